From an optimization exercise on the open Yosys and OpenROAD flow, aimed at small area, a short achievable clock period and few clock cycles per item; shortcuts taken in it are not production practice. RTL that was checked went through simulation tests only; none was proved equivalent to the original. Order is by start time. A run may have started before the one above it ended, and the first run may already hold edits. Not every run is shown, and edits may drop behaviour that the tests do not exercise. No functional check of the RTL was part of runs 3, 4 and 6 to 8. No activity file was given, so power comes from the tool's default toggle rates.

--- flow/config.mk ---
export PLATFORM = sky130hd
export DESIGN_NAME = hme_refine
export DESIGN_NICKNAME = hme_refine
export VERILOG_FILES = /design/flow/design.v
export SDC_FILE = /design/flow/constraint.sdc
export NUM_CORES = 4
export LEC_CHECK = 0
export CAP_MARGIN = 20
export CORE_MARGIN = 2
export CORE_UTILIZATION = 25
export PLACE_DENSITY = 0.5
export SLEW_MARGIN = 20
--- flow/constraint.sdc ---
create_clock -name core_clock -period 24.0 [get_ports {clk}]
set_input_delay 4.8000 -clock core_clock [delete_from_list [all_inputs] [get_ports {clk}]]
set_output_delay 4.8000 -clock core_clock [all_outputs]
set_load 0.01 [all_outputs]
--- flow/design.v ---
module hme_refine (
    input  wire         clk,
    input  wire         rst,
    input  wire         start,
    input  wire         level,           
    input  wire [4:0]   grid_rows_m1,    
    input  wire [4:0]   grid_cols_m1,    
    output reg          busy,
    output reg          done,
    output wire         seed_req,
    output wire [4:0]   seed_mb_row,
    output wire [4:0]   seed_mb_col,
    input  wire [6:0]   seed_dy,
    input  wire [6:0]   seed_dx,
    output wire         ref_req,
    output wire [10:0]  ref_y,
    output wire [10:0]  ref_x,
    input  wire [127:0] ref_row,
    output wire         tgt_req,
    output wire [10:0]  tgt_y,
    output wire [10:0]  tgt_x,
    input  wire [127:0] tgt_row,
    output reg          res_valid,
    output reg  [4:0]   res_mb_row,
    output reg  [4:0]   res_mb_col,
    output reg  [7:0]   res_dy,
    output reg  [7:0]   res_dx,
    output reg  [19:0]  res_cost
);
    localparam S_IDLE  = 3'd0;
    localparam S_SREQ  = 3'd1;    
    localparam S_SWAIT = 3'd2;    
    localparam S_RUN   = 3'd3;    
    localparam S_NEXT  = 3'd4;    
    localparam S_DRAIN = 3'd5;
    reg [2:0] state;
    reg       lvl1;
    reg [4:0] gr_m1, gc_m1;
    reg [4:0] mb_r, mb_c;
    wire last_mb_c = (mb_c == gc_m1);
    wire last_mb_r = (mb_r == gr_m1);
    wire last_mb   = last_mb_c & last_mb_r;
    wire [10:0] ty = lvl1 ? {1'b0, mb_r, 5'd0} : {mb_r, 6'd0};
    wire [10:0] tx = lvl1 ? {1'b0, mb_c, 5'd0} : {mb_c, 6'd0};
    reg [3:0]  cand;
    reg [9:0]  exists;           
    reg [10:0] oy, ox;           
    reg [7:0]  vy, vx;           
    reg [7:0]  uy, ux;           
    reg [5:0] row;
    reg [1:0] seg;
    wire [5:0] row_max = lvl1 ? 6'd31 : 6'd63;
    wire [1:0] seg_max = lvl1 ? 2'd1 : 2'd3;
    wire last_seg  = (seg == seg_max);
    wire last_beat = last_seg & (row == row_max);
    reg [3:0] next_cand;
    reg       has_next;
    integer   n;
    always @(*) begin
        next_cand = 4'd0;
        has_next  = 1'b0;
        for (n = 9; n >= 1; n = n - 1) begin
            if (exists[n] && n > cand) begin
                next_cand = n[3:0];
                has_next  = 1'b1;
            end
        end
    end
    function [1:0] nb_a;    
        input [3:0] k;
        nb_a = (k <= 4'd3) ? 2'd0 : (k <= 4'd6) ? 2'd1 : 2'd2;
    endfunction
    function [1:0] nb_b;    
        input [3:0] k;
        nb_b = (k == 4'd1 || k == 4'd4 || k == 4'd7) ? 2'd0 :
               (k == 4'd2 || k == 4'd5 || k == 4'd8) ? 2'd1 : 2'd2;
    endfunction
    wire [1:0] na = nb_a(next_cand);
    wire [1:0] nb = nb_b(next_cand);
    wire [10:0] s_size = lvl1 ? 11'd32 : 11'd64;
    wire [7:0]  s_vec  = lvl1 ? 8'd32 : 8'd64;
    wire [7:0] sy2 = {seed_dy, 1'b0};
    wire [7:0] sx2 = {seed_dx, 1'b0};
    wire issue = (state == S_RUN);
    assign seed_req    = (state == S_SREQ);
    assign seed_mb_row = mb_r;
    assign seed_mb_col = mb_c;
    assign ref_req = issue;
    assign ref_y   = oy + {5'd0, row};
    assign ref_x   = ox + {5'd0, seg, 4'd0};
    assign tgt_req = issue;
    assign tgt_y   = ty + {5'd0, row};
    assign tgt_x   = tx + {5'd0, seg, 4'd0};
    reg        d_valid;
    reg        d_first;
    reg        d_last;
    reg        d_seed;
    reg        d_mb_end;
    reg        d_all_end;
    reg [7:0]  d_vy, d_vx;
    reg [4:0]  d_mb_r, d_mb_c;
    reg [11:0] seg_sad;
    integer k;
    always @(*) begin
        seg_sad = 12'd0;
        for (k = 0; k < 16; k = k + 1) begin
            if (ref_row[8*k +: 8] > tgt_row[8*k +: 8])
                seg_sad = seg_sad + {4'd0, ref_row[8*k +: 8] - tgt_row[8*k +: 8]};
            else
                seg_sad = seg_sad + {4'd0, tgt_row[8*k +: 8] - ref_row[8*k +: 8]};
        end
    end
    reg  [19:0] acc;
    wire [19:0] cand_cost = (d_first ? 20'd0 : acc) + {8'd0, seg_sad};
    reg  [19:0] cu;              
    reg         bn_valid;
    reg  [19:0] bn_cost;
    reg  [7:0]  bn_dy, bn_dx;
    wire better = !bn_valid || (cand_cost < bn_cost);
    wire [19:0] fin_cost = better ? cand_cost : bn_cost;
    wire [7:0]  fin_dy   = better ? d_vy : bn_dy;
    wire [7:0]  fin_dx   = better ? d_vx : bn_dx;
    always @(posedge clk) begin
        if (rst) begin
            state     <= S_IDLE;
            busy      <= 1'b0;
            done      <= 1'b0;
            d_valid   <= 1'b0;
            res_valid <= 1'b0;
            bn_valid  <= 1'b0;
        end else begin
            done      <= 1'b0;
            res_valid <= 1'b0;
            case (state)
                S_IDLE: begin
                    if (start) begin
                        lvl1  <= level;
                        gr_m1 <= grid_rows_m1;
                        gc_m1 <= grid_cols_m1;
                        mb_r  <= 5'd0;
                        mb_c  <= 5'd0;
                        busy  <= 1'b1;
                        state <= S_SREQ;
                    end
                end
                S_SREQ: begin
                    state <= S_SWAIT;
                end
                S_SWAIT: begin
                    uy     <= sy2;
                    ux     <= sx2;
                    vy     <= sy2;
                    vx     <= sx2;
                    oy     <= ty - {{3{sy2[7]}}, sy2};
                    ox     <= tx - {{3{sx2[7]}}, sx2};
                    cand   <= 4'd0;
                    exists <= {
                        (mb_r != gr_m1) & (mb_c != gc_m1),    
                        (mb_r != gr_m1),                      
                        (mb_r != gr_m1) & (mb_c != 5'd0),     
                        (mb_c != gc_m1),                      
                        1'b1,                                 
                        (mb_c != 5'd0),                       
                        (mb_r != 5'd0) & (mb_c != gc_m1),     
                        (mb_r != 5'd0),                       
                        (mb_r != 5'd0) & (mb_c != 5'd0),      
                        1'b1                                  
                    };
                    row    <= 6'd0;
                    seg    <= 2'd0;
                    state  <= S_RUN;
                end
                S_RUN: begin
                    seg <= last_seg ? 2'd0 : seg + 2'd1;
                    if (last_seg) row <= row + 6'd1;
                    if (last_beat) begin
                        row <= 6'd0;
                        if (has_next) begin
                            state <= S_NEXT;
                        end else if (last_mb) begin
                            state <= S_DRAIN;
                        end else begin
                            if (last_mb_c) begin
                                mb_c <= 5'd0;
                                mb_r <= mb_r + 5'd1;
                            end else begin
                                mb_c <= mb_c + 5'd1;
                            end
                            state <= S_SREQ;
                        end
                    end
                end
                S_NEXT: begin
                    cand <= next_cand;
                    oy <= (na == 2'd0) ? ty - s_size : (na == 2'd1) ? ty : ty + s_size;
                    ox <= (nb == 2'd0) ? tx - s_size : (nb == 2'd1) ? tx : tx + s_size;
                    vy <= (na == 2'd0) ? s_vec : (na == 2'd1) ? 8'd0 : 8'd0 - s_vec;
                    vx <= (nb == 2'd0) ? s_vec : (nb == 2'd1) ? 8'd0 : 8'd0 - s_vec;
                    state <= S_RUN;
                end
                S_DRAIN: begin
                end
                default: state <= S_IDLE;
            endcase
            d_valid   <= issue;
            d_first   <= (row == 6'd0) & (seg == 2'd0);
            d_last    <= last_beat;
            d_seed    <= (cand == 4'd0);
            d_mb_end  <= last_beat & ~has_next;
            d_all_end <= last_beat & ~has_next & last_mb;
            d_vy      <= vy;
            d_vx      <= vx;
            d_mb_r    <= mb_r;
            d_mb_c    <= mb_c;
            if (d_valid) begin
                acc <= cand_cost;
                if (d_last) begin
                    if (d_seed) begin
                        cu <= cand_cost;
                    end else if (d_mb_end) begin
                        res_valid  <= 1'b1;
                        res_mb_row <= d_mb_r;
                        res_mb_col <= d_mb_c;
                        if (fin_cost < cu) begin
                            res_cost <= fin_cost;
                            res_dy   <= fin_dy;
                            res_dx   <= fin_dx;
                        end else begin
                            res_cost <= cu;
                            res_dy   <= uy;
                            res_dx   <= ux;
                        end
                        bn_valid <= 1'b0;
                        if (d_all_end) begin
                            done  <= 1'b1;
                            busy  <= 1'b0;
                            state <= S_IDLE;
                        end
                    end else if (better) begin
                        bn_valid <= 1'b1;
                        bn_cost  <= cand_cost;
                        bn_dy    <= d_vy;
                        bn_dx    <= d_vx;
                    end
                end
            end
        end
    end
endmodule
--- flow/run.sh ---
#!/bin/bash
# synth_recipe.tcl (not shown) runs the flow's synth.tcl, then flattens the netlist and writes it again
# the make line also repeats each setting of config.mk as NAME=value (left out here)
make -C /OpenROAD-flow-scripts/flow DESIGN_CONFIG=/design/flow/config.mk WORK_HOME=/design/flow/orfs CLKGATE_MAP_FILE= SYNTH_SCRIPT=/design/flow/synth_recipe.tcl finish
==> impl_results.md, run 1 <==
* Mapped Avg Cell Area at 9.18 um2
* Post-Synthesis Cells at 3,060
* Run status: finished clean
* Post-route clock period utilization at 0.929
* Fin cells at 4,946
* Starting Density at 0.253
* Rel. slew slack at 0.277
* Commonest non-fill, non-tap cell in the layout: inv_1
* Hold Path Class: register to register
* Sink Count at 246
* Syn Std Cell Area at 28,100 um2
* GRT met3 Usage at 0.0199
* Synth cell types at 76
* Fin Clk Skew at 0.0130 ns
* Startpoint types: input port
* Met2 Use GR at 0.240
* Critical Path RT at 24.32 ns
* Vias at 22,281
* Setup violators final at 0
* Most used cell, CP: ha_1
* Critical-path top delay cell: clkdlybuf4s50_1
* Final Hold Vio Count at 0
* Clock latency (worst-skew pair) at 0.57 ns
* Max-cap viol count at 0
* Number of synthesized flops with an enable pin at 238
* M1 GR Usage at 0.171
* Die Span Y at 339 um
* WL/cell at 16.1 um
* IO Count at 390
* Vias in the first global route at 22,578
* Async SR Flop Fraction at 0
* Hold buffer count at CTS at 0
* Core area at 111,000 um2
* Layout area overhead at 23.8%
* Achievable Freq at 44.8 MHz
* TritonCTS clock tree: built
* Critical Path Max Stage Delay at 0.43 ns
* Inst Count DP at 4,891
* Setup TNS at 0 ns
* Clk slew on worst S/H paths at 0.06 ns
* RD Place Congestion at 0.806
* # port buffers at 384
* Largest buffer count on any clock path at 3
* Initial DRC Count at 910
* R2R depth at 38
* Overflow after GRT at 0
* Sequential element share of the synthesized area at 0.260
* Grt peak-use layer: met2
* Pin count of the biggest net entering global routing at 37
* Max H-tree Level at 1
* Most frequent cells in the layout: inv_1 (447), ha_1 (444), clkdlybuf4s50_1 (384)
* Final ANT Viol Nets at 0
* Crit path capture type: register
* Std cell rows at 122
* # DRC at 0
* Width of the chip at 339 um
* Cell chosen for the clock root: clkbuf_16
* Slew @ Worst Pin at 1.08 ns
* Yosys reg bits at 246
* Post-layout min period at 22.30 ns
* Cell count of the worst hold path at 0
* Detail Placement HPWL at 66,600 um
* Ratio of cells with drive above 1 in the final layout at 0.0556
* Prevailing post-synth register cell: edfxtp_1
* Fin nets at 4,212
* Crit path DAT at 22.62 ns
* Die area at 115,000 um2
* Global Route Usage Sum at 0.134
* Final slew viol count at 0
* Crit Path Category: input port to register
* Cts bufs inserted at 29
* Max FO, Critical Path at 23
* Via/cell ratio at 4.50
* Initial antenna violation count at 13
* Pre-antenna DRT Iters at 5
* Final wirelength at 79,700 um
* First-pass GRT wire length at 124,000 um
* Synth warnings at 1
==> Yosys cell counts (11+ instances only) <==
master | n | share of area
a211oi_1 | 51 | 0.014
a21o_1 | 157 | 0.042
a21oi_1 | 223 | 0.040
a221o_1 | 18 | 0.0064
a221oi_1 | 29 | 0.0090
a31oi_1 | 12 | 0.0027
and2_1 | 20 | 0.0045
and4_1 | 11 | 0.0034
buf_4 | 16 | 0.0043
clkbuf_1 | 52 | 0.0070
edfxtp_1 | 238 | 0.25
fa_1 | 50 | 0.036
ha_1 | 444 | 0.20
inv_1 | 447 | 0.060
mux2_2 | 82 | 0.033
mux2i_1 | 55 | 0.020
nand2_1 | 103 | 0.014
nand2b_1 | 37 | 0.0082
nand3_1 | 22 | 0.0039
nand4_1 | 33 | 0.0074
nor2_1 | 187 | 0.025
nor2b_1 | 82 | 0.018
nor3_1 | 34 | 0.0061
o21a_1 | 37 | 0.0099
o21ai_0 | 110 | 0.020
o21bai_1 | 56 | 0.015
o22ai_1 | 15 | 0.0033
xnor2_1 | 199 | 0.062
xor2_1 | 90 | 0.028
==> sequential cells by signal, indices dropped and copies added, names as in the netlist, 6 cells and up <==
| signal | flops |
|---|---|
| acc | 20 |
| vy | 7 |
| bn_dy | 8 |
| ox | 9 |
| res_dy | 8 |
| d_vx | 7 |
| vx | 7 |
| ux | 7 |
| d_vy | 7 |
| exists | 8 |
| oy | 9 |
| row | 6 |
| res_dx | 8 |
| cu | 20 |
| bn_dx | 8 |
| bn_cost | 20 |
| res_cost | 20 |
| uy | 7 |
==> final timing paths <==
| kind | start | slack (ns) | end |
|---|---|---|---|
| max reg2reg | d_first$_DFFE_PN_ | 15.47 | res_dx[3]$_DFFE_PP_ |
| min reg2reg | vx[3]$_SDFFCE_PP0P_ | 0.42 | d_vx[3]$_DFFE_PN_ |
| max | ref_row[8] | 1.70 | res_dx[3]$_DFFE_PP_ |
| min | vx[3]$_SDFFCE_PP0P_ | 0.42 | d_vx[3]$_DFFE_PN_ |
==> stage by stage <==
step                      instance area, um2  setup WS (ns)  hold slack (ns)  utilization
final                                  34800           1.70            0.416        0.313
after global routing                   34800        -0.0268            0.420        0.313
after CTS                              34700           1.11            0.415        0.313
after detailed placement               33700          0.586            0.405        0.304
after global placement                 33700          0.644            0.401        0.304
after floorplan                        28100           2.42            0.400            -
==> worst max-delay path: cells and delay by family <==
| kind | cells | cell delay [ns] |
|---|---|---|
| xor+xnor | 14 | 2.41 |
| fa+ha+maj | 19 | 5.95 |
| buf+inv | 6 | 1.06 |
| mux | 2 | 0.47 |
| simple gates | 18 | 2.20 |
| compound gates | 32 | 5.68 |
==> cells by family after synthesis <==
| kind of cell | Yosys count | share of synthesized area |
|---|---|---|
| compound gates | 790 | 0.186 |
| xor+xnor | 292 | 0.0926 |
| fa+ha+maj | 496 | 0.234 |
| buf+inv | 525 | 0.0723 |
| flops | 246 | 0.260 |
| mux | 137 | 0.0525 |
| other cells | 1 | 0.000134 |
| simple gates | 573 | 0.102 |
==> area by class of cell <==
type                       count  area, um2
clock inverter                20        240
fill                       11657      76200
inverter                     448       1680
timing repair buffer         416       4100
sequential                   246       7310
clock buffer                  33        741
multi-input combinational   2293      18800
antenna                        2       5.00
tap                         1488       1860
==> metal layers <==
metal | share of wire | vias to the layer above
met5 | 0.0013 | -
met4 | 0.019 | 18
met3 | 0.039 | 90
met2 | 0.49 | 359
met1 | 0.45 | 10326
li1 | - | 11488
==> repair_timing <==
item | 4_1_cts | 5_1_grt
gates resized for setup | 0 | 13
setup endpoints to repair | 0 | 36
setup buffers | 0 | 0
Testbench counts, summed over its fixed seeds: cycles 344,833, mbs 337.
Power of run 1 is not shown: default switching activity piles up to over one toggle a cycle in this logic, so the estimate is an artifact.
==> inputs of run 2 (changes only) <==
==> flow/design.v (replaced) <==
module hme_refine (
    input  wire         clk,
    input  wire         rst,
    input  wire         start,
    input  wire         level,           
    input  wire [4:0]   grid_rows_m1,    
    input  wire [4:0]   grid_cols_m1,    
    output reg          busy,
    output reg          done,
    output reg          seed_req,
    output reg  [4:0]   seed_mb_row,
    output reg  [4:0]   seed_mb_col,
    input  wire [6:0]   seed_dy,
    input  wire [6:0]   seed_dx,
    output wire         ref_req,
    output reg  [10:0]  ref_y,
    output reg  [10:0]  ref_x,
    input  wire [127:0] ref_row,
    output wire         tgt_req,
    output reg  [10:0]  tgt_y,
    output reg  [10:0]  tgt_x,
    input  wire [127:0] tgt_row,
    output reg          res_valid,
    output wire [4:0]   res_mb_row,
    output wire [4:0]   res_mb_col,
    output wire [7:0]   res_dy,
    output wire [7:0]   res_dx,
    output wire [19:0]  res_cost
);
    localparam S_IDLE = 3'd0;
    localparam S_SW1  = 3'd1;    
    localparam S_SW2  = 3'd2;    
    localparam S_LOAD = 3'd3;    
    localparam S_RUN  = 3'd4;    
    localparam S_FIN  = 3'd5;    
    reg [2:0] state;
    reg       lvl1;
    reg [4:0] gr_m1, gc_m1;
    reg [4:0]  mb_r, mb_c;       
    reg [3:0]  cand;             
    reg        cid;              
    reg        first;            
    reg [7:0]  uy, ux;           
    reg [6:0]  nsy, nsx;         
    reg        sp;               
    reg        pf;               
    reg [10:0] obx;              
    reg        req;
    assign ref_req = req;
    assign tgt_req = req;
    wire last_mb_c = (mb_c == gc_m1);
    wire last_mb_r = (mb_r == gr_m1);
    wire last_mb   = last_mb_c & last_mb_r;
    wire [4:0] nx_r = last_mb_c ? mb_r + 5'd1 : mb_r;
    wire [4:0] nx_c = last_mb_c ? 5'd0 : mb_c + 5'd1;
    wire [10:0] s_size = lvl1 ? 11'd32 : 11'd64;
    wire [7:0]  s_vec  = lvl1 ? 8'd32 : 8'd64;
    wire [10:0] ty  = lvl1 ? {1'b0, mb_r, 5'd0} : {mb_r, 6'd0};
    wire [10:0] tx  = lvl1 ? {1'b0, mb_c, 5'd0} : {mb_c, 6'd0};
    wire [10:0] nty = lvl1 ? {1'b0, nx_r, 5'd0} : {nx_r, 6'd0};
    wire [10:0] ntx = lvl1 ? {1'b0, nx_c, 5'd0} : {nx_c, 6'd0};
    wire seg_last = lvl1 ? tgt_x[4] : (tgt_x[5:4] == 2'b11);
    wire row_last = lvl1 ? (tgt_y[4:0] == 5'd31) : (tgt_y[5:0] == 6'd63);
    wire blk_last = seg_last & row_last;
    wire up_ok = (mb_r != 5'd0);
    wire dn_ok = !last_mb_r;
    wire lf_ok = (mb_c != 5'd0);
    wire rt_ok = !last_mb_c;
    wire uy_p = (uy == s_vec);           
    wire uy_0 = (uy == 8'd0);            
    wire uy_m = (uy == 8'd0 - s_vec);    
    wire ux_p = (ux == s_vec);
    wire ux_0 = (ux == 8'd0);
    wire ux_m = (ux == 8'd0 - s_vec);
    wire [9:1] nb_ok = {
        dn_ok & rt_ok & ~(uy_m & ux_m),
        dn_ok         & ~(uy_m & ux_0),
        dn_ok & lf_ok & ~(uy_m & ux_p),
                rt_ok & ~(uy_0 & ux_m),
                        ~(uy_0 & ux_0),
                lf_ok & ~(uy_0 & ux_p),
        up_ok & rt_ok & ~(uy_p & ux_m),
        up_ok         & ~(uy_p & ux_0),
        up_ok & lf_ok & ~(uy_p & ux_p)
    };
    reg [3:0] ncand;
    reg       nhas;
    integer   n;
    always @(*) begin
        ncand = 4'd0;
        nhas  = 1'b0;
        for (n = 9; n >= 1; n = n - 1) begin
            if (nb_ok[n] && n > cand) begin
                ncand = n[3:0];
                nhas  = 1'b1;
            end
        end
    end
    wire [1:0] na = (ncand <= 4'd3) ? 2'd0 : (ncand <= 4'd6) ? 2'd1 : 2'd2;
    wire [1:0] nb = (ncand == 4'd1 || ncand == 4'd4 || ncand == 4'd7) ? 2'd0 :
                    (ncand == 4'd2 || ncand == 4'd5 || ncand == 4'd8) ? 2'd1 : 2'd2;
    wire [10:0] n_oy = (na == 2'd0) ? ty - s_size : (na == 2'd1) ? ty : ty + s_size;
    wire [10:0] n_ox = (nb == 2'd0) ? tx - s_size : (nb == 2'd1) ? tx : tx + s_size;
    wire [7:0] nuy = {nsy, 1'b0};
    wire [7:0] nux = {nsx, 1'b0};
    reg  abort_r, abort_cid;
    wire ab = abort_r & (abort_cid == cid);
    wire cand_end = blk_last | ab;
    reg        d1_v, d1_first, d1_last, d1_fin, d1_cid;
    reg [3:0]  d1_cand;
    reg        d2_v, d2_first, d2_last, d2_fin, d2_cid;
    reg [3:0]  d2_cand;
    reg [7:0]  ad [0:15];
    reg        d3_v, d3_first, d3_last, d3_fin, d3_cid;
    reg [3:0]  d3_cand;
    reg [11:0] ssum;
    reg  [19:0] acc;
    reg         dead;
    reg  [19:0] thr;             
    reg  [7:0]  b_dy, b_dx;      
    reg  [4:0]  b_r, b_c;        
    reg         have;            
    assign res_mb_row = b_r;
    assign res_mb_col = b_c;
    assign res_dy     = b_dy;
    assign res_dx     = b_dx;
    assign res_cost   = thr;
    integer k;
    reg [11:0] tsum;
    always @(*) begin
        tsum = 12'd0;
        for (k = 0; k < 16; k = k + 1)
            tsum = tsum + {4'd0, ad[k]};
    end
    wire        live    = d3_v & (d3_first | ~dead);
    wire [19:0] acc_new = (d3_first ? 20'd0 : acc) + {8'd0, ssum};
    wire        is_seed = (d3_cand == 4'd0);
    wire        kill    = live & ~is_seed & (acc_new >= thr);
    wire [1:0]  fa = (d3_cand <= 4'd3) ? 2'd0 : (d3_cand <= 4'd6) ? 2'd1 : 2'd2;
    wire [1:0]  fb = (d3_cand == 4'd1 || d3_cand == 4'd4 || d3_cand == 4'd7) ? 2'd0 :
                     (d3_cand == 4'd2 || d3_cand == 4'd5 || d3_cand == 4'd8) ? 2'd1 : 2'd2;
    wire [7:0]  f_vy = (fa == 2'd0) ? s_vec : (fa == 2'd1) ? 8'd0 : 8'd0 - s_vec;
    wire [7:0]  f_vx = (fb == 2'd0) ? s_vec : (fb == 2'd1) ? 8'd0 : 8'd0 - s_vec;
    always @(posedge clk) begin
        for (k = 0; k < 16; k = k + 1)
            ad[k] <= (ref_row[8*k +: 8] > tgt_row[8*k +: 8]) ?
                     ref_row[8*k +: 8] - tgt_row[8*k +: 8] :
                     tgt_row[8*k +: 8] - ref_row[8*k +: 8];
        ssum <= tsum;
        acc  <= acc_new;
        {d2_first, d2_last, d2_cid, d2_cand} <= {d1_first, d1_last, d1_cid, d1_cand};
        {d3_first, d3_last, d3_cid, d3_cand} <= {d2_first, d2_last, d2_cid, d2_cand};
        d1_first <= first;
        d1_last  <= blk_last;
        d1_cid   <= cid;
        d1_cand  <= cand;
        abort_cid <= d3_cid;
        if (sp) begin
            nsy <= seed_dy;
            nsx <= seed_dx;
        end
        if (rst) begin
            state     <= S_IDLE;
            busy      <= 1'b0;
            done      <= 1'b0;
            req       <= 1'b0;
            seed_req  <= 1'b0;
            sp        <= 1'b0;
            pf        <= 1'b0;
            d1_v <= 1'b0; d2_v <= 1'b0; d3_v <= 1'b0;
            d1_fin <= 1'b0; d2_fin <= 1'b0; d3_fin <= 1'b0;
            abort_r   <= 1'b0;
            res_valid <= 1'b0;
            have      <= 1'b0;
            dead      <= 1'b0;
        end else begin
            sp       <= seed_req;
            seed_req <= 1'b0;
            d1_v   <= req;
            d1_fin <= (state == S_FIN);
            {d2_v, d2_fin} <= {d1_v, d1_fin};
            {d3_v, d3_fin} <= {d2_v, d2_fin};
            case (state)
                S_IDLE: begin
                    if (start && !busy) begin
                        lvl1        <= level;
                        gr_m1       <= grid_rows_m1;
                        gc_m1       <= grid_cols_m1;
                        mb_r        <= 5'd0;
                        mb_c        <= 5'd0;
                        busy        <= 1'b1;
                        seed_req    <= 1'b1;
                        seed_mb_row <= 5'd0;
                        seed_mb_col <= 5'd0;
                        state       <= S_SW1;
                    end
                end
                S_SW1: state <= S_SW2;
                S_SW2: state <= S_LOAD;
                S_LOAD: begin
                    uy    <= nuy;
                    ux    <= nux;
                    ref_y <= ty - {{3{nuy[7]}}, nuy};
                    ref_x <= tx - {{3{nux[7]}}, nux};
                    obx   <= tx - {{3{nux[7]}}, nux};
                    tgt_y <= ty;
                    tgt_x <= tx;
                    cand  <= 4'd0;
                    cid   <= ~cid;
                    first <= 1'b1;
                    req   <= 1'b1;
                    pf    <= 1'b1;
                    state <= S_RUN;
                end
                S_RUN: begin
                    first <= 1'b0;
                    pf    <= 1'b0;
                    if (pf && !last_mb) begin
                        seed_req    <= 1'b1;
                        seed_mb_row <= nx_r;
                        seed_mb_col <= nx_c;
                    end
                    if (!cand_end) begin
                        if (seg_last) begin
                            ref_x <= obx;
                            tgt_x <= tx;
                            ref_y <= ref_y + 11'd1;
                            tgt_y <= tgt_y + 11'd1;
                        end else begin
                            ref_x <= ref_x + 11'd16;
                            tgt_x <= tgt_x + 11'd16;
                        end
                    end else if (nhas) begin
                        ref_y <= n_oy;
                        ref_x <= n_ox;
                        obx   <= n_ox;
                        tgt_y <= ty;
                        tgt_x <= tx;
                        cand  <= ncand;
                        cid   <= ~cid;
                        first <= 1'b1;
                    end else if (!last_mb) begin
                        mb_r  <= nx_r;
                        mb_c  <= nx_c;
                        uy    <= nuy;
                        ux    <= nux;
                        ref_y <= nty - {{3{nuy[7]}}, nuy};
                        ref_x <= ntx - {{3{nux[7]}}, nux};
                        obx   <= ntx - {{3{nux[7]}}, nux};
                        tgt_y <= nty;
                        tgt_x <= ntx;
                        cand  <= 4'd0;
                        cid   <= ~cid;
                        first <= 1'b1;
                        pf    <= 1'b1;
                    end else begin
                        req   <= 1'b0;
                        state <= S_FIN;
                    end
                end
                S_FIN: state <= S_IDLE;
                default: state <= S_IDLE;
            endcase
            abort_r   <= kill;
            res_valid <= 1'b0;
            done      <= 1'b0;
            if (kill)
                dead <= 1'b1;
            else if (d3_v & d3_first)
                dead <= 1'b0;
            if (live & ~kill & d3_last) begin
                thr <= acc_new;
                if (is_seed) begin
                    b_dy <= uy;
                    b_dx <= ux;
                    b_r  <= mb_r;
                    b_c  <= mb_c;
                    have <= 1'b1;
                end else begin
                    b_dy <= f_vy;
                    b_dx <= f_vx;
                end
            end
            if (d3_v & d3_first & is_seed & have)
                res_valid <= 1'b1;
            if (d3_fin) begin
                res_valid <= have;
                have      <= 1'b0;
                done      <= 1'b1;
                busy      <= 1'b0;
            end
        end
    end
endmodule
==> run 2 against run 1 <==
Compared with the run above:
- maximum frequency grew to 2.8 times the previous value
- wire length is 2.8% higher
- flip-flop and latch count is 113 higher
- critical path depth fell by 77
- clock skew up 0.031 ns
==> impl_results.md, run 2 <==
* Synth warnings at 2 (was 1)
* Async SR Flop Fraction at 0 (unchanged)
* IO Count at 390 (unchanged)
* Pin count of the biggest net entering global routing at 49 (was 37)
* Post-route clock period utilization at 0.334 (was 0.929)
* Crit path cell chain: clkdlybuf4s50_1 > inv_1 > ha_1 > fa_1 > nor2b_1 > o21ai_0 > a21boi_0 > o21ai_0 > a21boi_0 > o221ai_1 > mux2_2 > a211oi_1 > and4_1 > nor3_1
* Ratio of cells with drive above 1 in the final layout at 0.0434 (was 0.0556)
* First-pass GRT wire length at 127,000 um (was 124,000 um)
* Commonest non-fill, non-tap cell in the layout: inv_1 (unchanged)
* Top delay family on crit path: compound AO/OA/AOI/OAI gates (was adder cells)
* Max FO, Critical Path at 5 (was 23)
* Final slew viol count at 0 (unchanged)
* Mux contribution to synthesized area at 0.0497 (was 0.0525)
* Setup violators final at 0 (unchanged)
* Starting Density at 0.252 (was 0.253)
* Largest cells by area after synthesis: edfxtp_1 (16%), ha_1 (14%), dfxtp_1 (14%) (was edfxtp_1 (25%), ha_1 (20%), xnor2_1 (6.2%))
* Cell count of the worst hold path at 0 (unchanged)
* # port buffers at 382 (was 384)
* Critical Path RT at 24.49 ns (was 24.32 ns)
* Vias at 22,125 (was 22,281)
* Die Span Y at 343 um (was 339 um)
* Sequential cell area at 8770 um2 (was 7310 um2)
* Commonest cells post-synth: inv_1 (594), ha_1 (328), dfxtp_1 (201) (was inv_1 (447), ha_1 (444), edfxtp_1 (238))
* Hold buffer count at CTS at 0 (unchanged)
* GRT met3 Usage at 0.0222 (was 0.0199)
* Run status: finished clean (unchanged)
* Yosys reg bits at 359 (was 246)
* Max FFs per register at 128
* Critical Path Max Stage Delay at 0.55 ns (was 0.43 ns)
* Postcts setup bufs at 0 (unchanged)
* # DRC at 0 (unchanged)
* Sink Count at 359 (was 246)
* Post-layout util at 0.315 (was 0.313)
* Grt peak-use layer: met2 (unchanged)
* Met2 Use GR at 0.228 (was 0.240)
* Largest buffer count on any clock path at 3 (unchanged)
* Syn Std Cell Area at 28,800 um2 (was 28,100 um2)
* Layout area overhead at 25.0% (was 23.8%)
* Achievable Freq at 125 MHz (was 44.8 MHz)
* Post-synthesis xor/xnor area fraction at 0.0551 (was 0.0926)
* Prevailing post-synth register cell: dfxtp_1 (was edfxtp_1)
* Crit Path Category: input port to register (unchanged)
* Core area at 114,000 um2 (was 111,000 um2)
* Final wirelength at 81,900 um (was 79,700 um)
* Cell chosen for the clock root: clkbuf_16 (unchanged)
* Std cell rows at 124 (was 122)
* Detail Placement HPWL at 68,200 um (was 66,600 um)
* Clk slew on worst S/H paths at 0.06 ns (about the same)
* Most frequent cells in the layout: inv_1 (594), clkdlybuf4s50_1 (382), ha_1 (328) (was inv_1 (447), ha_1 (444), clkdlybuf4s50_1 (384))
* Startpoint types: input port (unchanged)
* Max-cap viol count at 0 (unchanged)
* Bufs and invs on worst path at 2 (was 6)
* Number of synthesized flops with an enable pin at 158 (was 238)
* Main combinational cell family by area after synthesis: adder cells (unchanged)
* Vias in the first global route at 22,191 (was 22,578)
* Rel. slew slack at 0.321 (was 0.277)
* Slew @ Worst Pin at 1.01 ns (was 1.08 ns)
* Synth cell types at 85 (was 76)
* Final ANT Viol Nets at 0 (unchanged)
* Cts repair resizes at 0 (unchanged)
* Global Route Usage Sum at 0.138 (was 0.134)
* TritonCTS clock tree: built (unchanged)
* Final hold slack at 0.321 ns (was 0.416 ns)
* Top Registers: ad x128, acc x20, thr x20
* Fill cells at 12,011 (was 11,657)
* RD Place Congestion at 0.833 (was 0.806)
* Overflow after GRT at 0 (unchanged)
* Reg2reg setup slack at 18.10 ns (was 15.47 ns)
* R2r startpoint: ad[0][3]$_DFF_P_ (was d_first$_DFFE_PN_)
* Die area at 118,000 um2 (was 115,000 um2)
* Sequential element share of the synthesized area at 0.305 (was 0.260)
* Cts bufs inserted at 45 (was 29)
* Post-synthesis adder-cell area fraction at 0.241 (was 0.234)
* Width of the chip at 343 um (was 339 um)
* Compound-gate portion of the synthesized area at 0.151 (was 0.186)
* Post-Synthesis Cells at 3,098 (was 3,060)
* Initial antenna violation count at 13 (unchanged)
* Post-layout min period at 8.01 ns (was 22.30 ns)
* Fin Clk Skew at 0.0438 ns (was 0.0130 ns)
* Hold Path Class: register to register (unchanged)
* Yosys top cell by area: edfxtp_1 (unchanged)
* Simple-Gate Fraction of Synth Area at 0.106 (was 0.102)
* Critical-path top delay cell: clkdlybuf4s50_1 (unchanged)
* Worst Hold Path EP: d2_first$_DFF_P_ (was d_vx[3]$_DFFE_PN_)
* R2R depth at 21 (was 38)
* Fin cells at 5,016 (was 4,946)
* Fin nets at 4,217 (was 4,212)
* Inst Count DP at 4,928 (was 4,891)
* Largest Register: ad
* Final Hold Vio Count at 0 (unchanged)
* Via/cell ratio at 4.41 (was 4.50)
* Pre-antenna DRT Iters at 5 (unchanged)
* Initial DRC Count at 1,063 (was 910)
* Hold_sp: d1_first$_DFF_P_ (was vx[3]$_SDFFCE_PP0P_)
* Max H-tree Level at 2 (was 1)
* Most common cell in the netlist: inv_1 (unchanged)
* RSZ-0062 raised after global routing: no
* Crit path capture type: register (unchanged)
* Clock latency (worst-skew pair) at 0.60 ns (was 0.57 ns)
* Yosys top cell area share at 0.165 (was 0.255)
* Multi-input gate area at 17,400 um2 (was 18,800 um2)
* Mapped Avg Cell Area at 9.29 um2 (was 9.18 um2)
* M1 GR Usage at 0.186 (was 0.171)
* Reg2reg end: ssum[11]$_DFF_P_ (was res_dx[3]$_DFFE_PP_)
* Crit path DAT at 8.49 ns (was 22.62 ns)
* WL/cell at 16.3 um (was 16.1 um)
* Setup TNS at 0 ns (unchanged)
run 2: cell types whose count changed after synthesis, sizes merged, moves of 80 or more:
cell,before,now
dfxtp,8,201
inv,447,594
ha,444,328
fa,50,141
a21o,157,76
edfxtp,238,158
mux2i,55,135
run 2: cells by family (layout without fill, tap and decap cells):
kind of cell	after synthesis	count (layout)
flip-flops	359	359
adder cells (fa/ha/maj)	470	470
AND/OR/NAND/NOR	603	603
multiplexers	142	142
AO/OA/AOI/OAI	645	645
other	1	11
XOR/XNOR	181	181
buffers and inverters	697	1093
run 2: layout make-up:
cell class	instances	share of cell area
sequential	359	0.244
timing repair buffer	413	0.113
antenna	4	0.000278
multi-input combinational	2048	0.484
clock buffer	54	0.0336
inverter	597	0.0623
tap	1512	0.0526
clock inverter	29	0.0101
run 2: worst register-to-register path: stages, from the launching register on:
cell	delay, ns
dfxtp_1	0.31
inv_1	0.07
fa_1	0.56
inv_1	0.08
fa_1	0.52
fa_1	0.57
fa_1	0.53
fa_1	0.54
inv_1	0.05
fa_1	0.59
inv_1	0.06
ha_1	0.28
a21o_1	0.15
a21oi_1	0.22
o21bai_1	0.10
a21oi_1	0.22
nor2b_1	0.08
o21a_1	0.18
o21ai_0	0.14
nand2b_1	0.07
a21oi_1	0.17
xnor2_1	0.27
run 2: routing by layer:
metal  up-vias  routed length [um]
met1     10356               38400
met4         4                1650
met3        91                4070
li1      11182                   -
met2       492               37800
met5         -                  24
run 2: worst max-delay path by stage:
stage,startpoint,slack (ns),depth (start not counted),to
after global placement,ref_row[18],15.10,13,ad[2][5]$_DFF_P_
after detailed placement,ref_row[18],15.05,13,ad[2][5]$_DFF_P_
after floorplan,rst,16.18,3,ref_x[1]$_DFFE_PP_
after CTS,ref_row[18],15.69,13,ad[2][5]$_DFF_P_
final,ref_row[56],15.99,14,ad[7][5]$_DFF_P_
after global routing,ref_row[18],15.68,13,ad[2][7]$_DFF_P_
run 2: through the flow:
step / worst slack [ns] / cell area [um2]
detailed placement: 15.05 / 34300
floorplan: 16.18 / 28800
global placement: 15.10 / 34300
global route: 15.68 / 36000
finish: 15.99 / 36000
CTS: 15.69 / 35900
Testbench counts for the RTL of run 2, summed over its fixed seeds: cycles 162,504, mbs 337.
Power of run 2 is left out for the same reason.
==> inputs of run 3 (changes only) <==
--- a/flow/design.v
+++ b/flow/design.v
@@ -19,4 +19,4 @@
     output wire         tgt_req,
-    output reg  [10:0]  tgt_y,
-    output reg  [10:0]  tgt_x,
+    output wire [10:0]  tgt_y,
+    output wire [10:0]  tgt_x,
     input  wire [127:0] tgt_row,
@@ -39,2 +39,4 @@
     reg [4:0]  mb_r, mb_c;       
+    reg [5:0]  row;              
+    reg [1:0]  seg;              
     reg [3:0]  cand;             
@@ -46,3 +48,2 @@
     reg        pf;               
-    reg [10:0] obx;              
     reg        req;
@@ -50,2 +51,4 @@
     assign tgt_req = req;
+    assign tgt_y = lvl1 ? {1'b0, mb_r, row[4:0]} : {mb_r, row};
+    assign tgt_x = lvl1 ? {1'b0, mb_c, seg[0], 4'd0} : {mb_c, seg, 4'd0};
     wire last_mb_c = (mb_c == gc_m1);
@@ -61,4 +64,4 @@
     wire [10:0] ntx = lvl1 ? {1'b0, nx_c, 5'd0} : {nx_c, 6'd0};
-    wire seg_last = lvl1 ? tgt_x[4] : (tgt_x[5:4] == 2'b11);
-    wire row_last = lvl1 ? (tgt_y[4:0] == 5'd31) : (tgt_y[5:0] == 6'd63);
+    wire seg_last = lvl1 ? seg[0] : (seg == 2'b11);
+    wire row_last = lvl1 ? (row[4:0] == 5'd31) : (row == 6'd63);
     wire blk_last = seg_last & row_last;
@@ -108,2 +111,3 @@
     wire cand_end = blk_last | ab;
+    wire [6:0] rx_back = ref_x[10:4] - (lvl1 ? 7'd1 : 7'd3);
     reg        d1_v, d1_first, d1_last, d1_fin, d1_cid;
@@ -112,3 +116,3 @@
     reg [3:0]  d2_cand;
-    reg [7:0]  ad [0:15];
+    reg [8:0]  ad [0:15];        
     reg        d3_v, d3_first, d3_last, d3_fin, d3_cid;
@@ -132,3 +136,3 @@
         for (k = 0; k < 16; k = k + 1)
-            tsum = tsum + {4'd0, ad[k]};
+            tsum = tsum + {4'd0, ad[k][7:0] ^ {8{~ad[k][8]}}} + {11'd0, ad[k][8]};
     end
@@ -138,2 +142,3 @@
     wire        kill    = live & ~is_seed & (acc_new >= thr);
+    wire        fin_ok  = live & ~kill & d3_last;
     wire [1:0]  fa = (d3_cand <= 4'd3) ? 2'd0 : (d3_cand <= 4'd6) ? 2'd1 : 2'd2;
@@ -145,5 +150,3 @@
         for (k = 0; k < 16; k = k + 1)
-            ad[k] <= (ref_row[8*k +: 8] > tgt_row[8*k +: 8]) ?
-                     ref_row[8*k +: 8] - tgt_row[8*k +: 8] :
-                     tgt_row[8*k +: 8] - ref_row[8*k +: 8];
+            ad[k] <= {1'b0, ref_row[8*k +: 8]} + {1'b0, ~tgt_row[8*k +: 8]};
         ssum <= tsum;
@@ -152,6 +155,6 @@
         {d3_first, d3_last, d3_cid, d3_cand} <= {d2_first, d2_last, d2_cid, d2_cand};
-        d1_first <= first;
-        d1_last  <= blk_last;
-        d1_cid   <= cid;
-        d1_cand  <= cand;
+        d1_first  <= first;
+        d1_last   <= blk_last;
+        d1_cid    <= cid;
+        d1_cand   <= cand;
         abort_cid <= d3_cid;
@@ -161,2 +164,69 @@
         end
+        if (fin_ok) begin
+            thr <= acc_new;
+            if (is_seed) begin
+                b_dy <= uy;
+                b_dx <= ux;
+                b_r  <= mb_r;
+                b_c  <= mb_c;
+            end else begin
+                b_dy <= f_vy;
+                b_dx <= f_vx;
+            end
+        end
+        if (kill)
+            dead <= 1'b1;
+        else if (d3_v & d3_first)
+            dead <= 1'b0;
+        if (state == S_IDLE && start && !busy) begin
+            lvl1  <= level;
+            gr_m1 <= grid_rows_m1;
+            gc_m1 <= grid_cols_m1;
+            mb_r  <= 5'd0;
+            mb_c  <= 5'd0;
+            seed_mb_row <= 5'd0;
+            seed_mb_col <= 5'd0;
+        end
+        if (state == S_LOAD || (state == S_RUN && cand_end && !nhas && !last_mb)) begin
+            if (state == S_RUN) begin
+                mb_r <= nx_r;
+                mb_c <= nx_c;
+            end
+            uy    <= nuy;
+            ux    <= nux;
+            ref_y <= (state == S_RUN ? nty : ty) - {{3{nuy[7]}}, nuy};
+            ref_x <= (state == S_RUN ? ntx : tx) - {{3{nux[7]}}, nux};
+            row   <= 6'd0;
+            seg   <= 2'd0;
+            cand  <= 4'd0;
+            cid   <= ~cid;
+            first <= 1'b1;
+        end else if (state == S_RUN) begin
+            first <= 1'b0;
+            if (pf && !last_mb) begin
+                seed_mb_row <= nx_r;
+                seed_mb_col <= nx_c;
+            end
+            if (!cand_end) begin
+                if (seg_last) begin
+                    ref_x <= {rx_back, ref_x[3:0]};
+                    ref_y <= ref_y + 11'd1;
+                    row   <= row + 6'd1;
+                    seg   <= 2'd0;
+                end else begin
+                    ref_x <= ref_x + 11'd16;
+                    seg   <= seg + 2'd1;
+                end
+            end else if (nhas) begin
+                ref_y <= n_oy;
+                ref_x <= n_ox;
+                row   <= 6'd0;
+                seg   <= 2'd0;
+                cand  <= ncand;
+                cid   <= ~cid;
+                first <= 1'b1;
+            end
+        end
+    end
+    always @(posedge clk) begin
         if (rst) begin
@@ -174,3 +244,2 @@
             have      <= 1'b0;
-            dead      <= 1'b0;
         end else begin
@@ -178,2 +247,3 @@
             seed_req <= 1'b0;
+            pf       <= 1'b0;
             d1_v   <= req;
@@ -185,12 +255,5 @@
                     if (start && !busy) begin
-                        lvl1        <= level;
-                        gr_m1       <= grid_rows_m1;
-                        gc_m1       <= grid_cols_m1;
-                        mb_r        <= 5'd0;
-                        mb_c        <= 5'd0;
-                        busy        <= 1'b1;
-                        seed_req    <= 1'b1;
-                        seed_mb_row <= 5'd0;
-                        seed_mb_col <= 5'd0;
-                        state       <= S_SW1;
+                        busy     <= 1'b1;
+                        seed_req <= 1'b1;
+                        state    <= S_SW1;
                     end
@@ -200,12 +263,2 @@
                 S_LOAD: begin
-                    uy    <= nuy;
-                    ux    <= nux;
-                    ref_y <= ty - {{3{nuy[7]}}, nuy};
-                    ref_x <= tx - {{3{nux[7]}}, nux};
-                    obx   <= tx - {{3{nux[7]}}, nux};
-                    tgt_y <= ty;
-                    tgt_x <= tx;
-                    cand  <= 4'd0;
-                    cid   <= ~cid;
-                    first <= 1'b1;
                     req   <= 1'b1;
@@ -215,45 +268,11 @@
                 S_RUN: begin
-                    first <= 1'b0;
-                    pf    <= 1'b0;
-                    if (pf && !last_mb) begin
-                        seed_req    <= 1'b1;
-                        seed_mb_row <= nx_r;
-                        seed_mb_col <= nx_c;
-                    end
-                    if (!cand_end) begin
-                        if (seg_last) begin
-                            ref_x <= obx;
-                            tgt_x <= tx;
-                            ref_y <= ref_y + 11'd1;
-                            tgt_y <= tgt_y + 11'd1;
+                    if (pf && !last_mb)
+                        seed_req <= 1'b1;
+                    if (cand_end && !nhas) begin
+                        if (!last_mb) begin
+                            pf <= 1'b1;
                         end else begin
-                            ref_x <= ref_x + 11'd16;
-                            tgt_x <= tgt_x + 11'd16;
+                            req   <= 1'b0;
+                            state <= S_FIN;
                         end
-                    end else if (nhas) begin
-                        ref_y <= n_oy;
-                        ref_x <= n_ox;
-                        obx   <= n_ox;
-                        tgt_y <= ty;
-                        tgt_x <= tx;
-                        cand  <= ncand;
-                        cid   <= ~cid;
-                        first <= 1'b1;
-                    end else if (!last_mb) begin
-                        mb_r  <= nx_r;
-                        mb_c  <= nx_c;
-                        uy    <= nuy;
-                        ux    <= nux;
-                        ref_y <= nty - {{3{nuy[7]}}, nuy};
-                        ref_x <= ntx - {{3{nux[7]}}, nux};
-                        obx   <= ntx - {{3{nux[7]}}, nux};
-                        tgt_y <= nty;
-                        tgt_x <= ntx;
-                        cand  <= 4'd0;
-                        cid   <= ~cid;
-                        first <= 1'b1;
-                        pf    <= 1'b1;
-                    end else begin
-                        req   <= 1'b0;
-                        state <= S_FIN;
                     end
@@ -266,19 +285,4 @@
             done      <= 1'b0;
-            if (kill)
-                dead <= 1'b1;
-            else if (d3_v & d3_first)
-                dead <= 1'b0;
-            if (live & ~kill & d3_last) begin
-                thr <= acc_new;
-                if (is_seed) begin
-                    b_dy <= uy;
-                    b_dx <= ux;
-                    b_r  <= mb_r;
-                    b_c  <= mb_c;
-                    have <= 1'b1;
-                end else begin
-                    b_dy <= f_vy;
-                    b_dx <= f_vx;
-                end
-            end
+            if (fin_ok & is_seed)
+                have <= 1'b1;
             if (d3_v & d3_first & is_seed & have)
==> run 3 against run 2 <==
Compared with the run above:
- design area shrank 18%
- worst hold slack worse by 0.023 ns
- utilization up 0.99 points
- global-route usage is 0.21 points lower
- critical endpoint is now tgt_y[7]
==> impl_results.md, run 3 <==
* Synth cell types at 77 (was 85)
* Post-Synthesis Cells at 2,289 (was 3,098)
* Critical Path RT at 19.20 ns (was 24.49 ns)
* WL/cell at 16.4 um (was 16.3 um)
* Overflow after GRT at 0 (unchanged)
* Max FO, Critical Path at 43 (was 5)
* Final wirelength at 63,600 um (was 81,900 um)
* Sink Count at 355 (was 359)
* Cts repair resizes at 0 (unchanged)
* Hold buffer count at CTS at 0 (unchanged)
* Via/cell ratio at 4.16 (was 4.41)
* Crit path DAT at 2.98 ns (was 8.49 ns)
* Largest cells by area after synthesis: dfxtp_1 (22%), edfxtp_1 (14%), fa_1 (12%) (was edfxtp_1 (16%), ha_1 (14%), dfxtp_1 (14%))
* # port buffers at 382 (unchanged)
* Hold Path Class: register to register (unchanged)
* # DRC at 0 (unchanged)
* Sequential element share of the synthesized area at 0.357 (was 0.305)
* Startpoint types: register (was input port)
* Fin Clk Skew at 0.0317 ns (was 0.0438 ns)
* Clk slew on worst S/H paths at 0.06 ns (about the same)
* Ratio of cells with drive above 1 in the final layout at 0.0353 (was 0.0434)
* Fin nets at 3,289 (was 4,217)
* Final ANT Viol Nets at 0 (unchanged)
* Prevailing post-synth register cell: dfxtp_1 (unchanged)
* Vias in the first global route at 16,562 (was 22,191)
* RSZ-0062 raised after global routing: no (unchanged)
* Post-layout min period at 7.78 ns (was 8.01 ns)
* Top Registers: ad x144, acc x20, thr x20 (was ad x128, acc x20, thr x20)
* Mapped Avg Cell Area at 9.98 um2 (was 9.29 um2)
* Synth warnings at 2 (unchanged)
* Largest Register: ad (unchanged)
* Critical Path Max Stage Delay at 0.63 ns (was 0.55 ns)
* Starting Density at 0.253 (was 0.252)
* Detail Placement HPWL at 53,000 um (was 68,200 um)
* Max FFs per register at 144 (was 128)
* Clock latency (worst-skew pair) at 0.58 ns (was 0.60 ns)
* Vias at 16,074 (was 22,125)
* Fill cells at 9,334 (was 12,011)
* Pre-antenna DRT Iters at 5 (unchanged)
* Run status: finished clean (unchanged)
* Std cell rows at 110 (was 124)
* Yosys top cell by area: dfxtp_1 (was edfxtp_1)
* Crit path cell chain: buf_4 > inv_1 > o21ai_0 > clkdlybuf4s50_1 (was clkdlybuf4s50_1 > inv_1 > ha_1 > fa_1 > nor2b_1 > o21ai_0 > a21boi_0 > o21ai_0 > a21boi_0 > o221ai_1 > mux2_2 > a211oi_1 > and4_1 > nor3_1)
* Core area at 90,300 um2 (was 114,000 um2)
* Slew @ Worst Pin at 0.859 ns (was 1.01 ns)
* Cts bufs inserted at 43 (was 45)
* IO Count at 390 (unchanged)
* Achievable Freq at 129 MHz (was 125 MHz)
* Number of synthesized flops with an enable pin at 105 (was 158)
* Most common cell in the netlist: inv_1 (unchanged)
* First-pass GRT wire length at 97,300 um (was 127,000 um)
* Yosys top cell area share at 0.219 (was 0.165)
* Most frequent cells in the layout: inv_1 (384), clkdlybuf4s50_1 (382), dfxtp_1 (250) (was inv_1 (594), clkdlybuf4s50_1 (382), ha_1 (328))
* Global Route Usage Sum at 0.135 (was 0.138)
* Sequential cell area at 8160 um2 (was 8770 um2)
* Postcts setup bufs at 0 (unchanged)
* Critical-path top delay cell: clkdlybuf4s50_1 (unchanged)
* Post-route clock period utilization at 0.324 (was 0.334)
* Yosys reg bits at 355 (was 359)
* Crit path capture type: output pin (was register)
* Die Span Y at 306 um (was 343 um)
* Max H-tree Level at 2 (unchanged)
* Initial DRC Count at 828 (was 1,063)
* Final Hold Vio Count at 0 (unchanged)
* Multi-input gate area at 12,900 um2 (was 17,400 um2)
* Rel. slew slack at 0.424 (was 0.321)
* Layout area overhead at 28.4% (was 25.0%)
* Die area at 93,800 um2 (was 118,000 um2)
* Setup TNS at 0 ns (unchanged)
* RD Place Congestion at 0.864 (was 0.833)
* Crit Path Category: register to output pin (was input port to register)
* Async SR Flop Fraction at 0 (unchanged)
* Commonest non-fill, non-tap cell in the layout: inv_1 (unchanged)
* Commonest cells post-synth: inv_1 (384), dfxtp_1 (250), xnor2_1 (218) (was inv_1 (594), ha_1 (328), dfxtp_1 (201))
* Setup violators final at 0 (unchanged)
* Largest buffer count on any clock path at 3 (unchanged)
* Width of the chip at 306 um (was 343 um)
* TritonCTS clock tree: built (unchanged)
* Cell chosen for the clock root: clkbuf_16 (unchanged)
* Pin count of the biggest net entering global routing at 44 (was 49)
* Post-layout util at 0.325 (was 0.315)
* Syn Std Cell Area at 22,800 um2 (was 28,800 um2)
* Final slew viol count at 0 (unchanged)
* Max-cap viol count at 0 (unchanged)
* Initial antenna violation count at 4 (was 13)
## run 3: cell count changes in the layout (fill, tap and decap cells not counted), sizes merged, moves of 35 or more
cell    previous run  this run
mux2i            135        11
nor2             154        99
inv              598       389
ha               328       210
xnor2            124       218
o21ai            126        78
dfxtp            201       250
nand2            144        83
edfxtp           158       105
xor2              57        96
o21bai            20        55
## run 3: layout make-up
type,count,share of cell area
antenna,2,0.000171
clock buffer,59,0.0419
clock inverter,20,0.00764
inverter,386,0.0494
multi-input combinational,1481,0.441
sequential,355,0.278
tap,1176,0.0502
timing repair buffer,388,0.132
## run 3: logic make-up (layout without fill, tap and decap cells)
group / Yosys count / count (layout) / synth area share
fa+ha+maj: 350 / 350 / 0.238
simple gates: 386 / 386 / 0.0857
compound gates: 409 / 409 / 0.113
buf+inv: 459 / 853 / 0.0786
mux: 15 / 15 / 0.00696
flops: 355 / 355 / 0.357
xor+xnor: 314 / 314 / 0.120
other cells: 1 / 9 / 0.000164
## run 3: path summary, 6_finish.rpt
check,startpoint,endpoint,slack (ns),cells after the start
setup / recovery,lvl1$_DFFE_PP_,tgt_y[7],16.22,4
hold / removal,d3_cid$_DFF_P_,abort_cid$_DFF_P_,0.30,0
setup reg to reg,ad[10][8]$_DFF_P_,ssum[11]$_DFF_P_,17.60,23
hold reg to reg,d3_cid$_DFF_P_,abort_cid$_DFF_P_,0.30,0
## run 3: layer usage
metal | up-vias | global-route usage | part of all wire
met3 | 81 | 0.0268 | 0.057
met1 | 7346 | 0.182 | 0.46
met2 | 435 | 0.223 | 0.46
met4 | 6 | 0.0337 | 0.021
met5 | - | 0 | 0.00053
li1 | 8206 | - | -
## run 3: stage by stage
step,hold slack [ns],instances,worst slack (ns),instance area [um2]
4_1_cts,0.295,3865,16.20,29300
2_1_floorplan,0.310,2295,17.47,22900
5_1_grt,0.303,3865,16.03,29300
3_3_place_gp,0.310,3786,16.81,27900
6_report,0.297,3867,16.22,29300
3_5_place_dp,0.313,3786,16.84,27900
## run 3: critical path, delay by kind of cell, from the launching register on
| family | cells | cell delay (ns) |
|---|---|---|
| buffers and inverters | 3 | 1.53 |
| flip-flops | 1 | 0.32 |
| AO/OA/AOI/OAI | 1 | 0.52 |
Power of run 3 is left out for the same reason.
==> inputs of run 4 (changes only) <==
==> flow/flow/run.sh (new file) <==
#!/bin/bash
# The standard layout, with plain buf_1 cells as the port buffers.
set -euo pipefail
bash standard.sh "BUFFER_PORTS_ARGS=-buffer_cell sky130_fd_sc_hd__buf_1" finish > make_finish.log 2>&1
==> flow/standard.sh (new file) <==
#!/bin/bash
# synth_recipe.tcl (not shown) runs the flow's synth.tcl, then flattens the netlist and writes it again
# the make line also repeats each setting of config.mk as NAME=value (left out here)
make -C /OpenROAD-flow-scripts/flow DESIGN_CONFIG=/design/flow/config.mk WORK_HOME=/design/flow/orfs CLKGATE_MAP_FILE= SYNTH_SCRIPT=/design/flow/synth_recipe.tcl "${@:-finish}"
removed: flow/run.sh
==> run 4 against run 3 <==
Compared with the run above:
- register-to-register slack gained 0.05 ns
- clock-buffer cell count shrank 4
- still clean
- first-iteration DRC count shrank 2.9%
- wire length shrank 3.1%
- critical path depth grew 1
- flip-flop and latch count is the same
==> impl_results.md, run 4 <==
* Run status: finished clean (unchanged)
* Synth warnings at 2 (unchanged)
* Number of synthesized flops with an enable pin at 105 (unchanged)
* Std cell rows at 110 (unchanged)
* Vias at 16,194 (was 16,074)
* Post-route clock period utilization at 0.310 (was 0.324)
* Final wirelength at 61,600 um (was 63,600 um)
* Async SR Flop Fraction at 0 (unchanged)
* Pre-antenna DRT Iters at 5 (unchanged)
* Vias in the first global route at 16,390 (was 16,562)
* Critical-path top delay cell: inv_1 (was clkdlybuf4s50_1)
* Hold buffer count at CTS at 0 (unchanged)
* Final slew viol count at 0 (unchanged)
* Largest Register: ad (unchanged)
* Fin Clk Skew at 0.0531 ns (was 0.0317 ns)
* Yosys top cell area share at 0.219 (unchanged)
* Die area at 93,800 um2 (unchanged)
* Final Hold Vio Count at 0 (unchanged)
* Fin nets at 3,291 (was 3,289)
* Crit path capture type: output pin (unchanged)
* Critical Path RT at 19.20 ns (about the same)
* Crit path DAT at 2.65 ns (was 2.98 ns)
* Setup TNS at 0 ns (unchanged)
* Initial antenna violation count at 1 (was 4)
* Clock latency (worst-skew pair) at 0.60 ns (was 0.58 ns)
* IO Count at 390 (unchanged)
* Clk slew on worst S/H paths at 0.06 ns (about the same)
* Cts repair resizes at 0 (unchanged)
* Hold Path Class: register to register (unchanged)
* Crit Path Category: register to output pin (unchanged)
* Largest buffer count on any clock path at 3 (unchanged)
* Crit path cell chain: buf_4 > inv_1 > a21boi_0 > inv_1 > buf_1 (was buf_4 > inv_1 > o21ai_0 > clkdlybuf4s50_1)
* Via/cell ratio at 4.19 (was 4.16)
* Cell chosen for the clock root: clkbuf_16 (unchanged)
* Yosys reg bits at 355 (unchanged)
* Starting Density at 0.253 (unchanged)
* Max Used Layer: met4 (was met5)
* Post-layout min period at 7.45 ns (was 7.78 ns)
* Layout area overhead at 17.9% (was 28.4%)
* Commonest cells post-synth: inv_1 (384), dfxtp_1 (250), xnor2_1 (218) (unchanged)
* Syn Std Cell Area at 22,800 um2 (unchanged)
* Startpoint types: register (unchanged)
* Sink Count at 355 (unchanged)
* Sequential element share of the synthesized area at 0.357 (unchanged)
* Most used cell, CP: inv_1
* Achievable Freq at 134 MHz (was 129 MHz)
* Max-cap viol count at 0 (unchanged)
* Met3 WL at 3040 um (was 3650 um)
* Ratio of cells with drive above 1 in the final layout at 0.0372 (was 0.0353)
* Overflow after GRT at 0 (unchanged)
* Max H-tree Level at 2 (unchanged)
* TritonCTS clock tree: built (unchanged)
* N_diodes at 0 (was 2)
* # port buffers at 382 (unchanged)
* Slew @ Worst Pin at 0.837 ns (was 0.859 ns)
* Core area at 90,300 um2 (unchanged)
* Width of the chip at 306 um (unchanged)
* Setup violators final at 0 (unchanged)
* Cts bufs inserted at 43 (unchanged)
* Initial DRC Count at 804 (was 828)
* Max FO, Critical Path at 43 (unchanged)
* # DRC at 0 (unchanged)
* Pin count of the biggest net entering global routing at 44 (unchanged)
* WL/cell at 15.9 um (was 16.4 um)
* Commonest non-fill, non-tap cell in the layout: inv_1 (unchanged)
* Max FFs per register at 144 (unchanged)
* WL met1 at 29,200 um (was 29,300 um)
* Die Span Y at 306 um (unchanged)
* First-pass GRT wire length at 94,900 um (was 97,300 um)
* Largest cells by area after synthesis: dfxtp_1 (22%), edfxtp_1 (14%), fa_1 (12%) (unchanged)
* DR WL met2 at 28,200 um (was 29,200 um)
* Bufs and invs on worst path at 4 (was 3)
* Critical Path Max Stage Delay at 0.53 ns (was 0.63 ns)
* RSZ-0062 raised after global routing: no (unchanged)
* Most common cell in the netlist: inv_1 (unchanged)
* RD Place Congestion at 0.850 (was 0.864)
* Top delay family on crit path: buffers and inverters (unchanged)
* Global Route Usage Sum at 0.132 (was 0.135)
* Postcts setup bufs at 0 (unchanged)
* Rel. slew slack at 0.439 (was 0.424)
* Mapped Avg Cell Area at 9.98 um2 (unchanged)
* Yosys top cell by area: dfxtp_1 (unchanged)
* Synth cell types at 77 (unchanged)
* Detail Placement HPWL at 51,200 um (was 53,000 um)
* Final ANT Viol Nets at 0 (unchanged)
* Most frequent cells in the layout: inv_1 (384), buf_1 (382), dfxtp_1 (250) (was inv_1 (384), clkdlybuf4s50_1 (382), dfxtp_1 (250))
* Top Registers: ad x144, acc x20, thr x20 (unchanged)
* Post-Synthesis Cells at 2,289 (unchanged)
* Prevailing post-synth register cell: dfxtp_1 (unchanged)
run 4: cell counts after synthesis:
Identical to the previous run, type by type.
run 4: layer usage:
metal  up-vias  track usage
met2       412        0.216
li1       8200            -
met5         -            0
met4         0       0.0316
met3        69       0.0214
met1      7513        0.180
run 4: kinds of logic (layout without fill, tap and decap cells):
logic type | after synthesis | count (layout) | synth area share
muxes | 15 | 15 | 0.00696
adders and majority gates | 350 | 350 | 0.238
other | 1 | 7 | 0.000164
xor gates and xnor gates | 314 | 314 | 0.120
AOI/OAI and AO/OA | 409 | 409 | 0.113
DFF | 355 | 355 | 0.357
and+or+nand+nor | 386 | 386 | 0.0857
buffers and inverters | 459 | 855 | 0.0786
run 4: worst paths after layout:
check	from	endpoint	slack [ns]	depth (start not counted)
worst max-delay path	lvl1$_DFFE_PP_	tgt_x[8]	16.55	5
worst min-delay path	d2_cand[3]$_DFF_P_	d3_cand[3]$_DFF_P_	0.32	0
worst max register to register	ad[6][8]$_DFF_P_	ssum[11]$_DFF_P_	17.65	22
worst min register to register	d2_cand[3]$_DFF_P_	d3_cand[3]$_DFF_P_	0.32	0
run 4: stage by stage:
step | util | area (um2) | setup slack (ns) | hold WS (ns) | instances
after floorplan | - | 22900 | 17.47 | 0.310 | 2295
after global placement | 0.282 | 25500 | 17.24 | 0.310 | 3788
after detailed placement | 0.282 | 25500 | 17.19 | 0.312 | 3788
after CTS | 0.298 | 26900 | 16.53 | 0.323 | 3867
after global routing | 0.298 | 26900 | 16.37 | 0.328 | 3867
final | 0.298 | 26900 | 16.55 | 0.319 | 3867
run 4: layout make-up:
| cell class | count | area, um2 |
|---|---|---|
| fill | 9557 | 63400 |
| timing repair buffer | 390 | 1490 |
| tap | 1176 | 1470 |
| clock buffer | 55 | 1190 |
| clock inverter | 24 | 228 |
| multi-input combinational | 1481 | 12900 |
| sequential | 355 | 8160 |
| inverter | 386 | 1450 |
Power of run 4 is left out for the same reason.
==> inputs of run 5 (changes only) <==
--- a/flow/design.v
+++ b/flow/design.v
@@ -19,3 +19,3 @@
     output wire         tgt_req,
-    output wire [10:0]  tgt_y,
+    output reg  [10:0]  tgt_y,
     output wire [10:0]  tgt_x,
@@ -39,4 +39,3 @@
     reg [4:0]  mb_r, mb_c;       
-    reg [5:0]  row;              
-    reg [1:0]  seg;              
+    reg [6:0]  tgt_xh;           
     reg [3:0]  cand;             
@@ -51,4 +50,3 @@
     assign tgt_req = req;
-    assign tgt_y = lvl1 ? {1'b0, mb_r, row[4:0]} : {mb_r, row};
-    assign tgt_x = lvl1 ? {1'b0, mb_c, seg[0], 4'd0} : {mb_c, seg, 4'd0};
+    assign tgt_x = {tgt_xh, 4'd0};
     wire last_mb_c = (mb_c == gc_m1);
@@ -64,4 +62,4 @@
     wire [10:0] ntx = lvl1 ? {1'b0, nx_c, 5'd0} : {nx_c, 6'd0};
-    wire seg_last = lvl1 ? seg[0] : (seg == 2'b11);
-    wire row_last = lvl1 ? (row[4:0] == 5'd31) : (row == 6'd63);
+    wire seg_last = lvl1 ? tgt_xh[0] : (tgt_xh[1:0] == 2'b11);
+    wire row_last = lvl1 ? (tgt_y[4:0] == 5'd31) : (tgt_y[5:0] == 6'd63);
     wire blk_last = seg_last & row_last;
@@ -198,4 +196,4 @@
             ref_x <= (state == S_RUN ? ntx : tx) - {{3{nux[7]}}, nux};
-            row   <= 6'd0;
-            seg   <= 2'd0;
+            tgt_y <= state == S_RUN ? nty : ty;
+            tgt_xh <= state == S_RUN ? ntx[10:4] : tx[10:4];
             cand  <= 4'd0;
@@ -213,7 +211,7 @@
                     ref_y <= ref_y + 11'd1;
-                    row   <= row + 6'd1;
-                    seg   <= 2'd0;
+                    tgt_y <= tgt_y + 11'd1;
+                    tgt_xh <= tx[10:4];
                 end else begin
                     ref_x <= ref_x + 11'd16;
-                    seg   <= seg + 2'd1;
+                    tgt_xh <= tgt_xh + 7'd1;
                 end
@@ -222,4 +220,4 @@
                 ref_x <= n_ox;
-                row   <= 6'd0;
-                seg   <= 2'd0;
+                tgt_y <= ty;
+                tgt_xh <= tx[10:4];
                 cand  <= ncand;
==> run 5 against run 4 <==
Compared with the run above:
- still clean on timing, DRC and antenna
- cell count rose by 3.8%
- design area up 4.0%
- die area increased by 3.1%
- first-iteration DRC count shrank 2.4%
- non-clock buffer count up 6
- clock skew increased by 0.016 ns
- via count up 2.4%
- global-route usage fell by 0.25 points
- largest cell class unchanged
==> impl_results.md, run 5 <==
* Number of synthesized flops with an enable pin at 123 (was 105)
* Initial DRC Count at 785 (was 804)
* Die Span Y at 311 um (was 306 um)
* Setup violators final at 0 (unchanged)
* Inst Count DP at 3,929 (was 3,788)
* Layout area overhead at 18.8% (was 17.9%)
* Reg2reg setup slack at 17.63 ns (was 17.65 ns)
* Most used cell, CP: fa_1 (was inv_1)
* Max H-tree Level at 2 (unchanged)
* RSZ-0062 raised after global routing: no (unchanged)
* Post-Synthesis Cells at 2,343 (was 2,289)
* Die area at 96,700 um2 (was 93,800 um2)
* Largest buffer count on any clock path at 3 (unchanged)
* Critical-path top delay cell: dfxtp_1 (was inv_1)
* Fin Clk Skew at 0.0696 ns (was 0.0531 ns)
* Bufs and invs on worst path at 4 (unchanged)
* # port buffers at 382 (unchanged)
* Yosys top cell by area: dfxtp_1 (unchanged)
* Rel. slew slack at 0.317 (was 0.439)
* Crit path capture type: register (was output pin)
* Critical Path Max Stage Delay at 0.66 ns (was 0.53 ns)
* Most common cell in the netlist: inv_1 (unchanged)
* Cell chosen for the clock root: clkbuf_16 (unchanged)
* Cell area after placement at 26,400 um2 (was 25,500 um2)
* Pin count of the biggest net entering global routing at 64 (was 44)
* Slew @ Worst Pin at 1.02 ns (was 0.837 ns)
* Final wirelength at 62,600 um (was 61,600 um)
* Synth cell types at 76 (was 77)
* Largest Register: ad (unchanged)
* Yosys reg bits at 365 (was 355)
* Critical path depth in cells at 21 (was 5)
* Ratio of cells with drive above 1 in the final layout at 0.0457 (was 0.0372)
* Post-route clock period utilization at 0.265 (was 0.310)
* IO Count at 390 (unchanged)
* Critical Path RT at 24.49 ns (was 19.20 ns)
* Setup TNS at 0 ns (unchanged)
* Via/cell ratio at 4.13 (was 4.19)
* Max FFs per register at 144 (unchanged)
* Starting Density at 0.252 (was 0.253)
* Sequential element share of the synthesized area at 0.362 (was 0.357)
* Async SR Flop Fraction at 0 (unchanged)
* Run status: finished clean (unchanged)
* Syn Std Cell Area at 23,600 um2 (was 22,800 um2)
* Hold Path Class: register to register (unchanged)
* Commonest cells post-synth: inv_1 (374), dfxtp_1 (242), xnor2_1 (223) (was inv_1 (384), dfxtp_1 (250), xnor2_1 (218))
* Achievable Freq at 157 MHz (was 134 MHz)
* Max-cap viol count at 0 (unchanged)
* Width of the chip at 311 um (was 306 um)
* Initial antenna violation count at 4 (was 1)
* Crit Path Category: register to register (was register to output pin)
* RD Place Congestion at 0.827 (was 0.850)
* Fin nets at 3,357 (was 3,291)
* Post-layout util at 0.300 (was 0.298)
* Overflow after GRT at 0 (unchanged)
* Final ANT Viol Nets at 0 (unchanged)
* Post-layout min period at 6.37 ns (was 7.45 ns)
* Mapped Avg Cell Area at 10.1 um2 (was 9.98 um2)
* Cts bufs inserted at 45 (was 43)
* Detail Placement HPWL at 50,900 um (was 51,200 um)
* Clock latency (worst-skew pair) at 0.61 ns (was 0.60 ns)
* Crit path DAT at 6.86 ns (was 2.65 ns)
* Sink Count at 365 (was 355)
* R2R depth at 21 (was 22)
* Vias in the first global route at 16,982 (was 16,390)
* Yosys top cell area share at 0.206 (was 0.219)
* Largest cells by area after synthesis: dfxtp_1 (21%), edfxtp_1 (16%), fa_1 (12%) (was dfxtp_1 (22%), edfxtp_1 (14%), fa_1 (12%))
* Postcts setup bufs at 0 (unchanged)
* Vias at 16,577 (was 16,194)
* Max FO, Critical Path at 9 (was 43)
* Final slew viol count at 0 (unchanged)
* Final Hold Vio Count at 0 (unchanged)
* WL/cell at 15.6 um (was 15.9 um)
* Fin cells at 4,015 (was 3,867)
* Cts repair resizes at 0 (unchanged)
* TritonCTS clock tree: built (unchanged)
* First-pass GRT wire length at 97,400 um (was 94,900 um)
* Hold buffer count at CTS at 0 (unchanged)
* Most frequent cells in the layout: buf_1 (382), inv_1 (374), dfxtp_1 (242) (was inv_1 (384), buf_1 (382), dfxtp_1 (250))
* Crit path cell chain: xnor2_1 > fa_1 > inv_1 > fa_1 > fa_1 > inv_1 > fa_1 > fa_1 > inv_1 > fa_1 > inv_1 > ha_1 > a21o_1 > a21oi_1 > o21ai_0 > a21oi_1 > o21ai_0 > a21oi_1 > o21ai_0 > o41ai_1 > xnor2_1 (was buf_4 > inv_1 > a21boi_0 > inv_1 > buf_1)
* Top Registers: ad x144, acc x20, thr x20 (unchanged)
* # DRC at 0 (unchanged)
* Prevailing post-synth register cell: dfxtp_1 (unchanged)
* Startpoint types: register (unchanged)
* Fin area at 28,000 um2 (was 26,900 um2)
* Std cell rows at 112 (was 110)
* Cell count of the worst hold path at 0 (unchanged)
* Global Route Usage Sum at 0.129 (was 0.132)
* Pre-antenna DRT Iters at 5 (unchanged)
* Core area at 93,300 um2 (was 90,300 um2)
* Clk slew on worst S/H paths at 0.06 ns (about the same)
* Commonest non-fill, non-tap cell in the layout: buf_1 (was inv_1)
* Top delay family on crit path: adder cells (was buffers and inverters)
* Synth warnings at 2 (unchanged)
## run 5: layout make-up
| cell class | count | area [um2] |
|---|---|---|
| well taps | 1254 | 1570 |
| clock buffers | 55 | 1230 |
| repair buffers | 396 | 1560 |
| flip-flops and latches | 365 | 8540 |
| diodes | 2 | 5.00 |
| clock inverters | 28 | 344 |
| fillers | 9926 | 65400 |
| inverters | 377 | 1420 |
| multi-input cells | 1538 | 13300 |
## run 5: logic make-up after synthesis
logic type | count (synthesis) | share of synthesized area
flip-flops | 365 | 0.362
buffers and inverters | 446 | 0.0743
adder cells (fa/ha/maj) | 350 | 0.231
other | 1 | 0.000159
AO/OA/AOI/OAI | 415 | 0.111
multiplexers | 29 | 0.0127
XOR/XNOR | 324 | 0.120
AND/OR/NAND/NOR | 413 | 0.0888
## run 5: path summary, 6_finish.rpt
| path | startpoint | endpoint |
|---|---|---|
| max | ad[10][8]$_DFF_P_ | ssum[11]$_DFF_P_ |
| min | d1_cid$_DFF_P_ | d2_cid$_DFF_P_ |
| max reg2reg | ad[10][8]$_DFF_P_ | ssum[11]$_DFF_P_ |
| min reg2reg | d1_cid$_DFF_P_ | d2_cid$_DFF_P_ |
## run 5: worst reg2reg max path, cell delays in order (launching register included)
cell and delay (ns):
dfxtp_1 0.66, xnor2_1 0.25, fa_1 0.54, inv_1 0.07
fa_1 0.50, fa_1 0.51, inv_1 0.05, fa_1 0.47
fa_1 0.54, inv_1 0.05, fa_1 0.58, inv_1 0.05
ha_1 0.29, a21o_1 0.17, a21oi_1 0.24, o21ai_0 0.11
a21oi_1 0.21, o21ai_0 0.11, a21oi_1 0.24, o21ai_0 0.18
o41ai_1 0.33, xnor2_1 0.17
## run 5: stage by stage
stage | worst slack [ns] | hold slack [ns]
6_report | 17.63 | 0.325
5_1_grt | 17.12 | 0.330
4_1_cts | 17.56 | 0.327
3_5_place_dp | 17.05 | 0.312
3_3_place_gp | 17.17 | 0.310
2_1_floorplan | 17.59 | 0.310
## run 5: routing by layer
| layer | vias up | wire (um) | share of wire | global-route usage |
|---|---|---|---|---|
| met5 | - | 8 | 0.00013 | 0 |
| met4 | 2 | 1650 | 0.026 | 0.0377 |
| met3 | 82 | 2880 | 0.046 | 0.0212 |
| met2 | 398 | 27600 | 0.44 | 0.204 |
| met1 | 7635 | 30500 | 0.49 | 0.180 |
| li1 | 8460 | - | - | - |
Testbench counts for the RTL of run 5, summed over its fixed seeds: cycles 162,504, mbs 337.
Power of run 5 is left out for the same reason.
==> inputs of run 6 (changes only) <==
--- a/flow/design.v
+++ b/flow/design.v
@@ -106,4 +106,5 @@
     wire [7:0] nux = {nsx, 1'b0};
-    reg  abort_r, abort_cid;
-    wire ab = abort_r & (abort_cid == cid);
+    wire kill;
+    reg  g_cid;
+    wire ab = kill & (g_cid == cid);
     wire cand_end = blk_last | ab;
@@ -117,3 +118,5 @@
     reg [3:0]  d3_cand;
-    reg [11:0] ssum;
+    reg [11:0] ss_a, ss_b;
+    reg        g_v, g_first, g_last, g_fin;
+    reg [3:0]  g_cand;
     reg  [19:0] acc;
@@ -130,16 +133,293 @@
     integer k;
-    reg [11:0] tsum;
-    always @(*) begin
-        tsum = 12'd0;
-        for (k = 0; k < 16; k = k + 1)
-            tsum = tsum + {4'd0, ad[k][7:0] ^ {8{~ad[k][8]}}} + {11'd0, ad[k][8]};
-    end
-    wire        live    = d3_v & (d3_first | ~dead);
-    wire [19:0] acc_new = (d3_first ? 20'd0 : acc) + {8'd0, ssum};
-    wire        is_seed = (d3_cand == 4'd0);
-    wire        kill    = live & ~is_seed & (acc_new >= thr);
-    wire        fin_ok  = live & ~kill & d3_last;
-    wire [1:0]  fa = (d3_cand <= 4'd3) ? 2'd0 : (d3_cand <= 4'd6) ? 2'd1 : 2'd2;
-    wire [1:0]  fb = (d3_cand == 4'd1 || d3_cand == 4'd4 || d3_cand == 4'd7) ? 2'd0 :
-                     (d3_cand == 4'd2 || d3_cand == 4'd5 || d3_cand == 4'd8) ? 2'd1 : 2'd2;
+    wire [7:0]  ax [0:15];
+    wire [15:0] ac;
+    genvar gi;
+    generate
+        for (gi = 0; gi < 16; gi = gi + 1) begin : g_abs
+            assign ax[gi] = ad[gi][7:0] ^ {8{~ad[gi][8]}};
+            assign ac[gi] = ad[gi][8];
+        end
+    endgenerate
+    wire dt1, dt2, dt3, dt4, dt5, dt6, dt7, dt8, dt9, dt10, dt11, dt12, dt13, dt14, dt15, dt16, dt17, dt18, dt19, dt20, dt21, dt22, dt23, dt24, dt25, dt26, dt27, dt28, dt29, dt30, dt31, dt32, dt33, dt34, dt35, dt36, dt37, dt38, dt39, dt40, dt41, dt42, dt43, dt44, dt45, dt46, dt47, dt48, dt49, dt50, dt51, dt52, dt53, dt54, dt55, dt56, dt57, dt58, dt59, dt60, dt61, dt62, dt63, dt64, dt65, dt66, dt67, dt68, dt69, dt70, dt71, dt72, dt73, dt74, dt75, dt76, dt77, dt78, dt79, dt80, dt81, dt82, dt83, dt84, dt85, dt86, dt87, dt88, dt89, dt90, dt91, dt92, dt93, dt94, dt95, dt96, dt97, dt98, dt99, dt100, dt101, dt102, dt103, dt104, dt105, dt106, dt107, dt108, dt109, dt110, dt111, dt112, dt113, dt114, dt115, dt116, dt117, dt118, dt119, dt120, dt121, dt122, dt123, dt124, dt125, dt126, dt127, dt128, dt129, dt130, dt131, dt132, dt133, dt134, dt135, dt136, dt137, dt138, dt139, dt140, dt141, dt142, dt143, dt144, dt145, dt146, dt147, dt148, dt149, dt150, dt151, dt152, dt153, dt154, dt155, dt156, dt157, dt158, dt159, dt160, dt161, dt162, dt163, dt164, dt165, dt166, dt167, dt168, dt169, dt170, dt171, dt172, dt173, dt174, dt175, dt176, dt177, dt178, dt179, dt180, dt181, dt182, dt183, dt184, dt185, dt186, dt187, dt188, dt189, dt190, dt191, dt192, dt193, dt194, dt195, dt196, dt197, dt198, dt199, dt200, dt201, dt202, dt203, dt204, dt205, dt206, dt207, dt208, dt209, dt210, dt211, dt212, dt213, dt214, dt215, dt216, dt217, dt218, dt219, dt220, dt221, dt222, dt223, dt224, dt225, dt226, dt227, dt228, dt229, dt230, dt231, dt232, dt233, dt234, dt235, dt236, dt237, dt238, dt239, dt240, dt241, dt242, dt243, dt244, dt245, dt246, dt247, dt248, dt249, dt250, dt251, dt252, dt253, dt254, dt255, dt256, dt257, dt258, dt259, dt260, dt261, dt262, dt263, dt264, dt265, dt266, dt267, dt268, dt269, dt270, dt271, dt272;
+    assign dt1 = ax[0][0] ^ ac[0] ^ ax[1][0];
+    assign dt2 = (ax[0][0] & ac[0]) | (ax[0][0] & ax[1][0]) | (ac[0] & ax[1][0]);
+    assign dt3 = ac[1] ^ ax[2][0] ^ ac[2];
+    assign dt4 = (ac[1] & ax[2][0]) | (ac[1] & ac[2]) | (ax[2][0] & ac[2]);
+    assign dt5 = dt1 ^ dt3 ^ ax[3][0];
+    assign dt6 = (dt1 & dt3) | (dt1 & ax[3][0]) | (dt3 & ax[3][0]);
+    assign dt7 = ac[3] ^ ax[4][0] ^ ac[4];
+    assign dt8 = (ac[3] & ax[4][0]) | (ac[3] & ac[4]) | (ax[4][0] & ac[4]);
+    assign dt9 = ax[5][0] ^ ac[5] ^ ax[6][0];
+    assign dt10 = (ax[5][0] & ac[5]) | (ax[5][0] & ax[6][0]) | (ac[5] & ax[6][0]);
+    assign dt11 = ac[6] ^ ax[7][0] ^ ac[7];
+    assign dt12 = (ac[6] & ax[7][0]) | (ac[6] & ac[7]) | (ax[7][0] & ac[7]);
+    assign dt13 = ax[8][0] ^ ac[8];
+    assign dt14 = ax[8][0] & ac[8];
+    assign dt15 = dt2 ^ dt4 ^ ax[0][1];
+    assign dt16 = (dt2 & dt4) | (dt2 & ax[0][1]) | (dt4 & ax[0][1]);
+    assign dt17 = ax[1][1] ^ ax[2][1] ^ ax[3][1];
+    assign dt18 = (ax[1][1] & ax[2][1]) | (ax[1][1] & ax[3][1]) | (ax[2][1] & ax[3][1]);
+    assign dt19 = dt5 ^ dt7 ^ dt9;
+    assign dt20 = (dt5 & dt7) | (dt5 & dt9) | (dt7 & dt9);
+    assign dt21 = dt11 ^ dt13 ^ ax[9][0];
+    assign dt22 = (dt11 & dt13) | (dt11 & ax[9][0]) | (dt13 & ax[9][0]);
+    assign dt23 = ac[9] ^ ax[10][0] ^ ac[10];
+    assign dt24 = (ac[9] & ax[10][0]) | (ac[9] & ac[10]) | (ax[10][0] & ac[10]);
+    assign dt25 = dt6 ^ dt8 ^ dt10;
+    assign dt26 = (dt6 & dt8) | (dt6 & dt10) | (dt8 & dt10);
+    assign dt27 = dt12 ^ dt14 ^ dt15;
+    assign dt28 = (dt12 & dt14) | (dt12 & dt15) | (dt14 & dt15);
+    assign dt29 = dt17 ^ ax[4][1] ^ ax[5][1];
+    assign dt30 = (dt17 & ax[4][1]) | (dt17 & ax[5][1]) | (ax[4][1] & ax[5][1]);
+    assign dt31 = ax[6][1] ^ ax[7][1] ^ ax[8][1];
+    assign dt32 = (ax[6][1] & ax[7][1]) | (ax[6][1] & ax[8][1]) | (ax[7][1] & ax[8][1]);
+    assign dt33 = ax[9][1] ^ ax[10][1];
+    assign dt34 = ax[9][1] & ax[10][1];
+    assign dt35 = dt16 ^ dt18 ^ ax[0][2];
+    assign dt36 = (dt16 & dt18) | (dt16 & ax[0][2]) | (dt18 & ax[0][2]);
+    assign dt37 = ax[1][2] ^ ax[2][2] ^ ax[3][2];
+    assign dt38 = (ax[1][2] & ax[2][2]) | (ax[1][2] & ax[3][2]) | (ax[2][2] & ax[3][2]);
+    assign dt39 = ax[4][2] ^ ax[5][2] ^ ax[6][2];
+    assign dt40 = (ax[4][2] & ax[5][2]) | (ax[4][2] & ax[6][2]) | (ax[5][2] & ax[6][2]);
+    assign dt41 = ax[7][2] ^ ax[8][2] ^ ax[9][2];
+    assign dt42 = (ax[7][2] & ax[8][2]) | (ax[7][2] & ax[9][2]) | (ax[8][2] & ax[9][2]);
+    assign dt43 = ax[10][2] ^ ax[11][2] ^ ax[12][2];
+    assign dt44 = (ax[10][2] & ax[11][2]) | (ax[10][2] & ax[12][2]) | (ax[11][2] & ax[12][2]);
+    assign dt45 = ax[0][3] ^ ax[1][3] ^ ax[2][3];
+    assign dt46 = (ax[0][3] & ax[1][3]) | (ax[0][3] & ax[2][3]) | (ax[1][3] & ax[2][3]);
+    assign dt47 = ax[3][3] ^ ax[4][3] ^ ax[5][3];
+    assign dt48 = (ax[3][3] & ax[4][3]) | (ax[3][3] & ax[5][3]) | (ax[4][3] & ax[5][3]);
+    assign dt49 = ax[6][3] ^ ax[7][3] ^ ax[8][3];
+    assign dt50 = (ax[6][3] & ax[7][3]) | (ax[6][3] & ax[8][3]) | (ax[7][3] & ax[8][3]);
+    assign dt51 = ax[9][3] ^ ax[10][3] ^ ax[11][3];
+    assign dt52 = (ax[9][3] & ax[10][3]) | (ax[9][3] & ax[11][3]) | (ax[10][3] & ax[11][3]);
+    assign dt53 = ax[0][4] ^ ax[1][4] ^ ax[2][4];
+    assign dt54 = (ax[0][4] & ax[1][4]) | (ax[0][4] & ax[2][4]) | (ax[1][4] & ax[2][4]);
+    assign dt55 = ax[3][4] ^ ax[4][4] ^ ax[5][4];
+    assign dt56 = (ax[3][4] & ax[4][4]) | (ax[3][4] & ax[5][4]) | (ax[4][4] & ax[5][4]);
+    assign dt57 = ax[6][4] ^ ax[7][4] ^ ax[8][4];
+    assign dt58 = (ax[6][4] & ax[7][4]) | (ax[6][4] & ax[8][4]) | (ax[7][4] & ax[8][4]);
+    assign dt59 = ax[9][4] ^ ax[10][4];
+    assign dt60 = ax[9][4] & ax[10][4];
+    assign dt61 = ax[0][5] ^ ax[1][5] ^ ax[2][5];
+    assign dt62 = (ax[0][5] & ax[1][5]) | (ax[0][5] & ax[2][5]) | (ax[1][5] & ax[2][5]);
+    assign dt63 = ax[3][5] ^ ax[4][5] ^ ax[5][5];
+    assign dt64 = (ax[3][5] & ax[4][5]) | (ax[3][5] & ax[5][5]) | (ax[4][5] & ax[5][5]);
+    assign dt65 = ax[6][5] ^ ax[7][5] ^ ax[8][5];
+    assign dt66 = (ax[6][5] & ax[7][5]) | (ax[6][5] & ax[8][5]) | (ax[7][5] & ax[8][5]);
+    assign dt67 = ax[9][5] ^ ax[10][5];
+    assign dt68 = ax[9][5] & ax[10][5];
+    assign dt69 = ax[0][6] ^ ax[1][6] ^ ax[2][6];
+    assign dt70 = (ax[0][6] & ax[1][6]) | (ax[0][6] & ax[2][6]) | (ax[1][6] & ax[2][6]);
+    assign dt71 = ax[3][6] ^ ax[4][6] ^ ax[5][6];
+    assign dt72 = (ax[3][6] & ax[4][6]) | (ax[3][6] & ax[5][6]) | (ax[4][6] & ax[5][6]);
+    assign dt73 = ax[6][6] ^ ax[7][6] ^ ax[8][6];
+    assign dt74 = (ax[6][6] & ax[7][6]) | (ax[6][6] & ax[8][6]) | (ax[7][6] & ax[8][6]);
+    assign dt75 = ax[9][6] ^ ax[10][6];
+    assign dt76 = ax[9][6] & ax[10][6];
+    assign dt77 = ax[0][7] ^ ax[1][7] ^ ax[2][7];
+    assign dt78 = (ax[0][7] & ax[1][7]) | (ax[0][7] & ax[2][7]) | (ax[1][7] & ax[2][7]);
+    assign dt79 = ax[3][7] ^ ax[4][7] ^ ax[5][7];
+    assign dt80 = (ax[3][7] & ax[4][7]) | (ax[3][7] & ax[5][7]) | (ax[4][7] & ax[5][7]);
+    assign dt81 = ax[6][7] ^ ax[7][7] ^ ax[8][7];
+    assign dt82 = (ax[6][7] & ax[7][7]) | (ax[6][7] & ax[8][7]) | (ax[7][7] & ax[8][7]);
+    assign dt83 = ax[9][7] ^ ax[10][7];
+    assign dt84 = ax[9][7] & ax[10][7];
+    assign dt85 = dt19 ^ dt21 ^ dt23;
+    assign dt86 = (dt19 & dt21) | (dt19 & dt23) | (dt21 & dt23);
+    assign dt87 = ax[11][0] ^ ac[11] ^ ax[12][0];
+    assign dt88 = (ax[11][0] & ac[11]) | (ax[11][0] & ax[12][0]) | (ac[11] & ax[12][0]);
+    assign dt89 = dt20 ^ dt22 ^ dt24;
+    assign dt90 = (dt20 & dt22) | (dt20 & dt24) | (dt22 & dt24);
+    assign dt91 = dt25 ^ dt27 ^ dt29;
+    assign dt92 = (dt25 & dt27) | (dt25 & dt29) | (dt27 & dt29);
+    assign dt93 = dt31 ^ dt33 ^ ax[11][1];
+    assign dt94 = (dt31 & dt33) | (dt31 & ax[11][1]) | (dt33 & ax[11][1]);
+    assign dt95 = dt26 ^ dt28 ^ dt30;
+    assign dt96 = (dt26 & dt28) | (dt26 & dt30) | (dt28 & dt30);
+    assign dt97 = dt32 ^ dt34 ^ dt35;
+    assign dt98 = (dt32 & dt34) | (dt32 & dt35) | (dt34 & dt35);
+    assign dt99 = dt37 ^ dt39 ^ dt41;
+    assign dt100 = (dt37 & dt39) | (dt37 & dt41) | (dt39 & dt41);
+    assign dt101 = dt43 ^ ax[13][2];
+    assign dt102 = dt43 & ax[13][2];
+    assign dt103 = dt36 ^ dt38 ^ dt40;
+    assign dt104 = (dt36 & dt38) | (dt36 & dt40) | (dt38 & dt40);
+    assign dt105 = dt42 ^ dt44 ^ dt45;
+    assign dt106 = (dt42 & dt44) | (dt42 & dt45) | (dt44 & dt45);
+    assign dt107 = dt47 ^ dt49 ^ dt51;
+    assign dt108 = (dt47 & dt49) | (dt47 & dt51) | (dt49 & dt51);
+    assign dt109 = ax[12][3] ^ ax[13][3] ^ ax[14][3];
+    assign dt110 = (ax[12][3] & ax[13][3]) | (ax[12][3] & ax[14][3]) | (ax[13][3] & ax[14][3]);
+    assign dt111 = dt46 ^ dt48 ^ dt50;
+    assign dt112 = (dt46 & dt48) | (dt46 & dt50) | (dt48 & dt50);
+    assign dt113 = dt52 ^ dt53 ^ dt55;
+    assign dt114 = (dt52 & dt53) | (dt52 & dt55) | (dt53 & dt55);
+    assign dt115 = dt57 ^ dt59 ^ ax[11][4];
+    assign dt116 = (dt57 & dt59) | (dt57 & ax[11][4]) | (dt59 & ax[11][4]);
+    assign dt117 = ax[12][4] ^ ax[13][4] ^ ax[14][4];
+    assign dt118 = (ax[12][4] & ax[13][4]) | (ax[12][4] & ax[14][4]) | (ax[13][4] & ax[14][4]);
+    assign dt119 = dt54 ^ dt56 ^ dt58;
+    assign dt120 = (dt54 & dt56) | (dt54 & dt58) | (dt56 & dt58);
+    assign dt121 = dt60 ^ dt61 ^ dt63;
+    assign dt122 = (dt60 & dt61) | (dt60 & dt63) | (dt61 & dt63);
+    assign dt123 = dt65 ^ dt67 ^ ax[11][5];
+    assign dt124 = (dt65 & dt67) | (dt65 & ax[11][5]) | (dt67 & ax[11][5]);
+    assign dt125 = ax[12][5] ^ ax[13][5] ^ ax[14][5];
+    assign dt126 = (ax[12][5] & ax[13][5]) | (ax[12][5] & ax[14][5]) | (ax[13][5] & ax[14][5]);
+    assign dt127 = dt62 ^ dt64 ^ dt66;
+    assign dt128 = (dt62 & dt64) | (dt62 & dt66) | (dt64 & dt66);
+    assign dt129 = dt68 ^ dt69 ^ dt71;
+    assign dt130 = (dt68 & dt69) | (dt68 & dt71) | (dt69 & dt71);
+    assign dt131 = dt73 ^ dt75 ^ ax[11][6];
+    assign dt132 = (dt73 & dt75) | (dt73 & ax[11][6]) | (dt75 & ax[11][6]);
+    assign dt133 = ax[12][6] ^ ax[13][6] ^ ax[14][6];
+    assign dt134 = (ax[12][6] & ax[13][6]) | (ax[12][6] & ax[14][6]) | (ax[13][6] & ax[14][6]);
+    assign dt135 = dt70 ^ dt72 ^ dt74;
+    assign dt136 = (dt70 & dt72) | (dt70 & dt74) | (dt72 & dt74);
+    assign dt137 = dt76 ^ dt77 ^ dt79;
+    assign dt138 = (dt76 & dt77) | (dt76 & dt79) | (dt77 & dt79);
+    assign dt139 = dt81 ^ dt83 ^ ax[11][7];
+    assign dt140 = (dt81 & dt83) | (dt81 & ax[11][7]) | (dt83 & ax[11][7]);
+    assign dt141 = ax[12][7] ^ ax[13][7] ^ ax[14][7];
+    assign dt142 = (ax[12][7] & ax[13][7]) | (ax[12][7] & ax[14][7]) | (ax[13][7] & ax[14][7]);
+    assign dt143 = dt85 ^ dt87 ^ ac[12];
+    assign dt144 = (dt85 & dt87) | (dt85 & ac[12]) | (dt87 & ac[12]);
+    assign dt145 = ax[13][0] ^ ac[13];
+    assign dt146 = ax[13][0] & ac[13];
+    assign dt147 = dt86 ^ dt88 ^ dt89;
+    assign dt148 = (dt86 & dt88) | (dt86 & dt89) | (dt88 & dt89);
+    assign dt149 = dt91 ^ dt93 ^ ax[12][1];
+    assign dt150 = (dt91 & dt93) | (dt91 & ax[12][1]) | (dt93 & ax[12][1]);
+    assign dt151 = ax[13][1] ^ ax[14][1];
+    assign dt152 = ax[13][1] & ax[14][1];
+    assign dt153 = dt90 ^ dt92 ^ dt94;
+    assign dt154 = (dt90 & dt92) | (dt90 & dt94) | (dt92 & dt94);
+    assign dt155 = dt95 ^ dt97 ^ dt99;
+    assign dt156 = (dt95 & dt97) | (dt95 & dt99) | (dt97 & dt99);
+    assign dt157 = dt101 ^ ax[14][2] ^ ax[15][2];
+    assign dt158 = (dt101 & ax[14][2]) | (dt101 & ax[15][2]) | (ax[14][2] & ax[15][2]);
+    assign dt159 = dt96 ^ dt98 ^ dt100;
+    assign dt160 = (dt96 & dt98) | (dt96 & dt100) | (dt98 & dt100);
+    assign dt161 = dt102 ^ dt103 ^ dt105;
+    assign dt162 = (dt102 & dt103) | (dt102 & dt105) | (dt103 & dt105);
+    assign dt163 = dt107 ^ dt109 ^ ax[15][3];
+    assign dt164 = (dt107 & dt109) | (dt107 & ax[15][3]) | (dt109 & ax[15][3]);
+    assign dt165 = dt104 ^ dt106 ^ dt108;
+    assign dt166 = (dt104 & dt106) | (dt104 & dt108) | (dt106 & dt108);
+    assign dt167 = dt110 ^ dt111 ^ dt113;
+    assign dt168 = (dt110 & dt111) | (dt110 & dt113) | (dt111 & dt113);
+    assign dt169 = dt115 ^ dt117 ^ ax[15][4];
+    assign dt170 = (dt115 & dt117) | (dt115 & ax[15][4]) | (dt117 & ax[15][4]);
+    assign dt171 = dt112 ^ dt114 ^ dt116;
+    assign dt172 = (dt112 & dt114) | (dt112 & dt116) | (dt114 & dt116);
+    assign dt173 = dt118 ^ dt119 ^ dt121;
+    assign dt174 = (dt118 & dt119) | (dt118 & dt121) | (dt119 & dt121);
+    assign dt175 = dt123 ^ dt125 ^ ax[15][5];
+    assign dt176 = (dt123 & dt125) | (dt123 & ax[15][5]) | (dt125 & ax[15][5]);
+    assign dt177 = dt120 ^ dt122 ^ dt124;
+    assign dt178 = (dt120 & dt122) | (dt120 & dt124) | (dt122 & dt124);
+    assign dt179 = dt126 ^ dt127 ^ dt129;
+    assign dt180 = (dt126 & dt127) | (dt126 & dt129) | (dt127 & dt129);
+    assign dt181 = dt131 ^ dt133 ^ ax[15][6];
+    assign dt182 = (dt131 & dt133) | (dt131 & ax[15][6]) | (dt133 & ax[15][6]);
+    assign dt183 = dt128 ^ dt130 ^ dt132;
+    assign dt184 = (dt128 & dt130) | (dt128 & dt132) | (dt130 & dt132);
+    assign dt185 = dt134 ^ dt135 ^ dt137;
+    assign dt186 = (dt134 & dt135) | (dt134 & dt137) | (dt135 & dt137);
+    assign dt187 = dt139 ^ dt141 ^ ax[15][7];
+    assign dt188 = (dt139 & dt141) | (dt139 & ax[15][7]) | (dt141 & ax[15][7]);
+    assign dt189 = dt136 ^ dt138 ^ dt140;
+    assign dt190 = (dt136 & dt138) | (dt136 & dt140) | (dt138 & dt140);
+    assign dt191 = dt142 ^ dt78 ^ dt80;
+    assign dt192 = (dt142 & dt78) | (dt142 & dt80) | (dt78 & dt80);
+    assign dt193 = dt82 ^ dt84;
+    assign dt194 = dt82 & dt84;
+    assign dt195 = dt143 ^ dt145 ^ ax[14][0];
+    assign dt196 = (dt143 & dt145) | (dt143 & ax[14][0]) | (dt145 & ax[14][0]);
+    assign dt197 = dt144 ^ dt146 ^ dt147;
+    assign dt198 = (dt144 & dt146) | (dt144 & dt147) | (dt146 & dt147);
+    assign dt199 = dt149 ^ dt151;
+    assign dt200 = dt149 & dt151;
+    assign dt201 = dt148 ^ dt150 ^ dt152;
+    assign dt202 = (dt148 & dt150) | (dt148 & dt152) | (dt150 & dt152);
+    assign dt203 = dt153 ^ dt155 ^ dt157;
+    assign dt204 = (dt153 & dt155) | (dt153 & dt157) | (dt155 & dt157);
+    assign dt205 = dt154 ^ dt156 ^ dt158;
+    assign dt206 = (dt154 & dt156) | (dt154 & dt158) | (dt156 & dt158);
+    assign dt207 = dt159 ^ dt161 ^ dt163;
+    assign dt208 = (dt159 & dt161) | (dt159 & dt163) | (dt161 & dt163);
+    assign dt209 = dt160 ^ dt162 ^ dt164;
+    assign dt210 = (dt160 & dt162) | (dt160 & dt164) | (dt162 & dt164);
+    assign dt211 = dt165 ^ dt167 ^ dt169;
+    assign dt212 = (dt165 & dt167) | (dt165 & dt169) | (dt167 & dt169);
+    assign dt213 = dt166 ^ dt168 ^ dt170;
+    assign dt214 = (dt166 & dt168) | (dt166 & dt170) | (dt168 & dt170);
+    assign dt215 = dt171 ^ dt173 ^ dt175;
+    assign dt216 = (dt171 & dt173) | (dt171 & dt175) | (dt173 & dt175);
+    assign dt217 = dt172 ^ dt174 ^ dt176;
+    assign dt218 = (dt172 & dt174) | (dt172 & dt176) | (dt174 & dt176);
+    assign dt219 = dt177 ^ dt179 ^ dt181;
+    assign dt220 = (dt177 & dt179) | (dt177 & dt181) | (dt179 & dt181);
+    assign dt221 = dt178 ^ dt180 ^ dt182;
+    assign dt222 = (dt178 & dt180) | (dt178 & dt182) | (dt180 & dt182);
+    assign dt223 = dt183 ^ dt185 ^ dt187;
+    assign dt224 = (dt183 & dt185) | (dt183 & dt187) | (dt185 & dt187);
+    assign dt225 = dt184 ^ dt186 ^ dt188;
+    assign dt226 = (dt184 & dt186) | (dt184 & dt188) | (dt186 & dt188);
+    assign dt227 = dt189 ^ dt191 ^ dt193;
+    assign dt228 = (dt189 & dt191) | (dt189 & dt193) | (dt191 & dt193);
+    assign dt229 = dt190 ^ dt192;
+    assign dt230 = dt190 & dt192;
+    assign dt231 = dt195 ^ ac[14];
+    assign dt232 = dt195 & ac[14];
+    assign dt233 = dt196 ^ dt197 ^ dt199;
+    assign dt234 = (dt196 & dt197) | (dt196 & dt199) | (dt197 & dt199);
+    assign dt235 = dt198 ^ dt200 ^ dt201;
+    assign dt236 = (dt198 & dt200) | (dt198 & dt201) | (dt200 & dt201);
+    assign dt237 = dt202 ^ dt204 ^ dt205;
+    assign dt238 = (dt202 & dt204) | (dt202 & dt205) | (dt204 & dt205);
+    assign dt239 = dt206 ^ dt208 ^ dt209;
+    assign dt240 = (dt206 & dt208) | (dt206 & dt209) | (dt208 & dt209);
+    assign dt241 = dt210 ^ dt212 ^ dt213;
+    assign dt242 = (dt210 & dt212) | (dt210 & dt213) | (dt212 & dt213);
+    assign dt243 = dt214 ^ dt216 ^ dt217;
+    assign dt244 = (dt214 & dt216) | (dt214 & dt217) | (dt216 & dt217);
+    assign dt245 = dt218 ^ dt220 ^ dt221;
+    assign dt246 = (dt218 & dt220) | (dt218 & dt221) | (dt220 & dt221);
+    assign dt247 = dt222 ^ dt224 ^ dt225;
+    assign dt248 = (dt222 & dt224) | (dt222 & dt225) | (dt224 & dt225);
+    assign dt249 = dt226 ^ dt228 ^ dt229;
+    assign dt250 = (dt226 & dt228) | (dt226 & dt229) | (dt228 & dt229);
+    assign dt251 = dt231 ^ ax[15][0];
+    assign dt252 = dt231 & ax[15][0];
+    assign dt253 = dt232 ^ dt233 ^ ax[15][1];
+    assign dt254 = (dt232 & dt233) | (dt232 & ax[15][1]) | (dt233 & ax[15][1]);
+    assign dt255 = dt234 ^ dt235 ^ dt203;
+    assign dt256 = (dt234 & dt235) | (dt234 & dt203) | (dt235 & dt203);
+    assign dt257 = dt236 ^ dt237 ^ dt207;
+    assign dt258 = (dt236 & dt237) | (dt236 & dt207) | (dt237 & dt207);
+    assign dt259 = dt238 ^ dt239 ^ dt211;
+    assign dt260 = (dt238 & dt239) | (dt238 & dt211) | (dt239 & dt211);
+    assign dt261 = dt240 ^ dt241 ^ dt215;
+    assign dt262 = (dt240 & dt241) | (dt240 & dt215) | (dt241 & dt215);
+    assign dt263 = dt242 ^ dt243 ^ dt219;
+    assign dt264 = (dt242 & dt243) | (dt242 & dt219) | (dt243 & dt219);
+    assign dt265 = dt244 ^ dt245 ^ dt223;
+    assign dt266 = (dt244 & dt245) | (dt244 & dt223) | (dt245 & dt223);
+    assign dt267 = dt246 ^ dt247 ^ dt227;
+    assign dt268 = (dt246 & dt247) | (dt246 & dt227) | (dt247 & dt227);
+    assign dt269 = dt248 ^ dt249 ^ dt194;
+    assign dt270 = (dt248 & dt249) | (dt248 & dt194) | (dt249 & dt194);
+    assign dt271 = dt250 ^ dt230;
+    assign dt272 = dt250 & dt230;
+    wire [11:0] t_a = {dt272, dt270, dt268, dt266, dt264, dt262, dt260, dt258, dt256, dt254, dt252, dt251};
+    wire [11:0] t_b = {1'b0, dt271, dt269, dt267, dt265, dt263, dt261, dt259, dt257, dt255, dt253, ac[15]};
+    wire        live    = g_v & (g_first | ~dead);
+    wire        is_seed = (g_cand == 4'd0);
+    assign      kill    = live & ~is_seed & (acc >= thr);
+    wire        fin_ok  = live & ~kill & g_last;
+    wire [1:0]  fa = (g_cand <= 4'd3) ? 2'd0 : (g_cand <= 4'd6) ? 2'd1 : 2'd2;
+    wire [1:0]  fb = (g_cand == 4'd1 || g_cand == 4'd4 || g_cand == 4'd7) ? 2'd0 :
+                     (g_cand == 4'd2 || g_cand == 4'd5 || g_cand == 4'd8) ? 2'd1 : 2'd2;
     wire [7:0]  f_vy = (fa == 2'd0) ? s_vec : (fa == 2'd1) ? 8'd0 : 8'd0 - s_vec;
@@ -149,4 +429,6 @@
             ad[k] <= {1'b0, ref_row[8*k +: 8]} + {1'b0, ~tgt_row[8*k +: 8]};
-        ssum <= tsum;
-        acc  <= acc_new;
+        ss_a <= t_a;
+        ss_b <= t_b;
+        acc  <= (d3_first ? 20'd0 : acc) + {8'd0, ss_a} + {8'd0, ss_b};
+        {g_first, g_last, g_cid, g_cand} <= {d3_first, d3_last, d3_cid, d3_cand};
         {d2_first, d2_last, d2_cid, d2_cand} <= {d1_first, d1_last, d1_cid, d1_cand};
@@ -157,3 +439,2 @@
         d1_cand   <= cand;
-        abort_cid <= d3_cid;
         if (sp) begin
@@ -163,3 +444,3 @@
         if (fin_ok) begin
-            thr <= acc_new;
+            thr <= acc;
             if (is_seed) begin
@@ -176,5 +457,5 @@
             dead <= 1'b1;
-        else if (d3_v & d3_first)
+        else if (g_v & g_first)
             dead <= 1'b0;
-        if (state == S_IDLE && start && !busy) begin
+        if (!busy) begin
             lvl1  <= level;
@@ -239,3 +520,3 @@
             d1_fin <= 1'b0; d2_fin <= 1'b0; d3_fin <= 1'b0;
-            abort_r   <= 1'b0;
+            g_v <= 1'b0; g_fin <= 1'b0;
             res_valid <= 1'b0;
@@ -250,5 +531,6 @@
             {d3_v, d3_fin} <= {d2_v, d2_fin};
+            {g_v, g_fin}   <= {d3_v, d3_fin};
             case (state)
                 S_IDLE: begin
-                    if (start && !busy) begin
+                    if (start) begin
                         busy     <= 1'b1;
@@ -280,3 +562,2 @@
             endcase
-            abort_r   <= kill;
             res_valid <= 1'b0;
@@ -285,5 +566,5 @@
                 have <= 1'b1;
-            if (d3_v & d3_first & is_seed & have)
+            if (g_v & g_first & is_seed & have)
                 res_valid <= 1'b1;
-            if (d3_fin) begin
+            if (g_fin) begin
                 res_valid <= have;
==> run 6 against run 5 <==
Compared with the run above:
- still clean on timing, DRC and antenna
- global-route usage rose by 0.70 points
- design area rose by 0.26%
- cell count fell by 1.7%
- synthesized area rose by 0.67%
- wire length rose by 8.5%
- critical path depth fell by 20
- critical path type is now register to output pin
- critical endpoint is now busy
- largest cell class unchanged
==> impl_results.md, run 6 <==
* Synth warnings at 2 (unchanged)
* Setup violators final at 0 (unchanged)
* RSZ-0062 raised after global routing: no (unchanged)
* Largest Register: ad (unchanged)
* Bufs and invs on worst path at 1 (was 4)
* Sequential element share of the synthesized area at 0.375 (was 0.362)
* Main combinational cell family by area after synthesis: adder cells (unchanged)
* Layout area overhead at 18.3% (was 18.8%)
* Pin count of the biggest net entering global routing at 57 (was 64)
* Final slew viol count at 0 (unchanged)
* Vias in the first global route at 16,698 (was 16,982)
* Initial antenna violation count at 3 (was 4)
* Post-synthesis xor/xnor area fraction at 0.116 (was 0.120)
* Compound-gate portion of the synthesized area at 0.115 (was 0.111)
* Async SR Flop Fraction at 0 (unchanged)
* Achievable Freq at 159 MHz (was 157 MHz)
* Crit path cell chain: buf_1 (was xnor2_1 > fa_1 > inv_1 > fa_1 > fa_1 > inv_1 > fa_1 > fa_1 > inv_1 > fa_1 > inv_1 > ha_1 > a21o_1 > a21oi_1 > o21ai_0 > a21oi_1 > o21ai_0 > a21oi_1 > o21ai_0 > o41ai_1 > xnor2_1)
* Part of the power in the clock network at 0.186
* Global Route Usage Sum at 0.136 (was 0.129)
* Startpoint types: register (unchanged)
* Clock latency (worst-skew pair) at 0.60 ns (was 0.61 ns)
* Hold Path Class: register to register (unchanged)
* Slew @ Worst Pin at 1.03 ns (was 1.02 ns)
* Cell chosen for the clock root: clkbuf_16 (unchanged)
* Fin area at 28,100 um2 (was 28,000 um2)
* Max H-tree Level at 2 (unchanged)
* Final wirelength at 67,900 um (was 62,600 um)
* Critical-path top delay cell: dfxtp_1 (unchanged)
* Max FO, Critical Path at 14 (was 9)
* Crit path capture type: output pin (was register)
* Starting Density at 0.253 (was 0.252)
* Sink Count at 383 (was 365)
* Fill cells at 9,860 (was 9,926)
* Prevailing post-synth register cell: dfxtp_1 (unchanged)
* Fin Clk Skew at 0.0498 ns (was 0.0696 ns)
* Commonest cells post-synth: inv_1 (345), dfxtp_1 (260), ha_1 (205) (was inv_1 (374), dfxtp_1 (242), xnor2_1 (223))
* Commonest non-fill, non-tap cell in the layout: buf_1 (unchanged)
* Top Registers: ad x144, acc x20, thr x20 (unchanged)
* Max FFs per register at 144 (unchanged)
* Inst Count DP at 3,864 (was 3,929)
* Max-cap viol count at 0 (unchanged)
* Internal power at 2.21 mW
* Final ANT Viol Nets at 0 (unchanged)
* Sw Pwr at 1.62 mW
* Run status: finished clean (unchanged)
* Flop pwr share at 0.234
* Top delay family on crit path: flip-flops (was adder cells)
* Mapped Avg Cell Area at 10.4 um2 (was 10.1 um2)
* Number of synthesized flops with an enable pin at 123 (unchanged)
* Hold buffer count at CTS at 0 (unchanged)
* Post-layout util at 0.300 (about the same)
* Cts repair resizes at 0 (unchanged)
* Synth cell types at 88 (was 76)
* Crit Path Category: register to output pin (was register to register)
* Yosys top cell by area: dfxtp_1 (unchanged)
* Detail Placement HPWL at 56,000 um (was 50,900 um)
* Rel. slew slack at 0.313 (was 0.317)
* Initial DRC Count at 742 (was 785)
* Ratio of cells with drive above 1 in the final layout at 0.0457 (about the same)
* Std cell rows at 112 (unchanged)
* Clk slew on worst S/H paths at 0.06 ns (about the same)
* Final Hold Vio Count at 0 (unchanged)
* Final hold slack at 0.295 ns (was 0.325 ns)
* Yosys reg bits at 383 (was 365)
* Fin nets at 3,289 (was 3,357)
* Die area at 97,300 um2 (was 96,700 um2)
* Cts bufs inserted at 45 (unchanged)
* Largest cells by area after synthesis: dfxtp_1 (22%), edfxtp_1 (16%), fa_1 (12%) (was dfxtp_1 (21%), edfxtp_1 (16%), fa_1 (12%))
* Critical Path RT at 19.20 ns (was 24.49 ns)
* # port buffers at 382 (unchanged)
* First-pass GRT wire length at 101,000 um (was 97,400 um)
* Via/cell ratio at 4.21 (was 4.13)
* Cell area after placement at 26,500 um2 (was 26,400 um2)
* Pre-antenna DRT Iters at 5 (unchanged)
* Power Dens Cells at 137 nW/um2
* Leakage at 12.0 nW
* Vias at 16,602 (was 16,577)
* Width of the chip at 312 um (was 311 um)
* Post-layout min period at 6.29 ns (was 6.37 ns)
* Switch share at 0.424
* Post-Synthesis Cells at 2,285 (was 2,343)
* Simple-Gate Fraction of Synth Area at 0.0794 (was 0.0888)
* IO Count at 390 (unchanged)
* Most frequent cells in the layout: buf_1 (382), inv_1 (345), dfxtp_1 (260) (was buf_1 (382), inv_1 (374), dfxtp_1 (242))
* Critical Path Max Stage Delay at 0.68 ns (was 0.66 ns)
* N_diodes at 0 (was 2)
* # DRC at 0 (unchanged)
* Worst vdd rail ir drop at 158 uV
* Core area at 93,600 um2 (was 93,300 um2)
* Overflow after GRT at 0 (unchanged)
* Die Span Y at 312 um (was 311 um)
* Most common cell in the netlist: inv_1 (unchanged)
* Fin cells at 3,948 (was 4,015)
* Power share of the combinational group at 0.580
* Post-route clock period utilization at 0.262 (was 0.265)
* Yosys top cell area share at 0.219 (was 0.206)
* RD Place Congestion at 0.865 (was 0.827)
* Setup TNS at 0 ns (unchanged)
* TritonCTS clock tree: built (unchanged)
* Syn Std Cell Area at 23,700 um2 (was 23,600 um2)
* Postcts setup bufs at 0 (unchanged)
* Crit path DAT at 1.49 ns (was 6.86 ns)
* WL/cell at 17.2 um (was 15.6 um)
* Mux contribution to synthesized area at 0.0156 (was 0.0127)
* Post-synthesis adder-cell area fraction at 0.229 (was 0.231)
* Largest buffer count on any clock path at 3 (unchanged)
[run 6: cell types whose count changed after synthesis, moves of 8 or more]
cell / before / now
o21ai_1: 0 / 8
dfxtp_1: 242 / 260
nand2_1: 85 / 72
xor2_1: 101 / 132
a21oi_1: 151 / 134
inv_1: 374 / 345
nor2_1: 107 / 92
xnor2_1: 223 / 183
nand2b_1: 36 / 20
[run 6: worst paths after layout]
kind                      from               to  slack [ns]  cells past startpoint
max reg2reg   ad[1][8]$_DFF_P_  ss_b[1]$_DFF_P_       18.87                     13
min reg2reg     d1_cid$_DFF_P_   d2_cid$_DFF_P_        0.30                      0
min             d1_cid$_DFF_P_   d2_cid$_DFF_P_        0.30                      0
max          busy$_SDFFE_PP0P_             busy       17.71                      1
[run 6: routing by layer]
metal / vias up / share of wire / GRT usage
met3: 93 / 0.057 / 0.0281
met2: 430 / 0.49 / 0.237
met4: 4 / 0.030 / 0.0436
li1: 8314 / - / -
met5: - / 0.00026 / 0
met1: 7761 / 0.42 / 0.168
[run 6: layout make-up]
cell class / count / area, um2 / area share
clock inverter: 16 / 190 / 0.00678
sequential: 383 / 8900 / 0.317
clock buffer: 68 / 1370 / 0.0488
inverter: 347 / 1310 / 0.0466
multi-input combinational: 1490 / 13200 / 0.471
tap: 1254 / 1570 / 0.0559
timing repair buffer: 390 / 1490 / 0.0533
[run 6: through the flow]
| stage | worst slack (ns) | power (mW) |
|---|---|---|
| after floorplan | 17.60 | 2.46 |
| after global placement | 17.32 | 3.14 |
| after detailed placement | 17.28 | 3.18 |
| after CTS | 17.66 | 3.93 |
| after global routing | 17.62 | 4.30 |
| final | 17.71 | 3.83 |
[run 6: logic make-up after synthesis]
kind of cell / count (synthesis)
AOI/OAI and AO/OA: 418
and+or+nand+nor: 366
adders and majority gates: 348
xor gates and xnor gates: 315
DFF: 383
muxes: 36
buffers and inverters: 418
other: 1
[run 6: power groups by stage]
stage               Combinational (mW)  Sequential [mW]  Clock [mW]
global route                      2.62            0.909       0.765
floorplan                         1.58            0.885           0
global placement                  2.23            0.912           0
CTS                               2.29            0.900       0.741
finish                            2.22            0.897       0.713
detailed placement                2.27            0.913           0
==> inputs of run 7 (changes only) <==
--- a/flow/design.v
+++ b/flow/design.v
@@ -36,2 +36,3 @@
     reg [2:0] state;
+    reg       idle;              
     reg       lvl1;
@@ -44,5 +45,2 @@
     reg [7:0]  uy, ux;           
-    reg [6:0]  nsy, nsx;         
-    reg        sp;               
-    reg        pf;               
     reg        req;
@@ -60,4 +58,2 @@
     wire [10:0] tx  = lvl1 ? {1'b0, mb_c, 5'd0} : {mb_c, 6'd0};
-    wire [10:0] nty = lvl1 ? {1'b0, nx_r, 5'd0} : {nx_r, 6'd0};
-    wire [10:0] ntx = lvl1 ? {1'b0, nx_c, 5'd0} : {nx_c, 6'd0};
     wire seg_last = lvl1 ? tgt_xh[0] : (tgt_xh[1:0] == 2'b11);
@@ -104,4 +100,2 @@
     wire [10:0] n_ox = (nb == 2'd0) ? tx - s_size : (nb == 2'd1) ? tx : tx + s_size;
-    wire [7:0] nuy = {nsy, 1'b0};
-    wire [7:0] nux = {nsx, 1'b0};
     wire kill;
@@ -439,6 +433,2 @@
         d1_cand   <= cand;
-        if (sp) begin
-            nsy <= seed_dy;
-            nsx <= seed_dx;
-        end
         if (fin_ok) begin
@@ -459,3 +449,3 @@
             dead <= 1'b0;
-        if (!busy) begin
+        if (idle) begin
             lvl1  <= level;
@@ -468,19 +458,17 @@
         end
-        if (state == S_LOAD || (state == S_RUN && cand_end && !nhas && !last_mb)) begin
-            if (state == S_RUN) begin
-                mb_r <= nx_r;
-                mb_c <= nx_c;
-            end
-            uy    <= nuy;
-            ux    <= nux;
-            ref_y <= (state == S_RUN ? nty : ty) - {{3{nuy[7]}}, nuy};
-            ref_x <= (state == S_RUN ? ntx : tx) - {{3{nux[7]}}, nux};
-            tgt_y <= state == S_RUN ? nty : ty;
-            tgt_xh <= state == S_RUN ? ntx[10:4] : tx[10:4];
-            cand  <= 4'd0;
-            cid   <= ~cid;
-            first <= 1'b1;
+        if (state == S_SW2 || (state == S_RUN && cand_end && !nhas && !last_mb)) begin
+            uy <= {seed_dy, 1'b0};
+            ux <= {seed_dx, 1'b0};
+        end
+        if (state == S_LOAD) begin
+            ref_y  <= ty - {{3{uy[7]}}, uy};
+            ref_x  <= tx - {{3{ux[7]}}, ux};
+            tgt_y  <= ty;
+            tgt_xh <= tx[10:4];
+            cand   <= 4'd0;
+            cid    <= ~cid;
+            first  <= 1'b1;
         end else if (state == S_RUN) begin
             first <= 1'b0;
-            if (pf && !last_mb) begin
+            if (!nhas) begin
                 seed_mb_row <= nx_r;
@@ -490,8 +478,8 @@
                 if (seg_last) begin
-                    ref_x <= {rx_back, ref_x[3:0]};
-                    ref_y <= ref_y + 11'd1;
-                    tgt_y <= tgt_y + 11'd1;
+                    ref_x  <= {rx_back, ref_x[3:0]};
+                    ref_y  <= ref_y + 11'd1;
+                    tgt_y  <= tgt_y + 11'd1;
                     tgt_xh <= tx[10:4];
                 end else begin
-                    ref_x <= ref_x + 11'd16;
+                    ref_x  <= ref_x + 11'd16;
                     tgt_xh <= tgt_xh + 7'd1;
@@ -499,9 +487,12 @@
             end else if (nhas) begin
-                ref_y <= n_oy;
-                ref_x <= n_ox;
-                tgt_y <= ty;
+                ref_y  <= n_oy;
+                ref_x  <= n_ox;
+                tgt_y  <= ty;
                 tgt_xh <= tx[10:4];
-                cand  <= ncand;
-                cid   <= ~cid;
-                first <= 1'b1;
+                cand   <= ncand;
+                cid    <= ~cid;
+                first  <= 1'b1;
+            end else if (!last_mb) begin
+                mb_r <= nx_r;
+                mb_c <= nx_c;
             end
@@ -513,2 +504,3 @@
             busy      <= 1'b0;
+            idle      <= 1'b1;
             done      <= 1'b0;
@@ -516,4 +508,2 @@
             seed_req  <= 1'b0;
-            sp        <= 1'b0;
-            pf        <= 1'b0;
             d1_v <= 1'b0; d2_v <= 1'b0; d3_v <= 1'b0;
@@ -524,5 +514,2 @@
         end else begin
-            sp       <= seed_req;
-            seed_req <= 1'b0;
-            pf       <= 1'b0;
             d1_v   <= req;
@@ -534,4 +521,5 @@
                 S_IDLE: begin
-                    if (start) begin
+                    if (start && idle) begin
                         busy     <= 1'b1;
+                        idle     <= 1'b0;
                         seed_req <= 1'b1;
@@ -540,3 +528,6 @@
                 end
-                S_SW1: state <= S_SW2;
+                S_SW1: begin
+                    seed_req <= 1'b0;
+                    state    <= S_SW2;
+                end
                 S_SW2: state <= S_LOAD;
@@ -544,3 +535,2 @@
                     req   <= 1'b1;
-                    pf    <= 1'b1;
                     state <= S_RUN;
@@ -548,11 +538,7 @@
                 S_RUN: begin
-                    if (pf && !last_mb)
-                        seed_req <= 1'b1;
+                    seed_req <= !nhas && !last_mb;
                     if (cand_end && !nhas) begin
-                        if (!last_mb) begin
-                            pf <= 1'b1;
-                        end else begin
-                            req   <= 1'b0;
-                            state <= S_FIN;
-                        end
+                        req      <= 1'b0;
+                        seed_req <= 1'b0;
+                        state    <= last_mb ? S_FIN : S_LOAD;
                     end
@@ -573,2 +559,3 @@
                 busy      <= 1'b0;
+                idle      <= 1'b1;
             end
==> run 7 against run 6 <==
Compared with the run above:
- sequential power decreased by 2.9%
- worst hold slack gained 0.021 ns
- first-iteration DRC count is 0.81% lower
- clock-buffer cell count is 13 lower
- die area is 3.2% lower
- flip-flop and latch count is 15 lower
- wire length down 6.8%
- combinational power decreased by 4%
- power is 4.2% lower
- global-route usage shrank 0.42 points
- largest cell class unchanged
==> impl_results.md, run 7 <==
* Crit Path Category: input port to register (was register to output pin)
* Setup TNS at 0 ns (unchanged)
* Power share of the combinational group at 0.581 (was 0.580)
* Ratio of cells with drive above 1 in the final layout at 0.0411 (was 0.0457)
* Hold_sp: d3_last$_DFF_P_ (was d1_cid$_DFF_P_)
* Max FO, Critical Path at 2 (was 14)
* Width of the chip at 307 um (was 312 um)
* Fin nets at 3,247 (was 3,289)
* Final ANT Viol Nets at 0 (unchanged)
* Fill cells at 9,588 (was 9,860)
* Switch share at 0.422 (was 0.424)
* Slew @ Worst Pin at 1.02 ns (was 1.03 ns)
* Number of synthesized flops with an enable pin at 109 (was 123)
* Cell area after placement at 25,700 um2 (was 26,500 um2)
* Worst vdd rail ir drop at 176 uV (was 158 uV)
* # DRC at 0 (unchanged)
* RSZ-0062 raised after global routing: no (unchanged)
* R2r startpoint: mb_c[0]$_DFF_P_ (was ad[1][8]$_DFF_P_)
* Synth warnings at 2 (unchanged)
* Yosys top cell area share at 0.226 (was 0.219)
* Top Registers: ad x144, acc x20, thr x20 (unchanged)
* Run status: finished clean (unchanged)
* Hold buffer count at CTS at 0 (unchanged)
* WL/cell at 16.5 um (was 17.2 um)
* GRT met3 Usage at 0.0295 (was 0.0281)
* Max FFs per register at 144 (unchanged)
* Cts repair resizes at 0 (unchanged)
* Via/cell ratio at 4.20 (was 4.21)
* Core area at 91,200 um2 (was 93,600 um2)
* TritonCTS clock tree: built (unchanged)
* Part of the power in the clock network at 0.182 (was 0.186)
* Achievable Freq at 163 MHz (was 159 MHz)
* Global Route Usage Sum at 0.132 (was 0.136)
* Most frequent cells in the layout: buf_1 (382), inv_1 (352), dfxtp_1 (259) (was buf_1 (382), inv_1 (345), dfxtp_1 (260))
* Pin count of the biggest net entering global routing at 44 (was 57)
* Max H-tree Level at 2 (unchanged)
* Post-layout util at 0.298 (was 0.300)
* Final slew viol count at 0 (unchanged)
* Internal power at 2.12 mW (was 2.21 mW)
* Critical-path top delay cell: fa_1 (was dfxtp_1)
* Post-layout min period at 6.12 ns (was 6.29 ns)
* Startpoint types: input port (was register)
* Critical Path RT at 24.44 ns (was 19.20 ns)
* Grt peak-use layer: met2 (unchanged)
* Final Hold Vio Count at 0 (unchanged)
* Commonest non-fill, non-tap cell in the layout: buf_1 (unchanged)
* Most used cell, CP: a21oi_1
* Clock latency (worst-skew pair) at 0.57 ns (was 0.60 ns)
* Starting Density at 0.251 (was 0.253)
* Hold Path Class: register to register (unchanged)
* Flop pwr share at 0.237 (was 0.234)
* Setup violators final at 0 (unchanged)
* Crit path capture type: register (was output pin)
* Cell chosen for the clock root: clkbuf_16 (unchanged)
* Largest Register: ad (unchanged)
* Post-route clock period utilization at 0.255 (was 0.262)
* Async SR Flop Fraction at 0 (unchanged)
* Initial antenna violation count at 7 (was 3)
* Final wirelength at 63,300 um (was 67,900 um)
* Crit path from: tgt_row[80] (was busy$_SDFFE_PP0P_)
* Most common cell in the netlist: inv_1 (unchanged)
* Clk slew on worst S/H paths at 0.06 ns (about the same)
* Initial DRC Count at 736 (was 742)
* Max-cap viol count at 0 (unchanged)
* Syn Std Cell Area at 22,900 um2 (was 23,700 um2)
* Post-Synthesis Cells at 2,228 (was 2,285)
* IO Count at 390 (unchanged)
* Sequential element share of the synthesized area at 0.369 (was 0.375)
* Prevailing post-synth register cell: dfxtp_1 (unchanged)
* Crit path DAT at 6.57 ns (was 1.49 ns)
* Final hold slack at 0.316 ns (was 0.295 ns)
* Fin area at 27,200 um2 (was 28,100 um2)
* Vias at 16,098 (was 16,602)
* Met2 Use GR at 0.233 (was 0.237)
* # port buffers at 382 (unchanged)
* Commonest cells post-synth: inv_1 (352), dfxtp_1 (259), ha_1 (206) (was inv_1 (345), dfxtp_1 (260), ha_1 (205))
* Mapped Avg Cell Area at 10.3 um2 (was 10.4 um2)
* Power Dens Cells at 135 nW/um2 (was 137 nW/um2)
* Vias in the first global route at 16,331 (was 16,698)
* RD Place Congestion at 0.848 (was 0.865)
* M1 GR Usage at 0.163 (was 0.168)
* Die area at 94,200 um2 (was 97,300 um2)
* Std cell rows at 111 (was 112)
* Die Span Y at 307 um (was 312 um)
* Yosys reg bits at 368 (was 383)
* Overall power at 3.67 mW (was 3.83 mW)
* Sink Count at 368 (was 383)
* Critical Path Max Stage Delay at 0.41 ns (was 0.68 ns)
* Sw Pwr at 1.55 mW (was 1.62 mW)
* Reg2reg setup slack at 18.91 ns (was 18.87 ns)
* Largest cells by area after synthesis: dfxtp_1 (23%), edfxtp_1 (14%), fa_1 (12%) (was dfxtp_1 (22%), edfxtp_1 (16%), fa_1 (12%))
* Cts bufs inserted at 43 (was 45)
* Detail Placement HPWL at 53,100 um (was 56,000 um)
* Largest buffer count on any clock path at 3 (unchanged)
* Pre-antenna DRT Iters at 5 (unchanged)
* Rel. slew slack at 0.311 (was 0.313)
* Overflow after GRT at 0 (unchanged)
* Yosys top cell by area: dfxtp_1 (unchanged)
* Postcts setup bufs at 0 (unchanged)
* Crit path cell chain: buf_1 > inv_1 > ha_1 > fa_1 > a21o_1 > a21oi_1 > o21bai_1 > a21oi_1 > nor2b_1 > o21ai_0 > nand2b_1 (was buf_1)
* Fin Clk Skew at 0.0252 ns (was 0.0498 ns)
* Synth cell types at 73 (was 88)
* First-pass GRT wire length at 95,200 um (was 101,000 um)
* Leakage at 11.9 nW (was 12.0 nW)
* Layout area overhead at 18.5% (was 18.3%)
run 7: changes by cell type after synthesis, moves of 8 or more:
cell / before / now
nand2_1: 72 / 55
nand3_1: 36 / 47
edfxtp_1: 123 / 109
mux2i_1: 28 / 19
o21ai_1: 8 / 0
nand2b_1: 20 / 28
nor3_1: 19 / 29
run 7: cell families (layout without fill, tap and decap cells):
family | after synthesis | count (layout) | synth area share
AOI/OAI and AO/OA | 408 | 408 | 0.115
xor gates and xnor gates | 310 | 310 | 0.118
adders and majority gates | 349 | 349 | 0.237
buffers and inverters | 414 | 829 | 0.0698
DFF | 368 | 368 | 0.369
muxes | 24 | 24 | 0.0107
other | 1 | 9 | 0.000163
and+or+nand+nor | 354 | 354 | 0.0799
run 7: per-stage QoR:
step,std cells,setup slack (ns)
global route,3835,17.72
global placement,3754,17.34
CTS,3834,17.90
detailed placement,3754,17.33
finish,3837,17.88
floorplan,2234,17.60
run 7: power groups by stage:
stage / Clock, mW / Sequential [mW] / Combinational [mW]
after CTS: 0.688 / 0.875 / 2.19
after global routing: 0.709 / 0.884 / 2.58
after floorplan: 0 / 0.858 / 1.59
after global placement: 0 / 0.887 / 2.14
after detailed placement: 0 / 0.888 / 2.19
final: 0.667 / 0.871 / 2.13
run 7: worst paths after layout:
path	end	depth (start not counted)
setup reg to reg	ux[3]$_DFFE_PP_	10
hold / removal	g_last$_DFF_P_	0
setup / recovery	ad[10][8]$_DFF_P_	11
hold reg to reg	g_last$_DFF_P_	0
run 7: final cells by class:
class,count,area (um2),area share
well taps,1186,1480,0.0546
clock buffers,55,1210,0.0446
diodes,2,5.00,0.000184
repair buffers,396,1560,0.0573
inverters,353,1330,0.0487
flip-flops and latches,368,8460,0.311
clock inverters,25,231,0.00851
multi-input cells,1452,12900,0.475
run 7: metal layers:
layer,vias up,share of wire
met4,10,0.018
met2,435,0.49
li1,8135,-
met3,73,0.060
met5,-,0.00093
met1,7445,0.44
run 7: critical path, delay by kind of cell:
family,cells,cell delay (ns)
AO/OA/AOI/OAI,5,0.85
adder cells (fa/ha/maj),2,0.64
buffers and inverters,2,0.12
AND/OR/NAND/NOR,2,0.15
==> inputs of run 8 (changes only) <==
--- a/flow/config.mk
+++ b/flow/config.mk
@@ -7,2 +7,3 @@
 export LEC_CHECK = 0
+export ABC_AREA = 1
 export CAP_MARGIN = 20
@@ -10,2 +11,3 @@
 export CORE_UTILIZATION = 25
+export CTS_BUF_LIST = sky130_fd_sc_hd__clkbuf_4 sky130_fd_sc_hd__clkbuf_8
 export PLACE_DENSITY = 0.5
==> run 8 against run 7 <==
Compared with the run above:
- still clean on timing, DRC and antenna
- cell count grew 8.6%
- non-clock buffer count fell by 2
- wire length rose by 4.8%
- die area up 0.22%
- clock skew grew 0.033 ns
==> impl_results.md, run 8 <==
* Run status: finished clean (unchanged)
* Largest Register: ad (unchanged)
* Ratio of cells with drive above 1 in the final layout at 0.0659 (was 0.0411)
* Clk slew on worst S/H paths at 0.06 ns (about the same)
* Setup violators final at 0 (unchanged)
* Commonest cells post-synth: inv_1 (491), nand2_1 (272), dfxtp_1 (259) (was inv_1 (352), dfxtp_1 (259), ha_1 (206))
* Async SR Flop Fraction at 0 (unchanged)
* Post-layout min period at 6.15 ns (was 6.12 ns)
* Overall power at 3.80 mW (was 3.67 mW)
* Cell count of the worst hold path at 0 (unchanged)
* Die area at 94,400 um2 (was 94,200 um2)
* Synth cell types at 54 (was 73)
* Power share of the combinational group at 0.584 (was 0.581)
* Layout area overhead at 19.1% (was 18.5%)
* Global Route Usage Sum at 0.141 (was 0.132)
* Crit path DAT at 1.35 ns (was 6.57 ns)
* Switch share at 0.436 (was 0.422)
* Number of synthesized flops with an enable pin at 109 (unchanged)
* Max FO, Critical Path at 4 (was 2)
* Vias at 16,968 (was 16,098)
* TritonCTS clock tree: built (unchanged)
* Synth warnings at 2 (unchanged)
* WL/cell at 15.9 um (was 16.5 um)
* Critical Path RT at 19.20 ns (was 24.44 ns)
* Initial antenna violation count at 6 (was 7)
* Critical path depth in cells at 1 (was 11)
* Sw Pwr at 1.66 mW (was 1.55 mW)
* # port buffers at 382 (unchanged)
* Top Registers: ad x144, acc x20, thr x20 (unchanged)
* Std cell rows at 111 (unchanged)
* Post-route clock period utilization at 0.256 (was 0.255)
* Fin nets at 3,550 (was 3,247)
* Syn Std Cell Area at 23,000 um2 (was 22,900 um2)
* Yosys reg bits at 368 (unchanged)
* Cts repair resizes at 0 (unchanged)
* Final Hold Vio Count at 0 (unchanged)
* Final slew viol count at 0 (unchanged)
* Die Span Y at 307 um (about the same)
* IO Count at 390 (unchanged)
* Slew @ Worst Pin at 0.814 ns (was 1.02 ns)
* Vias in the first global route at 17,182 (was 16,331)
* Startpoint types: register (was input port)
* Via/cell ratio at 4.07 (was 4.20)
* Power Dens Cells at 139 nW/um2 (was 135 nW/um2)
* Fin Clk Skew at 0.0582 ns (was 0.0252 ns)
* Hold Path Class: register to register (unchanged)
* Setup TNS at 0 ns (unchanged)
* R2R depth at 13 (was 10)
* Worst vdd rail ir drop at 121 uV (was 176 uV)
* Internal power at 2.14 mW (was 2.12 mW)
* Cell chosen for the clock root: clkbuf_8 (was clkbuf_16)
* Part of the power in the clock network at 0.179 (was 0.182)
* Max H-tree Level at 3 (was 2)
* Sequential element share of the synthesized area at 0.368 (was 0.369)
* Most frequent cells in the layout: inv_1 (491), buf_1 (382), nand2_1 (272) (was buf_1 (382), inv_1 (352), dfxtp_1 (259))
* Max FFs per register at 144 (unchanged)
* Max-cap viol count at 0 (unchanged)
* Initial DRC Count at 849 (was 736)
* Core area at 91,400 um2 (was 91,200 um2)
* Pre-antenna DRT Iters at 5 (unchanged)
* Rel. slew slack at 0.454 (was 0.311)
* Yosys top cell by area: dfxtp_1 (unchanged)
* Achievable Freq at 163 MHz (about the same)
* Largest buffer count on any clock path at 3 (unchanged)
* Pin count of the biggest net entering global routing at 35 (was 44)
* Post-Synthesis Cells at 2,489 (was 2,228)
* Crit path cell chain: buf_1 (was buf_1 > inv_1 > ha_1 > fa_1 > a21o_1 > a21oi_1 > o21bai_1 > a21oi_1 > nor2b_1 > o21ai_0 > nand2b_1)
* RD Place Congestion at 0.873 (was 0.848)
* Final wirelength at 66,400 um (was 63,300 um)
* Detail Placement HPWL at 55,800 um (was 53,100 um)
* Crit Path Category: register to output pin (was input port to register)
* Top delay family on crit path: flip-flops (was compound AO/OA/AOI/OAI gates)
* Width of the chip at 307 um (about the same)
* Overflow after GRT at 0 (unchanged)
* Flop pwr share at 0.237 (about the same)
* Cts bufs inserted at 75 (was 43)
* Hold buffer count at CTS at 0 (unchanged)
* Crit path capture type: output pin (was register)
* Largest cells by area after synthesis: dfxtp_1 (23%), edfxtp_1 (14%), fa_1 (12%) (unchanged)
* Commonest non-fill, non-tap cell in the layout: inv_1 (was buf_1)
* Most common cell in the netlist: inv_1 (unchanged)
* Clock latency (worst-skew pair) at 0.68 ns (was 0.57 ns)
* Critical-path top delay cell: edfxtp_1 (was fa_1)
* Yosys top cell area share at 0.226 (about the same)
* Prevailing post-synth register cell: dfxtp_1 (unchanged)
* First-pass GRT wire length at 99,600 um (was 95,200 um)
* Mapped Avg Cell Area at 9.24 um2 (was 10.3 um2)
* # DRC at 0 (unchanged)
* Leakage at 12.8 nW (was 11.9 nW)
* RSZ-0062 raised after global routing: no (unchanged)
* Sink Count at 368 (unchanged)
* Starting Density at 0.252 (was 0.251)
* Final ANT Viol Nets at 0 (unchanged)
* Fill cells at 9,765 (was 9,588)
* Bufs and invs on worst path at 1 (was 2)
* Critical Path Max Stage Delay at 0.49 ns (was 0.41 ns)
* Postcts setup bufs at 0 (unchanged)
[run 8: changes by cell type in the layout (fill, tap and decap cells not counted), sizes merged, moves of 61 or more]
cell    change
clkbuf     +61
inv       +157
nand2     +226
nor2       +96
xnor2     -107
xor2       +92
[run 8: kinds of logic after synthesis]
family,after synthesis,synth area share
flip-flops,368,0.368
other,1,0.000163
multiplexers,4,0.00185
AO/OA/AOI/OAI,313,0.0757
buffers and inverters,557,0.0935
AND/OR/NAND/NOR,602,0.112
XOR/XNOR,295,0.112
adder cells (fa/ha/maj),349,0.237
[run 8: power by group through the flow]
stage                     Sequential, mW  Clock (mW)  Combinational [mW]
after floorplan                    0.883           0                1.70
after global placement             0.916           0                2.28
after detailed placement           0.916           0                2.30
after CTS                          0.904       0.706                2.30
after global routing               0.915       0.734                2.65
final                              0.900       0.683                2.22
[run 8: layout make-up]
cell class / instances / area, um2 / share of cell area
flip-flops and latches: 368 / 8460 / 0.309
well taps: 1186 / 1480 / 0.0542
multi-input cells: 1570 / 12400 / 0.454
diodes: 5 / 12.5 / 0.000457
clock buffers: 116 / 1420 / 0.0519
inverters: 508 / 1910 / 0.0698
repair buffers: 394 / 1520 / 0.0557
clock inverters: 19 / 151 / 0.00553
[run 8: routing by layer]
layer,track usage,share of wire
met4,0.0524,0.034
met1,0.168,0.42
met3,0.0292,0.058
met2,0.248,0.49
met5,0,0.00021
[run 8: final timing paths]
| kind | startpoint | to | slack (ns) |
|---|---|---|---|
| setup / recovery | ref_x[4]$_DFFE_PP_ | ref_x[4] | 17.85 |
| setup reg to reg | ad[1][8]$_DFF_P_ | ss_b[1]$_DFF_P_ | 18.99 |
| hold / removal | d3_cid$_DFF_P_ | g_cid$_DFF_P_ | 0.32 |
| hold reg to reg | d3_cid$_DFF_P_ | g_cid$_DFF_P_ | 0.32 |
[run 8: metrics by stage]
stage / instance area [um2] / setup slack (ns) / cells / utilization / hold slack (ns)
2_1_floorplan: 23000 / 17.80 / 2495 / - / 0.310
3_3_place_gp: 25800 / 17.42 / 4026 / 0.282 / 0.310
3_5_place_dp: 25800 / 17.40 / 4026 / 0.282 / 0.312
4_1_cts: 27400 / 17.79 / 4161 / 0.300 / 0.322
5_1_grt: 27400 / 17.73 / 4162 / 0.300 / 0.329
6_report: 27400 / 17.85 / 4166 / 0.300 / 0.323
==> inputs of run 9 (changes only) <==
--- a/flow/design.v
+++ b/flow/design.v
@@ -42,2 +42,3 @@
     reg [3:0]  cand;             
+    reg [3:0]  p_cand;           
     reg        cid;              
@@ -106,11 +107,11 @@
     reg        d1_v, d1_first, d1_last, d1_fin, d1_cid;
-    reg [3:0]  d1_cand;
+    reg        d1_seed;
     reg        d2_v, d2_first, d2_last, d2_fin, d2_cid;
-    reg [3:0]  d2_cand;
+    reg        d2_seed;
     reg [8:0]  ad [0:15];        
     reg        d3_v, d3_first, d3_last, d3_fin, d3_cid;
-    reg [3:0]  d3_cand;
+    reg        d3_seed;
     reg [11:0] ss_a, ss_b;
     reg        g_v, g_first, g_last, g_fin;
-    reg [3:0]  g_cand;
+    reg        g_seed;
     reg  [19:0] acc;
@@ -126,2 +127,22 @@
     assign res_cost   = thr;
+    function [8:0] add_nb;
+        input [7:0] a, b;
+        reg   [7:0] g, p, g1, p1, g2, p2, g3;
+        integer i;
+        begin
+            g = a & ~b;
+            p = ~(a ^ b);
+            for (i = 0; i < 8; i = i + 1) begin
+                g1[i] = (i >= 1) ? g[i] | (p[i] & g[i-1]) : g[i];
+                p1[i] = (i >= 1) ? p[i] & p[i-1] : p[i];
+            end
+            for (i = 0; i < 8; i = i + 1) begin
+                g2[i] = (i >= 2) ? g1[i] | (p1[i] & g1[i-2]) : g1[i];
+                p2[i] = (i >= 2) ? p1[i] & p1[i-2] : p1[i];
+            end
+            for (i = 0; i < 8; i = i + 1)
+                g3[i] = (i >= 4) ? g2[i] | (p2[i] & g2[i-4]) : g2[i];
+            add_nb = {g3[7], p ^ {g3[6:0], 1'b0}};
+        end
+    endfunction
     integer k;
@@ -412,3 +433,4 @@
     wire        live    = g_v & (g_first | ~dead);
-    wire        is_seed = (g_cand == 4'd0);
+    wire        is_seed = g_seed;
+    wire [3:0]  g_cand  = (g_cid == cid) ? cand : p_cand;
     assign      kill    = live & ~is_seed & (acc >= thr);
@@ -422,3 +444,3 @@
         for (k = 0; k < 16; k = k + 1)
-            ad[k] <= {1'b0, ref_row[8*k +: 8]} + {1'b0, ~tgt_row[8*k +: 8]};
+            ad[k] <= add_nb(ref_row[8*k +: 8], tgt_row[8*k +: 8]);
         ss_a <= t_a;
@@ -426,5 +448,5 @@
         acc  <= (d3_first ? 20'd0 : acc) + {8'd0, ss_a} + {8'd0, ss_b};
-        {g_first, g_last, g_cid, g_cand} <= {d3_first, d3_last, d3_cid, d3_cand};
-        {d2_first, d2_last, d2_cid, d2_cand} <= {d1_first, d1_last, d1_cid, d1_cand};
-        {d3_first, d3_last, d3_cid, d3_cand} <= {d2_first, d2_last, d2_cid, d2_cand};
+        {g_first, g_last, g_cid, g_seed} <= {d3_first, d3_last, d3_cid, d3_seed};
+        {d2_first, d2_last, d2_cid, d2_seed} <= {d1_first, d1_last, d1_cid, d1_seed};
+        {d3_first, d3_last, d3_cid, d3_seed} <= {d2_first, d2_last, d2_cid, d2_seed};
         d1_first  <= first;
@@ -432,3 +454,3 @@
         d1_cid    <= cid;
-        d1_cand   <= cand;
+        d1_seed   <= (cand == 4'd0);
         if (fin_ok) begin
@@ -468,2 +490,3 @@
             cand   <= 4'd0;
+            p_cand <= cand;
             cid    <= ~cid;
@@ -492,2 +515,3 @@
                 cand   <= ncand;
+                p_cand <= cand;
                 cid    <= ~cid;
==> flow/flow/run.sh (replaced) <==
#!/bin/bash
# The standard layout, with plain buf_1 cells as the port buffers and larger
# clock-tree sink clusters without dummy loads.
set -euo pipefail
bash standard.sh "BUFFER_PORTS_ARGS=-buffer_cell sky130_fd_sc_hd__buf_1" \
  "CTS_ARGS=-sink_clustering_enable -repair_clock_nets -dont_use_dummy_load -sink_clustering_size 30 -sink_clustering_max_diameter 150" \
  finish > make_finish.log 2>&1
==> flow/config.mk (replaced) <==
export PLATFORM = sky130hd
export DESIGN_NAME = hme_refine
export DESIGN_NICKNAME = hme_refine
export VERILOG_FILES = /design/flow/design.v
export SDC_FILE = /design/flow/constraint.sdc
export NUM_CORES = 4
export LEC_CHECK = 0
export CAP_MARGIN = 20
export CORE_MARGIN = 2
export CORE_UTILIZATION = 45
export PLACE_DENSITY = 0.65
export SLEW_MARGIN = 20
==> run 9 against run 8 <==
Compared with the run above:
- die area is 45% lower
- wire length is 14% lower
- global-route usage rose by 7.8 points
- critical path depth rose by 11
- first-iteration DRC count down 4.8%
- largest cell class unchanged
==> impl_results.md, run 9 <==
* Synth cell types at 82 (was 54)
* Part of the power in the clock network at 0.090 (was 0.179)
* Run status: finished clean (unchanged)
* Reg2reg setup slack at 18.98 ns (was 18.99 ns)
* Crit Path Category: input port to register (was register to output pin)
* Hold buffer count at CTS at 0 (unchanged)
* Commonest non-fill, non-tap cell in the layout: buf_1 (was inv_1)
* Cts repair resizes at 0 (unchanged)
* Cell chosen for the clock root: clkbuf_16 (was clkbuf_8)
* Postcts setup bufs at 0 (unchanged)
* Ratio of cells with drive above 1 in the final layout at 0.0199 (was 0.0659)
* Initial DRC Count at 808 (was 849)
* Post-route clock period utilization at 0.261 (was 0.256)
* Prevailing post-synth register cell: dfxtp_1 (unchanged)
* Worst setup endpoint: ad[13][8]$_DFF_P_ (was ref_x[4])
* Rel. slew slack at 0.291 (was 0.454)
* Largest buffer count on any clock path at 3 (unchanged)
* Fin area at 25,200 um2 (was 27,400 um2)
* Post-Synthesis Cells at 2,212 (was 2,489)
* Setup violators final at 0 (unchanged)
* Yosys top cell area share at 0.217 (was 0.226)
* Sink Count at 360 (was 368)
* # port buffers at 382 (unchanged)
* Hold Path Class: register to register (unchanged)
* Multi-input gate area at 12,800 um2 (was 12,400 um2)
* Switch share at 0.444 (was 0.436)
* Fill cells at 4,681 (was 9,765)
* Die area at 52,400 um2 (was 94,400 um2)
* TritonCTS clock tree: built (unchanged)
* Sw Pwr at 1.48 mW (was 1.66 mW)
* Vias at 16,050 (was 16,968)
* Post-layout util at 0.504 (was 0.300)
* Sequential cell area at 8340 um2 (was 8460 um2)
* Critical Path RT at 24.43 ns (was 19.20 ns)
* Async SR Flop Fraction at 0 (unchanged)
* R2r startpoint: ad[1][8]$_DFF_P_ (unchanged)
* Vias in the first global route at 16,324 (was 17,182)
* Internal power at 1.85 mW (was 2.14 mW)
* Crit path DAT at 6.69 ns (was 1.35 ns)
* Slew @ Worst Pin at 1.05 ns (was 0.814 ns)
* Crit path capture type: register (was output pin)
* Std cell rows at 82 (was 111)
* # DRC at 0 (unchanged)
* Most common cell in the netlist: inv_1 (unchanged)
* Fin nets at 3,196 (was 3,550)
* Setup TNS at 0 ns (unchanged)
* Clk slew on worst S/H paths at 0.12 ns (was 0.06 ns)
* Startpoint types: input port (was register)
* Mapped Avg Cell Area at 10.3 um2 (was 9.24 um2)
* Starting Density at 0.454 (was 0.252)
* Yosys top cell by area: dfxtp_1 (unchanged)
* Pre-antenna DRT Iters at 5 (unchanged)
* Power share of the combinational group at 0.647 (was 0.584)
* Global Route Usage Sum at 0.218 (was 0.141)
* Via/cell ratio at 4.96 (was 4.07)
* Final Hold Vio Count at 0 (unchanged)
* Yosys reg bits at 360 (was 368)
* Flop pwr share at 0.263 (was 0.237)
* Most frequent cells in the layout: buf_1 (382), inv_1 (351), dfxtp_1 (247) (was inv_1 (491), buf_1 (382), nand2_1 (272))
* Pin count of the biggest net entering global routing at 36 (was 35)
* RSZ-0062 raised after global routing: no (unchanged)
* Max H-tree Level at 1 (was 3)
* Cell area after placement at 24,800 um2 (was 25,800 um2)
* Final wirelength at 57,400 um (was 66,400 um)
* Crit path from: tgt_row[104] (was ref_x[4]$_DFFE_PP_)
* Fin Clk Skew at 0.0331 ns (was 0.0582 ns)
* Clock latency (worst-skew pair) at 0.54 ns (was 0.68 ns)
* Die Span Y at 229 um (was 307 um)
* Max FFs per register at 144 (unchanged)
* Max FO, Critical Path at 2 (was 4)
* Max-cap viol count at 0 (unchanged)
* Commonest cells post-synth: inv_1 (351), dfxtp_1 (247), ha_1 (206) (was inv_1 (491), nand2_1 (272), dfxtp_1 (259))
* Synth warnings at 2 (unchanged)
* Post-layout min period at 6.27 ns (was 6.15 ns)
* Sequential element share of the synthesized area at 0.367 (was 0.368)
* Final slew viol count at 0 (unchanged)
* Largest Register: ad (unchanged)
* RD Place Congestion at 0.937 (was 0.873)
* Initial antenna violation count at 1 (was 6)
* IO Count at 390 (unchanged)
* Syn Std Cell Area at 22,700 um2 (was 23,000 um2)
* Worst vdd rail ir drop at 143 uV (was 121 uV)
* Detail Placement HPWL at 48,400 um (was 55,800 um)
* Cts bufs inserted at 15 (was 75)
* R2R depth at 13 (unchanged)
* Core area at 50,100 um2 (was 91,400 um2)
* Width of the chip at 229 um (was 307 um)
* First-pass GRT wire length at 90,100 um (was 99,600 um)
* Number of synthesized flops with an enable pin at 113 (was 109)
* Layout area overhead at 10.9% (was 19.1%)
* WL/cell at 17.8 um (was 15.9 um)
* Final ANT Viol Nets at 0 (unchanged)
* Power Dens Cells at 132 nW/um2 (was 139 nW/um2)
* Overflow after GRT at 0 (unchanged)
* Achievable Freq at 160 MHz (was 163 MHz)
* Top Registers: ad x144, acc x20, thr x20 (unchanged)
* Largest cells by area after synthesis: dfxtp_1 (22%), edfxtp_1 (15%), fa_1 (13%) (was dfxtp_1 (23%), edfxtp_1 (14%), fa_1 (12%))
* Leakage at 11.2 nW (was 12.8 nW)
* Reg2reg end: ss_b[1]$_DFF_P_ (unchanged)
-- run 9: cell count changes after synthesis, moves of 65 or more --
cell	delta
nand3_1	-65
xnor2_1	+102
nand2_1	-205
nor2_1	-81
xor2_1	-85
inv_1	-140
-- run 9: critical path, stage by stage --
cell and delay (ns):
buf_1 0.07, inv_1 0.05, ha_1 0.20, fa_1 0.50, a21oi_1 0.19, nor2_1 0.06
nor2_1 0.21, o21bai_1 0.09, a21oi_1 0.22, nor2b_1 0.07, o21ai_0 0.16, nand2b_1 0.07
-- run 9: power by group through the flow --
stage               Clock [mW]  Combinational, mW  Sequential (mW)
global placement             0               2.12            0.888
floorplan                    0               1.58            0.854
CTS                      0.312               2.21            0.877
detailed placement           0               2.20            0.891
global route             0.331               2.56            0.888
finish                   0.301               2.16            0.875
-- run 9: metrics by stage --
step,std cells,worst slack [ns],power [mW],hold WS [ns]
6_report,3234,17.73,3.33,0.327
3_3_place_gp,3218,17.24,3.01,0.311
5_1_grt,3233,17.66,3.78,0.346
4_1_cts,3233,17.77,3.39,0.334
3_5_place_dp,3218,17.20,3.09,0.313
2_1_floorplan,2218,17.64,2.44,0.310
-- run 9: worst min-delay path by stage --
stage | slack, ns | cells after the start | startpoint | end
floorplan | 0.31 | 0 | d1_cid$_DFF_P_ | d2_cid$_DFF_P_
global placement | 0.31 | 0 | d2_cid$_DFF_P_ | d3_cid$_DFF_P_
detailed placement | 0.31 | 0 | d1_seed$_DFF_P_ | d2_seed$_DFF_P_
CTS | 0.33 | 0 | d2_last$_DFF_P_ | d3_last$_DFF_P_
global route | 0.35 | 0 | d3_seed$_DFF_P_ | g_seed$_DFF_P_
finish | 0.33 | 0 | d2_last$_DFF_P_ | d3_last$_DFF_P_
-- run 9: cell families after synthesis --
family | Yosys count | share of synthesized area
multiplexers | 25 | 0.0117
AND/OR/NAND/NOR | 378 | 0.0874
flip-flops | 360 | 0.367
other | 1 | 0.000165
adder cells (fa/ha/maj) | 349 | 0.239
AO/OA/AOI/OAI | 373 | 0.105
XOR/XNOR | 312 | 0.120
buffers and inverters | 414 | 0.0697
-- run 9: layout make-up --
type                       count  share of cell area
antenna                        1           0.0000992
clock buffer                  15              0.0149
inverter                     351              0.0522
multi-input combinational   1444               0.509
sequential                   360               0.331
tap                          672              0.0333
timing repair buffer         391              0.0595
-- run 9: metal layers --
layer  routed length, um  global-route usage
met2               27000               0.369
met4                 818              0.0390
met5                   0                   0
met1               27100               0.309
met3                2500              0.0191
Testbench counts for the RTL of run 9, summed over its fixed seeds: cycles 162,841, mbs 337.
==> inputs of run 10 (changes only) <==
--- a/flow/config.mk
+++ b/flow/config.mk
@@ -9,4 +9,4 @@
 export CORE_MARGIN = 2
-export CORE_UTILIZATION = 45
-export PLACE_DENSITY = 0.65
+export CORE_UTILIZATION = 25
+export PLACE_DENSITY = 0.5
 export SLEW_MARGIN = 20
==> run 10 against run 9 <==
Compared with the run above:
- flip-flop and latch count unchanged
- maximum frequency increased by 1.6%
- wire length increased by 8.5%
- still clean
- global-route usage decreased by 8.7 points
- sequential power decreased by 0.7%
==> impl_results.md, run 10 <==
* Std cell rows at 110 (was 82)
* Final slew viol count at 0 (unchanged)
* Initial DRC Count at 546 (was 808)
* Worst vdd rail ir drop at 144 uV (was 143 uV)
* Die area at 93,400 um2 (was 52,400 um2)
* Rel. slew slack at 0.344 (was 0.291)
* RD Place Congestion at 0.883 (was 0.937)
* Max H-tree Level at 1 (unchanged)
* Async SR Flop Fraction at 0 (unchanged)
* Synth cell types at 82 (unchanged)
* Power Dens Cells at 127 nW/um2 (was 132 nW/um2)
* WL/cell at 16.6 um (was 17.8 um)
* Most common cell in the netlist: inv_1 (unchanged)
* Width of the chip at 306 um (was 229 um)
* Detail Placement HPWL at 53,200 um (was 48,400 um)
* Startpoint types: input port (unchanged)
* Max FFs per register at 144 (unchanged)
* Fin Clk Skew at 0.0493 ns (was 0.0331 ns)
* Synth warnings at 2 (unchanged)
* Commonest non-fill, non-tap cell in the layout: buf_1 (unchanged)
* Setup TNS at 0 ns (unchanged)
* Hold Path Class: register to register (unchanged)
* Critical Path Max Stage Delay at 0.41 ns (was 0.50 ns)
* First-pass GRT wire length at 94,500 um (was 90,100 um)
* Yosys top cell by area: dfxtp_1 (unchanged)
* Yosys top cell area share at 0.217 (unchanged)
* Core area at 90,100 um2 (was 50,100 um2)
* Crit path cell chain: buf_1 > inv_1 > ha_1 > fa_1 > a21oi_1 > nor2_1 > nor2_1 > o21bai_1 > a21oi_1 > nor2b_1 > o21ai_0 > nand2b_1 (unchanged)
* Cts bufs inserted at 16 (was 15)
* TritonCTS clock tree: built (unchanged)
* Final hold slack at 0.341 ns (was 0.327 ns)
* Final wirelength at 62,300 um (was 57,400 um)
* Sink Count at 360 (unchanged)
* Critical Path RT at 24.42 ns (was 24.43 ns)
* Vias in the first global route at 15,984 (was 16,324)
* Commonest cells post-synth: inv_1 (351), dfxtp_1 (247), ha_1 (206) (unchanged)
* Leakage at 11.2 nW (about the same)
* Cell chosen for the clock root: clkbuf_16 (unchanged)
* # port buffers at 382 (unchanged)
* Max-cap viol count at 0 (unchanged)
* Most frequent cells in the layout: buf_1 (382), inv_1 (351), dfxtp_1 (247) (unchanged)
* Cts repair resizes at 0 (unchanged)
* Final ANT Viol Nets at 0 (unchanged)
* Run status: finished clean (unchanged)
* Ratio of cells with drive above 1 in the final layout at 0.0215 (was 0.0199)
* Crit Path Category: input port to register (unchanged)
* Number of synthesized flops with an enable pin at 113 (unchanged)
* Pin count of the biggest net entering global routing at 36 (unchanged)
* Initial antenna violation count at 13 (was 1)
* Hold buffer count at CTS at 0 (unchanged)
* Starting Density at 0.252 (was 0.454)
* Vias at 15,529 (was 16,050)
* Clock latency (worst-skew pair) at 0.55 ns (was 0.54 ns)
* Setup violators final at 0 (unchanged)
* Pre-antenna DRT Iters at 5 (unchanged)
* Max FO, Critical Path at 2 (unchanged)
* Post-synthesis adder-cell area fraction at 0.239 (unchanged)
* Crit path DAT at 6.59 ns (was 6.69 ns)
* Via/cell ratio at 4.15 (was 4.96)
* Clk slew on worst S/H paths at 0.11 ns (was 0.12 ns)
* Achievable Freq at 162 MHz (was 160 MHz)
* Post-layout min period at 6.16 ns (was 6.27 ns)
* Mux contribution to synthesized area at 0.0117 (unchanged)
* Fin nets at 3,198 (was 3,196)
* Largest cells by area after synthesis: dfxtp_1 (22%), edfxtp_1 (15%), fa_1 (13%) (unchanged)
* Prevailing post-synth register cell: dfxtp_1 (unchanged)
* Die Span Y at 306 um (was 229 um)
* Final Hold Vio Count at 0 (unchanged)
* Mapped Avg Cell Area at 10.3 um2 (unchanged)
* Syn Std Cell Area at 22,700 um2 (unchanged)
* Critical-path top delay cell: fa_1 (unchanged)
* Largest Register: ad (unchanged)
* Post-route clock period utilization at 0.257 (was 0.261)
* Top Registers: ad x144, acc x20, thr x20 (unchanged)
* Overflow after GRT at 0 (unchanged)
* Compound-gate portion of the synthesized area at 0.105 (unchanged)
* Post-synthesis xor/xnor area fraction at 0.120 (unchanged)
* IO Count at 390 (unchanged)
* Bufs and invs on worst path at 2 (unchanged)
* Fill cells at 9,566 (was 4,681)
* Sequential element share of the synthesized area at 0.367 (unchanged)
* Global Route Usage Sum at 0.132 (was 0.218)
* Crit path capture type: register (unchanged)
* Main combinational cell family by area after synthesis: adder cells (unchanged)
* RSZ-0062 raised after global routing: no (unchanged)
* # DRC at 0 (unchanged)
* Post-Synthesis Cells at 2,212 (unchanged)
* Simple-Gate Fraction of Synth Area at 0.0874 (unchanged)
* Top delay family on crit path: compound AO/OA/AOI/OAI gates (was adder cells)
* Postcts setup bufs at 0 (unchanged)
* Layout area overhead at 13.9% (was 10.9%)
* Largest buffer count on any clock path at 3 (unchanged)
* Slew @ Worst Pin at 0.983 ns (was 1.05 ns)
* Yosys reg bits at 360 (unchanged)
[run 10: path summary, 6_finish.rpt]
check | to | slack [ns] | start | depth (start not counted)
setup / recovery | ad[3][8]$_DFF_P_ | 17.84 | tgt_row[24] | 12
setup reg to reg | ss_b[1]$_DFF_P_ | 19.00 | ad[1][8]$_DFF_P_ | 13
hold reg to reg | g_cid$_DFF_P_ | 0.34 | d3_cid$_DFF_P_ | 0
hold / removal | g_cid$_DFF_P_ | 0.34 | d3_cid$_DFF_P_ | 0
[run 10: where the power goes]
group	switching (mW)	leakage (nW)	internal, mW
Clock	0.193	0.197	0.121
Sequential	0.0687	3.13	0.800
Combinational	1.19	7.85	0.911
Total	1.46	11.2	1.83
[run 10: area by class of cell]
type | count | area, um2 | share of cell area
Tap cell | 1176 | 1470 | 0.0568
Antenna cell | 2 | 5.00 | 0.000193
Timing Repair Buffer | 392 | 1510 | 0.0583
Clock buffer | 16 | 400 | 0.0155
Inverter | 351 | 1320 | 0.0509
Multi-Input combinational cell | 1444 | 12900 | 0.496
Sequential cell | 360 | 8340 | 0.322
[run 10: cells by family after synthesis]
logic type | after synthesis
AOI/OAI and AO/OA | 373
xor gates and xnor gates | 312
adders and majority gates | 349
buffers and inverters | 414
DFF | 360
muxes | 25
other | 1
and+or+nand+nor | 378
[run 10: metal layers]
metal | vias to the layer above | GRT usage | wire [um]
met5 | - | 0 | 103
met4 | 14 | 0.0203 | 938
met3 | 55 | 0.0211 | 3020
met2 | 364 | 0.238 | 30700
met1 | 7156 | 0.166 | 27500
li1 | 7940 | - | -
[run 10: per-stage QoR]
| stage | instances | area (um2) | power [mW] | setup slack [ns] | util |
|---|---|---|---|---|---|
| after floorplan | 2218 | 22800 | 2.44 | 17.64 | - |
| after global placement | 3723 | 25500 | 3.03 | 17.24 | 0.283 |
| after detailed placement | 3723 | 25500 | 3.07 | 17.24 | 0.283 |
| after CTS | 3739 | 25900 | 3.39 | 17.83 | 0.287 |
| after global routing | 3739 | 25900 | 3.78 | 17.64 | 0.287 |
| final | 3741 | 25900 | 3.29 | 17.84 | 0.287 |
==> inputs of run 11 (changes only) <==
==> flow/flow/run.sh (replaced) <==
#!/bin/bash
# The standard layout, with plain buf_1 cells as the port buffers and larger
# clock-tree sink clusters without dummy loads.
set -euo pipefail
bash standard.sh "BUFFER_PORTS_ARGS=-buffer_cell sky130_fd_sc_hd__buf_1" \
  "CTS_ARGS=-sink_clustering_enable -repair_clock_nets -dont_use_dummy_load -sink_clustering_size 20 -sink_clustering_max_diameter 100" \
  finish > make_finish.log 2>&1
==> run 11 against run 10 <==
Compared with the run above:
- clock skew rose by 0.0035 ns
- still clean
- maximum frequency rose by 0.30%
- critical path depth did not move
- clock power rose by 24%
- sequential power barely moved
- global-route usage rose by 0.073 points
- cell count rose by 0.24%
- synthesized area did not move
- setup slack improved by 0.019 ns
- wire length rose by 0.51%
==> impl_results.md, run 11 <==
* Run status: finished clean (unchanged)
* Power share of the combinational group at 0.626 (was 0.640)
* Commonest cells post-synth: inv_1 (351), dfxtp_1 (247), ha_1 (206) (unchanged)
* Commonest non-fill, non-tap cell in the layout: buf_1 (unchanged)
* Initial DRC Count at 520 (was 546)
* Final hold slack at 0.308 ns (was 0.341 ns)
* Internal power at 1.90 mW (was 1.83 mW)
* Ratio of cells with drive above 1 in the final layout at 0.0249 (was 0.0215)
* Post-layout min period at 6.15 ns (was 6.16 ns)
* Max FFs per register at 144 (unchanged)
* Multi-input gate area at 12,900 um2 (unchanged)
* Sequential element share of the synthesized area at 0.367 (unchanged)
* WL/cell at 16.7 um (was 16.6 um)
* Post-Synthesis Cells at 2,212 (unchanged)
* Via/cell ratio at 4.16 (was 4.15)
* Most common cell in the netlist: inv_1 (unchanged)
* Setup violators final at 0 (unchanged)
* Die area at 93,400 um2 (unchanged)
* Layout area overhead at 14.8% (was 13.9%)
* Leakage at 11.3 nW (was 11.2 nW)
* Yosys top cell area share at 0.217 (unchanged)
* Fill cells at 9,551 (was 9,566)
* Final Hold Vio Count at 0 (unchanged)
* Global Route Usage Sum at 0.132 (about the same)
* Vias at 15,585 (was 15,529)
* Syn Std Cell Area at 22,700 um2 (unchanged)
* Async SR Flop Fraction at 0 (unchanged)
* Fin nets at 3,207 (was 3,198)
* TritonCTS clock tree: built (unchanged)
* Worst vdd rail ir drop at 146 uV (was 144 uV)
* Crit Path Category: input port to register (unchanged)
* Achievable Freq at 163 MHz (was 162 MHz)
* M1 GR Usage at 0.166 (about the same)
* Max H-tree Level at 1 (unchanged)
* Largest Register: ad (unchanged)
* Final ANT Viol Nets at 0 (unchanged)
* Vias in the first global route at 16,113 (was 15,984)
* Yosys reg bits at 360 (unchanged)
* GRT met3 Usage at 0.0218 (was 0.0211)
* Width of the chip at 306 um (unchanged)
* RSZ-0062 raised after global routing: no (unchanged)
* Cell count of the worst hold path at 0 (unchanged)
* Core area at 90,100 um2 (unchanged)
* Sequential cell area at 8340 um2 (unchanged)
* # port buffers at 382 (unchanged)
* IO Count at 390 (unchanged)
* Cts repair resizes at 0 (unchanged)
* Flop pwr share at 0.258 (was 0.264)
* Switch share at 0.437 (was 0.443)
* Pre-antenna DRT Iters at 5 (unchanged)
* Overflow after GRT at 0 (unchanged)
* Rel. slew slack at 0.333 (was 0.344)
* R2r startpoint: ad[1][8]$_DFF_P_ (unchanged)
* Hold Path Class: register to register (unchanged)
* Cell chosen for the clock root: clkbuf_16 (unchanged)
* Number of synthesized flops with an enable pin at 113 (unchanged)
* Mapped Avg Cell Area at 10.3 um2 (unchanged)
* Fin area at 26,100 um2 (was 25,900 um2)
* Die Span Y at 306 um (unchanged)
* Met2 Use GR at 0.238 (about the same)
* R2R depth at 13 (unchanged)
* Setup TNS at 0 ns (unchanged)
* Slew @ Worst Pin at 0.999 ns (was 0.983 ns)
* Power Dens Cells at 129 nW/um2 (was 127 nW/um2)
* Max-cap viol count at 0 (unchanged)
* Detail Placement HPWL at 53,200 um (unchanged)
* Clock latency (worst-skew pair) at 0.58 ns (was 0.55 ns)
* Most frequent cells in the layout: buf_1 (382), inv_1 (351), dfxtp_1 (247) (unchanged)
* Sink Count at 360 (unchanged)
* Worst Hold Path EP: d3_cid$_DFF_P_ (was g_cid$_DFF_P_)
* Largest cells by area after synthesis: dfxtp_1 (22%), edfxtp_1 (15%), fa_1 (13%) (unchanged)
* Starting Density at 0.252 (unchanged)
* Postcts setup bufs at 0 (unchanged)
* Startpoint types: input port (unchanged)
* Pin count of the biggest net entering global routing at 36 (unchanged)
* Grt peak-use layer: met2 (unchanged)
* First-pass GRT wire length at 95,000 um (was 94,500 um)
* Clk slew on worst S/H paths at 0.09 ns (was 0.11 ns)
* Top Registers: ad x144, acc x20, thr x20 (unchanged)
* Prevailing post-synth register cell: dfxtp_1 (unchanged)
* Reg2reg end: ss_b[1]$_DFF_P_ (unchanged)
* Fin cells at 3,750 (was 3,741)
* Cell area after placement at 25,500 um2 (unchanged)
* Final slew viol count at 0 (unchanged)
* Largest buffer count on any clock path at 3 (unchanged)
* Yosys top cell by area: dfxtp_1 (unchanged)
* Hold_sp: d2_cid$_DFF_P_ (was d3_cid$_DFF_P_)
* Std cell rows at 110 (unchanged)
* Part of the power in the clock network at 0.116 (was 0.096)
* Synth cell types at 82 (unchanged)
* Fin Clk Skew at 0.0528 ns (was 0.0493 ns)
* Final wirelength at 62,600 um (was 62,300 um)
* Sw Pwr at 1.47 mW (was 1.46 mW)
* Initial antenna violation count at 13 (unchanged)
* Cts bufs inserted at 25 (was 16)
* Post-route clock period utilization at 0.256 (was 0.257)
* Crit path capture type: register (unchanged)
* Hold buffer count at CTS at 0 (unchanged)
* Crit path DAT at 6.60 ns (was 6.59 ns)
* Critical Path RT at 24.45 ns (was 24.42 ns)
* # DRC at 0 (unchanged)
* Reg2reg setup slack at 19.00 ns (about the same)
* Inst Count DP at 3,723 (unchanged)
* Max FO, Critical Path at 2 (unchanged)
* Overall power at 3.37 mW (was 3.29 mW)
* Synth warnings at 2 (unchanged)
* RD Place Congestion at 0.883 (unchanged)
## run 11: cell types whose count changed in the layout (fill, tap and decap cells not counted), sizes merged
cell | before | now
clkbuf | 16 | 25
## run 11: power groups by stage
| stage | clock (mW) | sequential, mW | combinational, mW |
|---|---|---|---|
| 5_1_grt | 0.431 | 0.883 | 2.54 |
| 3_5_place_dp | 0 | 0.887 | 2.18 |
| 3_3_place_gp | 0 | 0.885 | 2.14 |
| 2_1_floorplan | 0 | 0.854 | 1.58 |
| 4_1_cts | 0.412 | 0.873 | 2.19 |
| 6_report | 0.392 | 0.869 | 2.11 |
## run 11: worst max-delay path, stage by stage
cell,delay (ns)
buf_1,0.10
inv_1,0.05
ha_1,0.21
fa_1,0.41
a21oi_1,0.19
nor2_1,0.05
nor2_1,0.16
o21bai_1,0.10
a21oi_1,0.23
nor2b_1,0.07
o21ai_0,0.16
nand2b_1,0.07
## run 11: cell families (layout without fill, tap and decap cells)
family | Yosys count | count (layout) | synth area share
other | 1 | 9 | 0.000165
XOR/XNOR | 312 | 312 | 0.120
adder cells (fa/ha/maj) | 349 | 349 | 0.239
multiplexers | 25 | 25 | 0.0117
AND/OR/NAND/NOR | 378 | 378 | 0.0874
AO/OA/AOI/OAI | 373 | 373 | 0.105
flip-flops | 360 | 360 | 0.367
buffers and inverters | 414 | 768 | 0.0697
## run 11: metal layers
metal / part of all wire / wire (um) / up-vias
li1: - / - / 7965
met5: 0.0015 / 95 / -
met1: 0.44 / 27400 / 7145
met4: 0.019 / 1180 / 14
met3: 0.051 / 3200 / 68
met2: 0.49 / 30700 / 393
## run 11: cell type report
class,count,share of cell area
multi-input cells,1444,0.492
flip-flops and latches,360,0.319
repair buffers,392,0.0578
well taps,1176,0.0563
inverters,351,0.0504
clock buffers,25,0.0240
diodes,2,0.000192
## run 11: worst max path at each step
stage               slack [ns]                end  cells after the start    startpoint
global placement         17.24  ad[15][8]$_DFF_P_                     12  tgt_row[120]
finish                   17.85   ad[3][8]$_DFF_P_                     12   tgt_row[24]
floorplan                17.64   ad[0][8]$_DFF_P_                     11    tgt_row[0]
global route             17.66  ad[15][8]$_DFF_P_                     12  tgt_row[120]
detailed placement       17.24  ad[15][8]$_DFF_P_                     12  tgt_row[120]
CTS                      17.86  ad[15][8]$_DFF_P_                     12  tgt_row[120]
## run 11: through the flow
| step | worst slack, ns | util |
|---|---|---|
| detailed placement | 17.24 | 0.283 |
| finish | 17.85 | 0.290 |
| floorplan | 17.64 | - |
| global placement | 17.24 | 0.283 |
| global route | 17.66 | 0.290 |
| CTS | 17.86 | 0.290 |
==> inputs of run 12 (changes only) <==
==> flow/flow/run.sh (replaced) <==
#!/bin/bash
# The standard layout, with plain buf_1 cells as the port buffers and larger
# clock-tree sink clusters without dummy loads.
set -euo pipefail
bash standard.sh "BUFFER_PORTS_ARGS=-buffer_cell sky130_fd_sc_hd__buf_1" \
  "CTS_ARGS=-sink_clustering_enable -repair_clock_nets -dont_use_dummy_load -sink_clustering_size 24 -sink_clustering_max_diameter 120" \
  finish > make_finish.log 2>&1
==> run 12 against run 11 <==
Compared with the run above:
- still clean
- sequential share of layout area grew 0.12 points
- design area fell by 0.38%
- register-to-register slack improved by 0.04 ns
- synthesized area did not move
- combinational power about the same
- wire length fell by 0.18%
- clock-buffer cell count fell by 4
- worst hold slack improved by 0.028 ns
- first-iteration DRC count increased by 3.1%
- flip-flop and latch count is the same
==> impl_results.md, run 12 <==
* Postcts setup bufs at 0 (unchanged)
* Number of synthesized flops with an enable pin at 113 (unchanged)
* Pre-CTS setup slack at 17.24 ns (unchanged)
* Yosys reg bits at 360 (unchanged)
* Final slew viol count at 0 (unchanged)
* Mux contribution to synthesized area at 0.0117 (unchanged)
* # DRC at 0 (unchanged)
* Ratio of cells with drive above 1 in the final layout at 0.0234 (was 0.0249)
* Worst Hold Path EP: g_last$_DFF_P_ (was d3_cid$_DFF_P_)
* Final ANT Viol Nets at 0 (unchanged)
* Power share of the combinational group at 0.632 (was 0.626)
* Simple-Gate Fraction of Synth Area at 0.0874 (unchanged)
* Std cell rows at 110 (unchanged)
* Internal power at 1.87 mW (was 1.90 mW)
* Max H-tree Level at 1 (unchanged)
* Worst setup margin at 17.86 ns (was 17.85 ns)
* RSZ-0062 raised after global routing: no (unchanged)
* Reg2reg end: ss_b[1]$_DFF_P_ (unchanged)
* Achievable Freq at 163 MHz (about the same)
* Inst Count DP at 3,723 (unchanged)
* Cts bufs inserted at 21 (was 25)
* Hold Path Class: register to register (unchanged)
* Synth cell types at 82 (unchanged)
* Commonest non-fill, non-tap cell in the layout: buf_1 (unchanged)
* Commonest cells post-synth: inv_1 (351), dfxtp_1 (247), ha_1 (206) (unchanged)
* Pre-antenna DRT Iters at 4 (was 5)
* Via/cell ratio at 4.16 (about the same)
* Crit Path Category: input port to register (unchanged)
* Global Route Usage Sum at 0.132 (about the same)
* Cts repair resizes at 0 (unchanged)
* Final wirelength at 62,500 um (was 62,600 um)
* R2R depth at 13 (unchanged)
* Overflow after GRT at 0 (unchanged)
* Largest Register: ad (unchanged)
* Post-layout util at 0.289 (was 0.290)
* Synth warnings at 2 (unchanged)
* Fill cells at 9,558 (was 9,551)
* Clock latency (worst-skew pair) at 0.57 ns (was 0.58 ns)
* M1 GR Usage at 0.166 (about the same)
* Met2 Use GR at 0.238 (unchanged)
* Setup violators final at 0 (unchanged)
* Crit path cell chain: buf_1 > inv_1 > ha_1 > fa_1 > a21oi_1 > nor2_1 > nor2_1 > o21bai_1 > a21oi_1 > nor2b_1 > o21ai_0 > nand2b_1 (unchanged)
* Part of the power in the clock network at 0.108 (was 0.116)
* Critical-path top delay cell: fa_1 (unchanged)
* Overall power at 3.34 mW (was 3.37 mW)
* Fin cells at 3,746 (was 3,750)
* Initial DRC Count at 536 (was 520)
* IO Count at 390 (unchanged)
* First-pass GRT wire length at 94,800 um (was 95,000 um)
* Run status: finished clean (unchanged)
* Clk slew on worst S/H paths at 0.10 ns (was 0.09 ns)
* # port buffers at 382 (unchanged)
* Grt peak-use layer: met2 (unchanged)
* Setup TNS at 0 ns (unchanged)
* Sw Pwr at 1.47 mW (about the same)
* Top delay family on crit path: compound AO/OA/AOI/OAI gates (unchanged)
* Starting Density at 0.252 (unchanged)
* WL/cell at 16.7 um (about the same)
* Critical Path RT at 24.45 ns (about the same)
* R2r startpoint: ad[1][8]$_DFF_P_ (unchanged)
* Fin Clk Skew at 0.0550 ns (was 0.0528 ns)
* Async SR Flop Fraction at 0 (unchanged)
* Prevailing post-synth register cell: dfxtp_1 (unchanged)
* Max FFs per register at 144 (unchanged)
* Compound-gate portion of the synthesized area at 0.105 (unchanged)
* Die Span Y at 306 um (unchanged)
* Width of the chip at 306 um (unchanged)
* Crit path DAT at 6.59 ns (was 6.60 ns)
* Post-synthesis adder-cell area fraction at 0.239 (unchanged)
* Bufs and invs on worst path at 2 (unchanged)
* Rel. slew slack at 0.334 (was 0.333)
* Slew @ Worst Pin at 0.998 ns (was 0.999 ns)
* Startpoint types: input port (unchanged)
* Flop pwr share at 0.260 (was 0.258)
* Final Hold Vio Count at 0 (unchanged)
* TritonCTS clock tree: built (unchanged)
* Crit path capture type: register (unchanged)
* Fin nets at 3,203 (was 3,207)
* Cell chosen for the clock root: clkbuf_16 (unchanged)
* Largest cells by area after synthesis: dfxtp_1 (22%), edfxtp_1 (15%), fa_1 (13%) (unchanged)
* Post-layout min period at 6.14 ns (was 6.15 ns)
* Max FO, Critical Path at 2 (unchanged)
* Sequential element share of the synthesized area at 0.367 (unchanged)
* Most common cell in the netlist: inv_1 (unchanged)
* Vias at 15,579 (was 15,585)
* Die area at 93,400 um2 (unchanged)
* Layout area overhead at 14.4% (was 14.8%)
* Main combinational cell family by area after synthesis: adder cells (unchanged)
* Power Dens Cells at 128 nW/um2 (was 129 nW/um2)
* Max-cap viol count at 0 (unchanged)
* Critical Path Max Stage Delay at 0.41 ns (about the same)
* Switch share at 0.440 (was 0.437)
* Worst vdd rail ir drop at 146 uV (about the same)
* Leakage at 11.2 nW (was 11.3 nW)
* Largest buffer count on any clock path at 3 (unchanged)
* Most frequent cells in the layout: buf_1 (382), inv_1 (351), dfxtp_1 (247) (unchanged)
* Top Registers: ad x144, acc x20, thr x20 (unchanged)
* Detail Placement HPWL at 53,200 um (unchanged)
* Post-route clock period utilization at 0.256 (about the same)
* Post-synthesis xor/xnor area fraction at 0.120 (unchanged)
* Yosys top cell by area: dfxtp_1 (unchanged)
* Vias in the first global route at 16,074 (was 16,113)
* Sink Count at 360 (unchanged)
* Cell count of the worst hold path at 0 (unchanged)
* RD Place Congestion at 0.883 (unchanged)
* Hold buffer count at CTS at 0 (unchanged)
* Yosys top cell area share at 0.217 (unchanged)
* Reg2reg setup slack at 19.04 ns (was 19.00 ns)
* Hold_sp: d3_last$_DFF_P_ (was d2_cid$_DFF_P_)
* Pin count of the biggest net entering global routing at 36 (unchanged)
* Core area at 90,100 um2 (unchanged)
* Syn Std Cell Area at 22,700 um2 (unchanged)
* GRT met3 Usage at 0.0225 (was 0.0218)
* Mapped Avg Cell Area at 10.3 um2 (unchanged)
* Post-Synthesis Cells at 2,212 (unchanged)
* Initial antenna violation count at 13 (unchanged)
run 12: worst max-delay path by stage:
stage | cells after the start | start | slack [ns] | endpoint
floorplan | 11 | tgt_row[0] | 17.64 | ad[0][8]$_DFF_P_
global placement | 12 | tgt_row[120] | 17.24 | ad[15][8]$_DFF_P_
detailed placement | 12 | tgt_row[120] | 17.24 | ad[15][8]$_DFF_P_
CTS | 12 | tgt_row[120] | 17.86 | ad[15][8]$_DFF_P_
global route | 12 | tgt_row[120] | 17.66 | ad[15][8]$_DFF_P_
finish | 12 | tgt_row[24] | 17.86 | ad[3][8]$_DFF_P_
run 12: layer usage:
metal / part of all wire / vias up
met4: 0.017 / 14
li1: - / 7950
met2: 0.49 / 395
met1: 0.44 / 7152
met3: 0.053 / 68
met5: 0.0015 / -
run 12: cells by family (layout without fill, tap and decap cells):
| logic type | count (synthesis) | after routing |
|---|---|---|
| flip-flops | 360 | 360 |
| adder cells (fa/ha/maj) | 349 | 349 |
| multiplexers | 25 | 25 |
| AND/OR/NAND/NOR | 378 | 378 |
| AO/OA/AOI/OAI | 373 | 373 |
| XOR/XNOR | 312 | 312 |
| buffers and inverters | 414 | 764 |
| other | 1 | 9 |
run 12: stage by stage:
stage | cell area (um2) | hold slack [ns]
2_1_floorplan | 22800 | 0.310
3_3_place_gp | 25500 | 0.311
3_5_place_dp | 25500 | 0.314
4_1_cts | 26000 | 0.339
5_1_grt | 26000 | 0.344
6_report | 26000 | 0.336
run 12: power groups by stage:
stage	logic (mW)	clock network [mW]	registers (mW)
detailed placement	2.18	0	0.887
floorplan	1.58	0	0.854
global route	2.54	0.396	0.883
finish	2.11	0.359	0.869
CTS	2.19	0.378	0.873
global placement	2.14	0	0.885
run 12: layout make-up:
class | instances | area, um2 | share of cell area
tap | 1176 | 1470 | 0.0566
antenna | 2 | 5.00 | 0.000192
timing repair buffer | 392 | 1510 | 0.0580
clock buffer | 21 | 526 | 0.0202
sequential | 360 | 8340 | 0.320
multi-input combinational | 1444 | 12900 | 0.494
inverter | 351 | 1320 | 0.0506
==> inputs of run 13 (changes only) <==
--- a/flow/design.v
+++ b/flow/design.v
@@ -99,4 +99,7 @@
                     (ncand == 4'd2 || ncand == 4'd5 || ncand == 4'd8) ? 2'd1 : 2'd2;
-    wire [10:0] n_oy = (na == 2'd0) ? ty - s_size : (na == 2'd1) ? ty : ty + s_size;
-    wire [10:0] n_ox = (nb == 2'd0) ? tx - s_size : (nb == 2'd1) ? tx : tx + s_size;
+    wire        ld_seed = (state == S_LOAD);
+    wire [7:0]  o_vy = ld_seed ? uy : (na == 2'd0) ? s_vec : (na == 2'd1) ? 8'd0 : 8'd0 - s_vec;
+    wire [7:0]  o_vx = ld_seed ? ux : (nb == 2'd0) ? s_vec : (nb == 2'd1) ? 8'd0 : 8'd0 - s_vec;
+    wire [10:0] o_y  = ty - {{3{o_vy[7]}}, o_vy};
+    wire [10:0] o_x  = tx - {{3{o_vx[7]}}, o_vx};
     wire kill;
@@ -485,4 +488,4 @@
         if (state == S_LOAD) begin
-            ref_y  <= ty - {{3{uy[7]}}, uy};
-            ref_x  <= tx - {{3{ux[7]}}, ux};
+            ref_y  <= o_y;
+            ref_x  <= o_x;
             tgt_y  <= ty;
@@ -503,3 +506,3 @@
                     ref_y  <= ref_y + 11'd1;
-                    tgt_y  <= tgt_y + 11'd1;
+                    tgt_y  <= {tgt_y[10:6], tgt_y[5:0] + 6'd1};
                     tgt_xh <= tx[10:4];
@@ -507,7 +510,7 @@
                     ref_x  <= ref_x + 11'd16;
-                    tgt_xh <= tgt_xh + 7'd1;
+                    tgt_xh <= {tgt_xh[6:2], tgt_xh[1:0] + 2'd1};
                 end
             end else if (nhas) begin
-                ref_y  <= n_oy;
-                ref_x  <= n_ox;
+                ref_y  <= o_y;
+                ref_x  <= o_x;
                 tgt_y  <= ty;
==> run 13 against run 12 <==
Compared with the run above:
- via count down 3.0%
- clock-buffer cell count is 1 lower
- clock power hardly changed
- register-to-register slack got worse by 0.53 ns
- critical path depth unchanged
- wire length fell by 1.9%
- clock skew decreased by 0.0069 ns
- synthesized cell count shrank 2.6%
- maximum frequency fell by 1.3%
- utilization hardly changed
- first-iteration DRC count up 2.1%
- highest routed layer unchanged
==> impl_results.md, run 13 <==
* Initial antenna violation count at 2 (was 13)
* Hold Path Class: register to register (unchanged)
* Final slew viol count at 0 (unchanged)
* Pin count of the biggest net entering global routing at 35 (was 36)
* Slew @ Worst Pin at 0.963 ns (was 0.998 ns)
* Fill cells at 9,437 (was 9,558)
* Post-route clock period utilization at 0.259 (was 0.256)
* Post-synthesis adder-cell area fraction at 0.242 (was 0.239)
* Syn Std Cell Area at 22,300 um2 (was 22,700 um2)
* RSZ-0062 raised after global routing: no (unchanged)
* N_diodes at 0 (was 2)
* Crit path DAT at 6.65 ns (was 6.59 ns)
* Simple-Gate Fraction of Synth Area at 0.0882 (was 0.0874)
* Initial DRC Count at 547 (was 536)
* Power Dens Cells at 132 nW/um2 (was 128 nW/um2)
* RD Place Congestion at 0.841 (was 0.883)
* Ratio of cells with drive above 1 in the final layout at 0.0254 (was 0.0234)
* Vias in the first global route at 15,612 (was 16,074)
* Compound-gate portion of the synthesized area at 0.0992 (was 0.105)
* Largest cells by area after synthesis: dfxtp_1 (22%), edfxtp_1 (15%), fa_1 (13%) (unchanged)
* Sink Count at 360 (unchanged)
* Cell count of the worst hold path at 0 (unchanged)
* Overflow after GRT at 0 (unchanged)
* Crit Path Category: input port to register (unchanged)
* Commonest non-fill, non-tap cell in the layout: buf_1 (unchanged)
* Fin Clk Skew at 0.0481 ns (was 0.0550 ns)
* Main combinational cell family by area after synthesis: adder cells (unchanged)
* Via/cell ratio at 4.10 (was 4.16)
* Final hold slack at 0.334 ns (was 0.336 ns)
* Die Span Y at 302 um (was 306 um)
* Prevailing post-synth register cell: dfxtp_1 (unchanged)
* First-pass GRT wire length at 91,600 um (was 94,800 um)
* Achievable Freq at 161 MHz (was 163 MHz)
* Most common cell in the netlist: inv_1 (unchanged)
* Fin nets at 3,146 (was 3,203)
* Final wirelength at 61,300 um (was 62,500 um)
* Sequential element share of the synthesized area at 0.374 (was 0.367)
* Largest buffer count on any clock path at 3 (unchanged)
* Setup violators final at 0 (unchanged)
* Max FFs per register at 144 (unchanged)
* Switch share at 0.444 (was 0.440)
* Final ANT Viol Nets at 0 (unchanged)
* Most frequent cells in the layout: buf_1 (382), inv_1 (352), dfxtp_1 (247) (was buf_1 (382), inv_1 (351), dfxtp_1 (247))
* Core area at 88,400 um2 (was 90,100 um2)
* Leakage at 10.9 nW (was 11.2 nW)
* Post-layout min period at 6.22 ns (was 6.14 ns)
* IO Count at 390 (unchanged)
* # port buffers at 382 (unchanged)
* Max H-tree Level at 1 (unchanged)
* Yosys top cell area share at 0.222 (was 0.217)
* Post-Synthesis Cells at 2,154 (was 2,212)
* Cell chosen for the clock root: clkbuf_16 (unchanged)
* WL/cell at 16.7 um (about the same)
* Width of the chip at 302 um (was 306 um)
* Detail Placement HPWL at 51,700 um (was 53,200 um)
* Mux contribution to synthesized area at 0.0123 (was 0.0117)
* Flop pwr share at 0.253 (was 0.260)
* Run status: finished clean (unchanged)
* Worst vdd rail ir drop at 122 uV (was 146 uV)
* Hold buffer count at CTS at 0 (unchanged)
* Max FO, Critical Path at 2 (unchanged)
* Critical Path RT at 24.43 ns (was 24.45 ns)
* Internal power at 1.88 mW (was 1.87 mW)
* Vias at 15,104 (was 15,579)
* Setup TNS at 0 ns (unchanged)
* Part of the power in the clock network at 0.105 (was 0.108)
* R2R depth at 16 (was 13)
* Synth warnings at 2 (unchanged)
* Layout area overhead at 14.6% (was 14.4%)
* Clock latency (worst-skew pair) at 0.57 ns (about the same)
* Startpoint types: input port (unchanged)
* TritonCTS clock tree: built (unchanged)
* Reg2reg setup slack at 18.51 ns (was 19.04 ns)
* Largest Register: ad (unchanged)
* Std cell rows at 109 (was 110)
* Yosys top cell by area: dfxtp_1 (unchanged)
* Crit path capture type: register (unchanged)
* Final Hold Vio Count at 0 (unchanged)
* Power share of the combinational group at 0.641 (was 0.632)
* Post-synthesis xor/xnor area fraction at 0.114 (was 0.120)
* Commonest cells post-synth: inv_1 (352), dfxtp_1 (247), ha_1 (201) (was inv_1 (351), dfxtp_1 (247), ha_1 (206))
* Async SR Flop Fraction at 0 (unchanged)
* Synth cell types at 73 (was 82)
* Starting Density at 0.252 (about the same)
* Number of synthesized flops with an enable pin at 113 (unchanged)
* Die area at 91,500 um2 (was 93,400 um2)
* Mapped Avg Cell Area at 10.3 um2 (about the same)
* Cts bufs inserted at 20 (was 21)
* Postcts setup bufs at 0 (unchanged)
* # DRC at 0 (unchanged)
* Pre-antenna DRT Iters at 6 (was 4)
* Cts repair resizes at 0 (unchanged)
* Top Registers: ad x144, acc x20, thr x20 (unchanged)
* Clk slew on worst S/H paths at 0.09 ns (was 0.10 ns)
* Sw Pwr at 1.50 mW (was 1.47 mW)
* Rel. slew slack at 0.356 (was 0.334)
* Max-cap viol count at 0 (unchanged)
* Global Route Usage Sum at 0.132 (about the same)
* Yosys reg bits at 360 (unchanged)
## run 13: layout make-up
cell class,count,area (um2),area share
Multi-Input combinational cell,1392,12400,0.486
Sequential cell,360,8340,0.327
Clock buffer,20,500,0.0196
Inverter,352,1320,0.0518
Tap cell,1165,1460,0.0571
Timing Repair Buffer,392,1510,0.0591
## run 13: critical path, cell delays in order
cell and delay (ns):
buf_1 0.07, inv_1 0.04, ha_1 0.19, fa_1 0.41
a21oi_1 0.20, nor2_1 0.06, nor2_1 0.26, o21bai_1 0.10
a21oi_1 0.22, nor2b_1 0.07, o21ai_0 0.15, nand2b_1 0.07
## run 13: cell families (layout without fill, tap and decap cells)
logic type      after synthesis  in the layout
xor+xnor                    289            289
other cells                   1              7
compound gates              346            346
mux                          26             26
buf+inv                     408            764
simple gates                380            380
flops                       360            360
fa+ha+maj                   344            344
## run 13: through the flow
stage               power [mW]  std cells  worst slack [ns]   util  cell area (um2)
floorplan                 2.42       2160             17.64      -            22300
global placement          3.05       3661             17.20  0.283            25000
detailed placement        3.10       3661             17.19  0.283            25000
CTS                       3.47       3681             17.76  0.289            25500
global route              3.85       3681             17.56  0.289            25500
finish                    3.37       3681             17.78  0.289            25500
## run 13: worst paths after layout
path,end,startpoint
worst min register to register,d3_first$_DFF_P_,d2_first$_DFF_P_
worst min-delay path,d3_first$_DFF_P_,d2_first$_DFF_P_
worst max register to register,ref_y[10]$_DFFE_PP_,uy[1]$_DFFE_PP_
worst max-delay path,ad[14][8]$_DFF_P_,tgt_row[112]
## run 13: power groups by stage
| stage | registers (mW) | clock network, mW | logic (mW) |
|---|---|---|---|
| floorplan | 0.845 | 0 | 1.58 |
| global placement | 0.871 | 0 | 2.18 |
| detailed placement | 0.872 | 0 | 2.23 |
| CTS | 0.859 | 0.377 | 2.23 |
| global route | 0.868 | 0.394 | 2.59 |
| finish | 0.855 | 0.356 | 2.16 |
## run 13: per-layer routing
metal,wire length [um],part of all wire,track usage,up-vias
li1,-,-,-,7707
met1,24800,0.40,0.155,6973
met2,32100,0.52,0.254,366
met3,3090,0.050,0.0188,56
met4,1270,0.021,0.0269,2
met5,13,0.00021,0,-
Testbench counts for the RTL of run 13, summed over its fixed seeds: cycles 162,841, mbs 337.
==> inputs of run 14 (changes only) <==
--- a/flow/config.mk
+++ b/flow/config.mk
@@ -9,4 +9,4 @@
 export CORE_MARGIN = 2
-export CORE_UTILIZATION = 25
-export PLACE_DENSITY = 0.5
+export CORE_UTILIZATION = 35
+export PLACE_DENSITY = 0.55
 export SLEW_MARGIN = 20
==> run 14 against run 13 <==
Compared with the run above:
- still clean
- wire length is 9.3% lower
- maximum frequency is 0.77% higher
- worst hold slack better by 0.00053 ns
- first-iteration DRC count is 7.7% higher
- die area is 28% lower
- largest power group unchanged
- highest routed layer is now met4
==> impl_results.md, run 14 <==
* Run status: finished clean (unchanged)
* Rel. slew slack at 0.346 (was 0.356)
* Prevailing post-synth register cell: dfxtp_1 (unchanged)
* Async SR Flop Fraction at 0 (unchanged)
* Max-cap viol count at 0 (unchanged)
* Worst vdd rail ir drop at 160 uV (was 122 uV)
* Max FO, Critical Path at 2 (unchanged)
* R2r startpoint: lvl1$_DFFE_PP_ (was uy[1]$_DFFE_PP_)
* Fin nets at 3,140 (was 3,146)
* Reg2reg end: ref_x[10]$_DFFE_PP_ (was ref_y[10]$_DFFE_PP_)
* Mapped Avg Cell Area at 10.3 um2 (unchanged)
* Hold Path Class: register to register (unchanged)
* Post-route clock period utilization at 0.257 (was 0.259)
* Setup TNS at 0 ns (unchanged)
* Global Route Usage Sum at 0.169 (was 0.132)
* Fin Clk Skew at 0.0208 ns (was 0.0481 ns)
* Vias in the first global route at 16,268 (was 15,612)
* Slew @ Worst Pin at 0.978 ns (was 0.963 ns)
* Fin cells at 3,357 (was 3,681)
* Yosys top cell by area: dfxtp_1 (unchanged)
* Post-layout util at 0.398 (was 0.289)
* Final wirelength at 55,600 um (was 61,300 um)
* Post-Synthesis Cells at 2,154 (unchanged)
* Synth cell types at 73 (unchanged)
* Pin count of the biggest net entering global routing at 35 (unchanged)
* Final slew viol count at 0 (unchanged)
* Yosys reg bits at 360 (unchanged)
* Std cell rows at 92 (was 109)
* Detail Placement HPWL at 47,200 um (was 51,700 um)
* Leakage at 10.9 nW (about the same)
* Final ANT Viol Nets at 0 (unchanged)
* Pre-antenna DRT Iters at 4 (was 6)
* Clock latency (worst-skew pair) at 0.54 ns (was 0.57 ns)
* Number of synthesized flops with an enable pin at 113 (unchanged)
* Achievable Freq at 162 MHz (was 161 MHz)
* Core area at 63,000 um2 (was 88,400 um2)
* Hold buffer count at CTS at 0 (unchanged)
* Overflow after GRT at 0 (unchanged)
* RSZ-0062 raised after global routing: no (unchanged)
* Hold_sp: d3_cid$_DFF_P_ (was d2_first$_DFF_P_)
* Max FFs per register at 144 (unchanged)
* R2R depth at 19 (was 16)
* Die Span Y at 256 um (was 302 um)
* Commonest cells post-synth: inv_1 (352), dfxtp_1 (247), ha_1 (201) (unchanged)
* Max Used Layer: met4 (was met5)
* Reg2reg setup slack at 18.74 ns (was 18.51 ns)
* Sequential element share of the synthesized area at 0.374 (unchanged)
* Initial DRC Count at 589 (was 547)
* Most frequent cells in the layout: buf_1 (382), inv_1 (352), dfxtp_1 (246) (was buf_1 (382), inv_1 (352), dfxtp_1 (247))
* Width of the chip at 256 um (was 302 um)
* Largest buffer count on any clock path at 3 (unchanged)
* Commonest non-fill, non-tap cell in the layout: buf_1 (unchanged)
* Cell chosen for the clock root: clkbuf_16 (unchanged)
* Final Hold Vio Count at 0 (unchanged)
* Inst Count DP at 3,338 (was 3,661)
* Largest cells by area after synthesis: dfxtp_1 (22%), edfxtp_1 (15%), fa_1 (13%) (unchanged)
* Met3 WL at 2200 um (was 3090 um)
* Syn Std Cell Area at 22,300 um2 (unchanged)
* WL met1 at 25,500 um (was 24,800 um)
* IO Count at 390 (unchanged)
* RD Place Congestion at 0.871 (was 0.841)
* Initial antenna violation count at 1 (was 2)
* Yosys top cell area share at 0.222 (unchanged)
* Sink Count at 360 (unchanged)
* Startpoint types: input port (unchanged)
* Setup violators final at 0 (unchanged)
* Starting Density at 0.354 (was 0.252)
* Synth warnings at 2 (unchanged)
* Cts bufs inserted at 18 (was 20)
* Critical Path RT at 24.42 ns (was 24.43 ns)
* Cell count of the worst hold path at 0 (unchanged)
* Power Dens Cells at 135 nW/um2 (was 132 nW/um2)
* Max H-tree Level at 1 (unchanged)
* Top Registers: ad x144, acc x20, thr x20 (unchanged)
* Crit path DAT at 6.59 ns (was 6.65 ns)
* WL/cell at 16.6 um (was 16.7 um)
* Postcts setup bufs at 0 (unchanged)
* Crit path capture type: register (unchanged)
* Vias at 15,293 (was 15,104)
* Crit Path Category: input port to register (unchanged)
* Layout area overhead at 12.5% (was 14.6%)
* Clk slew on worst S/H paths at 0.09 ns (about the same)
* TritonCTS clock tree: built (unchanged)
* First-pass GRT wire length at 88,100 um (was 91,600 um)
* Pre-CTS setup slack at 17.31 ns (was 17.19 ns)
* Ratio of cells with drive above 1 in the final layout at 0.0235 (was 0.0254)
* DR WL met2 at 26,700 um (was 32,100 um)
* Crit path from: tgt_row[24] (was tgt_row[112])
* Die area at 65,700 um2 (was 91,500 um2)
* Most common cell in the netlist: inv_1 (unchanged)
* Post-layout min period at 6.18 ns (was 6.22 ns)
* Via/cell ratio at 4.56 (was 4.10)
* Cts repair resizes at 0 (unchanged)
* # DRC at 0 (unchanged)
* Worst setup margin at 17.82 ns (was 17.78 ns)
* Largest Register: ad (unchanged)
* # port buffers at 382 (unchanged)
* Worst Hold Path EP: g_cid$_DFF_P_ (was d3_first$_DFF_P_)
-- run 14: cell types whose count changed in the layout (fill, tap and decap cells not counted) --
cell       change
diode_2        +1
dfxtp_1        -1
dfxtp_2        +1
buf_4          -4
clkbuf_16      -2
-- run 14: report_power, final --
part / total, mW / switching [mW] / internal [mW]
clock network: 0.324 / 0.189 / 0.135
logic: 2.19 / 1.25 / 0.932
registers: 0.858 / 0.0652 / 0.793
-- run 14: cell families after synthesis --
kind of cell | share of synthesized area
compound gates | 0.0992
xor+xnor | 0.114
fa+ha+maj | 0.242
buf+inv | 0.0706
flops | 0.374
mux | 0.0123
other cells | 0.000168
simple gates | 0.0882
-- run 14: worst max-delay path by stage --
stage / endpoint / slack (ns) / cells past startpoint
6_report: ad[3][8]$_DFF_P_ / 17.82 / 12
5_1_grt: ad[3][8]$_DFF_P_ / 17.68 / 12
4_1_cts: ad[3][8]$_DFF_P_ / 17.89 / 12
3_5_place_dp: ad[3][8]$_DFF_P_ / 17.31 / 12
3_3_place_gp: ad[9][8]$_DFF_P_ / 17.40 / 12
2_1_floorplan: ad[0][8]$_DFF_P_ / 17.64 / 11
-- run 14: worst max-delay path: stages --
cell      delay [ns]
buf_1           0.07
inv_1           0.05
ha_1            0.25
fa_1            0.42
a21oi_1         0.16
nor2_1          0.06
nor2_1          0.16
o21bai_1        0.08
a21oi_1         0.22
nor2b_1         0.07
o21ai_0         0.17
nand2b_1        0.07
-- run 14: final cells by class --
class                           instances  area (um2)
Inverter                              352        1320
Timing Repair Buffer                  388        1480
Multi-Input combinational cell       1392       12400
Antenna cell                            1        2.50
Clock buffer                           18         450
Fill cell                            6367       37900
Sequential cell                       360        8340
Tap cell                              846        1060
-- run 14: metrics by stage --
stage	total power, mW	instance area (um2)	hold WS (ns)
final	3.37	25000	0.335
after global routing	3.88	25000	0.340
after CTS	3.45	25000	0.335
after detailed placement	3.11	24600	0.312
after global placement	3.07	24600	0.311
after floorplan	2.42	22300	0.310
-- run 14: layer usage --
metal  track usage  vias up
met5             0        -
met4        0.0432        0
met3        0.0205       60
met2         0.295      338
met1         0.221     7210
li1              -     7685
==> inputs of run 15 (changes only) <==
--- a/flow/config.mk
+++ b/flow/config.mk
@@ -7,6 +7,7 @@
 export LEC_CHECK = 0
+export ABC_AREA = 1
 export CAP_MARGIN = 20
 export CORE_MARGIN = 2
-export CORE_UTILIZATION = 35
-export PLACE_DENSITY = 0.55
+export CORE_UTILIZATION = 25
+export PLACE_DENSITY = 0.5
 export SLEW_MARGIN = 20
==> run 15 against run 14 <==
Compared with the run above:
- utilization down 11 points
- clock skew up 0.017 ns
- die area up 39%
- largest cell class unchanged
- via count up 3.1%
- synthesized area down 0.35%
- cell count up 16%
- critical path type unchanged
- first-iteration DRC count up 18%
- clock-buffer cell count up 2
==> impl_results.md, run 15 <==
* Pre-antenna DRT Iters at 5 (was 4)
* Synth cell types at 52 (was 73)
* Cts repair resizes at 0 (unchanged)
* Most frequent cells in the layout: inv_1 (499), buf_1 (382), dfxtp_1 (247) (was buf_1 (382), inv_1 (352), dfxtp_1 (246))
* Final Hold Vio Count at 0 (unchanged)
* Overflow after GRT at 0 (unchanged)
* Yosys top cell area share at 0.223 (was 0.222)
* Worst setup endpoint: ad[10][7]$_DFF_P_ (was ad[3][8]$_DFF_P_)
* Sequential element share of the synthesized area at 0.376 (was 0.374)
* RSZ-0062 raised after global routing: no (unchanged)
* Largest buffer count on any clock path at 3 (unchanged)
* R2r startpoint: ad[1][8]$_DFF_P_ (was lvl1$_DFFE_PP_)
* TritonCTS clock tree: built (unchanged)
* Crit path cell chain: buf_1 > ha_1 > a21oi_1 > nand2_1 > a21oi_1 > inv_1 > a21oi_1 > nor2_1 > o21ai_0 > nand2_1 > xor2_1 (was buf_1 > inv_1 > ha_1 > fa_1 > a21oi_1 > nor2_1 > nor2_1 > o21bai_1 > a21oi_1 > nor2b_1 > o21ai_0 > nand2b_1)
* Pin count of the biggest net entering global routing at 35 (unchanged)
* Reg2reg setup slack at 19.11 ns (was 18.74 ns)
* Startpoint types: input port (unchanged)
* Number of synthesized flops with an enable pin at 113 (unchanged)
* Worst vdd rail ir drop at 139 uV (was 160 uV)
* Die Span Y at 302 um (was 256 um)
* Setup violators final at 0 (unchanged)
* Rel. slew slack at 0.412 (was 0.346)
* Via/cell ratio at 4.05 (was 4.56)
* Layout area overhead at 14.8% (was 12.5%)
* Cell area after placement at 25,000 um2 (was 24,600 um2)
* Vias in the first global route at 16,005 (was 16,268)
* Hold buffer count at CTS at 0 (unchanged)
* Critical path depth in cells at 11 (was 12)
* Cell chosen for the clock root: clkbuf_16 (unchanged)
* Critical Path Max Stage Delay at 0.38 ns (was 0.42 ns)
* R2R depth at 13 (was 19)
* Detail Placement HPWL at 53,900 um (was 47,200 um)
* Post-route clock period utilization at 0.254 (was 0.257)
* Fin cells at 3,895 (was 3,357)
* Postcts setup bufs at 0 (unchanged)
* Crit Path Category: input port to register (unchanged)
* Power Dens Cells at 137 nW/um2 (was 135 nW/um2)
* Clk slew on worst S/H paths at 0.10 ns (was 0.09 ns)
* # port buffers at 382 (unchanged)
* Slew @ Worst Pin at 0.880 ns (was 0.978 ns)
* Achievable Freq at 164 MHz (was 162 MHz)
* Starting Density at 0.252 (was 0.354)
* Max FFs per register at 144 (unchanged)
* Pre-CTS setup slack at 17.38 ns (was 17.31 ns)
* # DRC at 0 (unchanged)
* Prevailing post-synth register cell: dfxtp_1 (unchanged)
* Vias at 15,766 (was 15,293)
* Setup TNS at 0 ns (unchanged)
* Cts bufs inserted at 20 (was 18)
* Worst setup margin at 17.91 ns (was 17.82 ns)
* Clock latency (worst-skew pair) at 0.57 ns (was 0.54 ns)
* Yosys reg bits at 360 (unchanged)
* Most used cell, CP: a21oi_1
* Final hold slack at 0.327 ns (was 0.335 ns)
* Hold Path Class: register to register (unchanged)
* Mapped Avg Cell Area at 9.43 um2 (was 10.3 um2)
* Max H-tree Level at 1 (unchanged)
* Largest cells by area after synthesis: dfxtp_1 (22%), edfxtp_1 (15%), fa_1 (13%) (unchanged)
* Max FO, Critical Path at 4 (was 2)
* Top delay family on crit path: compound AO/OA/AOI/OAI gates (was adder cells)
* Final slew viol count at 0 (unchanged)
* Crit path capture type: register (unchanged)
* RD Place Congestion at 0.867 (was 0.871)
* Synth warnings at 2 (unchanged)
* Fin area at 25,500 um2 (was 25,000 um2)
* Std cell rows at 109 (was 92)
* Commonest cells post-synth: inv_1 (499), dfxtp_1 (247), nand2_1 (239) (was inv_1 (352), dfxtp_1 (247), ha_1 (201))
* Top Registers: ad x144, acc x20, thr x20 (unchanged)
* Critical-path top delay cell: ha_1 (was fa_1)
* Run status: finished clean (unchanged)
* First-pass GRT wire length at 93,800 um (was 88,100 um)
* Global Route Usage Sum at 0.136 (was 0.169)
* Core area at 88,100 um2 (was 63,000 um2)
* Final wirelength at 62,800 um (was 55,600 um)
* Inst Count DP at 3,871 (was 3,338)
* Post-layout util at 0.289 (was 0.398)
* Commonest non-fill, non-tap cell in the layout: inv_1 (was buf_1)
* Post-Synthesis Cells at 2,353 (was 2,154)
* Overall power at 3.49 mW (was 3.37 mW)
* Most common cell in the netlist: inv_1 (unchanged)
* Reg2reg end: ss_b[1]$_DFF_P_ (was ref_x[10]$_DFFE_PP_)
* IO Count at 390 (unchanged)
* Async SR Flop Fraction at 0 (unchanged)
* Post-layout min period at 6.09 ns (was 6.18 ns)
* Yosys top cell by area: dfxtp_1 (unchanged)
* Crit path from: ref_row[82] (was tgt_row[24])
* Die area at 91,200 um2 (was 65,700 um2)
* Initial DRC Count at 695 (was 589)
* Leakage at 12.0 nW (was 10.9 nW)
* Crit path DAT at 6.53 ns (was 6.59 ns)
* Bufs and invs on worst path at 2 (unchanged)
* Syn Std Cell Area at 22,200 um2 (was 22,300 um2)
* Largest Register: ad (unchanged)
* Final ANT Viol Nets at 0 (unchanged)
* WL/cell at 16.1 um (was 16.6 um)
* Width of the chip at 302 um (was 256 um)
* Fin nets at 3,356 (was 3,140)
* Fin Clk Skew at 0.0382 ns (was 0.0208 ns)
* Sink Count at 360 (unchanged)
* Max-cap viol count at 0 (unchanged)
* Ratio of cells with drive above 1 in the final layout at 0.0282 (was 0.0235)
* Initial antenna violation count at 6 (was 1)
* Critical Path RT at 24.44 ns (was 24.42 ns)
## run 15: how the worst min path moves through the flow
stage,start,to,cells past startpoint
finish,d1_seed$_DFF_P_,d2_seed$_DFF_P_,0
global route,d1_seed$_DFF_P_,d2_seed$_DFF_P_,0
CTS,d1_seed$_DFF_P_,d2_seed$_DFF_P_,0
detailed placement,d3_seed$_DFF_P_,g_seed$_DFF_P_,0
global placement,d3_seed$_DFF_P_,g_seed$_DFF_P_,0
floorplan,d1_cid$_DFF_P_,d2_cid$_DFF_P_,0
## run 15: where the power goes
group | internal, mW | switching, mW | total (mW) | leakage [nW]
registers | 0.806 | 0.0757 | 0.882 | 3.11
clock network | 0.149 | 0.204 | 0.354 | 0.246
logic | 0.929 | 1.32 | 2.25 | 8.61
total | 1.89 | 1.60 | 3.49 | 12.0
## run 15: logic make-up after synthesis
group,Yosys count,synth area share
multiplexers,4,0.00192
other,1,0.000169
AND/OR/NAND/NOR,523,0.103
AO/OA/AOI/OAI,292,0.0729
XOR/XNOR,274,0.108
adder cells (fa/ha/maj),344,0.242
buffers and inverters,555,0.0959
flip-flops,360,0.376
## run 15: final cells by class
| cell class | count | area (um2) |
|---|---|---|
| fillers | 9547 | 62600 |
| multi-input cells | 1444 | 11800 |
| flip-flops and latches | 360 | 8340 |
| inverters | 514 | 1930 |
| repair buffers | 388 | 1480 |
| well taps | 1165 | 1460 |
| clock buffers | 20 | 500 |
| diodes | 4 | 10.0 |
## run 15: routing by layer
metal | vias up | wire length [um] | global-route usage
met5 | - | 26 | 0
met3 | 48 | 3330 | 0.0203
met1 | 7255 | 26800 | 0.168
met2 | 377 | 31500 | 0.253
met4 | 4 | 1070 | 0.0218
li1 | 8082 | - | -
==> inputs of run 16 (changes only) <==
--- a/flow/design.v
+++ b/flow/design.v
@@ -55,3 +55,2 @@
     wire [4:0] nx_c = last_mb_c ? 5'd0 : mb_c + 5'd1;
-    wire [10:0] s_size = lvl1 ? 11'd32 : 11'd64;
     wire [7:0]  s_vec  = lvl1 ? 8'd32 : 8'd64;
@@ -109,12 +108,9 @@
     wire [6:0] rx_back = ref_x[10:4] - (lvl1 ? 7'd1 : 7'd3);
-    reg        d1_v, d1_first, d1_last, d1_fin, d1_cid;
-    reg        d1_seed;
-    reg        d2_v, d2_first, d2_last, d2_fin, d2_cid;
-    reg        d2_seed;
+    reg        d1_v, d1_first, d1_last, d1_cid;
+    reg        d2_v, d2_first, d2_last, d2_cid;
     reg [8:0]  ad [0:15];        
-    reg        d3_v, d3_first, d3_last, d3_fin, d3_cid;
-    reg        d3_seed;
+    reg        d3_v, d3_first, d3_last, d3_cid;
     reg [11:0] ss_a, ss_b;
-    reg        g_v, g_first, g_last, g_fin;
-    reg        g_seed;
+    reg        g_v, g_first, g_last;
+    wire       drained = ~d1_v & ~d2_v & ~d3_v & ~g_v;
     reg  [19:0] acc;
@@ -436,4 +432,4 @@
     wire        live    = g_v & (g_first | ~dead);
-    wire        is_seed = g_seed;
     wire [3:0]  g_cand  = (g_cid == cid) ? cand : p_cand;
+    wire        is_seed = (g_cand == 4'd0);
     assign      kill    = live & ~is_seed & (acc >= thr);
@@ -451,5 +447,5 @@
         acc  <= (d3_first ? 20'd0 : acc) + {8'd0, ss_a} + {8'd0, ss_b};
-        {g_first, g_last, g_cid, g_seed} <= {d3_first, d3_last, d3_cid, d3_seed};
-        {d2_first, d2_last, d2_cid, d2_seed} <= {d1_first, d1_last, d1_cid, d1_seed};
-        {d3_first, d3_last, d3_cid, d3_seed} <= {d2_first, d2_last, d2_cid, d2_seed};
+        {g_first, g_last, g_cid} <= {d3_first, d3_last, d3_cid};
+        {d2_first, d2_last, d2_cid} <= {d1_first, d1_last, d1_cid};
+        {d3_first, d3_last, d3_cid} <= {d2_first, d2_last, d2_cid};
         d1_first  <= first;
@@ -457,3 +453,2 @@
         d1_cid    <= cid;
-        d1_seed   <= (cand == 4'd0);
         if (fin_ok) begin
@@ -536,4 +531,3 @@
             d1_v <= 1'b0; d2_v <= 1'b0; d3_v <= 1'b0;
-            d1_fin <= 1'b0; d2_fin <= 1'b0; d3_fin <= 1'b0;
-            g_v <= 1'b0; g_fin <= 1'b0;
+            g_v <= 1'b0;
             res_valid <= 1'b0;
@@ -542,6 +536,5 @@
             d1_v   <= req;
-            d1_fin <= (state == S_FIN);
-            {d2_v, d2_fin} <= {d1_v, d1_fin};
-            {d3_v, d3_fin} <= {d2_v, d2_fin};
-            {g_v, g_fin}   <= {d3_v, d3_fin};
+            d2_v   <= d1_v;
+            d3_v   <= d2_v;
+            g_v    <= d3_v;
             case (state)
@@ -572,3 +565,3 @@
                 end
-                S_FIN: state <= S_IDLE;
+                S_FIN: if (drained) state <= S_IDLE;
                 default: state <= S_IDLE;
@@ -581,3 +574,3 @@
                 res_valid <= 1'b1;
-            if (g_fin) begin
+            if (state == S_FIN && drained) begin
                 res_valid <= have;
--- a/flow/config.mk
+++ b/flow/config.mk
@@ -7,7 +7,6 @@
 export LEC_CHECK = 0
-export ABC_AREA = 1
 export CAP_MARGIN = 20
 export CORE_MARGIN = 2
-export CORE_UTILIZATION = 25
-export PLACE_DENSITY = 0.5
+export CORE_UTILIZATION = 35
+export PLACE_DENSITY = 0.55
 export SLEW_MARGIN = 20
==> run 16 against run 15 <==
Compared with the run above:
- power is 2.3% lower
- critical endpoint is now ad[15][8]$_DFF_P_
- critical path depth is 1 higher
- register-to-register slack worse by 0.77 ns
- synthesized cell count is 8.4% lower
- clock power is 6.8% lower
- utilization is 11 points higher
- synthesized area is 0.56% lower
- cell count is 14% lower
- maximum frequency is 2.0% lower
- highest routed layer unchanged
- first-iteration DRC count is 13% lower
==> impl_results.md, run 16 <==
* Inst Count DP at 3,339 (was 3,871)
* Crit Path Category: input port to register (unchanged)
* Number of synthesized flops with an enable pin at 113 (unchanged)
* Max H-tree Level at 1 (unchanged)
* Layout area overhead at 12.7% (was 14.8%)
* Final ANT Viol Nets at 0 (unchanged)
* Yosys top cell by area: dfxtp_1 (unchanged)
* Top Registers: ad x144, acc x20, thr x20 (unchanged)
* Postcts setup bufs at 0 (unchanged)
* Max FO, Critical Path at 2 (was 4)
* Largest buffer count on any clock path at 3 (unchanged)
* Cts bufs inserted at 19 (was 20)
* Crit path capture type: register (unchanged)
* Largest cells by area after synthesis: dfxtp_1 (22%), edfxtp_1 (15%), fa_1 (13%) (unchanged)
* Setup violators final at 0 (unchanged)
* Cell chosen for the clock root: clkbuf_16 (unchanged)
* Switch share at 0.449 (was 0.460)
* Post-layout min period at 6.22 ns (was 6.09 ns)
* Vias in the first global route at 15,671 (was 16,005)
* Crit path cell chain: buf_1 > inv_1 > ha_1 > fa_1 > a21oi_1 > nor2_1 > nor2_1 > o21bai_1 > a21oi_1 > nor2b_1 > o21ai_0 > nand2b_1 (was buf_1 > ha_1 > a21oi_1 > nand2_1 > a21oi_1 > inv_1 > a21oi_1 > nor2_1 > o21ai_0 > nand2_1 > xor2_1)
* Critical Path Max Stage Delay at 0.44 ns (was 0.38 ns)
* Prevailing post-synth register cell: dfxtp_1 (unchanged)
* Pre-antenna DRT Iters at 5 (unchanged)
* WL/cell at 16.3 um (was 16.1 um)
* Largest Register: ad (unchanged)
* Fill cells at 6,280 (was 9,547)
* Part of the power in the clock network at 0.097 (was 0.101)
* Commonest non-fill, non-tap cell in the layout: buf_1 (was inv_1)
* Sequential cell area at 8180 um2 (was 8340 um2)
* Slew @ Worst Pin at 1.07 ns (was 0.880 ns)
* Clk slew on worst S/H paths at 0.10 ns (about the same)
* Die Span Y at 255 um (was 302 um)
* Startpoint types: input port (unchanged)
* Max FFs per register at 144 (unchanged)
* Hold buffer count at CTS at 0 (unchanged)
* Final slew viol count at 0 (unchanged)
* Global Route Usage Sum at 0.167 (was 0.136)
* Run status: finished clean (unchanged)
* Fin nets at 3,142 (was 3,356)
* Fin Clk Skew at 0.0553 ns (was 0.0382 ns)
* Critical Path RT at 24.44 ns (about the same)
* Core area at 62,700 um2 (was 88,100 um2)
* Sequential element share of the synthesized area at 0.371 (was 0.376)
* Most common cell in the netlist: inv_1 (unchanged)
* Multi-input gate area at 12,300 um2 (was 11,800 um2)
* RSZ-0062 raised after global routing: no (unchanged)
* Power share of the combinational group at 0.655 (was 0.646)
* Internal power at 1.88 mW (was 1.89 mW)
* Pin count of the biggest net entering global routing at 35 (unchanged)
* Vias at 15,209 (was 15,766)
* Synth cell types at 70 (was 52)
* Final Hold Vio Count at 0 (unchanged)
* Clock latency (worst-skew pair) at 0.55 ns (was 0.57 ns)
* Hold Path Class: register to register (unchanged)
* Mapped Avg Cell Area at 10.2 um2 (was 9.43 um2)
* Sw Pwr at 1.53 mW (was 1.60 mW)
* Rel. slew slack at 0.278 (was 0.412)
* Commonest cells post-synth: inv_1 (351), dfxtp_1 (239), ha_1 (201) (was inv_1 (499), dfxtp_1 (247), nand2_1 (239))
* Yosys reg bits at 352 (was 360)
* Starting Density at 0.352 (was 0.252)
* Power Dens Cells at 137 nW/um2 (about the same)
* Std cell rows at 92 (was 109)
* Sink Count at 352 (was 360)
* Initial antenna violation count at 6 (unchanged)
* Overall power at 3.41 mW (was 3.49 mW)
* TritonCTS clock tree: built (unchanged)
* Most frequent cells in the layout: buf_1 (382), inv_1 (351), dfxtp_1 (239) (was inv_1 (499), buf_1 (382), dfxtp_1 (247))
* Detail Placement HPWL at 46,500 um (was 53,900 um)
* Via/cell ratio at 4.53 (was 4.05)
* Initial DRC Count at 604 (was 695)
* Syn Std Cell Area at 22,100 um2 (was 22,200 um2)
* RD Place Congestion at 0.881 (was 0.867)
* Crit path DAT at 6.66 ns (was 6.53 ns)
* Critical-path top delay cell: fa_1 (was ha_1)
* # DRC at 0 (unchanged)
* Ratio of cells with drive above 1 in the final layout at 0.0219 (was 0.0282)
* Yosys top cell area share at 0.217 (was 0.223)
* Flop pwr share at 0.248 (was 0.253)
* Die area at 65,100 um2 (was 91,200 um2)
* Max-cap viol count at 0 (unchanged)
* IO Count at 390 (unchanged)
* Async SR Flop Fraction at 0 (unchanged)
* First-pass GRT wire length at 84,200 um (was 93,800 um)
* Post-Synthesis Cells at 2,156 (was 2,353)
* Post-route clock period utilization at 0.259 (was 0.254)
* Fin cells at 3,359 (was 3,895)
* Final hold slack at 0.334 ns (was 0.327 ns)
* Leakage at 10.9 nW (was 12.0 nW)
* Synth warnings at 2 (unchanged)
* Width of the chip at 255 um (was 302 um)
* # port buffers at 382 (unchanged)
* Achievable Freq at 161 MHz (was 164 MHz)
* Overflow after GRT at 0 (unchanged)
* Setup TNS at 0 ns (unchanged)
* Worst vdd rail ir drop at 169 uV (was 139 uV)
* Final wirelength at 54,600 um (was 62,800 um)
* Cts repair resizes at 0 (unchanged)
[run 16: final cells by class]
type	count	area share
multi-input combinational	1401	0.497
timing repair buffer	389	0.0598
antenna	1	0.000101
clock buffer	19	0.0191
sequential	352	0.329
inverter	351	0.0530
tap	846	0.0426
[run 16: power by group through the flow]
stage	clock (mW)	combinational [mW]	sequential, mW
global route	0.364	2.66	0.860
finish	0.330	2.23	0.846
CTS	0.347	2.31	0.849
floorplan	0	1.60	0.831
detailed placement	0	2.31	0.863
global placement	0	2.29	0.860
[run 16: cell families (layout without fill, tap and decap cells)]
kind of cell,after synthesis,count (layout),share of synthesized area
buffers and inverters,409,759,0.0713
multiplexers,16,16,0.00766
adder cells (fa/ha/maj),345,345,0.244
AND/OR/NAND/NOR,396,396,0.0924
other,1,8,0.000170
AO/OA/AOI/OAI,350,350,0.0996
flip-flops,352,352,0.371
XOR/XNOR,287,287,0.114
[run 16: critical path: cells and delay by family]
family	cells	cell delay, ns
and+or+nand+nor	4	0.37
AOI/OAI and AO/OA	4	0.64
adders and majority gates	2	0.73
buffers and inverters	2	0.13
[run 16: metal layers]
| metal | up-vias | global-route usage | wire length [um] |
|---|---|---|---|
| met4 | 12 | 0.0473 | 1610 |
| met5 | - | 0 | 80 |
| met2 | 297 | 0.292 | 26300 |
| met1 | 7102 | 0.211 | 24100 |
| li1 | 7732 | - | - |
| met3 | 66 | 0.0282 | 2460 |
[run 16: through the flow]
stage | area (um2) | util | setup WS (ns)
after floorplan | 22100 | - | 17.64
after global placement | 24400 | 0.389 | 17.30
after detailed placement | 24400 | 0.389 | 17.23
after CTS | 24900 | 0.396 | 17.83
after global routing | 24900 | 0.396 | 17.57
final | 24900 | 0.396 | 17.78
[run 16: final timing paths]
kind	start	to	slack, ns	cells after the start
max reg2reg	mb_c[0]$_DFF_P_	ref_x[10]$_DFFE_PP_	18.34	19
min reg2reg	d2_first$_DFF_P_	d3_first$_DFF_P_	0.33	0
min	d2_first$_DFF_P_	d3_first$_DFF_P_	0.33	0
max	tgt_row[120]	ad[15][8]$_DFF_P_	17.78	12
Testbench counts for the RTL of run 16, summed over its fixed seeds: cycles 162,841, mbs 337.
==> inputs of run 17 (changes only) <==
--- a/flow/design.v
+++ b/flow/design.v
@@ -137,2 +137,3 @@
             end
+            g1[1] = (a[1] & ~b[1]) | ((a[1] & a[0]) & ~b[0]) | ((~b[1] & a[0]) & ~b[0]);
             for (i = 0; i < 8; i = i + 1) begin
==> run 17 against run 16 <==
Compared with the run above:
- clock skew fell by 0.028 ns
- first-iteration DRC count up 23%
- synthesized area increased by 0.55%
- non-clock buffer count unchanged
- clock power shrank 2%
- highest routed layer unchanged
- still clean on timing, DRC and antenna
- largest cell class unchanged
- design area is 0.48% higher
==> impl_results.md, run 17 <==
* Synth cell types at 89 (was 70)
* Vias in the first global route at 16,043 (was 15,671)
* Synth warnings at 2 (unchanged)
* Post-Synthesis Cells at 2,171 (was 2,156)
* Pre-antenna DRT Iters at 5 (unchanged)
* Reg2reg setup slack at 19.03 ns (was 18.34 ns)
* WL/cell at 17.3 um (was 16.3 um)
* First-pass GRT wire length at 90,100 um (was 84,200 um)
* Vias at 15,675 (was 15,209)
* Post-route clock period utilization at 0.252 (was 0.259)
* Max FFs per register at 144 (unchanged)
* Layout area overhead at 12.6% (was 12.7%)
* Crit path DAT at 6.52 ns (was 6.66 ns)
* Cts bufs inserted at 18 (was 19)
* Setup TNS at 0 ns (unchanged)
* Largest buffer count on any clock path at 3 (unchanged)
* Sink Count at 352 (unchanged)
* Std cell rows at 92 (unchanged)
* Pin count of the biggest net entering global routing at 35 (unchanged)
* Reg2reg end: ss_b[1]$_DFF_P_ (was ref_x[10]$_DFFE_PP_)
* Max-cap viol count at 0 (unchanged)
* DR WL met2 at 27,200 um (was 26,300 um)
* # port buffers at 382 (unchanged)
* Largest cells by area after synthesis: dfxtp_1 (22%), edfxtp_1 (15%), fa_1 (11%) (was dfxtp_1 (22%), edfxtp_1 (15%), fa_1 (13%))
* Sequential element share of the synthesized area at 0.369 (was 0.371)
* Pre-CTS setup slack at 17.38 ns (was 17.23 ns)
* Crit path from: ref_row[97] (was tgt_row[120])
* Overflow after GRT at 0 (unchanged)
* Critical Path Max Stage Delay at 0.34 ns (was 0.44 ns)
* N_diodes at 0 (was 1)
* Global Route Usage Sum at 0.175 (was 0.167)
* Leakage at 11.0 nW (was 10.9 nW)
* Die Span Y at 256 um (was 255 um)
* Crit path cell chain: buf_1 > ha_1 > a21o_1 > a21oi_1 > o21bai_1 > a21oi_1 > o21bai_1 > a21oi_1 > xnor2_1 (was buf_1 > inv_1 > ha_1 > fa_1 > a21oi_1 > nor2_1 > nor2_1 > o21bai_1 > a21oi_1 > nor2b_1 > o21ai_0 > nand2b_1)
* WL met1 at 27,400 um (was 24,100 um)
* Max H-tree Level at 1 (unchanged)
* Fin area at 25,000 um2 (was 24,900 um2)
* Hold Path Class: register to register (unchanged)
* Power Dens Cells at 142 nW/um2 (was 137 nW/um2)
* Largest Register: ad (unchanged)
* Worst setup endpoint: ad[12][7]$_DFF_P_ (was ad[15][8]$_DFF_P_)
* Commonest non-fill, non-tap cell in the layout: buf_1 (unchanged)
* Most frequent cells in the layout: buf_1 (382), inv_1 (337), dfxtp_1 (239) (was buf_1 (382), inv_1 (351), dfxtp_1 (239))
* IO Count at 390 (unchanged)
* Ratio of cells with drive above 1 in the final layout at 0.0261 (was 0.0219)
* Clk slew on worst S/H paths at 0.10 ns (about the same)
* Startpoint types: input port (unchanged)
* Met3 WL at 2720 um (was 2460 um)
* Cell chosen for the clock root: clkbuf_16 (unchanged)
* Most used cell, CP: a21oi_1
* Worst vdd rail ir drop at 147 uV (was 169 uV)
* TritonCTS clock tree: built (unchanged)
* Initial antenna violation count at 3 (was 6)
* Via/cell ratio at 4.64 (was 4.53)
* Critical Path RT at 24.48 ns (was 24.44 ns)
* Width of the chip at 256 um (was 255 um)
* Final slew viol count at 0 (unchanged)
* Overall power at 3.56 mW (was 3.41 mW)
* Fin Clk Skew at 0.0272 ns (was 0.0553 ns)
* Slew @ Worst Pin at 0.863 ns (was 1.07 ns)
* Yosys reg bits at 352 (unchanged)
* Prevailing post-synth register cell: dfxtp_1 (unchanged)
* Cell area after placement at 24,500 um2 (was 24,400 um2)
* R2r startpoint: ad[1][8]$_DFF_P_ (was mb_c[0]$_DFF_P_)
* Rel. slew slack at 0.417 (was 0.278)
* Detail Placement HPWL at 49,500 um (was 46,500 um)
* Clock latency (worst-skew pair) at 0.54 ns (was 0.55 ns)
* Async SR Flop Fraction at 0 (unchanged)
* Post-layout min period at 6.04 ns (was 6.22 ns)
* Commonest cells post-synth: inv_1 (337), dfxtp_1 (239), ha_1 (201) (was inv_1 (351), dfxtp_1 (239), ha_1 (201))
* Setup violators final at 0 (unchanged)
* Cts repair resizes at 0 (unchanged)
* Final ANT Viol Nets at 0 (unchanged)
* Top Registers: ad x144, acc x20, thr x20 (unchanged)
* RD Place Congestion at 0.916 (was 0.881)
* Critical-path top delay cell: ha_1 (was fa_1)
* Mapped Avg Cell Area at 10.2 um2 (about the same)
* Fill cells at 6,288 (was 6,280)
* Initial DRC Count at 743 (was 604)
* Final hold slack at 0.330 ns (was 0.334 ns)
* Starting Density at 0.353 (was 0.352)
* Worst setup margin at 17.96 ns (was 17.78 ns)
* Yosys top cell area share at 0.216 (was 0.217)
* Run status: finished clean (unchanged)
* Most common cell in the netlist: inv_1 (unchanged)
* Postcts setup bufs at 0 (unchanged)
* Fin nets at 3,145 (was 3,142)
* Yosys top cell by area: dfxtp_1 (unchanged)
* Max FO, Critical Path at 2 (unchanged)
* Achievable Freq at 166 MHz (was 161 MHz)
* RSZ-0062 raised after global routing: no (unchanged)
* Max Used Layer: met5 (unchanged)
* Die area at 65,400 um2 (was 65,100 um2)
* Core area at 62,900 um2 (was 62,700 um2)
* Crit path capture type: register (unchanged)
* Number of synthesized flops with an enable pin at 113 (unchanged)
* Final Hold Vio Count at 0 (unchanged)
* Crit Path Category: input port to register (unchanged)
* Syn Std Cell Area at 22,200 um2 (was 22,100 um2)
* Final wirelength at 58,400 um (was 54,600 um)
* R2R depth at 13 (was 19)
* # DRC at 0 (unchanged)
* Hold buffer count at CTS at 0 (unchanged)
[run 17: worst max-delay path: cells and delay by family]
kind | cells | cell delay [ns]
buffers and inverters | 1 | 0.12
xor gates and xnor gates | 1 | 0.13
adders and majority gates | 1 | 0.34
AOI/OAI and AO/OA | 6 | 1.14
[run 17: through the flow]
| stage | std cells | utilization |
|---|---|---|
| final | 3377 | 0.398 |
| after floorplan | 2177 | - |
| after global routing | 3377 | 0.398 |
| after detailed placement | 3358 | 0.390 |
| after CTS | 3376 | 0.397 |
| after global placement | 3358 | 0.390 |
[run 17: cell families (layout without fill, tap and decap cells)]
logic type / after synthesis / after routing / synth area share
AO/OA/AOI/OAI: 388 / 388 / 0.115
XOR/XNOR: 284 / 284 / 0.112
adder cells (fa/ha/maj): 328 / 328 / 0.228
buffers and inverters: 391 / 745 / 0.0682
flip-flops: 352 / 352 / 0.369
multiplexers: 24 / 24 / 0.0114
other: 1 / 7 / 0.000169
AND/OR/NAND/NOR: 403 / 403 / 0.0966
[run 17: routing by layer]
metal | up-vias | GRT usage
li1 | 7834 | -
met1 | 7404 | 0.240
met2 | 385 | 0.296
met3 | 48 | 0.0237
met4 | 4 | 0.0346
met5 | - | 0
[run 17: report_power, final]
group	switching (mW)	total [mW]	internal (mW)
registers	0.0940	0.909	0.815
logic	1.33	2.32	0.993
clock network	0.190	0.325	0.135
total	1.61	3.56	1.94
[run 17: final cells by class]
cell class / count / area (um2) / share of cell area
Clock buffer: 18 / 450 / 0.0180
Inverter: 338 / 1270 / 0.0508
Multi-Input combinational cell: 1434 / 12500 / 0.502
Sequential cell: 352 / 8180 / 0.327
Tap cell: 846 / 1060 / 0.0424
Timing Repair Buffer: 389 / 1500 / 0.0600
[run 17: worst min path at each step]
| stage | start | slack [ns] | cells past startpoint | end |
|---|---|---|---|---|
| after floorplan | d1_cid$_DFF_P_ | 0.31 | 0 | d2_cid$_DFF_P_ |
| after global placement | d3_last$_DFF_P_ | 0.31 | 0 | g_last$_DFF_P_ |
| after detailed placement | d2_cid$_DFF_P_ | 0.31 | 0 | d3_cid$_DFF_P_ |
| after CTS | d3_last$_DFF_P_ | 0.33 | 0 | g_last$_DFF_P_ |
| after global routing | d3_last$_DFF_P_ | 0.35 | 0 | g_last$_DFF_P_ |
| final | d3_last$_DFF_P_ | 0.33 | 0 | g_last$_DFF_P_ |
Testbench counts for the RTL of run 17, summed over its fixed seeds: cycles 162,841, mbs 337.
==> inputs of run 18 (changes only) <==
--- a/flow/config.mk
+++ b/flow/config.mk
@@ -7,2 +7,3 @@
 export LEC_CHECK = 0
+export ABC_AREA = 1
 export CAP_MARGIN = 20
==> run 18 against run 17 <==
Compared with the run above:
- critical endpoint is now ref_x[4]
- wire length fell by 3.3%
- maximum frequency grew 0.44%
- non-clock buffer count is 3 lower
- via count increased by 2.9%
- largest cell class unchanged
- first-iteration DRC count fell by 15%
- register-to-register slack better by 0.13 ns
- clock-buffer cell count unchanged
==> impl_results.md, run 18 <==
* Run status: finished clean (unchanged)
* Commonest cells post-synth: inv_1 (483), dfxtp_1 (239), nand2_1 (227) (was inv_1 (337), dfxtp_1 (239), ha_1 (201))
* Clock latency (worst-skew pair) at 0.54 ns (about the same)
* Crit path cell chain: buf_1 (was buf_1 > ha_1 > a21o_1 > a21oi_1 > o21bai_1 > a21oi_1 > o21bai_1 > a21oi_1 > xnor2_1)
* WL/cell at 15.8 um (was 17.3 um)
* DR WL met2 at 26,900 um (was 27,200 um)
* Critical path depth in cells at 1 (was 9)
* Post-route clock period utilization at 0.251 (was 0.252)
* Postcts setup bufs at 0 (unchanged)
* Synth cell types at 57 (was 89)
* Critical-path top delay cell: edfxtp_1 (was ha_1)
* Top Registers: ad x144, acc x20, thr x20 (unchanged)
* Post-synthesis xor/xnor area fraction at 0.117 (was 0.112)
* Hold buffer count at CTS at 0 (unchanged)
* Startpoint types: register (was input port)
* Initial DRC Count at 632 (was 743)
* Crit path DAT at 1.21 ns (was 6.52 ns)
* Starting Density at 0.352 (was 0.353)
* Fin nets at 3,350 (was 3,145)
* First-pass GRT wire length at 89,100 um (was 90,100 um)
* Max Used Layer: met5 (unchanged)
* Core area at 62,900 um2 (unchanged)
* Width of the chip at 255 um (was 256 um)
* Post-Synthesis Cells at 2,365 (was 2,171)
* Clk slew on worst S/H paths at 0.09 ns (was 0.10 ns)
* Reg2reg setup slack at 19.16 ns (was 19.03 ns)
* IO Count at 390 (unchanged)
* Pre-antenna DRT Iters at 6 (was 5)
* Async SR Flop Fraction at 0 (unchanged)
* Most common cell in the netlist: inv_1 (unchanged)
* Crit path from: ref_x[4]$_DFFE_PP_ (was ref_row[97])
* Crit Path Category: register to output pin (was input port to register)
* Cts bufs inserted at 18 (unchanged)
* # DRC at 0 (unchanged)
* Largest buffer count on any clock path at 3 (unchanged)
* Yosys top cell area share at 0.216 (about the same)
* WL met1 at 26,200 um (was 27,400 um)
* Setup violators final at 0 (unchanged)
* Mapped Avg Cell Area at 9.36 um2 (was 10.2 um2)
* Post-layout util at 0.397 (was 0.398)
* Synth warnings at 2 (unchanged)
* Prevailing post-synth register cell: dfxtp_1 (unchanged)
* Sequential element share of the synthesized area at 0.369 (about the same)
* Hold_sp: d2_cid$_DFF_P_ (was d3_last$_DFF_P_)
* Rel. slew slack at 0.278 (was 0.417)
* Die area at 65,300 um2 (was 65,400 um2)
* RD Place Congestion at 0.903 (was 0.916)
* Mux contribution to synthesized area at 0.00192 (was 0.0114)
* Largest cells by area after synthesis: dfxtp_1 (22%), edfxtp_1 (15%), fa_1 (11%) (unchanged)
* Hold Path Class: register to register (unchanged)
* R2r startpoint: ad[1][8]$_DFF_P_ (unchanged)
* Max FO, Critical Path at 4 (was 2)
* Main combinational cell family by area after synthesis: adder cells (unchanged)
* Detail Placement HPWL at 48,500 um (was 49,500 um)
* Sink Count at 352 (unchanged)
* Crit path capture type: output pin (was register)
* Yosys reg bits at 352 (unchanged)
* Pin count of the biggest net entering global routing at 36 (was 35)
* Via/cell ratio at 4.50 (was 4.64)
* Std cell rows at 92 (unchanged)
* Vias at 16,127 (was 15,675)
* Max H-tree Level at 1 (unchanged)
* Number of synthesized flops with an enable pin at 113 (unchanged)
* Syn Std Cell Area at 22,100 um2 (was 22,200 um2)
* Overflow after GRT at 0 (unchanged)
* Top delay family on crit path: flip-flops (was compound AO/OA/AOI/OAI gates)
* Setup TNS at 0 ns (unchanged)
* Die Span Y at 255 um (was 256 um)
* Initial antenna violation count at 3 (unchanged)
* Post-layout min period at 6.01 ns (was 6.04 ns)
* Final wirelength at 56,500 um (was 58,400 um)
* Global Route Usage Sum at 0.171 (was 0.175)
* Max FFs per register at 144 (unchanged)
* Simple-Gate Fraction of Synth Area at 0.106 (was 0.0966)
* Critical Path RT at 19.20 ns (was 24.48 ns)
* Achievable Freq at 166 MHz (about the same)
* Post-synthesis adder-cell area fraction at 0.228 (about the same)
* Final Hold Vio Count at 0 (unchanged)
* Ratio of cells with drive above 1 in the final layout at 0.0373 (was 0.0261)
* R2R depth at 13 (unchanged)
* Yosys top cell by area: dfxtp_1 (unchanged)
* Met3 WL at 2620 um (was 2720 um)
* Cell chosen for the clock root: clkbuf_16 (unchanged)
* Fin Clk Skew at 0.0316 ns (was 0.0272 ns)
* Layout area overhead at 12.8% (was 12.6%)
* Cell count of the worst hold path at 0 (unchanged)
* Bufs and invs on worst path at 1 (unchanged)
* Slew @ Worst Pin at 1.08 ns (was 0.863 ns)
* Max-cap viol count at 0 (unchanged)
* Largest Register: ad (unchanged)
* Critical Path Max Stage Delay at 0.50 ns (was 0.34 ns)
* Fill cells at 6,392 (was 6,288)
* Final slew viol count at 0 (unchanged)
* TritonCTS clock tree: built (unchanged)
* Compound-gate portion of the synthesized area at 0.0822 (was 0.115)
* Commonest non-fill, non-tap cell in the layout: inv_1 (was buf_1)
* # port buffers at 382 (unchanged)
* Cts repair resizes at 0 (unchanged)
* Final ANT Viol Nets at 0 (unchanged)
* Vias in the first global route at 16,575 (was 16,043)
* RSZ-0062 raised after global routing: no (unchanged)
* Most frequent cells in the layout: inv_1 (483), buf_1 (382), dfxtp_1 (239) (was buf_1 (382), inv_1 (337), dfxtp_1 (239))
## run 18: per-layer routing
layer	GRT usage	up-vias
met5	0	-
met4	0.0296	2
met3	0.0209	40
met2	0.298	409
met1	0.229	7522
li1	-	8154
## run 18: layout make-up
type / instances / area, um2 / area share
Inverter: 504 / 1900 / 0.0761
Timing Repair Buffer: 386 / 1480 / 0.0594
Multi-Input combinational cell: 1476 / 11900 / 0.476
Tap cell: 846 / 1060 / 0.0424
Clock buffer: 18 / 450 / 0.0180
Sequential cell: 352 / 8180 / 0.328
Antenna cell: 2 / 5.00 / 0.000200
## run 18: final timing paths
kind,end
setup / recovery,ref_x[4]
hold / removal,d3_cid$_DFF_P_
setup reg to reg,ss_b[1]$_DFF_P_
hold reg to reg,d3_cid$_DFF_P_
## run 18: kinds of logic (layout without fill, tap and decap cells)
kind of cell               after synthesis  after routing
other                                    1              9
muxes                                    4              4
xor gates and xnor gates               295            295
buffers and inverters                  543            908
adders and majority gates              328            328
DFF                                    352            352
AOI/OAI and AO/OA                      331            331
and+or+nand+nor                        511            511
## run 18: through the flow
step                area (um2)  hold WS (ns)  instances  setup WS [ns]
floorplan                22200         0.310       2371          17.81
global placement         24500         0.312       3563          17.57
detailed placement       24500         0.314       3563          17.55
CTS                      24900         0.337       3581          17.95
global route             25000         0.351       3584          17.92
finish                   25000         0.334       3584          17.99
Power of run 18 is not shown: the default activity estimate is doubtful for this run.
==> inputs of run 19 (changes only) <==
--- a/flow/design.v
+++ b/flow/design.v
@@ -471,2 +471,3 @@
         if (idle) begin
+            cid   <= 1'b0;
             lvl1  <= level;
==> run 19 against run 18 <==
Compared with the run above:
- die area down 0.32%
- sequential share of layout area barely moved
- wire length increased by 1.3%
- design area shrank 0.23%
- maximum frequency grew 0.23%
- critical path depth stayed put
- non-clock buffer count unchanged
- setup slack better by 0.014 ns
- first-iteration DRC count up 4.4%
- flip-flop and latch count stayed put
- synthesized cell count increased by 0.38%
==> impl_results.md, run 19 <==
* Run status: finished clean (unchanged)
* Die Span Y at 255 um (about the same)
* Fin Clk Skew at 0.0498 ns (was 0.0316 ns)
* Largest cells by area after synthesis: dfxtp_1 (22%), edfxtp_1 (15%), fa_1 (12%) (was dfxtp_1 (22%), edfxtp_1 (15%), fa_1 (11%))
* Final ANT Viol Nets at 0 (unchanged)
* Hold Path Class: register to register (unchanged)
* Cell chosen for the clock root: clkbuf_16 (unchanged)
* Initial antenna violation count at 6 (was 3)
* Yosys top cell by area: dfxtp_1 (unchanged)
* Crit Path Category: register to output pin (unchanged)
* Post-layout util at 0.397 (about the same)
* Postcts setup bufs at 0 (unchanged)
* Critical Path Max Stage Delay at 0.42 ns (was 0.50 ns)
* RSZ-0062 raised after global routing: no (unchanged)
* Startpoint types: register (unchanged)
* R2R depth at 13 (unchanged)
* TritonCTS clock tree: built (unchanged)
* Final wirelength at 57,200 um (was 56,500 um)
* Async SR Flop Fraction at 0 (unchanged)
* Width of the chip at 255 um (about the same)
* Setup TNS at 0 ns (unchanged)
* # DRC at 0 (unchanged)
* Hold_sp: d3_cid$_DFF_P_ (was d2_cid$_DFF_P_)
* Sequential element share of the synthesized area at 0.370 (was 0.369)
* Synth cell types at 53 (was 57)
* Layout area overhead at 12.9% (was 12.8%)
* Cts repair resizes at 0 (unchanged)
* Global Route Usage Sum at 0.172 (was 0.171)
* Clk slew on worst S/H paths at 0.10 ns (was 0.09 ns)
* Final Hold Vio Count at 0 (unchanged)
* IO Count at 390 (unchanged)
* # port buffers at 382 (unchanged)
* Clock latency (worst-skew pair) at 0.55 ns (was 0.54 ns)
* Post-Synthesis Cells at 2,374 (was 2,365)
* Fin nets at 3,358 (was 3,350)
* Critical Path RT at 19.20 ns (about the same)
* Crit path cell chain: buf_1 (unchanged)
* Achievable Freq at 167 MHz (was 166 MHz)
* Hold buffer count at CTS at 0 (unchanged)
* Crit path capture type: output pin (unchanged)
* Ratio of cells with drive above 1 in the final layout at 0.0350 (was 0.0373)
* Core area at 62,700 um2 (was 62,900 um2)
* Synth warnings at 2 (unchanged)
* Max FO, Critical Path at 4 (unchanged)
* Number of synthesized flops with an enable pin at 112 (was 113)
* First-pass GRT wire length at 87,000 um (was 89,100 um)
* Sink Count at 352 (unchanged)
* Top delay family on crit path: flip-flops (unchanged)
* Critical-path top delay cell: edfxtp_1 (unchanged)
* Max FFs per register at 144 (unchanged)
* Mapped Avg Cell Area at 9.29 um2 (was 9.36 um2)
* Prevailing post-synth register cell: dfxtp_1 (unchanged)
* Crit path DAT at 1.20 ns (was 1.21 ns)
* Commonest non-fill, non-tap cell in the layout: inv_1 (unchanged)
* Max-cap viol count at 0 (unchanged)
* Reg2reg end: ss_b[1]$_DFF_P_ (unchanged)
* Pin count of the biggest net entering global routing at 36 (unchanged)
* Starting Density at 0.352 (about the same)
* WL/cell at 15.9 um (was 15.8 um)
* Max H-tree Level at 1 (unchanged)
* Bufs and invs on worst path at 1 (unchanged)
* Pre-antenna DRT Iters at 5 (was 6)
* Vias in the first global route at 16,463 (was 16,575)
* Largest buffer count on any clock path at 3 (unchanged)
* Worst setup margin at 18.00 ns (was 17.99 ns)
* Top Registers: ad x144, acc x20, thr x20 (unchanged)
* Cts bufs inserted at 19 (was 18)
* Reg2reg setup slack at 19.16 ns (about the same)
* Largest Register: ad (unchanged)
* Post-layout min period at 6.00 ns (was 6.01 ns)
* Initial DRC Count at 660 (was 632)
* Rel. slew slack at 0.483 (was 0.278)
* Setup violators final at 0 (unchanged)
* Syn Std Cell Area at 22,100 um2 (about the same)
* Cell area after placement at 24,400 um2 (was 24,500 um2)
* Overflow after GRT at 0 (unchanged)
* Fin area at 24,900 um2 (was 25,000 um2)
* RD Place Congestion at 0.903 (about the same)
* Slew @ Worst Pin at 0.774 ns (was 1.08 ns)
* Yosys top cell area share at 0.218 (was 0.216)
* Most frequent cells in the layout: inv_1 (486), buf_1 (382), nand2_1 (250) (was inv_1 (483), buf_1 (382), dfxtp_1 (239))
* Detail Placement HPWL at 49,000 um (was 48,500 um)
* Pre-CTS setup slack at 17.48 ns (was 17.55 ns)
* Final slew viol count at 0 (unchanged)
* Commonest cells post-synth: inv_1 (486), nand2_1 (250), dfxtp_1 (240) (was inv_1 (483), dfxtp_1 (239), nand2_1 (227))
* Std cell rows at 92 (unchanged)
* Worst Hold Path EP: g_cid$_DFF_P_ (was d3_cid$_DFF_P_)
* Most common cell in the netlist: inv_1 (unchanged)
* Yosys reg bits at 352 (unchanged)
* Post-route clock period utilization at 0.250 (was 0.251)
* Die area at 65,100 um2 (was 65,300 um2)
* Via/cell ratio at 4.49 (was 4.50)
* Cell count of the worst hold path at 0 (unchanged)
* Vias at 16,119 (was 16,127)
* R2r startpoint: ad[1][8]$_DFF_P_ (unchanged)
-- run 19: per-stage QoR --
step,hold slack [ns],instances
final,0.336,3591
after global routing,0.351,3591
after CTS,0.340,3589
after detailed placement,0.316,3570
after global placement,0.312,3570
after floorplan,0.310,2380
-- run 19: layout make-up --
cell class / count / area, um2
Tap cell: 846 / 1060
Clock buffer: 19 / 475
Timing Repair Buffer: 386 / 1480
Inverter: 501 / 1880
Sequential cell: 352 / 8170
Antenna cell: 1 / 2.50
Multi-Input combinational cell: 1486 / 11800
Fill cell: 6382 / 37800
-- run 19: layer usage --
metal | wire, um | up-vias | track usage | share of wire
met3 | 2850 | 70 | 0.0279 | 0.050
met5 | 62 | - | 0 | 0.0011
met4 | 1480 | 10 | 0.0439 | 0.026
met2 | 28200 | 400 | 0.313 | 0.49
li1 | - | 8158 | - | -
met1 | 24500 | 7481 | 0.212 | 0.43
-- run 19: cells by family (layout without fill, tap and decap cells) --
kind of cell	count (synthesis)	in the layout	synth area share
AO/OA/AOI/OAI	326	326	0.0813
multiplexers	4	4	0.00193
XOR/XNOR	293	293	0.117
flip-flops	352	352	0.370
AND/OR/NAND/NOR	528	528	0.106
other	1	8	0.000170
adder cells (fa/ha/maj)	328	328	0.229
buffers and inverters	542	906	0.0949
-- run 19: how the worst max path moves through the flow --
stage / startpoint / end / cells past startpoint
after floorplan: tgt_row[106] / ad[13][7]$_DFF_P_ / 11
after CTS: thr[5]$_DFFE_PP_ / res_cost[5] / 1
after detailed placement: tgt_row[122] / ad[15][7]$_DFF_P_ / 12
final: ref_y[6]$_DFFE_PP_ / ref_y[6] / 1
after global routing: tgt_row[106] / ad[13][7]$_DFF_P_ / 12
after global placement: tgt_row[122] / ad[15][7]$_DFF_P_ / 12
Testbench counts for the RTL of run 19, summed over its fixed seeds: cycles 162,841, mbs 337.
Power of run 19 is not shown: the default activity estimate is doubtful for this run.

## port drivers added, routing unchanged
Ports are ideal in the flow. The routed layouts listed here were re-timed in OpenROAD. Step 1 (the two cells are an assumption about what drives the block):
set clk [get_ports {clk}]
set_driving_cell -lib_cell sky130_fd_sc_hd__clkbuf_16 $clk
set_driving_cell -lib_cell sky130_fd_sc_hd__buf_2 [delete_from_list [all_inputs] $clk]
Step 2 also shifts input and output timing later by t, the mid clock arrival at the registers, as if the neighbouring blocks saw the same clock. a / b / c = ideal ports / drivers / drivers and shift; a / b = the first two.
run | t, ns | setup WS [ns] | clock arrival spread, ns
run 1 | 0.623 | 1.703 / 1.734 / 1.111 | 0.013 / 0.013
run 2 | 0.639 | 15.995 / 16.037 / 15.398 | 0.055 / 0.055
run 3 | 0.620 | 16.224 / 16.165 / 16.785 | 0.032 / 0.032
run 4 | 0.629 | 16.550 / 16.491 / 17.120 | 0.053 / 0.054
run 5 | 0.640 | 17.635 / 17.635 / 17.214 | 0.074 / 0.074
run 6 | 0.635 | 17.711 / 17.649 / 17.295 | 0.050 / 0.050
run 7 | 0.618 | 17.876 / 17.901 / 17.294 | 0.026 / 0.026
run 8 | 0.724 | 17.846 / 17.777 / 17.407 | 0.058 / 0.059
run 9 | 0.581 | 17.734 / 17.767 / 17.186 | 0.035 / 0.035
run 10 | 0.585 | 17.836 / 17.854 / 17.283 | 0.056 / 0.056
run 11 | 0.607 | 17.854 / 17.885 / 17.278 | 0.054 / 0.055
run 12 | 0.595 | 17.859 / 17.872 / 17.297 | 0.062 / 0.062
run 13 | 0.601 | 17.777 / 17.811 / 17.209 | 0.049 / 0.049
run 14 | 0.586 | 17.825 / 17.860 / 17.274 | 0.021 / 0.022
run 15 | 0.591 | 17.906 / 17.884 / 17.345 | 0.066 / 0.066
run 16 | 0.580 | 17.781 / 17.817 / 17.237 | 0.055 / 0.056
run 17 | 0.586 | 17.959 / 17.951 / 17.385 | 0.028 / 0.028
run 18 | 0.586 | 17.985 / 17.926 / 17.524 | 0.036 / 0.036
run 19 | 0.582 | 17.999 / 17.942 / 17.457 | 0.050 / 0.050
After both steps setup and hold are still met in every run listed. The setup slack of run 2, which loses most, moves by +0.042 ns with the drivers and by -0.597 ns with both steps.
